This is an optimization exercise on Yosys and OpenROAD, whose aim is small area, a short achievable clock period and few clock cycles, not a production implementation.
Function was checked by simulation only, so behaviour that the tests miss may differ from the original.
The runs stand in the order in which they began. Some may have run side by side, so a run need not build on the results above it, and the first need not be the original design.
The series may have gaps, and a smaller design here may also do less where the tests do not look.

File: design.v
module zs_codec (
    input             clk,
    input             rst,           
    input             host_req,
    input             host_we,
    input      [10:0] host_addr,
    input      [7:0]  host_wdata,
    output            host_ready,
    output reg        host_rvalid,
    output reg [7:0]  host_rdata,
    output            tx_valid,
    output     [31:0] tx_frame,      
    input             tx_ready
);
    localparam [7:0] OP_NOP        = 8'h00;
    localparam [7:0] OP_CW_U16     = 8'h10;
    localparam [7:0] OP_CW_BYTES   = 8'h11;
    localparam [7:0] OP_CW_SUBSYS  = 8'h12;
    localparam [7:0] OP_CW_TYPE    = 8'h13;
    localparam [7:0] OP_CW_NAME    = 8'h14;
    localparam [7:0] OP_CW_SER     = 8'h15;
    localparam [7:0] OP_HDR_BYTES  = 8'h20;
    localparam [7:0] OP_HDR_SER    = 8'h21;
    localparam [7:0] OP_FRM_BYTES  = 8'h22;
    localparam [7:0] OP_FRM_SER    = 8'h23;
    localparam [7:0] OP_CHECKSUM   = 8'h30;
    localparam [7:0] OP_ENV_BYTES  = 8'h31;
    localparam [7:0] OP_ENV_SER    = 8'h32;
    localparam [7:0] OP_ENV_CMD    = 8'h33;
    localparam [7:0] OP_LINK_MAKE  = 8'h40;
    localparam [7:0] OP_LINK_ACK   = 8'h41;
    localparam [7:0] OP_LINK_PARSE = 8'h42;
    localparam [3:0] E_OK        = 4'd0;
    localparam [3:0] E_FRAMING   = 4'd1;
    localparam [3:0] E_CHECKSUM  = 4'd2;
    localparam [3:0] E_TRUNC     = 4'd3;
    localparam [3:0] E_VARIANT   = 4'd4;
    localparam [3:0] E_LENGTH    = 4'd5;
    localparam [3:0] E_ILLEGAL   = 4'd6;
    localparam [2:0] G_NONE = 3'd0, G_ENVSER = 3'd1, G_FRMSER = 3'd2,
                     G_LINK = 3'd3, G_FRMFROM = 3'd4, G_ENVFROM = 3'd5,
                     G_CKSUM = 3'd6;
    localparam [1:0] W_IDLE = 2'd0, W_ARM = 2'd1, W_RUN = 2'd2, W_POST = 2'd3;
    localparam [1:0] OS_PAY = 2'd0, OS_PAY1 = 2'd1, OS_IB = 2'd2;
    function [15:0] crc_byte;
        input [15:0] c;
        input [7:0]  b;
        integer k;
        reg [15:0] x;
        begin
            x = c ^ {b, 8'h00};
            for (k = 0; k < 8; k = k + 1)
                x = x[15] ? ((x << 1) ^ 16'h1021) : (x << 1);
            crc_byte = x;
        end
    endfunction
    function known_subsys;
        input [4:0] c;
        begin
            known_subsys = (c <= 5'h09) || (c == 5'h0F) || (c == 5'h15);
        end
    endfunction
    reg [7:0]  op_r;
    reg [3:0]  err_r;
    reg        done_r;
    reg        sticky_r;
    reg [7:0]  cmd0_r, cmd1_r, len_r;
    reg        variant_r;
    reg [15:0] arg_r;
    reg [15:0] res_r;
    reg [8:0]  consumed_r;
    reg [8:0]  ibuf_len_r;
    reg [8:0]  obuf_len_r;
    reg [7:0]  obc0, obc1, obc2, obc3;       
    reg [7:0]  ibs0, ibs1, ibs2, ibs3, ibs4;  
    reg [7:0]  pay0s;                        
    reg        hold_r;                       
    reg        txv_r;
    reg [7:0]  pend_c;
    reg [15:0] pend_crc;
    reg  [7:0]    ph;
    reg  [2047:0] ibr, payr, obr;
    wire [2047:0] ibr_n, payr_n, obr_n;
    wire [7:0] ib_cur  [0:31];    
    wire [7:0] ib_prt  [0:31];    
    wire [7:0] pay_cur [0:31];    
    wire [7:0] pay_nx  [0:31];    
    wire [7:0] ob_cur  [0:31];
    wire [7:0] ib_nv   [0:31];    
    wire [7:0] pay_nv  [0:31];
    wire [7:0] ob_nv   [0:31];
    genvar gs, gk;
    generate
        for (gs = 0; gs < 256; gs = gs + 1) begin : g_slot
            if (gs % 8 != 0) begin : g_plain
                assign ibr_n [8*gs +: 8] = ibr [8*((gs+1)%256) +: 8];
                assign payr_n[8*gs +: 8] = payr[8*((gs+1)%256) +: 8];
                assign obr_n [8*gs +: 8] = obr [8*((gs+1)%256) +: 8];
            end else begin : g_port
                assign ibr_n [8*gs +: 8] = ib_nv [gs/8];
                assign payr_n[8*gs +: 8] = pay_nv[gs/8];
                assign obr_n [8*gs +: 8] = ob_nv [gs/8];
            end
        end
        for (gk = 0; gk < 32; gk = gk + 1) begin : g_taps
            assign ib_cur [gk] = ibr [8*(8*gk+1) +: 8];
            assign ib_prt [gk] = ibr [8*(8*gk)   +: 8];
            assign pay_cur[gk] = payr[8*(8*gk+1) +: 8];
            assign pay_nx [gk] = payr[8*(8*gk+2) +: 8];
            assign ob_cur [gk] = obr [8*(8*gk+1) +: 8];
        end
    endgenerate
    always @(posedge clk) begin
        ibr  <= ibr_n;
        payr <= payr_n;
        obr  <= obr_n;
    end
    always @(posedge clk) begin
        if (rst) ph <= 8'd0;
        else     ph <= ph + 8'd1;
    end
    reg        e0_v, e1_v;
    reg        e0_we, e1_we;
    reg [10:0] e0_a, e1_a;
    reg [7:0]  e0_d, e1_d;
    reg        rdy_r;
    assign host_ready = rdy_r;
    wire acc = host_req && rdy_r && !rst;
    wire [10:0] a       = e0_a;
    wire        a_reg   = (a[10:4] == 7'h00);
    wire        a_pay   = (a[10:8] == 3'h1) && (a[7:0] < 8'd250);
    wire        a_ib    = (a[10:8] == 3'h2);
    wire        a_obc   = (a[10:8] == 3'h4) && (a[7:2] == 6'd0);
    wire        a_obr   = ((a[10:8] == 3'h4) && (a[7:2] != 6'd0)) ||
                          ((a[10:8] == 3'h5) && (a[7:2] == 6'd0));
    wire        a_ring  = a_pay || a_ib || a_obr;
    wire [7:0]  a_j     = a_pay ? a[7:0] : (a[7:0] - 8'd4);    
    wire        a_algn  = (a_j[2:0] == ph[2:0]);
    wire [4:0]  a_port  = a_j[7:3] - ph[7:3];
    reg [2:0]  g_op;          
    reg [1:0]  w_st;          
    reg [2:0]  w_cnt;
    reg        w_b;           
    reg [7:0]  w_lo;          
    reg [8:0]  w_len;
    reg        w_cpo;         
    reg [1:0]  w_osrc;
    reg        w_cpp;         
    reg        w_psrc;        
    reg        w_xib, w_xpay; 
    reg        w_tl;          
    reg        reg_pend;      
    reg        tl_pend;       
    reg [7:0]  tl_lo;
    reg [1:0]  tl_len;
    reg [7:0]  g_n;           
    reg [8:0]  g_p;           
    reg [7:0]  xacc, xt_r;
    reg [7:0]  fcs_r;
    reg        post2;
    reg [4:0]  m_a, m_b;
    reg        m_w;
    wire [31:0] mask;
    generate
        for (gk = 0; gk < 32; gk = gk + 1) begin : g_mask
            wire ge = (gk >= m_a);
            wire lt = (gk <  m_b);
            assign mask[gk] = m_w ? (ge | lt) : (ge & lt);
        end
    endgenerate
    wire [7:0] m_e   = ph + 8'd1 - w_lo;
    wire [8:0] m_q9  = (w_len + 9'd7 - {6'd0, m_e[2:0]});
    wire [5:0] m_q   = m_q9[8:3];
    wire [4:0] m_an  = 5'd0 - m_e[7:3];
    wire [5:0] m_sum = {1'b0, m_an} + m_q;
    always @(posedge clk) begin
        m_a <= m_an;
        m_b <= m_sum[4:0];
        m_w <= m_sum[5];
    end
    wire w_run = (w_st == W_RUN);
    wire [2:0] tl_u = ph[2:0] + 3'd3 - g_p[2:0];
    wire [7:0] tl_val = (g_op == G_ENVSER) ? xacc :
                        (tl_u == 3'd0) ? res_r[15:8] :
                        (tl_u == 3'd1) ? res_r[7:0] : 8'h7E;
    reg [1:0]  cr_st;         
    reg [4:0]  cr_port;
    reg [8:0]  cr_cnt;
    reg [7:0]  crc_b;
    reg        crc_bv;
    reg [15:0] crc_r;
    wire cr_busy = (cr_st != 2'd0) || crc_bv;
    wire        fcs_take = w_run && (g_op == G_ENVFROM) && !w_b &&
                           (ph[2:0] == g_n[2:0]);
    wire        cr_take  = ((cr_st == 2'd1) && (ph[2:0] == 3'd4)) || (cr_st == 2'd2);
    wire [4:0]  cr_psel  = (cr_st == 2'd1) ? ~ph[7:3] : cr_port;
    reg  [1:0]  rm_ring;
    reg  [4:0]  rm_port;
    always @(*) begin
        if (cr_take) begin
            rm_ring = 2'd1; rm_port = cr_psel;
        end else if (fcs_take) begin
            rm_ring = 2'd1; rm_port = g_n[7:3] - ph[7:3];
        end else begin
            rm_ring = a_pay ? 2'd0 : a_ib ? 2'd1 : 2'd2;
            rm_port = a_port;
        end
    end
    wire [7:0] rm_out = (rm_ring == 2'd0) ? pay_nv[rm_port] :
                        (rm_ring == 2'd1) ? ib_nv[rm_port]  : ob_nv[rm_port];
    wire eng_idle = (g_op == G_NONE);
    wire tl_hit   = tl_pend && ((a_j - tl_lo) < {6'd0, tl_len});
    reg  can;
    always @(*) begin
        can = 1'b0;
        if (e0_v && !reg_pend) begin
            if (e0_we) begin
                if (a_reg && a[3:0] == 4'h0)
                    can = hold_r || eng_idle;
                else if (a_pay || a_ib)
                    can = hold_r || (eng_idle && a_algn);
                else
                    can = 1'b1;
            end else begin
                if (a_ring)
                    can = a_algn && !(a_obr && tl_hit);
                else
                    can = 1'b1;
            end
        end
    end
    wire proc    = can;
    wire do_wr   = proc && e0_we && !hold_r;         
    wire issue   = do_wr && a_reg && (a[3:0] == 4'h0);
    wire h_pay_w = do_wr && a_pay;
    wire h_ib_w  = do_wr && a_ib;
    wire [1:0] q_cnt  = {1'b0, e0_v} + {1'b0, e1_v};
    wire [1:0] q_next = q_cnt - {1'b0, proc} + {1'b0, acc};
    always @(posedge clk) begin
        if (rst) begin
            e0_v  <= 1'b0;
            e1_v  <= 1'b0;
            rdy_r <= 1'b0;
        end else begin
            rdy_r <= (q_next != 2'd2);
            if (proc || !e0_v) begin
                if (e1_v) begin
                    e0_v <= 1'b1; e0_we <= e1_we; e0_a <= e1_a; e0_d <= e1_d;
                    e1_v <= acc;
                    if (acc) begin e1_we <= host_we; e1_a <= host_addr; e1_d <= host_wdata; end
                end else begin
                    e0_v <= acc;
                    if (acc) begin e0_we <= host_we; e0_a <= host_addr; e0_d <= host_wdata; end
                end
            end else if (acc) begin
                e1_v <= 1'b1; e1_we <= host_we; e1_a <= host_addr; e1_d <= host_wdata;
            end
        end
    end
    wire [4:0] hp = a_port;
    generate
        for (gk = 0; gk < 32; gk = gk + 1) begin : g_ports
            wire hsel = (hp == gk);
            wire ib_w  = h_ib_w  && hsel;
            wire pay_w = h_pay_w && hsel;
            wire cpp   = w_run && w_cpp && mask[gk];
            wire cpo   = w_run && w_cpo && mask[gk];
            wire tlw   = w_run && w_tl  && mask[gk];
            assign ib_nv[gk]  = ib_w ? e0_d : ib_cur[gk];
            assign pay_nv[gk] = pay_w ? e0_d :
                                cpp ? (w_psrc ? ib_cur[gk] : ib_prt[gk]) :
                                pay_cur[gk];
            assign ob_nv[gk]  = cpo ? ((w_osrc == OS_PAY)  ? pay_cur[gk] :
                                       (w_osrc == OS_PAY1) ? pay_nx[gk] : ib_prt[gk]) :
                                tlw ? tl_val : ob_cur[gk];
        end
    endgenerate
    reg [7:0] xtree;
    integer xi;
    always @(*) begin
        xtree = 8'h00;
        for (xi = 0; xi < 32; xi = xi + 1)
            xtree = xtree ^ ({8{mask[xi] & w_xib}}  & ib_cur[xi])
                          ^ ({8{mask[xi] & w_xpay}} & pay_cur[xi]);
    end
    reg [7:0] rd_reg;
    always @(*) begin
        case (a[3:0])
            4'h0: rd_reg = op_r;
            4'h1: rd_reg = {1'b0, sticky_r, hold_r, done_r, err_r};
            4'h2: rd_reg = cmd0_r;
            4'h3: rd_reg = cmd1_r;
            4'h4: rd_reg = len_r;
            4'h5: rd_reg = {7'd0, variant_r};
            4'h6: rd_reg = arg_r[7:0];
            4'h7: rd_reg = arg_r[15:8];
            4'h8: rd_reg = res_r[7:0];
            4'h9: rd_reg = res_r[15:8];
            4'hA: rd_reg = consumed_r[7:0];
            4'hB: rd_reg = {7'd0, consumed_r[8]};
            4'hC: rd_reg = ibuf_len_r[7:0];
            4'hD: rd_reg = {7'd0, ibuf_len_r[8]};
            4'hE: rd_reg = obuf_len_r[7:0];
            default: rd_reg = {7'd0, obuf_len_r[8]};
        endcase
    end
    wire [7:0] rd_obc = (a[1:0] == 2'd0) ? obc0 : (a[1:0] == 2'd1) ? obc1 :
                        (a[1:0] == 2'd2) ? obc2 : obc3;
    always @(posedge clk) begin
        if (rst)
            host_rvalid <= 1'b0;
        else
            host_rvalid <= proc && !e0_we;
        if (proc && !e0_we)
            host_rdata <= a_reg ? rd_reg : a_obc ? rd_obc : a_ring ? rm_out : 8'h00;
    end
    assign tx_valid = txv_r;
    assign tx_frame = {8'h7E, pend_crc[7:0], pend_crc[15:8], pend_c};
    wire   tx_acc   = !rst && txv_r && tx_ready;
    reg        ak_pend;
    reg [1:0]  ak_cnt;
    wire       ak_fire = ak_pend && ((ak_cnt == 2'd0) || (ak_cnt == 2'd1 && proc));
    wire [7:0] wd     = e0_d;
    wire [9:0] env_need = 10'd5 + {2'd0, ibs1};
    wire [9:0] frm_need = 10'd3 + {2'd0, ibs0};
    wire [7:0] ack_c  = 8'h80 | {5'd0, arg_r[2:0]};
    wire [8:0] lk_p   = ibuf_len_r;
    task complete;
        input [3:0] e;
        begin
            err_r  <= e;
            done_r <= 1'b1;
            if (e != E_OK)
                sticky_r <= 1'b1;
        end
    endtask
    task sweep;
        input [7:0] lo;
        input [8:0] len;
        input       b;
        begin
            w_lo  <= lo;
            w_len <= len;
            w_b   <= b;
            w_st  <= W_ARM;
        end
    endtask
    always @(posedge clk) begin
        if (rst) begin
            op_r       <= 8'h00;
            err_r      <= E_OK;
            done_r     <= 1'b0;
            sticky_r   <= 1'b0;
            cmd0_r     <= 8'h00;
            cmd1_r     <= 8'h00;
            len_r      <= 8'h00;
            variant_r  <= 1'b0;
            arg_r      <= 16'h0000;
            res_r      <= 16'h0000;
            consumed_r <= 9'd0;
            ibuf_len_r <= 9'd0;
            obuf_len_r <= 9'd0;
            hold_r     <= 1'b0;
            txv_r      <= 1'b0;
            ak_pend    <= 1'b0;
            ak_cnt     <= 2'd0;
            g_op       <= G_NONE;
            w_st       <= W_IDLE;
            w_cpo      <= 1'b0;
            w_cpp      <= 1'b0;
            w_xib      <= 1'b0;
            w_xpay     <= 1'b0;
            w_tl       <= 1'b0;
            reg_pend   <= 1'b0;
            tl_pend    <= 1'b0;
            cr_st      <= 2'd0;
            crc_bv     <= 1'b0;
            xt_r       <= 8'h00;
        end else begin
            if (proc && e0_we && a_reg && a[3:0] == 4'h1 && wd[6])
                sticky_r <= 1'b0;
            if (do_wr && a_reg) begin
                case (a[3:0])
                    4'h2: cmd0_r    <= wd;
                    4'h3: cmd1_r    <= wd;
                    4'h4: len_r     <= wd;
                    4'h5: variant_r <= wd[0];
                    4'h6: arg_r[7:0]  <= wd;
                    4'h7: arg_r[15:8] <= wd;
                    4'hC: ibuf_len_r <= ({ibuf_len_r[8], wd} > 9'd256) ?
                                        9'd256 : {ibuf_len_r[8], wd};
                    4'hD: ibuf_len_r <= ({wd[0], ibuf_len_r[7:0]} > 9'd256) ?
                                        9'd256 : {wd[0], ibuf_len_r[7:0]};
                    default: ;
                endcase
            end
            if (h_ib_w) begin
                case (a[7:0])
                    8'd0: ibs0 <= wd;
                    8'd1: ibs1 <= wd;
                    8'd2: ibs2 <= wd;
                    8'd3: ibs3 <= wd;
                    8'd4: ibs4 <= wd;
                    default: ;
                endcase
            end
            if (h_pay_w && a[7:0] == 8'd0)
                pay0s <= wd;
            if (tx_acc) begin
                txv_r   <= 1'b0;
                ak_pend <= 1'b1;
                ak_cnt  <= q_next;
            end else if (ak_pend) begin
                if (ak_fire) begin
                    ak_pend    <= 1'b0;
                    hold_r     <= 1'b0;
                    obc0       <= pend_c;
                    obc1       <= pend_crc[15:8];
                    obc2       <= pend_crc[7:0];
                    obc3       <= 8'h7E;
                    obuf_len_r <= 9'd4;
                    res_r      <= pend_crc;
                    complete(E_OK);
                end else if (proc)
                    ak_cnt <= ak_cnt - 2'd1;
            end
            xt_r <= (w_run && (w_xib || w_xpay)) ? xtree : 8'h00;
            xacc <= xacc ^ xt_r;
            if (fcs_take)
                fcs_r <= rm_out;
            if (crc_bv)
                crc_r <= crc_byte(crc_r, crc_b);
            crc_bv <= cr_take;
            if (cr_take)
                crc_b <= rm_out;
            if (cr_st == 2'd1 && ph[2:0] == 3'd4) begin
                cr_port <= ~ph[7:3];
                cr_cnt  <= cr_cnt - 9'd1;
                cr_st   <= (cr_cnt == 9'd1) ? 2'd0 : 2'd2;
            end else if (cr_st == 2'd2) begin
                cr_cnt <= cr_cnt - 9'd1;
                if (cr_cnt == 9'd1)
                    cr_st <= 2'd0;
            end
            case (w_st)
                W_ARM: begin
                    w_st  <= W_RUN;
                    w_cnt <= 3'd0;
                    if (w_tl)
                        tl_pend <= 1'b0;
                end
                W_RUN: begin
                    w_cnt <= w_cnt + 3'd1;
                    if (w_cnt == 3'd7) begin
                        w_st  <= W_POST;
                        post2 <= 1'b0;
                    end
                end
                default: ;
            endcase
            if (w_st == W_POST || (w_st == W_IDLE && g_op != G_NONE)) begin
                case (g_op)
                    G_ENVSER: begin
                        if (!w_b) begin
                            w_cpo <= 1'b0; w_xpay <= 1'b0; w_tl <= 1'b1;
                            sweep(g_n, 9'd1, 1'b1);
                        end else begin
                            w_tl <= 1'b0; w_st <= W_IDLE; g_op <= G_NONE;
                        end
                    end
                    G_FRMSER, G_FRMFROM: begin
                        w_cpo <= 1'b0; w_cpp <= 1'b0;
                        w_st <= W_IDLE; g_op <= G_NONE;
                    end
                    G_LINK: begin
                        if (!w_b) begin
                            w_cpo <= 1'b0;
                            w_st  <= W_IDLE;
                            if (!cr_busy) begin
                                res_r    <= crc_r;
                                reg_pend <= 1'b0;
                                case (g_p)
                                    9'd0: begin obc1 <= crc_r[15:8]; obc2 <= crc_r[7:0]; obc3 <= 8'h7E; end
                                    9'd1: begin obc2 <= crc_r[15:8]; obc3 <= crc_r[7:0]; end
                                    9'd2: begin obc3 <= crc_r[15:8]; end
                                    default: ;
                                endcase
                                if (g_p == 9'd0) begin
                                    g_op <= G_NONE;
                                end else begin
                                    w_tl <= 1'b1;
                                    tl_pend <= 1'b1;
                                    sweep((g_p >= 9'd3) ? (g_p[7:0] - 8'd3) : 8'd0,
                                          (g_p >= 9'd3) ? 9'd3 : g_p, 1'b1);
                                end
                            end
                        end else begin
                            w_tl <= 1'b0; w_st <= W_IDLE; g_op <= G_NONE;
                        end
                    end
                    G_ENVFROM: begin
                        if (!w_b) begin
                            post2 <= 1'b1;
                            w_xib <= 1'b0;
                            if (post2) begin
                                w_st <= W_IDLE;
                                if (fcs_r != xacc) begin
                                    complete(E_CHECKSUM);
                                    reg_pend <= 1'b0;
                                    g_op <= G_NONE;
                                end else if (g_n > 8'd250) begin
                                    complete(E_LENGTH);
                                    reg_pend <= 1'b0;
                                    g_op <= G_NONE;
                                end else begin
                                    variant_r  <= 1'b0;
                                    len_r      <= g_n;
                                    cmd0_r     <= ibs2;
                                    cmd1_r     <= ibs3;
                                    res_r      <= {8'd0, xacc};
                                    consumed_r <= 9'd5 + {1'b0, g_n};
                                    complete(E_OK);
                                    reg_pend <= 1'b0;
                                    if (g_n == 8'd0)
                                        g_op <= G_NONE;
                                    else begin
                                        pay0s  <= ibs4;
                                        w_cpp  <= 1'b1;
                                        w_psrc <= 1'b1;
                                        sweep(8'd0, {1'b0, g_n}, 1'b1);
                                    end
                                end
                            end
                        end else begin
                            w_cpp <= 1'b0; w_st <= W_IDLE; g_op <= G_NONE;
                        end
                    end
                    G_CKSUM: begin
                        post2 <= 1'b1;
                        w_xib <= 1'b0;
                        if (post2) begin
                            res_r    <= {8'd0, xacc};
                            reg_pend <= 1'b0;
                            w_st     <= W_IDLE;
                            g_op     <= G_NONE;
                        end
                    end
                    default: begin
                        w_st <= W_IDLE; g_op <= G_NONE;
                    end
                endcase
            end
            if (issue) begin
                op_r   <= wd;
                done_r <= 1'b0;
                case (wd)
                    OP_NOP: complete(E_OK);
                    OP_CW_U16: begin
                        cmd0_r <= arg_r[7:0];
                        cmd1_r <= arg_r[15:8];
                        complete(E_OK);
                    end
                    OP_CW_BYTES: begin
                        if (ibuf_len_r < 9'd2)
                            complete(E_TRUNC);
                        else begin
                            cmd0_r     <= ibs0;
                            cmd1_r     <= ibs1;
                            consumed_r <= 9'd2;
                            complete(E_OK);
                        end
                    end
                    OP_CW_SUBSYS: begin
                        res_r <= known_subsys(cmd0_r[4:0]) ? {11'd0, cmd0_r[4:0]} : 16'd0;
                        complete(E_OK);
                    end
                    OP_CW_TYPE: begin
                        res_r <= {13'd0, cmd0_r[7:5]};
                        complete(E_OK);
                    end
                    OP_CW_NAME: begin
                        res_r <= {7'd0, known_subsys(cmd0_r[4:0]), 3'd0, cmd0_r[4:0]};
                        complete(E_OK);
                    end
                    OP_CW_SER: begin
                        obc0 <= cmd0_r;
                        obc1 <= cmd1_r;
                        obuf_len_r <= 9'd2;
                        complete(E_OK);
                    end
                    OP_HDR_BYTES: begin
                        if (ibuf_len_r < 9'd3)
                            complete(E_TRUNC);
                        else if (ibs0 > 8'd250)
                            complete(E_LENGTH);
                        else begin
                            len_r      <= ibs0;
                            cmd0_r     <= ibs1;
                            cmd1_r     <= ibs2;
                            consumed_r <= 9'd3;
                            complete(E_OK);
                        end
                    end
                    OP_HDR_SER: begin
                        obc0 <= len_r;
                        obc1 <= cmd0_r;
                        obc2 <= cmd1_r;
                        obuf_len_r <= 9'd3;
                        complete(E_OK);
                    end
                    OP_FRM_BYTES: begin
                        if (ibuf_len_r < 9'd3)
                            complete(E_TRUNC);
                        else if (ibs0 > 8'd250)
                            complete(E_LENGTH);
                        else if ({1'b0, ibuf_len_r} < frm_need)
                            complete(E_TRUNC);
                        else begin
                            len_r      <= ibs0;
                            cmd0_r     <= ibs1;
                            cmd1_r     <= ibs2;
                            consumed_r <= 9'd3 + {1'b0, ibs0};
                            complete(E_OK);
                            if (ibs0 != 8'd0) begin
                                pay0s  <= ibs3;
                                g_op   <= G_FRMFROM;
                                w_cpp  <= 1'b1;
                                w_psrc <= 1'b0;
                                sweep(8'd0, {1'b0, ibs0}, 1'b0);
                            end
                        end
                    end
                    OP_FRM_SER: begin
                        if (len_r > 8'd250)
                            complete(E_LENGTH);
                        else begin
                            obc0 <= len_r;
                            obc1 <= cmd0_r;
                            obc2 <= cmd1_r;
                            if (len_r != 8'd0)
                                obc3 <= pay0s;
                            obuf_len_r <= 9'd3 + {1'b0, len_r};
                            complete(E_OK);
                            if (len_r > 8'd1) begin
                                g_op   <= G_FRMSER;
                                w_cpo  <= 1'b1;
                                w_osrc <= OS_PAY1;
                                sweep(8'd0, {1'b0, len_r - 8'd1}, 1'b0);
                            end
                        end
                    end
                    OP_CHECKSUM: begin
                        xacc <= 8'h00;
                        if (ibuf_len_r == 9'd0) begin
                            res_r <= 16'd0;
                            complete(E_OK);
                        end else begin
                            complete(E_OK);
                            reg_pend <= 1'b1;
                            g_op     <= G_CKSUM;
                            w_xib    <= 1'b1;
                            sweep(8'd252, ibuf_len_r, 1'b0);
                        end
                    end
                    OP_ENV_BYTES: begin
                        xacc <= 8'h00;
                        if (ibuf_len_r < 9'd1 || ibs0 != 8'hFE)
                            complete(E_FRAMING);
                        else if (ibuf_len_r < 9'd2)
                            complete(E_FRAMING);
                        else if ({1'b0, ibuf_len_r} < env_need)
                            complete(E_FRAMING);
                        else begin
                            reg_pend <= 1'b1;
                            g_op     <= G_ENVFROM;
                            g_n      <= ibs1;
                            w_xib    <= 1'b1;
                            sweep(8'd253, {1'b0, ibs1} + 9'd3, 1'b0);
                        end
                    end
                    OP_ENV_SER: begin
                        if (variant_r)
                            complete(E_VARIANT);
                        else if (len_r > 8'd250)
                            complete(E_LENGTH);
                        else begin
                            xacc <= len_r ^ cmd0_r ^ cmd1_r;
                            obc0 <= 8'hFE;
                            obc1 <= len_r;
                            obc2 <= cmd0_r;
                            obc3 <= cmd1_r;
                            obuf_len_r <= 9'd5 + {1'b0, len_r};
                            complete(E_OK);
                            g_op    <= G_ENVSER;
                            g_n     <= len_r;
                            tl_pend <= 1'b1;
                            tl_lo   <= len_r;
                            tl_len  <= 2'd1;
                            if (len_r == 8'd0) begin
                                w_tl <= 1'b1;
                                sweep(8'd0, 9'd1, 1'b1);
                            end else begin
                                w_cpo  <= 1'b1;
                                w_osrc <= OS_PAY;
                                w_xpay <= 1'b1;
                                sweep(8'd0, {1'b0, len_r}, 1'b0);
                            end
                        end
                    end
                    OP_ENV_CMD: begin
                        if (variant_r)
                            complete(E_VARIANT);
                        else begin
                            res_r <= {cmd1_r, cmd0_r};
                            complete(E_OK);
                        end
                    end
                    OP_LINK_MAKE: begin
                        obc0 <= arg_r[7:0];
                        if (lk_p >= 9'd1) obc1 <= ibs0;
                        if (lk_p >= 9'd2) obc2 <= ibs1;
                        if (lk_p >= 9'd3) obc3 <= ibs2;
                        obuf_len_r <= lk_p + 9'd4;
                        complete(E_OK);
                        reg_pend <= 1'b1;
                        g_op     <= G_LINK;
                        w_b      <= 1'b0;
                        g_p      <= lk_p;
                        crc_r    <= crc_byte(16'h0000, arg_r[7:0]);
                        tl_lo    <= (lk_p >= 9'd3) ? (lk_p[7:0] - 8'd3) : 8'd0;
                        tl_len   <= (lk_p >= 9'd3) ? 2'd3 : lk_p[1:0];
                        tl_pend  <= 1'b1;
                        if (lk_p != 9'd0) begin
                            cr_st  <= 2'd1;
                            cr_cnt <= lk_p;
                        end
                        if (lk_p >= 9'd4) begin
                            w_cpo  <= 1'b1;
                            w_osrc <= OS_IB;
                            sweep(8'd0, lk_p - 9'd3, 1'b0);
                        end
                    end
                    OP_LINK_ACK: begin
                        pend_c   <= ack_c;
                        pend_crc <= crc_byte(16'h0000, ack_c);
                        hold_r   <= 1'b1;
                        txv_r    <= 1'b1;
                    end
                    OP_LINK_PARSE: begin
                        res_r <= {9'd0, arg_r[6:4] + 3'd1, arg_r[3], arg_r[6:4]};
                        complete(E_OK);
                    end
                    default: complete(E_ILLEGAL);
                endcase
            end
        end
    end
endmodule
File: run.sh
#!/bin/bash
# synth_recipe.tcl (not shown) runs the flow's synth.tcl, then flattens the netlist and writes it again
# the make line also repeats each setting of config.mk as NAME=value (left out here)
make -C /OpenROAD-flow-scripts/flow DESIGN_CONFIG=/design/flow/config.mk WORK_HOME=/design/flow/orfs CLKGATE_MAP_FILE= SYNTH_SCRIPT=/design/flow/synth_recipe.tcl finish
File: config.mk
export PLATFORM = sky130hd
export DESIGN_NAME = zs_codec
export DESIGN_NICKNAME = zs_codec
export VERILOG_FILES = /design/flow/design.v
export SDC_FILE = /design/flow/constraint.sdc
export NUM_CORES = 8
export LEC_CHECK = 0
export CAP_MARGIN = 20
export CORE_MARGIN = 2
export CORE_UTILIZATION = 25
export PLACE_DENSITY = 0.4
export SLEW_MARGIN = 20
export SYNTH_MEMORY_MAX_BITS = 4096
File: constraint.sdc
create_clock -name core_clock -period 10.0 [get_ports {clk}]
set_input_delay 2.0000 -clock core_clock [delete_from_list [all_inputs] [get_ports {clk}]]
set_output_delay 2.0000 -clock core_clock [all_outputs]
set_load 0.01 [all_outputs]
==> results of run 1 <==
layer usage:
| layer | vias up | share of wire [%] |
|---|---|---|
| met3 | 1649 | 6.8 |
| li1 | 52500 | - |
| met2 | 6443 | 43 |
| met4 | 50 | 8.7 |
| met1 | 62200 | 42 |
| met5 | - | 0.031 |
cell usage in the layout (no fill, tap or decap), types with 202 or more instances in the layout:
cell                        netlist  layout
sky130_fd_sc_hd__a21oi_1        732     702
sky130_fd_sc_hd__buf_4           29     606
sky130_fd_sc_hd__clkbuf_16        0     675
sky130_fd_sc_hd__dfxtp_1       6293    6288
sky130_fd_sc_hd__diode_2          0     540
sky130_fd_sc_hd__edfxtp_1       240     240
sky130_fd_sc_hd__inv_1          400     389
sky130_fd_sc_hd__mux2_2         493     493
sky130_fd_sc_hd__mux2i_1        690     676
sky130_fd_sc_hd__nand2_1       1191    1186
sky130_fd_sc_hd__nand3_1        249     249
sky130_fd_sc_hd__nor2_1         791     777
sky130_fd_sc_hd__o21ai_0        624     558
sky130_fd_sc_hd__o22ai_1        204     202
sky130_fd_sc_hd__xnor2_1        467     451
worst max-delay path: stages (launching register included):
cell and delay [ps]:
sky130_fd_sc_hd__edfxtp_1 520, sky130_fd_sc_hd__inv_1 170, sky130_fd_sc_hd__ha_1 240, sky130_fd_sc_hd__buf_4 230
sky130_fd_sc_hd__a21oi_1 380, sky130_fd_sc_hd__o21ai_2 160, sky130_fd_sc_hd__nand2_1 90, sky130_fd_sc_hd__a21boi_0 580
sky130_fd_sc_hd__inv_1 230, sky130_fd_sc_hd__ha_1 290, sky130_fd_sc_hd__fa_1 500, sky130_fd_sc_hd__xnor2_2 210
sky130_fd_sc_hd__a21oi_1 950, sky130_fd_sc_hd__o21ai_0 500, sky130_fd_sc_hd__nor2_4 800, sky130_fd_sc_hd__nand3_1 840
sky130_fd_sc_hd__o22ai_1 870, sky130_fd_sc_hd__buf_4 210, sky130_fd_sc_hd__or4_1 90, sky130_fd_sc_hd__or4_1 170
sky130_fd_sc_hd__nor4_1 80, sky130_fd_sc_hd__nor3_2 620, sky130_fd_sc_hd__buf_4 260, sky130_fd_sc_hd__a221o_1 150
path summary, 6_finish.rpt:
kind / start / end / slack (ps) / depth (start not counted)
worst max-delay path: e0_a[2] / host_rdata[7] / 720 / 23
worst min-delay path: payr[668] / payr[660] / 240 / 0
worst max register to register: e0_a[2] / host_rdata[7] / 720 / 23
worst min register to register: payr[668] / payr[660] / 240 / 0
registers in the layout, summed over array words and instances, names as in the netlist, 11 cells and up:
register and flops:
ibr 2048, obr 2048, payr 2048, arg_r 16, crc_r 16, res_r 16
e0_a 11, e1_a 11
through the flow:
step | std cells | utilization (%) | hold slack [ps] | setup slack (ps) | cell area (um^2)
floorplan | 14900 | - | 310 | 3920 | 186000
global placement | 24700 | 27.2 | 309 | 906 | 201000
detailed placement | 24700 | 27.3 | 312 | 1240 | 202000
CTS | 25900 | 30.4 | 241 | 1220 | 225000
global route | 26300 | 30.6 | 242 | 935 | 226000
finish | 26500 | 30.6 | 245 | 718 | 227000
cell families after synthesis:
logic type      Yosys count  share of synthesized area, %
mux                    1207                          6.93
buf+inv                1133                          2.41
fa+ha+maj               124                         0.832
xor+xnor                676                          3.27
flops                  6533                          71.8
compound gates         2426                          8.17
other cells               2                       0.00405
simple gates           2785                          6.62
cell type report:
| cell class | count | area (um^2) | area share (%) |
|---|---|---|---|
| clock inverters | 286 | 4200 | 1.85 |
| repair buffers | 677 | 5470 | 2.41 |
| diodes | 540 | 1350 | 0.596 |
| multi-input cells | 7238 | 49400 | 21.8 |
| inverters | 401 | 1510 | 0.668 |
| well taps | 9858 | 12300 | 5.44 |
| flip-flops and latches | 6533 | 133000 | 58.8 |
| clock buffers | 930 | 19200 | 8.46 |
==> notes.md, run 1 <==
Outcome
The run finished with no timing, DRC or antenna violations.

Die
Measured along the x axis, the die boundary spans 866 um. Once the floorplan was initialized, standard cells occupied 25.1% of the core. The number of placement rows is 316. The y dimension of the die is a little under 900 um. 67 I/O pins were placed. The die covers between 700000 and 800000 um^2. The total core area is 740000 um^2.

Synthesis
The part of the Yosys area used for sequential elements is 71.8%. Yosys attributes the largest share of cell area to sky130_fd_sc_hd__dfxtp_1, sky130_fd_sc_hd__edfxtp_1, sky130_fd_sc_hd__mux2i_1. Sorting the synthesized cells by how often they occur yields sky130_fd_sc_hd__dfxtp_1, sky130_fd_sc_hd__nand2_1, sky130_fd_sc_hd__nor2_1, sky130_fd_sc_hd__a21oi_1, sky130_fd_sc_hd__mux2i_1.

Synthesis handed over a netlist of 14.9k instances. For this run, the number of Yosys warnings is 1. In this run the cell area of the synthesized design comes to 186000 um^2.

Summed over all instances, the cell type with the most area after synthesis is sky130_fd_sc_hd__dfxtp_1. Among all flip-flop cells after synthesis, the most frequent one is sky130_fd_sc_hd__dfxtp_1. Synthesis instantiated 107 different standard cells from the library. Counting flops and latches in the post-synthesis netlist gives 6533. For this run, asynchronously set or reset flops after synthesis account for 0%. The mean instance size in the synthesized netlist is 12.5 um^2. In this run the biggest area consumer among cell types represents 67.9% of the synthesized area. The number of synthesized flops with an enable pin is between 200 and 250.

In the post-synthesis netlist, the cell with the most instances is sky130_fd_sc_hd__dfxtp_1.

STA
Setup violations remaining at the end of the flow were counted as 0. The final hold violation count is 0. On the final layout, the worst clock skew is about 130 ps. The number of pins with negative max-slew slack in the final report is 0. Of the available clock period, the critical path in the final layout requires 92.8%. For the pin with the worst max-slew slack, the measured transition is 1450 ps. Setup repair after global routing left no endpoint under its margin. Based on the critical path, the design can be clocked at up to 108 MHz. The post-layout minimum cycle time is 9280 ps. The relative max-transition margin is ~2.6%. In the final timing run, aggregate negative setup slack is 0 ps.

CTS
The H-tree was split into 6 levels. Counting every sink on the clock net gives 6533. TritonCTS built the clock tree. The count of hold-fix buffers inserted at cts is 0. The post-CTS resize count is 0. In this run the clock root is driven by a sky130_fd_sc_hd__clkbuf_16. The number of buffers on the longest clock path is 4.

The latest clock arrival within the worst-skew pair is between 1000 and 1500 ps. After clock tree synthesis, the clock-pin slew on the worst setup and hold paths is 60 ps. The post-CTS repair timing setup buffer count is 0. The number of buffers inserted during clock tree synthesis is about 670.

Global routing
Global routing consumed, on the met1 layer, 34.7% of the routing resources. The layer with the highest usage after global routing is met2. In the global route stage, overall resource usage came out at 26.8%. Entering global routing, the biggest net connects 91 pins. The first-pass GRT wire length is 1290000 um.

The met2 usage in global routing is roughly 40%. Global routing used 4.79% of the available met3 tracks. The number of antenna violations at the first check in global routing was 343.

The aggregate global routing overflow is 0. The via count of the first global-routing pass was 112k.

Worst setup path
The data required time at the worst endpoint is roughly 11000 ps. STA classifies the critical path endpoint as a flip-flop. The endpoint arrival time on the critical path is 10270 ps. The critical path class is flip-flop to flip-flop. The highest fanout seen on the critical path is 25. The critical path startpoint category is a flip-flop.

Routing
The total iterations of the first detailed-routing run is 8. The detail-routed net length per standard cell is a little under 40 um. The number of remaining DRC errors is 0.

The count of nets left with antenna violations once routing finished came out at 0. The routed via count divided by cell count is 4.64. The total number of vias is 123k.

For this block, the routed nets add up to 1040000 um of wire. The number of DRC markers in iteration 0 is 16.3k.

Layout
The synthesis-to-layout area growth is 22.1%. In the final design database the tool counted 15.6k nets. The filler cells instantiated in the layout total 75.4k.

The share of post-route cells with drive strength above 1 is 15.5%.

Placement
The HPWL after detailed placement is 846000 um. The weighted congestion at the end of routability-driven global placement is 1.04. Buffers placed on the I/O ports in this run total 46.

Run
The tool flagged a number of max-cap violations equal to 0.

Hold path
The worst hold path belongs to the class flip-flop to flip-flop.
Testbench counts, summed over its fixed seeds: cycles 115,880.
Power of run 1 is not shown: the default activity estimate is doubtful for this run.
==> run 2: changes to the inputs <==
--- a/design.v
+++ b/design.v
@@ -41,5 +41,6 @@
                      G_LINK = 3'd3, G_FRMFROM = 3'd4, G_ENVFROM = 3'd5,
                      G_CKSUM = 3'd6;
-    localparam [1:0] W_IDLE = 2'd0, W_ARM = 2'd1, W_RUN = 2'd2, W_POST = 2'd3;
+    localparam [2:0] W_IDLE = 3'd0, W_A1 = 3'd1, W_A2 = 3'd2, W_RUN = 3'd3,
+                     W_P1 = 3'd4, W_P2 = 3'd5;
     localparam [1:0] OS_PAY = 2'd0, OS_PAY1 = 2'd1, OS_IB = 2'd2;
     function [15:0] crc_byte;
@@ -55,4 +56,32 @@
         end
     endfunction
+    function [15:0] crc_zn;
+        input [15:0] c;
+        input integer n;
+        integer k;
+        reg [15:0] x;
+        begin
+            x = c;
+            for (k = 0; k < n; k = k + 1)
+                x = crc_byte(x, 8'h00);
+            crc_zn = x;
+        end
+    endfunction
+    function [15:0] crc_zeros;
+        input [15:0] c;
+        input [3:0]  n;
+        begin
+            case (n[2:0])
+                3'd1: crc_zeros = crc_zn(c, 1);
+                3'd2: crc_zeros = crc_zn(c, 2);
+                3'd3: crc_zeros = crc_zn(c, 3);
+                3'd4: crc_zeros = crc_zn(c, 4);
+                3'd5: crc_zeros = crc_zn(c, 5);
+                3'd6: crc_zeros = crc_zn(c, 6);
+                3'd7: crc_zeros = crc_zn(c, 7);
+                default: crc_zeros = crc_zn(c, 8);
+            endcase
+        end
+    endfunction
     function known_subsys;
         input [4:0] c;
@@ -74,4 +103,5 @@
     reg [7:0]  obc0, obc1, obc2, obc3;       
     reg [7:0]  ibs0, ibs1, ibs2, ibs3, ibs4;  
+    reg [8:0]  ibs1p4;                       
     reg [7:0]  pay0s;                        
     reg        hold_r;                       
@@ -90,5 +120,5 @@
     wire [7:0] pay_nv  [0:31];
     wire [7:0] ob_nv   [0:31];
-    genvar gs, gk;
+    genvar gs, gk, gm;
     generate
         for (gs = 0; gs < 256; gs = gs + 1) begin : g_slot
@@ -122,26 +152,42 @@
     reg        e0_v, e1_v;
     reg        e0_we, e1_we;
-    reg [10:0] e0_a, e1_a;
     reg [7:0]  e0_d, e1_d;
+    reg [7:0]  e0_a, e1_a;       
+    reg [5:0]  e0_c, e1_c;       
+    reg [7:0]  e0_dl, e1_dl;
     reg        rdy_r;
+    reg [7:0]  nk0, nk4;         
     assign host_ready = rdy_r;
     wire acc = host_req && rdy_r && !rst;
-    wire [10:0] a       = e0_a;
-    wire        a_reg   = (a[10:4] == 7'h00);
-    wire        a_pay   = (a[10:8] == 3'h1) && (a[7:0] < 8'd250);
-    wire        a_ib    = (a[10:8] == 3'h2);
-    wire        a_obc   = (a[10:8] == 3'h4) && (a[7:2] == 6'd0);
-    wire        a_obr   = ((a[10:8] == 3'h4) && (a[7:2] != 6'd0)) ||
-                          ((a[10:8] == 3'h5) && (a[7:2] == 6'd0));
-    wire        a_ring  = a_pay || a_ib || a_obr;
-    wire [7:0]  a_j     = a_pay ? a[7:0] : (a[7:0] - 8'd4);    
-    wire        a_algn  = (a_j[2:0] == ph[2:0]);
-    wire [4:0]  a_port  = a_j[7:3] - ph[7:3];
+    wire [10:0] ha     = host_addr;
+    wire [5:0]  in_c;
+    assign in_c[0] = (ha[10:4] == 7'h00);
+    assign in_c[1] = (ha[10:8] == 3'h1) && (ha[7:0] < 8'd250);
+    assign in_c[2] = (ha[10:8] == 3'h2);
+    assign in_c[3] = (ha[10:8] == 3'h4) && (ha[7:2] == 6'd0);
+    assign in_c[4] = ((ha[10:8] == 3'h4) && (ha[7:2] != 6'd0)) ||
+                     ((ha[10:8] == 3'h5) && (ha[7:2] == 6'd0));
+    assign in_c[5] = (ha == 11'h000) && host_we;
+    wire [7:0]  in_dl  = ha[7:0] + ((ha[9] | ha[10]) ? nk4 : nk0);
+    wire [7:0]  a      = e0_a;
+    wire        a_reg  = e0_c[0];
+    wire        a_pay  = e0_c[1];
+    wire        a_ib   = e0_c[2];
+    wire        a_obc  = e0_c[3];
+    wire        a_obr  = e0_c[4];
+    wire        a_op   = e0_c[5];
+    wire        a_ring = a_pay || a_ib || a_obr;
+    wire        a_algn = (e0_dl[2:0] == 3'd0);
+    wire [4:0]  a_port = e0_dl[7:3];
     reg [2:0]  g_op;          
-    reg [1:0]  w_st;          
+    reg        g_ph;          
+    reg [7:0]  g_n;           
+    reg [8:0]  g_p;           
+    reg        reg_pend;      
+    reg        tl_pend;       
+    reg [2:0]  w_st;
     reg [2:0]  w_cnt;
-    reg        w_b;           
-    reg [7:0]  w_lo;          
-    reg [8:0]  w_len;
+    reg [8:0]  w_len;         
+    reg [7:0]  w_e;           
     reg        w_cpo;         
     reg [1:0]  w_osrc;
@@ -149,66 +195,72 @@
     reg        w_psrc;        
     reg        w_xib, w_xpay; 
-    reg        w_tl;          
-    reg        reg_pend;      
-    reg        tl_pend;       
-    reg [7:0]  tl_lo;
-    reg [1:0]  tl_len;
-    reg [7:0]  g_n;           
-    reg [8:0]  g_p;           
-    reg [7:0]  xacc, xt_r;
-    reg [7:0]  fcs_r;
-    reg        post2;
-    reg [4:0]  m_a, m_b;
+    reg [4:0]  m_a, m_b;      
     reg        m_w;
-    wire [31:0] mask;
+    reg [31:0] mask;          
+    reg [7:0]  xg0, xg1, xg2, xg3;
+    reg [7:0]  xacc;
+    reg [7:0]  fcs_r;
+    wire w_run  = (w_st == W_RUN);
+    wire w_arm  = (w_st == W_A1) || (w_st == W_A2);
+    wire w_idle = (w_st == W_IDLE);
+    reg [1:0]  tq_st;         
+    reg [7:0]  tq_dl;         
+    reg [4:0]  tq_port;
+    reg [1:0]  tq_cnt;
+    reg [1:0]  tq_v;          
+    wire [7:0] tq_val = (tq_v == 2'd0) ? res_r[15:8] :
+                        (tq_v == 2'd1) ? res_r[7:0]  :
+                        (tq_v == 2'd2) ? 8'h7E : xacc;
+    wire       tq_w   = (tq_st == 2'd2);
+    reg        sv, sfv;
+    reg  [8:0] sm;
+    reg  [7:0] sx, sf, sfcs;
+    reg [15:0] sc;
+    reg        pv;
+    reg  [7:0] pm;
+    reg  [7:0] px;
+    reg [1:0]  cr_st;         
+    reg [4:0]  cr_port;
+    reg [8:0]  cr_cnt;
+    reg [7:0]  crc_b;
+    reg        crc_bv;
+    reg [15:0] crc_r;
+    wire [8:0] m_q9  = w_len + 9'd7 - {6'd0, w_e[2:0]};
+    wire [5:0] m_q   = m_q9[8:3];
+    wire [4:0] m_an  = 5'd0 - w_e[7:3];
+    wire [5:0] m_sum = {1'b0, m_an} + m_q;
+    wire [31:0] mask_n;
     generate
         for (gk = 0; gk < 32; gk = gk + 1) begin : g_mask
             wire ge = (gk >= m_a);
             wire lt = (gk <  m_b);
-            assign mask[gk] = m_w ? (ge | lt) : (ge & lt);
+            assign mask_n[gk] = m_w ? (ge | lt) : (ge & lt);
         end
     endgenerate
-    wire [7:0] m_e   = ph + 8'd1 - w_lo;
-    wire [8:0] m_q9  = (w_len + 9'd7 - {6'd0, m_e[2:0]});
-    wire [5:0] m_q   = m_q9[8:3];
-    wire [4:0] m_an  = 5'd0 - m_e[7:3];
-    wire [5:0] m_sum = {1'b0, m_an} + m_q;
     always @(posedge clk) begin
-        m_a <= m_an;
-        m_b <= m_sum[4:0];
-        m_w <= m_sum[5];
+        m_a  <= m_an;
+        m_b  <= m_sum[4:0];
+        m_w  <= m_sum[5];
+        mask <= mask_n;
     end
-    wire w_run = (w_st == W_RUN);
-    wire [2:0] tl_u = ph[2:0] + 3'd3 - g_p[2:0];
-    wire [7:0] tl_val = (g_op == G_ENVSER) ? xacc :
-                        (tl_u == 3'd0) ? res_r[15:8] :
-                        (tl_u == 3'd1) ? res_r[7:0] : 8'h7E;
-    reg [1:0]  cr_st;         
-    reg [4:0]  cr_port;
-    reg [8:0]  cr_cnt;
-    reg [7:0]  crc_b;
-    reg        crc_bv;
-    reg [15:0] crc_r;
-    wire cr_busy = (cr_st != 2'd0) || crc_bv;
-    wire        fcs_take = w_run && (g_op == G_ENVFROM) && !w_b &&
+    wire        fcs_take = w_run && (g_op == G_ENVFROM) && !g_ph &&
                            (ph[2:0] == g_n[2:0]);
     wire        cr_take  = ((cr_st == 2'd1) && (ph[2:0] == 3'd4)) || (cr_st == 2'd2);
     wire [4:0]  cr_psel  = (cr_st == 2'd1) ? ~ph[7:3] : cr_port;
-    reg  [1:0]  rm_ring;
-    reg  [4:0]  rm_port;
-    always @(*) begin
-        if (cr_take) begin
-            rm_ring = 2'd1; rm_port = cr_psel;
-        end else if (fcs_take) begin
-            rm_ring = 2'd1; rm_port = g_n[7:3] - ph[7:3];
-        end else begin
-            rm_ring = a_pay ? 2'd0 : a_ib ? 2'd1 : 2'd2;
-            rm_port = a_port;
+    reg  [1:0]  ps_ring;            
+    reg  [4:0]  ps_port;
+    reg  [1:0]  pg_sel;
+    reg  [7:0]  pg [0:3];
+    wire [7:0]  pg_out = pg[pg_sel];
+    generate
+        for (gm = 0; gm < 4; gm = gm + 1) begin : g_rgrp
+            wire [5:0] sl = 6'd8 * gm + {3'd0, ps_port[2:0]};
+            always @(posedge clk)
+                pg[gm] <= (ps_ring == 2'd0) ? payr[64*sl +: 8] :
+                          (ps_ring == 2'd1) ? ibr [64*sl +: 8] :
+                                              obr [64*sl +: 8];
         end
-    end
-    wire [7:0] rm_out = (rm_ring == 2'd0) ? pay_nv[rm_port] :
-                        (rm_ring == 2'd1) ? ib_nv[rm_port]  : ob_nv[rm_port];
+    endgenerate
     wire eng_idle = (g_op == G_NONE);
-    wire tl_hit   = tl_pend && ((a_j - tl_lo) < {6'd0, tl_len});
     reg  can;
     always @(*) begin
@@ -216,5 +268,5 @@
         if (e0_v && !reg_pend) begin
             if (e0_we) begin
-                if (a_reg && a[3:0] == 4'h0)
+                if (a_op)
                     can = hold_r || eng_idle;
                 else if (a_pay || a_ib)
@@ -224,5 +276,5 @@
             end else begin
                 if (a_ring)
-                    can = a_algn && !(a_obr && tl_hit);
+                    can = a_algn && !w_arm && !(a_obr && tl_pend);
                 else
                     can = 1'b1;
@@ -232,5 +284,5 @@
     wire proc    = can;
     wire do_wr   = proc && e0_we && !hold_r;         
-    wire issue   = do_wr && a_reg && (a[3:0] == 4'h0);
+    wire issue   = do_wr && a_op;
     wire h_pay_w = do_wr && a_pay;
     wire h_ib_w  = do_wr && a_ib;
@@ -242,29 +294,42 @@
             e1_v  <= 1'b0;
             rdy_r <= 1'b0;
+            nk0   <= 8'hFF;
+            nk4   <= 8'hFB;
         end else begin
+            nk0   <= nk0 - 8'd1;
+            nk4   <= nk4 - 8'd1;
             rdy_r <= (q_next != 2'd2);
+            e0_dl <= e0_dl - 8'd1;
+            e1_dl <= e1_dl - 8'd1;
             if (proc || !e0_v) begin
                 if (e1_v) begin
                     e0_v <= 1'b1; e0_we <= e1_we; e0_a <= e1_a; e0_d <= e1_d;
+                    e0_c <= e1_c; e0_dl <= e1_dl - 8'd1;
                     e1_v <= acc;
-                    if (acc) begin e1_we <= host_we; e1_a <= host_addr; e1_d <= host_wdata; end
+                    if (acc) begin
+                        e1_we <= host_we; e1_a <= ha[7:0]; e1_d <= host_wdata;
+                        e1_c <= in_c; e1_dl <= in_dl;
+                    end
                 end else begin
                     e0_v <= acc;
-                    if (acc) begin e0_we <= host_we; e0_a <= host_addr; e0_d <= host_wdata; end
+                    if (acc) begin
+                        e0_we <= host_we; e0_a <= ha[7:0]; e0_d <= host_wdata;
+                        e0_c <= in_c; e0_dl <= in_dl;
+                    end
                 end
             end else if (acc) begin
-                e1_v <= 1'b1; e1_we <= host_we; e1_a <= host_addr; e1_d <= host_wdata;
+                e1_v <= 1'b1; e1_we <= host_we; e1_a <= ha[7:0]; e1_d <= host_wdata;
+                e1_c <= in_c; e1_dl <= in_dl;
             end
         end
     end
-    wire [4:0] hp = a_port;
     generate
         for (gk = 0; gk < 32; gk = gk + 1) begin : g_ports
-            wire hsel = (hp == gk);
+            wire hsel  = (a_port == gk);
             wire ib_w  = h_ib_w  && hsel;
             wire pay_w = h_pay_w && hsel;
             wire cpp   = w_run && w_cpp && mask[gk];
             wire cpo   = w_run && w_cpo && mask[gk];
-            wire tlw   = w_run && w_tl  && mask[gk];
+            wire tlw   = tq_w && (tq_port == gk);
             assign ib_nv[gk]  = ib_w ? e0_d : ib_cur[gk];
             assign pay_nv[gk] = pay_w ? e0_d :
@@ -273,14 +338,16 @@
             assign ob_nv[gk]  = cpo ? ((w_osrc == OS_PAY)  ? pay_cur[gk] :
                                        (w_osrc == OS_PAY1) ? pay_nx[gk] : ib_prt[gk]) :
-                                tlw ? tl_val : ob_cur[gk];
+                                tlw ? tq_val : ob_cur[gk];
         end
     endgenerate
-    reg [7:0] xtree;
-    integer xi;
+    reg [7:0] xgrp [0:3];
+    integer xi, xm;
     always @(*) begin
-        xtree = 8'h00;
-        for (xi = 0; xi < 32; xi = xi + 1)
-            xtree = xtree ^ ({8{mask[xi] & w_xib}}  & ib_cur[xi])
-                          ^ ({8{mask[xi] & w_xpay}} & pay_cur[xi]);
+        for (xm = 0; xm < 4; xm = xm + 1) begin
+            xgrp[xm] = 8'h00;
+            for (xi = 8*xm; xi < 8*xm + 8; xi = xi + 1)
+                xgrp[xm] = xgrp[xm] ^ ({8{mask[xi] & w_xib}}  & ib_cur[xi])
+                                    ^ ({8{mask[xi] & w_xpay}} & pay_cur[xi]);
+        end
     end
     reg [7:0] rd_reg;
@@ -307,11 +374,36 @@
     wire [7:0] rd_obc = (a[1:0] == 2'd0) ? obc0 : (a[1:0] == 2'd1) ? obc1 :
                         (a[1:0] == 2'd2) ? obc2 : obc3;
+    reg       rq1_v, rq1_ring, rq2_v, rq2_ring;
+    reg [7:0] rq1_dat, rq2_dat;
+    reg       fq1, fq2, cq1, cq2;
     always @(posedge clk) begin
-        if (rst)
+        if (rst) begin
+            rq1_v       <= 1'b0;
+            rq2_v       <= 1'b0;
             host_rvalid <= 1'b0;
-        else
-            host_rvalid <= proc && !e0_we;
-        if (proc && !e0_we)
-            host_rdata <= a_reg ? rd_reg : a_obc ? rd_obc : a_ring ? rm_out : 8'h00;
+            fq1 <= 1'b0; fq2 <= 1'b0;
+            cq1 <= 1'b0; cq2 <= 1'b0;
+        end else begin
+            rq1_v       <= proc && !e0_we;
+            rq2_v       <= rq1_v;
+            host_rvalid <= rq2_v;
+            fq1 <= fcs_take; fq2 <= fq1;
+            cq1 <= cr_take;  cq2 <= cq1;
+        end
+        rq1_ring <= a_ring;
+        rq1_dat  <= a_reg ? rd_reg : a_obc ? rd_obc : 8'h00;
+        rq2_ring <= rq1_ring;
+        rq2_dat  <= rq1_dat;
+        pg_sel   <= ps_port[4:3];
+        if (rq2_v)
+            host_rdata <= rq2_ring ? pg_out : rq2_dat;
+        if (cr_take) begin
+            ps_ring <= 2'd1; ps_port <= cr_psel;
+        end else if (fcs_take) begin
+            ps_ring <= 2'd1; ps_port <= g_n[7:3] - ph[7:3];
+        end else begin
+            ps_ring <= a_pay ? 2'd0 : a_ib ? 2'd1 : 2'd2;
+            ps_port <= a_port;
+        end
     end
     assign tx_valid = txv_r;
@@ -321,9 +413,12 @@
     reg [1:0]  ak_cnt;
     wire       ak_fire = ak_pend && ((ak_cnt == 2'd0) || (ak_cnt == 2'd1 && proc));
-    wire [7:0] wd     = e0_d;
+    wire [7:0] wd       = e0_d;
     wire [9:0] env_need = 10'd5 + {2'd0, ibs1};
     wire [9:0] frm_need = 10'd3 + {2'd0, ibs0};
-    wire [7:0] ack_c  = 8'h80 | {5'd0, arg_r[2:0]};
-    wire [8:0] lk_p   = ibuf_len_r;
+    wire [7:0] ack_c    = 8'h80 | {5'd0, arg_r[2:0]};
+    wire [8:0] lk_p     = ibuf_len_r;
+    wire       lk_fast  = sv && (sm == ibuf_len_r);
+    wire       es_fast  = (len_r == 8'd0) || (pv && pm == len_r);
+    wire [7:0] es_fold  = len_r ^ cmd0_r ^ cmd1_r;
     task complete;
         input [3:0] e;
@@ -336,12 +431,24 @@
     endtask
     task sweep;
-        input [7:0] lo;
+        input [1:0] lo_code;      
         input [8:0] len;
-        input       b;
         begin
-            w_lo  <= lo;
             w_len <= len;
-            w_b   <= b;
-            w_st  <= W_ARM;
+            w_e   <= ph + ((lo_code == 2'd0) ? 8'd3 : (lo_code == 2'd1) ? 8'd7 : 8'd6);
+            w_st  <= W_A1;
+        end
+    endtask
+    task tail;
+        input [7:0] lo;
+        input [1:0] n;
+        input [1:0] v;
+        reg   [7:0] d;
+        begin
+            d = lo - ph - 8'd1;
+            tq_cnt <= n;
+            tq_v   <= v;
+            tq_dl  <= d;
+            tq_port <= d[7:3];
+            tq_st  <= (d[2:0] == 3'd0) ? 2'd2 : 2'd1;
         end
     endtask
@@ -371,10 +478,13 @@
             w_xib      <= 1'b0;
             w_xpay     <= 1'b0;
-            w_tl       <= 1'b0;
             reg_pend   <= 1'b0;
             tl_pend    <= 1'b0;
+            tq_st      <= 2'd0;
             cr_st      <= 2'd0;
             crc_bv     <= 1'b0;
-            xt_r       <= 8'h00;
+            xg0 <= 8'h00; xg1 <= 8'h00; xg2 <= 8'h00; xg3 <= 8'h00;
+            sv         <= 1'b0;
+            sfv        <= 1'b0;
+            pv         <= 1'b0;
         end else begin
             if (proc && e0_we && a_reg && a[3:0] == 4'h1 && wd[6])
@@ -398,5 +508,5 @@
                 case (a[7:0])
                     8'd0: ibs0 <= wd;
-                    8'd1: ibs1 <= wd;
+                    8'd1: begin ibs1 <= wd; ibs1p4 <= 9'd4 + {1'b0, wd}; end
                     8'd2: ibs2 <= wd;
                     8'd3: ibs3 <= wd;
@@ -404,7 +514,35 @@
                     default: ;
                 endcase
+                if (a[7:0] == 8'd0) begin
+                    sv  <= 1'b1;
+                    sm  <= 9'd1;
+                    sx  <= wd;
+                    sc  <= crc_byte(16'h0000, wd);
+                    sfv <= 1'b0;
+                end else if (sv && {1'b0, a[7:0]} == sm) begin
+                    sm <= sm + 9'd1;
+                    sx <= sx ^ wd;
+                    sc <= crc_byte(sc, wd);
+                    if (sm == ibs1p4) begin
+                        sf   <= sx ^ ibs0;
+                        sfcs <= wd;
+                        sfv  <= 1'b1;
+                    end
+                end else
+                    sv <= 1'b0;
+            end
+            if (h_pay_w) begin
+                if (a[7:0] == 8'd0)
+                    pay0s <= wd;
+                if (a[7:0] == 8'd0) begin
+                    pv <= 1'b1;
+                    pm <= 8'd1;
+                    px <= wd;
+                end else if (pv && a[7:0] == pm) begin
+                    pm <= pm + 8'd1;
+                    px <= px ^ wd;
+                end else
+                    pv <= 1'b0;
             end
-            if (h_pay_w && a[7:0] == 8'd0)
-                pay0s <= wd;
             if (tx_acc) begin
                 txv_r   <= 1'b0;
@@ -425,13 +563,17 @@
                     ak_cnt <= ak_cnt - 2'd1;
             end
-            xt_r <= (w_run && (w_xib || w_xpay)) ? xtree : 8'h00;
-            xacc <= xacc ^ xt_r;
-            if (fcs_take)
-                fcs_r <= rm_out;
+            if (w_run && (w_xib || w_xpay)) begin
+                xg0 <= xgrp[0]; xg1 <= xgrp[1]; xg2 <= xgrp[2]; xg3 <= xgrp[3];
+            end else begin
+                xg0 <= 8'h00; xg1 <= 8'h00; xg2 <= 8'h00; xg3 <= 8'h00;
+            end
+            xacc <= xacc ^ xg0 ^ xg1 ^ xg2 ^ xg3;
+            if (fq2)
+                fcs_r <= pg_out;
             if (crc_bv)
                 crc_r <= crc_byte(crc_r, crc_b);
-            crc_bv <= cr_take;
-            if (cr_take)
-                crc_b <= rm_out;
+            crc_bv <= cq2;
+            if (cq2)
+                crc_b <= pg_out;
             if (cr_st == 2'd1 && ph[2:0] == 3'd4) begin
                 cr_port <= ~ph[7:3];
@@ -442,42 +584,65 @@
                 if (cr_cnt == 9'd1)
                     cr_st <= 2'd0;
+            end else if (cr_st == 2'd3) begin
+                if (cr_cnt > 9'd8) begin
+                    crc_r  <= crc_zeros(crc_r, 4'd8);
+                    cr_cnt <= cr_cnt - 9'd8;
+                end else begin
+                    crc_r <= crc_zeros(crc_r, cr_cnt[3:0]) ^ sc;
+                    cr_st <= 2'd0;
+                end
             end
+            w_e <= w_e + 8'd1;
             case (w_st)
-                W_ARM: begin
+                W_A1: w_st <= W_A2;
+                W_A2: begin
                     w_st  <= W_RUN;
                     w_cnt <= 3'd0;
-                    if (w_tl)
-                        tl_pend <= 1'b0;
                 end
                 W_RUN: begin
                     w_cnt <= w_cnt + 3'd1;
-                    if (w_cnt == 3'd7) begin
-                        w_st  <= W_POST;
-                        post2 <= 1'b0;
-                    end
+                    if (w_cnt == 3'd7)
+                        w_st <= W_P1;
+                end
+                W_P1: w_st <= W_P2;
+                W_P2: begin
+                    w_st  <= W_IDLE;
+                    w_cpo <= 1'b0;
+                    w_cpp <= 1'b0;
+                    w_xib <= 1'b0;
+                    w_xpay <= 1'b0;
                 end
                 default: ;
             endcase
-            if (w_st == W_POST || (w_st == W_IDLE && g_op != G_NONE)) begin
+            if (tq_st == 2'd1) begin
+                tq_dl <= tq_dl - 8'd1;
+                if (tq_dl[2:0] == 3'd1) begin
+                    tq_st   <= 2'd2;
+                    tq_port <= tq_dl[7:3];
+                end
+            end else if (tq_st == 2'd2) begin
+                tq_v   <= tq_v + 2'd1;
+                tq_cnt <= tq_cnt - 2'd1;
+                if (tq_cnt == 2'd1)
+                    tq_st <= 2'd0;
+            end
+            if (g_op != G_NONE) begin
                 case (g_op)
                     G_ENVSER: begin
-                        if (!w_b) begin
-                            w_cpo <= 1'b0; w_xpay <= 1'b0; w_tl <= 1'b1;
-                            sweep(g_n, 9'd1, 1'b1);
-                        end else begin
-                            w_tl <= 1'b0; w_st <= W_IDLE; g_op <= G_NONE;
-                        end
-                    end
-                    G_FRMSER, G_FRMFROM: begin
-                        w_cpo <= 1'b0; w_cpp <= 1'b0;
-                        w_st <= W_IDLE; g_op <= G_NONE;
+                        if (!g_ph) begin
+                            if (w_idle) begin
+                                tail(g_n, 2'd1, 2'd3);
+                                tl_pend <= 1'b0;
+                                g_ph    <= 1'b1;
+                            end
+                        end else if (w_idle && tq_st == 2'd0)
+                            g_op <= G_NONE;
                     end
                     G_LINK: begin
-                        if (!w_b) begin
-                            w_cpo <= 1'b0;
-                            w_st  <= W_IDLE;
-                            if (!cr_busy) begin
+                        if (!g_ph) begin
+                            if (cr_st == 2'd0 && !cq1 && !cq2 && !crc_bv) begin
                                 res_r    <= crc_r;
                                 reg_pend <= 1'b0;
+                                g_ph     <= 1'b1;
                                 case (g_p)
                                     9'd0: begin obc1 <= crc_r[15:8]; obc2 <= crc_r[7:0]; obc3 <= 8'h7E; end
@@ -486,30 +651,21 @@
                                     default: ;
                                 endcase
-                                if (g_p == 9'd0) begin
-                                    g_op <= G_NONE;
-                                end else begin
-                                    w_tl <= 1'b1;
-                                    tl_pend <= 1'b1;
-                                    sweep((g_p >= 9'd3) ? (g_p[7:0] - 8'd3) : 8'd0,
-                                          (g_p >= 9'd3) ? 9'd3 : g_p, 1'b1);
-                                end
+                                if (g_p >= 9'd3)
+                                    tail(g_p[7:0] - 8'd3, 2'd3, 2'd0);
+                                else if (g_p != 9'd0)
+                                    tail(8'd0, g_p[1:0], 2'd3 - g_p[1:0]);
                             end
-                        end else begin
-                            w_tl <= 1'b0; w_st <= W_IDLE; g_op <= G_NONE;
-                        end
+                        end else if (w_idle && tq_st == 2'd0)
+                            g_op <= G_NONE;
                     end
                     G_ENVFROM: begin
-                        if (!w_b) begin
-                            post2 <= 1'b1;
-                            w_xib <= 1'b0;
-                            if (post2) begin
-                                w_st <= W_IDLE;
+                        if (!g_ph) begin
+                            if (w_idle) begin
+                                reg_pend <= 1'b0;
                                 if (fcs_r != xacc) begin
                                     complete(E_CHECKSUM);
-                                    reg_pend <= 1'b0;
                                     g_op <= G_NONE;
                                 end else if (g_n > 8'd250) begin
                                     complete(E_LENGTH);
-                                    reg_pend <= 1'b0;
                                     g_op <= G_NONE;
                                 end else begin
@@ -521,5 +677,8 @@
                                     consumed_r <= 9'd5 + {1'b0, g_n};
                                     complete(E_OK);
-                                    reg_pend <= 1'b0;
+                                    pv <= 1'b1;
+                                    pm <= g_n;
+                                    px <= xacc ^ ibs1 ^ ibs2 ^ ibs3;
+                                    g_ph <= 1'b1;
                                     if (g_n == 8'd0)
                                         g_op <= G_NONE;
@@ -528,24 +687,21 @@
                                         w_cpp  <= 1'b1;
                                         w_psrc <= 1'b1;
-                                        sweep(8'd0, {1'b0, g_n}, 1'b1);
+                                        sweep(2'd0, {1'b0, g_n});
                                     end
                                 end
                             end
-                        end else begin
-                            w_cpp <= 1'b0; w_st <= W_IDLE; g_op <= G_NONE;
-                        end
+                        end else if (w_idle)
+                            g_op <= G_NONE;
                     end
                     G_CKSUM: begin
-                        post2 <= 1'b1;
-                        w_xib <= 1'b0;
-                        if (post2) begin
+                        if (w_idle) begin
                             res_r    <= {8'd0, xacc};
                             reg_pend <= 1'b0;
-                            w_st     <= W_IDLE;
                             g_op     <= G_NONE;
                         end
                     end
                     default: begin
-                        w_st <= W_IDLE; g_op <= G_NONE;
+                        if (w_idle)
+                            g_op <= G_NONE;
                     end
                 endcase
@@ -554,4 +710,5 @@
                 op_r   <= wd;
                 done_r <= 1'b0;
+                g_ph   <= 1'b0;
                 case (wd)
                     OP_NOP: complete(E_OK);
@@ -624,8 +781,9 @@
                             if (ibs0 != 8'd0) begin
                                 pay0s  <= ibs3;
+                                pv     <= 1'b0;
                                 g_op   <= G_FRMFROM;
                                 w_cpp  <= 1'b1;
                                 w_psrc <= 1'b0;
-                                sweep(8'd0, {1'b0, ibs0}, 1'b0);
+                                sweep(2'd0, {1'b0, ibs0});
                             end
                         end
@@ -646,5 +804,5 @@
                                 w_cpo  <= 1'b1;
                                 w_osrc <= OS_PAY1;
-                                sweep(8'd0, {1'b0, len_r - 8'd1}, 1'b0);
+                                sweep(2'd0, {1'b0, len_r - 8'd1});
                             end
                         end
@@ -652,13 +810,14 @@
                     OP_CHECKSUM: begin
                         xacc <= 8'h00;
-                        if (ibuf_len_r == 9'd0) begin
+                        complete(E_OK);
+                        if (ibuf_len_r == 9'd0)
                             res_r <= 16'd0;
-                            complete(E_OK);
-                        end else begin
-                            complete(E_OK);
+                        else if (sv && sm == ibuf_len_r)
+                            res_r <= {8'd0, sx};
+                        else begin
                             reg_pend <= 1'b1;
                             g_op     <= G_CKSUM;
                             w_xib    <= 1'b1;
-                            sweep(8'd252, ibuf_len_r, 1'b0);
+                            sweep(2'd1, ibuf_len_r);
                         end
                     end
@@ -671,10 +830,36 @@
                         else if ({1'b0, ibuf_len_r} < env_need)
                             complete(E_FRAMING);
-                        else begin
+                        else if (sv && sfv) begin
+                            if (sfcs != sf)
+                                complete(E_CHECKSUM);
+                            else if (ibs1 > 8'd250)
+                                complete(E_LENGTH);
+                            else begin
+                                variant_r  <= 1'b0;
+                                len_r      <= ibs1;
+                                cmd0_r     <= ibs2;
+                                cmd1_r     <= ibs3;
+                                res_r      <= {8'd0, sf};
+                                consumed_r <= 9'd5 + {1'b0, ibs1};
+                                complete(E_OK);
+                                pv <= 1'b1;
+                                pm <= ibs1;
+                                px <= sf ^ ibs1 ^ ibs2 ^ ibs3;
+                                if (ibs1 != 8'd0) begin
+                                    pay0s  <= ibs4;
+                                    g_op   <= G_ENVFROM;
+                                    g_ph   <= 1'b1;
+                                    g_n    <= ibs1;
+                                    w_cpp  <= 1'b1;
+                                    w_psrc <= 1'b1;
+                                    sweep(2'd0, {1'b0, ibs1});
+                                end
+                            end
+                        end else begin
                             reg_pend <= 1'b1;
                             g_op     <= G_ENVFROM;
                             g_n      <= ibs1;
                             w_xib    <= 1'b1;
-                            sweep(8'd253, {1'b0, ibs1} + 9'd3, 1'b0);
+                            sweep(2'd2, {1'b0, ibs1} + 9'd3);
                         end
                     end
@@ -685,5 +870,4 @@
                             complete(E_LENGTH);
                         else begin
-                            xacc <= len_r ^ cmd0_r ^ cmd1_r;
                             obc0 <= 8'hFE;
                             obc1 <= len_r;
@@ -692,17 +876,19 @@
                             obuf_len_r <= 9'd5 + {1'b0, len_r};
                             complete(E_OK);
-                            g_op    <= G_ENVSER;
-                            g_n     <= len_r;
-                            tl_pend <= 1'b1;
-                            tl_lo   <= len_r;
-                            tl_len  <= 2'd1;
-                            if (len_r == 8'd0) begin
-                                w_tl <= 1'b1;
-                                sweep(8'd0, 9'd1, 1'b1);
-                            end else begin
+                            g_op <= G_ENVSER;
+                            g_n  <= len_r;
+                            if (len_r != 8'd0) begin
                                 w_cpo  <= 1'b1;
                                 w_osrc <= OS_PAY;
-                                w_xpay <= 1'b1;
-                                sweep(8'd0, {1'b0, len_r}, 1'b0);
+                                sweep(2'd0, {1'b0, len_r});
+                            end
+                            if (es_fast) begin
+                                xacc <= es_fold ^ (len_r == 8'd0 ? 8'h00 : px);
+                                g_ph <= 1'b1;
+                                tail(len_r, 2'd1, 2'd3);
+                            end else begin
+                                xacc    <= es_fold;
+                                w_xpay  <= 1'b1;
+                                tl_pend <= 1'b1;
                             end
                         end
@@ -725,12 +911,8 @@
                         reg_pend <= 1'b1;
                         g_op     <= G_LINK;
-                        w_b      <= 1'b0;
                         g_p      <= lk_p;
                         crc_r    <= crc_byte(16'h0000, arg_r[7:0]);
-                        tl_lo    <= (lk_p >= 9'd3) ? (lk_p[7:0] - 8'd3) : 8'd0;
-                        tl_len   <= (lk_p >= 9'd3) ? 2'd3 : lk_p[1:0];
-                        tl_pend  <= 1'b1;
                         if (lk_p != 9'd0) begin
-                            cr_st  <= 2'd1;
+                            cr_st  <= lk_fast ? 2'd3 : 2'd1;
                             cr_cnt <= lk_p;
                         end
@@ -738,5 +920,5 @@
                             w_cpo  <= 1'b1;
                             w_osrc <= OS_IB;
-                            sweep(8'd0, lk_p - 9'd3, 1'b0);
+                            sweep(2'd0, lk_p - 9'd3);
                         end
                     end
--- a/config.mk
+++ b/config.mk
@@ -6,8 +6,11 @@
 export NUM_CORES = 8
 export LEC_CHECK = 0
+export ABC_CLOCK_PERIOD_IN_PS = 4000
 export CAP_MARGIN = 20
 export CORE_MARGIN = 2
-export CORE_UTILIZATION = 25
-export PLACE_DENSITY = 0.4
+export CORE_UTILIZATION = 50
+export CTS_CLUSTER_DIAMETER = 60
+export CTS_CLUSTER_SIZE = 30
+export PLACE_DENSITY = 0.65
+export SETUP_SLACK_MARGIN = 5
 export SLEW_MARGIN = 20
-export SYNTH_MEMORY_MAX_BITS = 4096
==> notes.md, run 2 <==
CTS
The number of buffers on the longest clock path is 4. The later pin in the worst-skew pair is clocked with a latency of 1060 ps. The clock tree synthesis step divided the H-tree into 5 levels. In this run, CTS created clock tree buffers numbering 402. The post-CTS repair timing setup buffer count is 0. Counting every sink on the clock net gives about 6.8k. TritonCTS built the clock tree. The clock root buffer is sky130_fd_sc_hd__clkbuf_16. The clock-pin slew of the registers on the worst-case setup and hold paths is 100 ps.

Routing
The number of remaining DRC errors is 0. The total number of vias is 124k. For this block, the initial DRC count from the detailed router was 13.9k. After detailed routing, the average wire length per cell comes to 27.5 um.

The total routed wirelength is 615000 um. After detailed routing, the number of vias per cell comes to 5.54. The total iterations of the first detailed-routing run is 12. The count of antenna-violating nets left after detailed routing is 0.

Worst setup path
For flop-to-flop paths, the worst setup slack is 5130 ps. STA classifies the critical path endpoint as a flip-flop. STA classifies the critical path startpoint as a flip-flop. The critical path class is flip-flop to flip-flop. The number of cells on the worst reg-to-reg path is 16. In this run the critical register-to-register path is captured at g_n[6].

The data required time at the worst endpoint is 10610 ps. The worst register-to-register path begins at ibs1p4[1]. The highest fanout seen on the critical path is 15. STA puts the critical path data arrival time at 5480 ps.

STA
The worst clock skew is around 110 ps. The number of endpoints failing setup at the final stage is 0. The relative max-transition margin is 19.0%.

The final cycle utilization of the critical path is 48.7%. The final hold violation count is 0. In the final timing run, aggregate negative setup slack is 0 ps.

Setup repair after global routing left no endpoint under its margin. The number of pins with negative max-slew slack in the final report came to 0. The timing-limited maximum frequency is 205 MHz. For the pin with the worst max-slew slack, the measured transition is 1210 ps. The worst path in the final design needs a cycle of 4870 ps, including I/O delays and setup.

Die
The die boundary width is 639 um. In this run the core area contains 233 standard-cell rows. The area of the die is 408000 um^2. The number of primary I/O pins is 67. The y dimension of the die is 639 um.

Once the floorplan was initialized, standard cells occupied 50.2% of the core. In this run the standard cell core region covers 402000 um^2.

Synthesis
Yosys mapped a number of flops with a built-in enable equal to 340. In this run, synthesis produced a sequential element count of between 6k and 7k. The part of the Yosys area used for sequential elements is 69.0%. The number of unique standard cell types used by synthesis is 93. The netlist area before placement is approximately 200000 um^2. Summed over its instances, the top area cell type makes up 63.9% of the synthesized netlist area. The synthesis warning total is 3.

The post-synthesis instance total is 16.9k. Counting instances in the post-synthesis netlist gives the leading cell types as sky130_fd_sc_hd__dfxtp_1, sky130_fd_sc_hd__nand2_1, sky130_fd_sc_hd__o21ai_0, sky130_fd_sc_hd__nor2_1, sky130_fd_sc_hd__a21oi_1. In the synthesized netlist the dominant register cell turns out to be sky130_fd_sc_hd__dfxtp_1. After synthesis, the share of flip-flops with an asynchronous set or reset is 0%. Yosys attributes the largest share of cell area to sky130_fd_sc_hd__dfxtp_1, sky130_fd_sc_hd__edfxtp_1, sky130_fd_sc_hd__nand2_1. A synthesized cell averages 11.9 um^2.

The most numerous cell in the Yosys netlist is sky130_fd_sc_hd__dfxtp_1. The cell type with the highest aggregate area in the netlist is sky130_fd_sc_hd__dfxtp_1.

Global routing
The overall global routing resource usage is 29.4%. The number of antenna violations at the first check in global routing is 42. The first-pass GRT wire length is 864000 um. The via count of the first global-routing pass is 116k. Entering global routing, the biggest net connects 89 pins. The aggregate global routing overflow is 0.

Run
The number of maximum-capacitance constraint violations is 0.

Layout
The final layout contains approximately 17k nets. The sequential cell area is 139000 um^2. The synthesis-to-layout area growth is 10.5%. The number of fill cells is 33.2k. The largest registers in the layout are ibr x2048, obr x2048, payr x2048. The post-route netlist has around a tenth of its cells at a drive strength greater than 1.

The multi-input combinational cells in the finished layout cover a total of around 60000 um^2. The commonest non-fill, non-tap cell in the layout is sky130_fd_sc_hd__dfxtp_1. Leaving out fill and tap cells, the most frequent cells in the layout are sky130_fd_sc_hd__dfxtp_1, sky130_fd_sc_hd__nand2_1, sky130_fd_sc_hd__o21ai_0.

Placement
The HPWL after detailed placement is approximately 430000 um. The count of buffers from port buffering is 46. At the end of routability-driven placement, the weighted congestion stood at approximately 1.0.

Hold path
The worst hold path begins at payr[1206]. The instance count along the most critical hold path is 0. The type of the tightest min-delay check is flip-flop to flip-flop.

The sink of the worst hold path is payr[1198].

Outcome
The flow ran to the end and the layout has no timing, DRC or antenna violations.
[run 2: cell types whose count changed after synthesis, moves of 90 or more]
cell	change
sky130_fd_sc_hd__nand2_1	+746
sky130_fd_sc_hd__nor2_1	+170
sky130_fd_sc_hd__dfxtp_1	+142
sky130_fd_sc_hd__a21oi_1	+149
sky130_fd_sc_hd__mux4_2	+104
sky130_fd_sc_hd__edfxtp_1	+100
sky130_fd_sc_hd__xnor2_1	+189
sky130_fd_sc_hd__xor2_1	+90
sky130_fd_sc_hd__o21ai_0	+596
sky130_fd_sc_hd__o22ai_1	-147
sky130_fd_sc_hd__mux2_2	-104
sky130_fd_sc_hd__o211ai_1	+122
sky130_fd_sc_hd__inv_1	-238
sky130_fd_sc_hd__clkbuf_1	+313
[run 2: layout make-up]
| type | count | share of cell area, % |
|---|---|---|
| antenna | 38 | 0.0427 |
| clock buffer | 436 | 4.68 |
| clock inverter | 313 | 1.97 |
| inverter | 166 | 0.282 |
| multi-input combinational | 9030 | 26.3 |
| sequential | 6775 | 62.4 |
| tap | 5287 | 2.97 |
| timing repair buffer | 371 | 1.35 |
[run 2: per-stage QoR]
step | instances | instance area [um^2] | hold WS [ps] | setup slack (ps) | utilization, %
2_1_floorplan | 17000 | 202000 | 310 | 5100 | -
3_3_place_gp | 21600 | 208000 | 310 | 4560 | 51.7
3_5_place_dp | 21600 | 208000 | 312 | 4610 | 51.7
4_1_cts | 22400 | 223000 | 283 | 5140 | 55.4
5_1_grt | 22400 | 223000 | 285 | 5010 | 55.4
6_report | 22400 | 223000 | 285 | 5130 | 55.4
[run 2: worst max-delay path, cell delays in order, from the launching register on]
cell                       delay [ps]
sky130_fd_sc_hd__edfxtp_1         320
sky130_fd_sc_hd__buf_4            260
sky130_fd_sc_hd__inv_1            230
sky130_fd_sc_hd__ha_1             330
sky130_fd_sc_hd__inv_1             80
sky130_fd_sc_hd__ha_1             280
sky130_fd_sc_hd__o21a_1           110
sky130_fd_sc_hd__o21a_1           110
sky130_fd_sc_hd__o21a_1           100
sky130_fd_sc_hd__o21a_1           110
sky130_fd_sc_hd__o21a_1           110
sky130_fd_sc_hd__o21a_1           110
sky130_fd_sc_hd__o21a_1           210
sky130_fd_sc_hd__o21ai_0          240
sky130_fd_sc_hd__a21oi_2          920
sky130_fd_sc_hd__a21oi_1          270
sky130_fd_sc_hd__nor2_1           700
[run 2: worst max path at each step]
stage,startpoint,to,cells after the start
floorplan,rst,cr_cnt[0],4
global placement,rst,obc1[5],12
detailed placement,rst,obc1[5],12
CTS,ibs1p4[1],w_e[7],17
global route,ibs1p4[0],g_n[5],16
finish,ibs1p4[1],g_n[6],16
[run 2: repair_timing]
item / in CTS / in global routing
gates resized for setup: 1 / 5
setup endpoints to repair: 11 / 18
pin swaps: 0 / 0
hold buffers: 0 / 0
[run 2: logic make-up after synthesis]
logic type      after synthesis  synth area share, %
compound gates             3054                 8.94
xor+xnor                    983                 4.49
fa+ha+maj                   150                0.933
buf+inv                    1158                 2.23
flops                      6775                 69.0
mux                        1225                 7.04
other cells                   2              0.00372
simple gates               3598                 7.41
[run 2: layer usage]
| metal | vias to the layer above | wire length, um | track usage [%] |
|---|---|---|---|
| li1 | 56900 | - | - |
| met1 | 60900 | 269000 | 40.8 |
| met2 | 5099 | 264000 | 44.3 |
| met3 | 1243 | 47000 | 5.02 |
| met4 | 16 | 35200 | 14.8 |
| met5 | - | 99 | 0 |
Testbench counts for the RTL of run 2, summed over its fixed seeds: cycles 110,492.
Power of run 2 is not shown: the default activity estimate is doubtful for this run.
==> run 3: changes to the inputs <==
--- a/design.v
+++ b/design.v
@@ -185,7 +185,6 @@
     reg [8:0]  g_p;           
     reg        reg_pend;      
-    reg        tl_pend;       
     reg [2:0]  w_st;
-    reg [2:0]  w_cnt;
+    reg [3:0]  w_cnt;
     reg [8:0]  w_len;         
     reg [7:0]  w_e;           
@@ -194,9 +193,9 @@
     reg        w_cpp;         
     reg        w_psrc;        
-    reg        w_xib, w_xpay; 
-    reg [4:0]  m_a, m_b;      
+    reg        w_xib;         
+    reg [3:0]  m_a, m_b;      
     reg        m_w;
-    reg [31:0] mask;          
-    reg [7:0]  xg0, xg1, xg2, xg3;
+    reg [15:0] mask;          
+    reg [7:0]  xg0, xg1;
     reg [7:0]  xacc;
     reg [7:0]  fcs_r;
@@ -221,4 +220,5 @@
     reg  [7:0] px;
     reg [1:0]  cr_st;         
+    reg        st_pay;        
     reg [4:0]  cr_port;
     reg [8:0]  cr_cnt;
@@ -226,11 +226,11 @@
     reg        crc_bv;
     reg [15:0] crc_r;
-    wire [8:0] m_q9  = w_len + 9'd7 - {6'd0, w_e[2:0]};
-    wire [5:0] m_q   = m_q9[8:3];
-    wire [4:0] m_an  = 5'd0 - w_e[7:3];
-    wire [5:0] m_sum = {1'b0, m_an} + m_q;
-    wire [31:0] mask_n;
+    wire [8:0] m_q9  = w_len + 9'd15 - {5'd0, w_e[3:0]};
+    wire [4:0] m_q   = m_q9[8:4];
+    wire [3:0] m_an  = 4'd0 - w_e[7:4];
+    wire [4:0] m_sum = {1'b0, m_an} + m_q;
+    wire [15:0] mask_n;
     generate
-        for (gk = 0; gk < 32; gk = gk + 1) begin : g_mask
+        for (gk = 0; gk < 16; gk = gk + 1) begin : g_mask
             wire ge = (gk >= m_a);
             wire lt = (gk <  m_b);
@@ -240,12 +240,14 @@
     always @(posedge clk) begin
         m_a  <= m_an;
-        m_b  <= m_sum[4:0];
-        m_w  <= m_sum[5];
+        m_b  <= m_sum[3:0];
+        m_w  <= m_sum[4];
         mask <= mask_n;
     end
     wire        fcs_take = w_run && (g_op == G_ENVFROM) && !g_ph &&
                            (ph[2:0] == g_n[2:0]);
-    wire        cr_take  = ((cr_st == 2'd1) && (ph[2:0] == 3'd4)) || (cr_st == 2'd2);
-    wire [4:0]  cr_psel  = (cr_st == 2'd1) ? ~ph[7:3] : cr_port;
+    wire        cr_algn  = st_pay ? (ph[2:0] == 3'd0) : (ph[2:0] == 3'd4);
+    wire [4:0]  cr_p0    = st_pay ? (5'd0 - ph[7:3]) : ~ph[7:3];
+    wire        cr_take  = ((cr_st == 2'd1) && cr_algn) || (cr_st == 2'd2);
+    wire [4:0]  cr_psel  = (cr_st == 2'd1) ? cr_p0 : cr_port;
     reg  [1:0]  ps_ring;            
     reg  [4:0]  ps_port;
@@ -263,4 +265,5 @@
     endgenerate
     wire eng_idle = (g_op == G_NONE);
+    wire cp_young = w_run && !w_cnt[3];
     reg  can;
     always @(*) begin
@@ -276,5 +279,6 @@
             end else begin
                 if (a_ring)
-                    can = a_algn && !w_arm && !(a_obr && tl_pend);
+                    can = a_algn && !w_arm && !(cp_young && a_port[0] &&
+                                                 ((a_obr && w_cpo) || (a_pay && w_cpp)));
                 else
                     can = 1'b1;
@@ -329,6 +333,6 @@
             wire ib_w  = h_ib_w  && hsel;
             wire pay_w = h_pay_w && hsel;
-            wire cpp   = w_run && w_cpp && mask[gk];
-            wire cpo   = w_run && w_cpo && mask[gk];
+            wire cpp   = (gk % 2 == 0) && w_run && w_cpp && mask[gk/2];
+            wire cpo   = (gk % 2 == 0) && w_run && w_cpo && mask[gk/2];
             wire tlw   = tq_w && (tq_port == gk);
             assign ib_nv[gk]  = ib_w ? e0_d : ib_cur[gk];
@@ -341,12 +345,11 @@
         end
     endgenerate
-    reg [7:0] xgrp [0:3];
+    reg [7:0] xgrp [0:1];
     integer xi, xm;
     always @(*) begin
-        for (xm = 0; xm < 4; xm = xm + 1) begin
+        for (xm = 0; xm < 2; xm = xm + 1) begin
             xgrp[xm] = 8'h00;
             for (xi = 8*xm; xi < 8*xm + 8; xi = xi + 1)
-                xgrp[xm] = xgrp[xm] ^ ({8{mask[xi] & w_xib}}  & ib_cur[xi])
-                                    ^ ({8{mask[xi] & w_xpay}} & pay_cur[xi]);
+                xgrp[xm] = xgrp[xm] ^ ({8{mask[xi] & w_xib}} & ib_cur[2*xi]);
         end
     end
@@ -399,5 +402,5 @@
             host_rdata <= rq2_ring ? pg_out : rq2_dat;
         if (cr_take) begin
-            ps_ring <= 2'd1; ps_port <= cr_psel;
+            ps_ring <= st_pay ? 2'd0 : 2'd1; ps_port <= cr_psel;
         end else if (fcs_take) begin
             ps_ring <= 2'd1; ps_port <= g_n[7:3] - ph[7:3];
@@ -477,11 +480,9 @@
             w_cpp      <= 1'b0;
             w_xib      <= 1'b0;
-            w_xpay     <= 1'b0;
             reg_pend   <= 1'b0;
-            tl_pend    <= 1'b0;
             tq_st      <= 2'd0;
             cr_st      <= 2'd0;
             crc_bv     <= 1'b0;
-            xg0 <= 8'h00; xg1 <= 8'h00; xg2 <= 8'h00; xg3 <= 8'h00;
+            xg0 <= 8'h00; xg1 <= 8'h00;
             sv         <= 1'b0;
             sfv        <= 1'b0;
@@ -563,19 +564,19 @@
                     ak_cnt <= ak_cnt - 2'd1;
             end
-            if (w_run && (w_xib || w_xpay)) begin
-                xg0 <= xgrp[0]; xg1 <= xgrp[1]; xg2 <= xgrp[2]; xg3 <= xgrp[3];
+            if (w_run && w_xib) begin
+                xg0 <= xgrp[0]; xg1 <= xgrp[1];
             end else begin
-                xg0 <= 8'h00; xg1 <= 8'h00; xg2 <= 8'h00; xg3 <= 8'h00;
+                xg0 <= 8'h00; xg1 <= 8'h00;
             end
-            xacc <= xacc ^ xg0 ^ xg1 ^ xg2 ^ xg3;
+            xacc <= xacc ^ xg0 ^ xg1 ^ ((crc_bv && st_pay) ? crc_b : 8'h00);
             if (fq2)
                 fcs_r <= pg_out;
-            if (crc_bv)
+            if (crc_bv && !st_pay)
                 crc_r <= crc_byte(crc_r, crc_b);
             crc_bv <= cq2;
             if (cq2)
                 crc_b <= pg_out;
-            if (cr_st == 2'd1 && ph[2:0] == 3'd4) begin
-                cr_port <= ~ph[7:3];
+            if (cr_st == 2'd1 && cr_algn) begin
+                cr_port <= cr_p0;
                 cr_cnt  <= cr_cnt - 9'd1;
                 cr_st   <= (cr_cnt == 9'd1) ? 2'd0 : 2'd2;
@@ -598,10 +599,17 @@
                 W_A2: begin
                     w_st  <= W_RUN;
-                    w_cnt <= 3'd0;
+                    w_cnt <= 4'd0;
                 end
                 W_RUN: begin
-                    w_cnt <= w_cnt + 3'd1;
-                    if (w_cnt == 3'd7)
-                        w_st <= W_P1;
+                    w_cnt <= w_cnt + 4'd1;
+                    if (w_cnt == 4'd15) begin
+                        if (w_xib)
+                            w_st <= W_P1;       
+                        else begin
+                            w_st  <= W_IDLE;
+                            w_cpo <= 1'b0;
+                            w_cpp <= 1'b0;
+                        end
+                    end
                 end
                 W_P1: w_st <= W_P2;
@@ -611,5 +619,4 @@
                     w_cpp <= 1'b0;
                     w_xib <= 1'b0;
-                    w_xpay <= 1'b0;
                 end
                 default: ;
@@ -631,8 +638,8 @@
                     G_ENVSER: begin
                         if (!g_ph) begin
-                            if (w_idle) begin
+                            if (cr_st == 2'd0 && !cq1 && !cq2 && !crc_bv) begin
                                 tail(g_n, 2'd1, 2'd3);
-                                tl_pend <= 1'b0;
-                                g_ph    <= 1'b1;
+                                reg_pend <= 1'b0;
+                                g_ph     <= 1'b1;
                             end
                         end else if (w_idle && tq_st == 2'd0)
@@ -888,7 +895,9 @@
                                 tail(len_r, 2'd1, 2'd3);
                             end else begin
-                                xacc    <= es_fold;
-                                w_xpay  <= 1'b1;
-                                tl_pend <= 1'b1;
+                                xacc     <= es_fold;
+                                reg_pend <= 1'b1;
+                                st_pay   <= 1'b1;
+                                cr_st    <= 2'd1;
+                                cr_cnt   <= {1'b0, len_r};
                             end
                         end
@@ -913,4 +922,5 @@
                         g_p      <= lk_p;
                         crc_r    <= crc_byte(16'h0000, arg_r[7:0]);
+                        st_pay   <= 1'b0;
                         if (lk_p != 9'd0) begin
                             cr_st  <= lk_fast ? 2'd3 : 2'd1;
==> flow/run.sh (new file) <==
#!/bin/bash
set -uo pipefail
bash standard.sh SETUP_SLACK_MARGIN=6.5 finish > flow_make.log 2>&1
status=$?
echo "standard.sh exit status $status" >> flow_make.log
exit $status
==> standard.sh (new file) <==
#!/bin/bash
# synth_recipe.tcl (not shown) runs the flow's synth.tcl, then flattens the netlist and writes it again
# the make line also repeats each setting of config.mk as NAME=value (left out here)
make -C /OpenROAD-flow-scripts/flow DESIGN_CONFIG=/design/flow/config.mk WORK_HOME=/design/flow/orfs CLKGATE_MAP_FILE= SYNTH_SCRIPT=/design/flow/synth_recipe.tcl "${@:-finish}"
--- a/config.mk
+++ b/config.mk
@@ -6,9 +6,9 @@
 export NUM_CORES = 8
 export LEC_CHECK = 0
-export ABC_CLOCK_PERIOD_IN_PS = 4000
+export ABC_CLOCK_PERIOD_IN_PS = 3500
 export CAP_MARGIN = 20
 export CORE_MARGIN = 2
 export CORE_UTILIZATION = 50
-export CTS_CLUSTER_DIAMETER = 60
+export CTS_CLUSTER_DIAMETER = 70
 export CTS_CLUSTER_SIZE = 30
 export PLACE_DENSITY = 0.65
removed: run.sh
==> notes.md, run 3 <==
Outcome
The run finished with no timing, DRC or antenna violations.

Layout
In the final layout, the registers with the most flip-flops are ibr x2048, obr x2048, payr x2048. The final layout contains 14.9k nets. The number of fill cells is 30.8k. The commonest non-fill, non-tap cell in the layout is sky130_fd_sc_hd__dfxtp_1.

The final standard cell count with taps included and fillers excluded is 19.9k. The library cells used most frequently in the layout, excluding fill and tap cells, are sky130_fd_sc_hd__dfxtp_1, sky130_fd_sc_hd__nand2_1, sky130_fd_sc_hd__o21ai_0. The post-route netlist has between 10 and 15% of its cells at a drive strength greater than 1. Compared with the post-synthesis result, the final layout area differs by 11.8%.

STA
The number of pins with negative max-slew slack in the final report came to 0. The timing-limited maximum frequency is ~250 MHz. For the pin with the worst max-slew slack, the measured transition is 1250 ps. Setup violations remaining at the end of the flow were counted as 0.

Setup repair after global routing could not meet its margin everywhere. The final-layout setup total negative slack is 0 ps. The relative max-transition margin is 15.8%. Subtracting the final worst setup slack from the clock period gives 4050 ps. The final hold violation count is 0. The worst clock skew is 91.2 ps.

Setup slack on the critical path of the routed design comes to ~6000 ps. The final cycle utilization of the critical path is ~40%.

Worst setup path
The worst setup path is launched from a flip-flop. The cell that appears most often on the critical path is sky130_fd_sc_hd__xor2_4. The register-to-register setup slack is 5950 ps. The data required time at the worst endpoint is 10700 ps.

Together, buffers and inverters on the worst path number 1. The largest single stage delay on the critical path is 580 ps. Grouping stages by cell kind, the critical path spends the most delay in XOR/XNOR gates. The worst setup path is captured at a flip-flop.

By startpoint and endpoint, the worst setup path is classified as flip-flop to flip-flop. The critical path goes through xnor3_4, xor2_4, xnor3_4, xnor2_4, xor2_4, xor2_4, xor2_4, xnor2_4, buf_6, xnor2_2, a21oi_1, xor2_1, o21ai_1, nand2_1. The highest fanout seen on the critical path is 6. Data arrives at the worst endpoint at 4740 ps. The slowest cell on the critical path is sky130_fd_sc_hd__xnor3_4.

CTS
The H-tree depth is 5. Counting every sink on the clock net gives 6741. The number of buffers on the longest clock path is 4. After clock tree synthesis, the clock-pin slew on the worst setup and hold paths is between 100 and 150 ps. TritonCTS built the clock tree. Buffers inserted during clock tree synthesis total 305. The count of hold-fix buffers inserted at cts is 0. The latest clock arrival within the worst-skew pair is 990 ps. The clock root buffer is sky130_fd_sc_hd__clkbuf_16.

Synthesis
Of the total synthesized cell area, the portion taken by XOR and XNOR cells is 3.60%. Of all cell types, the one taking the most synthesized area is sky130_fd_sc_hd__dfxtp_1. In the synthesized netlist, the cells that appear most often are sky130_fd_sc_hd__dfxtp_1, sky130_fd_sc_hd__nand2_1, sky130_fd_sc_hd__o21ai_0, sky130_fd_sc_hd__nor2_1, sky130_fd_sc_hd__a21oi_1. The post-synthesis instance total is 14.6k. The number of unique standard cell types used by synthesis is 93. Yosys attributes the largest share of cell area to sky130_fd_sc_hd__dfxtp_1, sky130_fd_sc_hd__edfxtp_1, sky130_fd_sc_hd__mux2_2. After synthesis, the mean cell area works out to between 10 and 15 um^2. The mux cell area share after synthesis is 6.73%.

The part of the Yosys area used for sequential elements is about 73%. The total of flip-flops plus latches after synthesis is 6741. The simple-gate portion of the synthesized area is about 5.7%. The synthesized netlist devotes under 10% of its cell area to compound gates. By area, the combinational part of the netlist is dominated by compound AO/OA/AOI/OAI gates. The async set-or-reset flop fraction in the synthesized netlist is 0%. The portion of synthesized cell area occupied by the leading cell type is 68.0%. The synthesis warning total is 3. The synthesized netlist devotes 0.940% of its cell area to adder and majority cells. The most used flip-flop cell after synthesis is sky130_fd_sc_hd__dfxtp_1.

The most numerous cell in the Yosys netlist is sky130_fd_sc_hd__dfxtp_1. Yosys mapped a number of flops with a built-in enable equal to 342. The netlist area before placement is 189000 um^2.

Die
The number of placement rows is between 200 and 250. The die boundary width is 618 um. The effective utilization at floorplan is ~50%.

In this run the standard cell core region covers 376000 um^2. The area of the die is 382000 um^2. Measured along the y axis, the die boundary spans 618 um. The number of primary I/O pins is 67.

Global routing
The first global-routing pass estimated ~770000 um of wire. The number of antenna violations at the first check in global routing is 49. The via count of the first global-routing pass is 102k. Global routing consumed, over all layers together, 28.2% of the routing resources. The maximum number of pins on one net before global-route repair is 149. Global routing finished with a remaining overflow of 0.

Routing
In this run, the number of DRC markers left after iteration 0 of detailed routing was 11.8k. Across all layers, the routed design uses approximately 110k vias. The count of antenna-violating nets left after detailed routing is 0. The total iterations of the first detailed-routing run is 9.

The detail-routed net length per standard cell is 27.8 um. In the routed design, unresolved DRC markers number 0. The total routed wirelength is 555000 um. The routed via count divided by cell count is about 5.5.

Placement
The weighted congestion at the end of routability-driven global placement is 1.00. The worst slack at placement is 4990 ps. In this run the tool buffered the top-level ports with 46 buffer cells. Including well taps, the total number of placed cells is 19.1k. Detailed placement finished with a half-perimeter wire length of 367000 um.

Hold path
The path class of the tightest hold or removal check is flip-flop to flip-flop.

Run
Across the run, the number of max-cap violations was 0.
run 3: changes by cell type after synthesis, sizes merged, moves of 42 or more:
cell | previous run | this run
xnor2 | 668 | 466
nand3 | 215 | 108
nand2 | 1937 | 1266
nand2b | 70 | 28
xor2 | 297 | 215
clkbuf | 843 | 657
a21oi | 881 | 658
o21ai | 1231 | 999
mux2 | 389 | 465
o211ai | 168 | 85
nor2 | 961 | 810
and3 | 82 | 28
mux2i | 721 | 483
run 3: repair_timing:
action	CTS	global route
pin swaps	137	145
endpoints found under the setup margin	924	259
gates resized for setup	528	268
gates cloned	12	4
setup buffers	218	97
run 3: cell families after synthesis:
kind of cell | after synthesis
AO/OA/AOI/OAI | 2446
XOR/XNOR | 699
flip-flops | 6741
buffers and inverters | 910
adder cells (fa/ha/maj) | 139
multiplexers | 1064
AND/OR/NAND/NOR | 2586
other | 2
run 3: area by class of cell:
class	count	area, um^2	area share, %
sequential	6741	138000	65.7
multi-input combinational	6957	49900	23.7
clock buffer	337	7920	3.76
tap	4994	6250	2.97
timing repair buffer	626	6060	2.87
clock inverter	109	1530	0.726
inverter	143	578	0.274
antenna	34	85.1	0.0404
timing repair inverter	1	7.51	0.00356
run 3: metrics by stage:
step,area [um^2],util (%),hold WS (ps)
detailed placement,195000,51.9,312
floorplan,189000,-,310
global route,211000,56.1,301
CTS,208000,55.5,281
global placement,195000,51.9,309
finish,211000,56.1,298
run 3: path summary, 6_finish.rpt:
path              start    endpoint  cells past startpoint
max            crc_r[6]   crc_r[15]                     14
min          payr[1886]  payr[1878]                      0
max reg2reg    crc_r[6]   crc_r[15]                     14
min reg2reg  payr[1886]  payr[1878]                      0
run 3: layer usage:
layer	routed length [um]	part of all wire (%)	track usage [%]	vias to the layer above
li1	-	-	-	49500
met1	238000	43	38.4	53700
met2	239000	43	43.0	4693
met3	41300	7.4	4.80	1366
met4	36900	6.6	15.5	12
met5	103	0.019	0	-
run 3: worst reg2reg max path, delay by kind of cell (launching register included):
kind / cells / cell delay (ps)
and+or+nand+nor: 1 / 90
xor gates and xnor gates: 10 / 2870
DFF: 1 / 440
AOI/OAI and AO/OA: 2 / 260
buffers and inverters: 1 / 130
Testbench counts for the RTL of run 3, summed over its fixed seeds: cycles 111,908.
Power of run 3 is not shown: the default activity estimate is doubtful for this run.
==> run 4: changes to the inputs <==
--- a/design.v
+++ b/design.v
@@ -44,42 +44,177 @@
                      W_P1 = 3'd4, W_P2 = 3'd5;
     localparam [1:0] OS_PAY = 2'd0, OS_PAY1 = 2'd1, OS_IB = 2'd2;
-    function [15:0] crc_byte;
-        input [15:0] c;
-        input [7:0]  b;
-        integer k;
-        reg [15:0] x;
+    function [15:0] crc_m1;
+        input [15:0] x;
         begin
-            x = c ^ {b, 8'h00};
-            for (k = 0; k < 8; k = k + 1)
-                x = x[15] ? ((x << 1) ^ 16'h1021) : (x << 1);
-            crc_byte = x;
+            crc_m1[0] = ^(x & 16'h1100);
+            crc_m1[1] = ^(x & 16'h2200);
+            crc_m1[2] = ^(x & 16'h4400);
+            crc_m1[3] = ^(x & 16'h8800);
+            crc_m1[4] = ^(x & 16'h1000);
+            crc_m1[5] = ^(x & 16'h3100);
+            crc_m1[6] = ^(x & 16'h6200);
+            crc_m1[7] = ^(x & 16'hC400);
+            crc_m1[8] = ^(x & 16'h8801);
+            crc_m1[9] = ^(x & 16'h1002);
+            crc_m1[10] = ^(x & 16'h2004);
+            crc_m1[11] = ^(x & 16'h4008);
+            crc_m1[12] = ^(x & 16'h9110);
+            crc_m1[13] = ^(x & 16'h2220);
+            crc_m1[14] = ^(x & 16'h4440);
+            crc_m1[15] = ^(x & 16'h8880);
         end
     endfunction
-    function [15:0] crc_zn;
-        input [15:0] c;
-        input integer n;
-        integer k;
-        reg [15:0] x;
-        begin
-            x = c;
-            for (k = 0; k < n; k = k + 1)
-                x = crc_byte(x, 8'h00);
-            crc_zn = x;
+    function [15:0] crc_m2;
+        input [15:0] x;
+        begin
+            crc_m2[0] = ^(x & 16'h1911);
+            crc_m2[1] = ^(x & 16'h3222);
+            crc_m2[2] = ^(x & 16'h6444);
+            crc_m2[3] = ^(x & 16'hC888);
+            crc_m2[4] = ^(x & 16'h9110);
+            crc_m2[5] = ^(x & 16'h3B31);
+            crc_m2[6] = ^(x & 16'h7662);
+            crc_m2[7] = ^(x & 16'hECC4);
+            crc_m2[8] = ^(x & 16'hD988);
+            crc_m2[9] = ^(x & 16'hB310);
+            crc_m2[10] = ^(x & 16'h6620);
+            crc_m2[11] = ^(x & 16'hCC40);
+            crc_m2[12] = ^(x & 16'h8191);
+            crc_m2[13] = ^(x & 16'h0322);
+            crc_m2[14] = ^(x & 16'h0644);
+            crc_m2[15] = ^(x & 16'h0C88);
+        end
+    endfunction
+    function [15:0] crc_m3;
+        input [15:0] x;
+        begin
+            crc_m3[0] = ^(x & 16'h5819);
+            crc_m3[1] = ^(x & 16'hB032);
+            crc_m3[2] = ^(x & 16'h6064);
+            crc_m3[3] = ^(x & 16'hC0C8);
+            crc_m3[4] = ^(x & 16'h8191);
+            crc_m3[5] = ^(x & 16'h5B3B);
+            crc_m3[6] = ^(x & 16'hB676);
+            crc_m3[7] = ^(x & 16'h6CEC);
+            crc_m3[8] = ^(x & 16'hD9D9);
+            crc_m3[9] = ^(x & 16'hB3B3);
+            crc_m3[10] = ^(x & 16'h6766);
+            crc_m3[11] = ^(x & 16'hCECC);
+            crc_m3[12] = ^(x & 16'hC581);
+            crc_m3[13] = ^(x & 16'h8B03);
+            crc_m3[14] = ^(x & 16'h1606);
+            crc_m3[15] = ^(x & 16'h2C0C);
+        end
+    endfunction
+    function [15:0] crc_m4;
+        input [15:0] x;
+        begin
+            crc_m4[0] = ^(x & 16'h1C58);
+            crc_m4[1] = ^(x & 16'h38B0);
+            crc_m4[2] = ^(x & 16'h7160);
+            crc_m4[3] = ^(x & 16'hE2C0);
+            crc_m4[4] = ^(x & 16'hC581);
+            crc_m4[5] = ^(x & 16'h975B);
+            crc_m4[6] = ^(x & 16'h2EB6);
+            crc_m4[7] = ^(x & 16'h5D6C);
+            crc_m4[8] = ^(x & 16'hBAD9);
+            crc_m4[9] = ^(x & 16'h75B3);
+            crc_m4[10] = ^(x & 16'hEB67);
+            crc_m4[11] = ^(x & 16'hD6CE);
+            crc_m4[12] = ^(x & 16'hB1C5);
+            crc_m4[13] = ^(x & 16'h638B);
+            crc_m4[14] = ^(x & 16'hC716);
+            crc_m4[15] = ^(x & 16'h8E2C);
+        end
+    endfunction
+    function [15:0] crc_m5;
+        input [15:0] x;
+        begin
+            crc_m5[0] = ^(x & 16'h0B1C);
+            crc_m5[1] = ^(x & 16'h1638);
+            crc_m5[2] = ^(x & 16'h2C71);
+            crc_m5[3] = ^(x & 16'h58E2);
+            crc_m5[4] = ^(x & 16'hB1C5);
+            crc_m5[5] = ^(x & 16'h6897);
+            crc_m5[6] = ^(x & 16'hD12E);
+            crc_m5[7] = ^(x & 16'hA25D);
+            crc_m5[8] = ^(x & 16'h44BA);
+            crc_m5[9] = ^(x & 16'h8975);
+            crc_m5[10] = ^(x & 16'h12EB);
+            crc_m5[11] = ^(x & 16'h25D6);
+            crc_m5[12] = ^(x & 16'h40B1);
+            crc_m5[13] = ^(x & 16'h8163);
+            crc_m5[14] = ^(x & 16'h02C7);
+            crc_m5[15] = ^(x & 16'h058E);
         end
     endfunction
-    function [15:0] crc_zeros;
+    function [15:0] crc_m6;
+        input [15:0] x;
+        begin
+            crc_m6[0] = ^(x & 16'h040B);
+            crc_m6[1] = ^(x & 16'h0816);
+            crc_m6[2] = ^(x & 16'h102C);
+            crc_m6[3] = ^(x & 16'h2058);
+            crc_m6[4] = ^(x & 16'h40B1);
+            crc_m6[5] = ^(x & 16'h8568);
+            crc_m6[6] = ^(x & 16'h0AD1);
+            crc_m6[7] = ^(x & 16'h15A2);
+            crc_m6[8] = ^(x & 16'h2B44);
+            crc_m6[9] = ^(x & 16'h5689);
+            crc_m6[10] = ^(x & 16'hAD12);
+            crc_m6[11] = ^(x & 16'h5A25);
+            crc_m6[12] = ^(x & 16'hB040);
+            crc_m6[13] = ^(x & 16'h6081);
+            crc_m6[14] = ^(x & 16'hC102);
+            crc_m6[15] = ^(x & 16'h8205);
+        end
+    endfunction
+    function [15:0] crc_m7;
+        input [15:0] x;
+        begin
+            crc_m7[0] = ^(x & 16'h9B04);
+            crc_m7[1] = ^(x & 16'h3608);
+            crc_m7[2] = ^(x & 16'h6C10);
+            crc_m7[3] = ^(x & 16'hD820);
+            crc_m7[4] = ^(x & 16'hB040);
+            crc_m7[5] = ^(x & 16'hFB85);
+            crc_m7[6] = ^(x & 16'hF70A);
+            crc_m7[7] = ^(x & 16'hEE15);
+            crc_m7[8] = ^(x & 16'hDC2B);
+            crc_m7[9] = ^(x & 16'hB856);
+            crc_m7[10] = ^(x & 16'h70AD);
+            crc_m7[11] = ^(x & 16'hE15A);
+            crc_m7[12] = ^(x & 16'h59B0);
+            crc_m7[13] = ^(x & 16'hB360);
+            crc_m7[14] = ^(x & 16'h66C1);
+            crc_m7[15] = ^(x & 16'hCD82);
+        end
+    endfunction
+    function [15:0] crc_m8;
+        input [15:0] x;
+        begin
+            crc_m8[0] = ^(x & 16'h859B);
+            crc_m8[1] = ^(x & 16'h0B36);
+            crc_m8[2] = ^(x & 16'h166C);
+            crc_m8[3] = ^(x & 16'h2CD8);
+            crc_m8[4] = ^(x & 16'h59B0);
+            crc_m8[5] = ^(x & 16'h36FB);
+            crc_m8[6] = ^(x & 16'h6DF7);
+            crc_m8[7] = ^(x & 16'hDBEE);
+            crc_m8[8] = ^(x & 16'hB7DC);
+            crc_m8[9] = ^(x & 16'h6FB8);
+            crc_m8[10] = ^(x & 16'hDF70);
+            crc_m8[11] = ^(x & 16'hBEE1);
+            crc_m8[12] = ^(x & 16'hF859);
+            crc_m8[13] = ^(x & 16'hF0B3);
+            crc_m8[14] = ^(x & 16'hE166);
+            crc_m8[15] = ^(x & 16'hC2CD);
+        end
+    endfunction
+    function [15:0] crc_byte;
         input [15:0] c;
-        input [3:0]  n;
+        input [7:0]  b;
         begin
-            case (n[2:0])
-                3'd1: crc_zeros = crc_zn(c, 1);
-                3'd2: crc_zeros = crc_zn(c, 2);
-                3'd3: crc_zeros = crc_zn(c, 3);
-                3'd4: crc_zeros = crc_zn(c, 4);
-                3'd5: crc_zeros = crc_zn(c, 5);
-                3'd6: crc_zeros = crc_zn(c, 6);
-                3'd7: crc_zeros = crc_zn(c, 7);
-                default: crc_zeros = crc_zn(c, 8);
-            endcase
+            crc_byte = crc_m1(c ^ {b, 8'h00});
         end
     endfunction
@@ -104,4 +239,6 @@
     reg [7:0]  ibs0, ibs1, ibs2, ibs3, ibs4;  
     reg [8:0]  ibs1p4;                       
+    reg [9:0]  ibs0p3, ibs1p5;               
+    reg        frm_short, env_short;         
     reg [7:0]  pay0s;                        
     reg        hold_r;                       
@@ -220,4 +357,7 @@
     reg  [7:0] px;
     reg [1:0]  cr_st;         
+    reg [1:0]  zph;           
+    reg [2:0]  z_rem;
+    reg [5:0]  z_chk;
     reg        st_pay;        
     reg [4:0]  cr_port;
@@ -417,6 +557,6 @@
     wire       ak_fire = ak_pend && ((ak_cnt == 2'd0) || (ak_cnt == 2'd1 && proc));
     wire [7:0] wd       = e0_d;
-    wire [9:0] env_need = 10'd5 + {2'd0, ibs1};
-    wire [9:0] frm_need = 10'd3 + {2'd0, ibs0};
+    wire [8:0] il_wr    = a[0] ? {wd[0], ibuf_len_r[7:0]} : {ibuf_len_r[8], wd};
+    wire [8:0] il_new   = (il_wr > 9'd256) ? 9'd256 : il_wr;
     wire [7:0] ack_c    = 8'h80 | {5'd0, arg_r[2:0]};
     wire [8:0] lk_p     = ibuf_len_r;
@@ -471,4 +611,6 @@
             ibuf_len_r <= 9'd0;
             obuf_len_r <= 9'd0;
+            frm_short  <= 1'b1;
+            env_short  <= 1'b1;
             hold_r     <= 1'b0;
             txv_r      <= 1'b0;
@@ -499,8 +641,9 @@
                     4'h6: arg_r[7:0]  <= wd;
                     4'h7: arg_r[15:8] <= wd;
-                    4'hC: ibuf_len_r <= ({ibuf_len_r[8], wd} > 9'd256) ?
-                                        9'd256 : {ibuf_len_r[8], wd};
-                    4'hD: ibuf_len_r <= ({wd[0], ibuf_len_r[7:0]} > 9'd256) ?
-                                        9'd256 : {wd[0], ibuf_len_r[7:0]};
+                    4'hC, 4'hD: begin
+                        ibuf_len_r <= il_new;
+                        frm_short  <= {1'b0, il_new} < ibs0p3;
+                        env_short  <= {1'b0, il_new} < ibs1p5;
+                    end
                     default: ;
                 endcase
@@ -508,6 +651,15 @@
             if (h_ib_w) begin
                 case (a[7:0])
-                    8'd0: ibs0 <= wd;
-                    8'd1: begin ibs1 <= wd; ibs1p4 <= 9'd4 + {1'b0, wd}; end
+                    8'd0: begin
+                        ibs0      <= wd;
+                        ibs0p3    <= 10'd3 + {2'd0, wd};
+                        frm_short <= {1'b0, ibuf_len_r} < 10'd3 + {2'd0, wd};
+                    end
+                    8'd1: begin
+                        ibs1      <= wd;
+                        ibs1p4    <= 9'd4 + {1'b0, wd};
+                        ibs1p5    <= 10'd5 + {2'd0, wd};
+                        env_short <= {1'b0, ibuf_len_r} < 10'd5 + {2'd0, wd};
+                    end
                     8'd2: ibs2 <= wd;
                     8'd3: ibs3 <= wd;
@@ -586,11 +738,28 @@
                     cr_st <= 2'd0;
             end else if (cr_st == 2'd3) begin
-                if (cr_cnt > 9'd8) begin
-                    crc_r  <= crc_zeros(crc_r, 4'd8);
-                    cr_cnt <= cr_cnt - 9'd8;
-                end else begin
-                    crc_r <= crc_zeros(crc_r, cr_cnt[3:0]) ^ sc;
-                    cr_st <= 2'd0;
-                end
+                case (zph)
+                    2'd0: begin
+                        case (z_rem)
+                            3'd1: crc_r <= crc_m1(crc_r);
+                            3'd2: crc_r <= crc_m2(crc_r);
+                            3'd3: crc_r <= crc_m3(crc_r);
+                            3'd4: crc_r <= crc_m4(crc_r);
+                            3'd5: crc_r <= crc_m5(crc_r);
+                            3'd6: crc_r <= crc_m6(crc_r);
+                            default: crc_r <= crc_m7(crc_r);
+                        endcase
+                        zph <= (z_chk != 6'd0) ? 2'd1 : 2'd2;
+                    end
+                    2'd1: begin
+                        crc_r <= crc_m8(crc_r);
+                        z_chk <= z_chk - 6'd1;
+                        if (z_chk == 6'd1)
+                            zph <= 2'd2;
+                    end
+                    default: begin
+                        crc_r <= crc_r ^ sc;
+                        cr_st <= 2'd0;
+                    end
+                endcase
             end
             w_e <= w_e + 8'd1;
@@ -778,5 +947,5 @@
                         else if (ibs0 > 8'd250)
                             complete(E_LENGTH);
-                        else if ({1'b0, ibuf_len_r} < frm_need)
+                        else if (frm_short)
                             complete(E_TRUNC);
                         else begin
@@ -835,5 +1004,5 @@
                         else if (ibuf_len_r < 9'd2)
                             complete(E_FRAMING);
-                        else if ({1'b0, ibuf_len_r} < env_need)
+                        else if (env_short)
                             complete(E_FRAMING);
                         else if (sv && sfv) begin
@@ -926,4 +1095,7 @@
                             cr_st  <= lk_fast ? 2'd3 : 2'd1;
                             cr_cnt <= lk_p;
+                            z_rem  <= lk_p[2:0];
+                            z_chk  <= lk_p[8:3];
+                            zph    <= (lk_p[2:0] != 3'd0) ? 2'd0 : 2'd1;
                         end
                         if (lk_p >= 9'd4) begin
==> notes.md, run 4 <==
Outcome
The flow ran to the end and the layout has no timing, DRC or antenna violations.

Routing
Dividing the detail-routed wire length by the instance count gives 28.5 um. The detailed router finished its first iteration with 13.9k violations. The total iterations of the first detailed-routing run is 10. The number of remaining DRC errors is 0.

The routed via count divided by cell count is 5.53. The count of antenna-violating nets left after detailed routing is 0. Across all layers, the routed design uses 111k vias. The total routed wirelength is 574000 um.

Worst setup path
The highest fanout seen on the critical path is 3. For the worst setup path, the data arrival time is 1740 ps. The data required time at the worst endpoint is roughly 8000 ps. STA classifies the critical path startpoint as a flip-flop. The register-to-register setup slack is 6360 ps. The worst setup path is of the flip-flop to output pin kind. The type of element capturing the critical path is an output pin.

Layout
The share of post-route cells with drive strength above 1 is 11.0%. The largest registers in the layout are ibr x2048, obr x2048, payr x2048. Relative to the synthesized area, the layout overhead comes to 9.98%. The layout has 31.3k filler cells. The library cell used most frequently in the layout, excluding fill and tap cells, is sky130_fd_sc_hd__dfxtp_1. The library cells used most frequently in the layout, excluding fill and tap cells, are sky130_fd_sc_hd__dfxtp_1, sky130_fd_sc_hd__nand2_1, sky130_fd_sc_hd__o21ai_0. The final-stage net count is approximately 15k.

Hold path
The worst hold path belongs to the class flip-flop to flip-flop.

STA
Setup repair after global routing could not meet its margin everywhere. The number of pins with negative max-slew slack in the final report is 0. The worst clock skew is 74.7 ps. After layout, the minimum clock period comes to 3740 ps. The number of endpoints failing setup at the final stage is 0. The timing-limited maximum frequency is 267 MHz. Dividing the final minimum period by the clock period gives 37.4%. The final-layout setup total negative slack is 0 ps. The relative max-transition margin is 23.7%.

The worst-margin pin slew is 1140 ps. The final hold violation count is 0.

Synthesis
A synthesized cell averages 12.7 um^2. The number of synthesized flops with an enable pin is 370. Ranked by instance count, the synthesized netlist is headed by sky130_fd_sc_hd__dfxtp_1, sky130_fd_sc_hd__nand2_1, sky130_fd_sc_hd__o21ai_0, sky130_fd_sc_hd__nor2_1, sky130_fd_sc_hd__clkbuf_1. The synthesis warning total is 3. The cell area that synthesis handed to floorplanning was ~190000 um^2. The primary flip-flop cell chosen by synthesis mapping is sky130_fd_sc_hd__dfxtp_1. In this run the biggest area consumer among cell types represents around 67% of the synthesized area. In the post-synthesis netlist, the cell with the most instances is sky130_fd_sc_hd__dfxtp_1. The number of unique standard cell types used by synthesis is 97. The part of the Yosys area used for sequential elements is 73.1%. For this run, asynchronously set or reset flops after synthesis account for 0%. After synthesis, the cell types taking the most area are sky130_fd_sc_hd__dfxtp_1, sky130_fd_sc_hd__edfxtp_1, sky130_fd_sc_hd__nand2_1. The synthesized design contains 6771 register bits. The cell type with the highest aggregate area in the netlist is sky130_fd_sc_hd__dfxtp_1. Synthesis handed over a netlist of 15.0k instances.

Die
67 I/O pins were placed. The total core area is 379000 um^2. The die boundary width is 621 um. The effective utilization at floorplan is 50.2%. The floorplan step set the die height to 621 um.

The floorplan has between 200 and 250 rows. The floorplan step defined a die boundary enclosing roughly 390000 um^2.

Global routing
The first global-routing pass estimated ~790000 um of wire. The number of antenna violations at the first check in global routing is 57. The aggregate global routing overflow is 0. The via count of the first global-routing pass is 103k. Entering global routing, the biggest net connects 142 pins. The overall global routing resource usage is 28.7%.

Run
The number of maximum-capacitance constraint violations is 0.

CTS
Buffers inserted to repair hold after CTS numbered 0. The clock root buffer is sky130_fd_sc_hd__clkbuf_16. The latest clock arrival within the worst-skew pair is 1000 ps.

Clock tree synthesis found a total of 6771 sinks. The number of buffers on the longest clock path is 4. The clock-pin slew of the registers on the worst-case setup and hold paths is around 100 ps. The number of buffers inserted during clock tree synthesis is 307. The clock tree synthesis step divided the H-tree into 5 levels. TritonCTS built the clock tree.

Placement
Summed over all nets, the half-perimeter wirelength after detailed placement is 380000 um. The count of buffers from port buffering is 46. At the end of routability-driven placement, the weighted congestion stood at 1.05.
## run 4: changes by cell type after synthesis, moves of 33 or more
| cell | change |
|---|---|
| sky130_fd_sc_hd__xnor2_1 | +123 |
| sky130_fd_sc_hd__inv_1 | +34 |
| sky130_fd_sc_hd__nand2_1 | +98 |
| sky130_fd_sc_hd__mux2_2 | -109 |
| sky130_fd_sc_hd__nor2_1 | +56 |
| sky130_fd_sc_hd__clkbuf_1 | +33 |
## run 4: metal layers
layer / vias to the layer above / GRT usage [%] / share of wire [%]
met4: 32 / 16.9 / 7.0
met2: 5251 / 41.9 / 42
met5: - / 0 / 0.039
met3: 1473 / 6.20 / 8.8
li1: 50400 / - / -
met1: 54300 / 39.3 / 42
## run 4: path summary, 6_finish.rpt
check	startpoint	endpoint	depth (start not counted)
worst max register to register	g_op[1]	ibr[836]	8
worst min register to register	payr[1513]	payr[1505]	0
worst min-delay path	payr[1513]	payr[1505]	0
worst max-delay path	tx_frame[18]	tx_frame[2]	3
## run 4: cells by family after synthesis
kind of cell,after synthesis,share of synthesized area (%)
flops,6771,73.1
simple gates,2804,6.24
compound gates,2524,7.86
buf+inv,992,2.04
mux,934,5.88
xor+xnor,808,3.73
fa+ha+maj,168,1.12
other cells,2,0.00394
## run 4: area by class of cell
| cell class | count | area (um^2) | area share [%] |
|---|---|---|---|
| repair buffers | 448 | 4420 | 2.11 |
| diodes | 28 | 70.1 | 0.0334 |
| clock buffers | 339 | 8090 | 3.86 |
| well taps | 5016 | 6280 | 3.00 |
| multi-input cells | 7264 | 49000 | 23.4 |
| inverters | 178 | 723 | 0.345 |
| clock inverters | 101 | 1550 | 0.741 |
| repair inverters | 1 | 7.51 | 0.00358 |
| flip-flops and latches | 6771 | 139000 | 66.5 |
## run 4: timing repair
action                     in CTS  in global routing
resized for setup             378                125
gates cloned                   15                  4
setup endpoints to repair     895                311
setup buffers                  66                 52
pin swaps                      25                 27
## run 4: through the flow
step                      worst slack [ps]  util, %  cells  hold WS (ps)  instance area (um^2)
after global placement                4410     51.9  19500           309                197000
after CTS                             6220     54.9  20100           297                208000
after global routing                  6240     55.2  20100           312                209000
after detailed placement              4380     51.9  19500           312                197000
final                                 6260     55.2  20100           306                209000
after floorplan                       6060        -  15000           310                191000
## run 4: worst max-delay path, cell delays in order (launching register included)
cell	delay, ps
sky130_fd_sc_hd__edfxtp_1	430
sky130_fd_sc_hd__buf_6	160
sky130_fd_sc_hd__buf_6	110
sky130_fd_sc_hd__buf_6	110
Testbench counts for the RTL of run 4, summed over its fixed seeds: cycles 111,956.
Power of run 4 is not shown: the default activity estimate is doubtful for this run.
==> run 5: changes to the inputs <==
--- a/design.v
+++ b/design.v
@@ -38,4 +38,23 @@
     localparam [3:0] E_LENGTH    = 4'd5;
     localparam [3:0] E_ILLEGAL   = 4'd6;
+    localparam [4:0] I_NOP = 5'd0,
+                     I_CW_U16 = 5'd1,
+                     I_CW_BYTES = 5'd2,
+                     I_CW_SUBSYS = 5'd3,
+                     I_CW_TYPE = 5'd4,
+                     I_CW_NAME = 5'd5,
+                     I_CW_SER = 5'd6,
+                     I_HDR_BYTES = 5'd7,
+                     I_HDR_SER = 5'd8,
+                     I_FRM_BYTES = 5'd9,
+                     I_FRM_SER = 5'd10,
+                     I_CHECKSUM = 5'd11,
+                     I_ENV_BYTES = 5'd12,
+                     I_ENV_SER = 5'd13,
+                     I_ENV_CMD = 5'd14,
+                     I_LINK_MAKE = 5'd15,
+                     I_LINK_ACK = 5'd16,
+                     I_LINK_PARSE = 5'd17,
+                     I_ILL = 5'd31;
     localparam [2:0] G_NONE = 3'd0, G_ENVSER = 3'd1, G_FRMSER = 3'd2,
                      G_LINK = 3'd3, G_FRMFROM = 3'd4, G_ENVFROM = 3'd5,
@@ -219,4 +238,30 @@
         end
     endfunction
+    function [4:0] op_index;
+        input [7:0] d;
+        begin
+            case (d)
+                OP_NOP: op_index = I_NOP;
+                OP_CW_U16: op_index = I_CW_U16;
+                OP_CW_BYTES: op_index = I_CW_BYTES;
+                OP_CW_SUBSYS: op_index = I_CW_SUBSYS;
+                OP_CW_TYPE: op_index = I_CW_TYPE;
+                OP_CW_NAME: op_index = I_CW_NAME;
+                OP_CW_SER: op_index = I_CW_SER;
+                OP_HDR_BYTES: op_index = I_HDR_BYTES;
+                OP_HDR_SER: op_index = I_HDR_SER;
+                OP_FRM_BYTES: op_index = I_FRM_BYTES;
+                OP_FRM_SER: op_index = I_FRM_SER;
+                OP_CHECKSUM: op_index = I_CHECKSUM;
+                OP_ENV_BYTES: op_index = I_ENV_BYTES;
+                OP_ENV_SER: op_index = I_ENV_SER;
+                OP_ENV_CMD: op_index = I_ENV_CMD;
+                OP_LINK_MAKE: op_index = I_LINK_MAKE;
+                OP_LINK_ACK: op_index = I_LINK_ACK;
+                OP_LINK_PARSE: op_index = I_LINK_PARSE;
+                default: op_index = I_ILL;
+            endcase
+        end
+    endfunction
     function known_subsys;
         input [4:0] c;
@@ -244,6 +289,7 @@
     reg        hold_r;                       
     reg        txv_r;
-    reg [7:0]  pend_c;
-    reg [15:0] pend_crc;
+    reg        tx_arm;                       
+    reg [2:0]  pend_a;                       
+    reg [31:0] txf_r;                        
     reg  [7:0]    ph;
     reg  [2047:0] ibr, payr, obr;
@@ -293,4 +339,5 @@
     reg [5:0]  e0_c, e1_c;       
     reg [7:0]  e0_dl, e1_dl;
+    reg [4:0]  e0_oi;            
     reg        rdy_r;
     reg [7:0]  nk0, nk4;         
@@ -449,4 +496,5 @@
                 if (e1_v) begin
                     e0_v <= 1'b1; e0_we <= e1_we; e0_a <= e1_a; e0_d <= e1_d;
+                    e0_oi <= op_index(e1_d);
                     e0_c <= e1_c; e0_dl <= e1_dl - 8'd1;
                     e1_v <= acc;
@@ -459,4 +507,5 @@
                     if (acc) begin
                         e0_we <= host_we; e0_a <= ha[7:0]; e0_d <= host_wdata;
+                        e0_oi <= op_index(host_wdata);
                         e0_c <= in_c; e0_dl <= in_dl;
                     end
@@ -539,6 +588,5 @@
         rq2_dat  <= rq1_dat;
         pg_sel   <= ps_port[4:3];
-        if (rq2_v)
-            host_rdata <= rq2_ring ? pg_out : rq2_dat;
+        host_rdata <= !rq2_v ? 8'h00 : rq2_ring ? pg_out : rq2_dat;
         if (cr_take) begin
             ps_ring <= st_pay ? 2'd0 : 2'd1; ps_port <= cr_psel;
@@ -550,6 +598,12 @@
         end
     end
+    wire [7:0]  ack_b   = 8'h80 | {5'd0, pend_a};
+    wire [15:0] ack_crc = crc_byte(16'h0000, ack_b);
+    always @(posedge clk)
+        txf_r <= {8'h7E, ack_crc[7:0], ack_crc[15:8], ack_b};
+    always @(posedge clk)
+        txv_r <= !rst && (tx_arm || (txv_r && !tx_ready));
     assign tx_valid = txv_r;
-    assign tx_frame = {8'h7E, pend_crc[7:0], pend_crc[15:8], pend_c};
+    assign tx_frame = txf_r;
     wire   tx_acc   = !rst && txv_r && tx_ready;
     reg        ak_pend;
@@ -614,5 +668,5 @@
             env_short  <= 1'b1;
             hold_r     <= 1'b0;
-            txv_r      <= 1'b0;
+            tx_arm     <= 1'b0;
             ak_pend    <= 1'b0;
             ak_cnt     <= 2'd0;
@@ -698,6 +752,7 @@
                     pv <= 1'b0;
             end
+            if (tx_arm)
+                tx_arm <= 1'b0;
             if (tx_acc) begin
-                txv_r   <= 1'b0;
                 ak_pend <= 1'b1;
                 ak_cnt  <= q_next;
@@ -706,10 +761,10 @@
                     ak_pend    <= 1'b0;
                     hold_r     <= 1'b0;
-                    obc0       <= pend_c;
-                    obc1       <= pend_crc[15:8];
-                    obc2       <= pend_crc[7:0];
+                    obc0       <= txf_r[7:0];
+                    obc1       <= txf_r[15:8];
+                    obc2       <= txf_r[23:16];
                     obc3       <= 8'h7E;
                     obuf_len_r <= 9'd4;
-                    res_r      <= pend_crc;
+                    res_r      <= {txf_r[15:8], txf_r[23:16]};
                     complete(E_OK);
                 end else if (proc)
@@ -887,12 +942,12 @@
                 done_r <= 1'b0;
                 g_ph   <= 1'b0;
-                case (wd)
-                    OP_NOP: complete(E_OK);
-                    OP_CW_U16: begin
+                case (e0_oi)
+                    I_NOP: complete(E_OK);
+                    I_CW_U16: begin
                         cmd0_r <= arg_r[7:0];
                         cmd1_r <= arg_r[15:8];
                         complete(E_OK);
                     end
-                    OP_CW_BYTES: begin
+                    I_CW_BYTES: begin
                         if (ibuf_len_r < 9'd2)
                             complete(E_TRUNC);
@@ -904,17 +959,17 @@
                         end
                     end
-                    OP_CW_SUBSYS: begin
+                    I_CW_SUBSYS: begin
                         res_r <= known_subsys(cmd0_r[4:0]) ? {11'd0, cmd0_r[4:0]} : 16'd0;
                         complete(E_OK);
                     end
-                    OP_CW_TYPE: begin
+                    I_CW_TYPE: begin
                         res_r <= {13'd0, cmd0_r[7:5]};
                         complete(E_OK);
                     end
-                    OP_CW_NAME: begin
+                    I_CW_NAME: begin
                         res_r <= {7'd0, known_subsys(cmd0_r[4:0]), 3'd0, cmd0_r[4:0]};
                         complete(E_OK);
                     end
-                    OP_CW_SER: begin
+                    I_CW_SER: begin
                         obc0 <= cmd0_r;
                         obc1 <= cmd1_r;
@@ -922,5 +977,5 @@
                         complete(E_OK);
                     end
-                    OP_HDR_BYTES: begin
+                    I_HDR_BYTES: begin
                         if (ibuf_len_r < 9'd3)
                             complete(E_TRUNC);
@@ -935,5 +990,5 @@
                         end
                     end
-                    OP_HDR_SER: begin
+                    I_HDR_SER: begin
                         obc0 <= len_r;
                         obc1 <= cmd0_r;
@@ -942,5 +997,5 @@
                         complete(E_OK);
                     end
-                    OP_FRM_BYTES: begin
+                    I_FRM_BYTES: begin
                         if (ibuf_len_r < 9'd3)
                             complete(E_TRUNC);
@@ -965,5 +1020,5 @@
                         end
                     end
-                    OP_FRM_SER: begin
+                    I_FRM_SER: begin
                         if (len_r > 8'd250)
                             complete(E_LENGTH);
@@ -984,5 +1039,5 @@
                         end
                     end
-                    OP_CHECKSUM: begin
+                    I_CHECKSUM: begin
                         xacc <= 8'h00;
                         complete(E_OK);
@@ -998,5 +1053,5 @@
                         end
                     end
-                    OP_ENV_BYTES: begin
+                    I_ENV_BYTES: begin
                         xacc <= 8'h00;
                         if (ibuf_len_r < 9'd1 || ibs0 != 8'hFE)
@@ -1040,5 +1095,5 @@
                         end
                     end
-                    OP_ENV_SER: begin
+                    I_ENV_SER: begin
                         if (variant_r)
                             complete(E_VARIANT);
@@ -1072,5 +1127,5 @@
                         end
                     end
-                    OP_ENV_CMD: begin
+                    I_ENV_CMD: begin
                         if (variant_r)
                             complete(E_VARIANT);
@@ -1080,5 +1135,5 @@
                         end
                     end
-                    OP_LINK_MAKE: begin
+                    I_LINK_MAKE: begin
                         obc0 <= arg_r[7:0];
                         if (lk_p >= 9'd1) obc1 <= ibs0;
@@ -1105,11 +1160,10 @@
                         end
                     end
-                    OP_LINK_ACK: begin
-                        pend_c   <= ack_c;
-                        pend_crc <= crc_byte(16'h0000, ack_c);
+                    I_LINK_ACK: begin
+                        pend_a   <= arg_r[2:0];
                         hold_r   <= 1'b1;
-                        txv_r    <= 1'b1;
+                        tx_arm   <= 1'b1;
                     end
-                    OP_LINK_PARSE: begin
+                    I_LINK_PARSE: begin
                         res_r <= {9'd0, arg_r[6:4] + 3'd1, arg_r[3], arg_r[6:4]};
                         complete(E_OK);
==> notes.md, run 5 <==
Outcome
The run finished with no timing, DRC or antenna violations.

Layout
Relative to the synthesized area, the layout overhead comes to 9.23%. The final standard cell count with taps included and fillers excluded is 20.1k. The library cell used most frequently in the layout, excluding fill and tap cells, is sky130_fd_sc_hd__dfxtp_1. Leaving out fill and tap cells, the most frequent cells in the layout are sky130_fd_sc_hd__dfxtp_1, sky130_fd_sc_hd__nand2_1, sky130_fd_sc_hd__o21ai_0.

The share of post-route cells with drive strength above 1 is 11.4%. After routing the design area is 210000 um^2. The final layout contains 15.1k nets. The largest registers in the layout are ibr x2048, obr x2048, payr x2048.

Worst setup path
The highest fanout seen on the critical path is 24. The register-to-register setup slack is 6390 ps. The slowest cell on the critical path is sky130_fd_sc_hd__o21ai_0. STA classifies the critical path startpoint as a flip-flop.

The data required time at the worst endpoint is 10720 ps. The number of cells on the worst reg-to-reg path is 11. The critical path starts at len_r[1]. The critical path class is flip-flop to flip-flop. The reg-to-reg critical path startpoint is len_r[1]. The signal on the critical path passes through buf_6, ha_1, nor2b_1, o2111a_1, buf_4, o31ai_2, and2_1, o21ai_0, nand2b_1, a211oi_1, nor2_1. The type of element capturing the critical path is a flip-flop.

The endpoint arrival time on the critical path is approximately 4300 ps. The termination of the worst setup path is w_e[7]. The endpoint identified for the worst register-to-register timing path is w_e[7]. The highest cell delay on the worst timing path is roughly 470 ps.

Placement
Once placement finished, the instance area stood at 198000 um^2. In this run the tool buffered the top-level ports with 46 buffer cells. The total placed cells including tap cells is 19.5k. The HPWL after detailed placement is 376000 um. Routability-driven placement finished with a final weighted congestion of 1.01.

Global routing
The number of antenna violations at the first check in global routing is 56. The layer with the highest usage after global routing is met2. Entering global routing, the biggest net connects around 160 pins. The first global-routing pass estimated 770000 um of wire.

Summed over all layers, the global routing overflow is 0. For this run, global-route usage on met2 was measured as 40.9%. Global routing used between 30% and 40% of the available met1 tracks. The global routing met3 resource utilization is 4.97%. The via count of the first global-routing pass was 103k.

Global routing consumed, over all layers together, around 28% of the routing resources.

Synthesis
The synthesis warning total is 3. After synthesis, the mean cell area works out to 12.8 um^2. The netlist area before placement is a little under 200000 um^2. After synthesis, the cell types taking the most area are sky130_fd_sc_hd__dfxtp_1, sky130_fd_sc_hd__edfxtp_1, sky130_fd_sc_hd__mux2_2. The post-synthesis instance total is 15.0k. By count the netlist is led by sky130_fd_sc_hd__dfxtp_1, sky130_fd_sc_hd__nand2_1, sky130_fd_sc_hd__o21ai_0, sky130_fd_sc_hd__nor2_1, sky130_fd_sc_hd__a21oi_1. The cell type with the highest aggregate area in the netlist is sky130_fd_sc_hd__dfxtp_1.

Yosys mapped a number of flops with a built-in enable equal to 365. The async set-or-reset flop fraction in the synthesized netlist is 0%. Yosys instantiated no cell more often than sky130_fd_sc_hd__dfxtp_1. The total of flip-flops plus latches after synthesis is 6780. The primary flip-flop cell chosen by synthesis mapping is sky130_fd_sc_hd__dfxtp_1.

The number of unique standard cell types used by synthesis is 125. Of the synthesized area, sequential elements account for 72.5%. The portion of synthesized cell area occupied by the leading cell type is about two thirds.

CTS
TritonCTS built the clock tree. The number of buffers inserted during clock tree synthesis is 312. The number of buffers on the longest clock path is 4. The clock-pin slew of the registers on the worst-case setup and hold paths is approximately 100 ps. At the later pin of the worst-skew pair, clock insertion delay measures 980 ps.

The clock root buffer is sky130_fd_sc_hd__clkbuf_16. Counting every sink on the clock net gives 6780. The H-tree was split into 5 levels.

Die
In this run the core area contains 227 standard-cell rows. The area of the die is 390000 um^2. 67 I/O pins were placed.

In this run the horizontal extent of the chip is 624 um. The total area inside the core boundary comes to approximately 380000 um^2. The effective utilization at floorplan is 50.3%.

The y dimension of the die is roughly 620 um.

Routing
After the first detailed-routing iteration, the DRC count stood at 13.3k. The total iterations of the first detailed-routing run is 9. For this run, design rule violations remaining after detail routing come to 0. The routed via count divided by cell count is between 5 and 6. Once detail routing completed, the nets flagged for antenna violations numbered 0. The total routed wirelength is 554000 um. The detail-routed net length per standard cell is 27.6 um. Across all layers, the routed design uses around 110k vias.

STA
At the pin with the least slew margin, the transition time is ~1200 ps. The final cycle utilization of the critical path is 36.1%. Subtracting the final worst setup slack from the clock period gives 3610 ps. Derived from the worst setup path, the maximum achievable clock frequency is 277 MHz. The number of endpoints failing setup at the final stage is 0. The worst clock skew is 73.4 ps. Setup total negative slack on the finished layout was measured at 0 ps. The number of pins with negative max-slew slack in the final report is 0. Hold is met by 283 ps.

The final hold violation count is 0. Measured against its own limit, the worst slew margin works out to 16.3%. Setup repair after global routing could not meet its margin everywhere.

Hold path
The min-delay analysis places its worst path in the category flip-flop to flip-flop.

Run
The tool flagged a number of max-cap violations equal to 0.
[run 5: changes by cell type after synthesis, moves of 42 or more]
cell and delta:
sky130_fd_sc_hd__mux2_2 +134, sky130_fd_sc_hd__nand3_1 +44, sky130_fd_sc_hd__nor2_1 -42, sky130_fd_sc_hd__buf_2 +50, sky130_fd_sc_hd__nand2_1 -178, sky130_fd_sc_hd__clkbuf_1 -78, sky130_fd_sc_hd__xnor2_1 -48, sky130_fd_sc_hd__o21ai_0 -77
[run 5: worst min-delay path by stage]
stage	startpoint	to	slack [ps]	depth (start not counted)
6_report	ibr[1707]	ibr[1699]	280	0
5_1_grt	ibr[1753]	ibr[1745]	280	0
4_1_cts	ibr[1707]	ibr[1699]	250	0
3_5_place_dp	ibr[1530]	ibr[1522]	310	0
3_3_place_gp	ibr[249]	ibr[241]	310	0
2_1_floorplan	ibr[1008]	ibr[1000]	310	0
[run 5: kinds of logic after synthesis]
| kind of cell | Yosys count | share of synthesized area, % |
|---|---|---|
| mux | 1091 | 6.73 |
| fa+ha+maj | 158 | 1.04 |
| simple gates | 2738 | 6.31 |
| compound gates | 2455 | 7.62 |
| flops | 6780 | 72.5 |
| buf+inv | 975 | 2.03 |
| other cells | 2 | 0.00391 |
| xor+xnor | 804 | 3.77 |
[run 5: stage by stage]
stage | setup WS [ps] | util, %
3_5_place_dp | 4900 | 51.8
2_1_floorplan | 5760 | -
6_report | 6390 | 54.9
3_3_place_gp | 4910 | 51.8
5_1_grt | 6380 | 54.9
4_1_cts | 6350 | 54.7
[run 5: cell type report]
cell class	count	area (um^2)
fill	31500	173000
sequential	6780	139000
multi-input combinational	7269	50200
clock buffer	335	8060
tap	5038	6300
timing repair buffer	373	3290
clock inverter	121	1980
inverter	161	646
antenna	19	47.5
timing repair inverter	1	7.51
[run 5: routing by layer]
metal	vias up	wire length (um)
met5	-	69
met4	12	33600
met3	1248	47000
met2	4994	233000
met1	54400	241000
li1	50300	-
[run 5: what timing repair did]
action | in CTS | in global routing
gates resized for setup | 244 | 102
cloned | 5 | 0
pin swaps | 11 | 10
hold buffers | 0 | 0
hold endpoints to repair | 0 | 0
setup buffers | 39 | 35
setup endpoints to repair | 635 | 588
[run 5: critical path: cells and delay by family, from the launching register on]
family	cells	cell delay, ps
AO/OA/AOI/OAI	4	1410
AND/OR/NAND/NOR	4	780
buffers and inverters	2	580
flip-flops	1	340
adder cells (fa/ha/maj)	1	220
Testbench counts for the RTL of run 5, summed over its fixed seeds: cycles 111,956.
Power of run 5 is not shown: the default activity estimate is doubtful for this run.
==> run 6: changes to the inputs <==
==> flow/run.sh (replaced) <==
#!/bin/bash
set -uo pipefail
bash standard.sh SETUP_SLACK_MARGIN=7 finish > flow_make.log 2>&1
status=$?
echo "standard.sh exit status $status" >> flow_make.log
exit $status
--- a/config.mk
+++ b/config.mk
@@ -6,5 +6,5 @@
 export NUM_CORES = 8
 export LEC_CHECK = 0
-export ABC_CLOCK_PERIOD_IN_PS = 3500
+export ABC_CLOCK_PERIOD_IN_PS = 3000
 export CAP_MARGIN = 20
 export CORE_MARGIN = 2
==> notes.md, run 6 <==
Outcome
The flow ran to the end and the layout has no timing, DRC or antenna violations.

STA
Setup repair after global routing could not meet its margin everywhere. The final cycle utilization of the critical path is 34.9%. The number of pins with negative max-slew slack in the final report is 0. At the pin with the least slew margin, the transition time is 1220 ps.

Based on the critical path, the design can be clocked at up to about 290 MHz. In this run the tightest slew margin relative to its limit is between 10% and 20%. Setup total negative slack on the finished layout was measured at 0 ps. Counting I/O delays and the setup requirement, the final critical path takes 3490 ps. Setup violations remaining at the end of the flow were counted as 0. The final hold violation count is 0. The worst clock skew is 78.1 ps.

Worst setup path
The cell class contributing the biggest share of worst-path delay is flip-flops. The reg-to-reg critical path startpoint is g_p[0]. The highest cell delay on the worst timing path is roughly 410 ps. Along the worst path, the maximum fanout reaches 6. The endpoint of the most critical register-to-register path is tq_port[4]. The critical path is of the flip-flop to output pin type. The endpoint arrival time on the critical path is between 1000 and 1500 ps.

The worst setup path is launched from a flip-flop. The critical path starts at tx_frame[22]. On the critical path, the stage with the largest delay is an instance of sky130_fd_sc_hd__dfxtp_4.

The type of element capturing the critical path is an output pin. The register-to-register setup slack is 6790 ps. The number of cells on the worst reg-to-reg path is 15. At the worst endpoint, the required time is 8000 ps. Walking the worst path, the cells encountered are buf_6. The critical path buffer and inverter count is 1.

CTS
For this design, the CTS-stage hold fixing added 0 buffers. For this design, the sink count on the clock tree is 6780. TritonCTS created 309 clock buffers. Clock latency on the worst-skew pair, taken at its later pin, is between 900 and 1000 ps.

In this run the deepest clock path goes through 4 buffers. The H-tree generated during clock tree synthesis spans 5 levels. In this run the clock root is driven by a sky130_fd_sc_hd__clkbuf_16. After clock tree synthesis, the clock-pin slew on the worst setup and hold paths is about 100 ps.

TritonCTS built the clock tree.

Run
The number of maximum-capacitance constraint violations is 0.

Placement
The count of buffers from port buffering is 46. The HPWL after detailed placement is 372000 um. The congestion estimate from routability-driven global placement came to 0.999. The total placed cells including tap cells is 19.6k.

Layout
The synthesis-to-layout area growth is 12.0%. The commonest non-fill, non-tap cell in the layout is sky130_fd_sc_hd__dfxtp_1. In the layout the commonest cells are sky130_fd_sc_hd__dfxtp_1, sky130_fd_sc_hd__nand2_1, sky130_fd_sc_hd__o21ai_0. Of the cells placed in the final design, the portion with a size suffix greater than 1 is ~15%.

The largest registers in the layout are ibr x2048, obr x2048, payr x2048. The final-stage net count is 15.3k. The count of cells in the finished layout, fillers not included, comes to 20.4k.

Synthesis
The synthesized design contains 6780 register bits. The mapped netlist covers slightly below 200000 um^2. The part of the Yosys area used for sequential elements is between 70% and 80%. The cell type with the highest aggregate area in the netlist is sky130_fd_sc_hd__dfxtp_1.

Each instance of the synthesized netlist takes up on average around 13 um^2. By count the netlist is led by sky130_fd_sc_hd__dfxtp_1, sky130_fd_sc_hd__nand2_1, sky130_fd_sc_hd__o21ai_0, sky130_fd_sc_hd__nor2_1, sky130_fd_sc_hd__a21oi_1. Yosys mapped a number of flops with a built-in enable equal to 365. By area the synthesized netlist is led by sky130_fd_sc_hd__dfxtp_1, sky130_fd_sc_hd__edfxtp_1, sky130_fd_sc_hd__mux2_2. The async set-or-reset flop fraction in the synthesized netlist is 0%.

Counting every instance in the synthesized netlist gives 15.0k. The most numerous cell in the Yosys netlist is sky130_fd_sc_hd__dfxtp_1. The synthesis warning total is 3. For this run, the leading register cell type out of synthesis is sky130_fd_sc_hd__dfxtp_1. The number of unique standard cell types used by synthesis is 125. The portion of synthesized cell area occupied by the leading cell type is roughly two thirds.

Die
The number of placement rows is 227. The y dimension of the die is 624 um. The die is 624 um wide. The die covers slightly below 400000 um^2.

In this run the count of I/O pins placed on the die edge is 67. The initial utilization of the core area, before any placement, comes to between 50% and 60%. The total core area is 383000 um^2.

Routing
The number of DRC markers in iteration 0 is 13.2k. For this run, design rule violations remaining after detail routing come to 0. The routed design has about 570000 um of wire. The routed layout has 113k vias. The total iterations of the first detailed-routing run is 10.

The detail-routed net length per standard cell is 27.9 um. After detailed routing, the number of vias per cell comes to 5.54. The detail route stage leaves a number of antenna-violating nets equal to 0.

Global routing
Entering global routing, the biggest net connects 137 pins. The via count of the first global-routing pass is 105k. The aggregate global routing overflow is 0. The first-pass GRT wire length is about 790000 um.

The overall global routing resource usage is 28.2%. The number of antenna violations at the first check in global routing was 40.

Hold path
The path with the worst hold slack has its endpoint at payr[942]. The type of the tightest min-delay check is flip-flop to flip-flop. The worst hold path was traced through 0 stages.

The worst hold path startpoint is payr[950].
-- run 6: how the worst max path moves through the flow --
stage	endpoint	slack, ps	cells past startpoint
floorplan	e0_dl[6]	5770	15
global placement	e1_d[4]	5190	7
detailed placement	e1_d[6]	5170	7
CTS	tx_frame[22]	6460	1
global route	tx_frame[13]	6490	1
finish	tx_frame[22]	6510	1
-- run 6: metrics by stage --
step	cell area [um^2]	setup slack [ps]	hold slack (ps)	util (%)
after floorplan	193000	5770	310	-
after global placement	199000	5190	309	51.9
after detailed placement	199000	5170	312	51.9
after CTS	213000	6460	248	55.6
after global routing	215000	6490	267	56.3
final	215000	6510	270	56.3
-- run 6: timing repair --
item                        CTS  global route
pin swaps                    92           122
resized for setup           655           320
setup endpoints to repair  1107           622
gates cloned                 17             6
setup buffers               179           133
-- run 6: cell families after synthesis --
family	synth area share, %
compound gates	7.62
xor+xnor	3.77
fa+ha+maj	1.04
buf+inv	2.03
flops	72.5
mux	6.73
other cells	0.00391
simple gates	6.31
-- run 6: routing by layer --
layer  vias to the layer above  global-route usage, %  wire length [um]  share of wire (%)
li1                      50900                      -                 -                  -
met3                      1534                   5.91             50000                8.8
met5                         -                      0               111              0.020
met1                     55200                   38.6            240000                 42
met2                      5249                   42.0            242000                 43
met4                        16                   14.9             35900                6.3
-- run 6: layout make-up --
class | count | area, um^2
Multi-Input combinational cell | 7271 | 52300
Fill cell | 31200 | 167000
Sequential cell | 6780 | 139000
Clock inverter | 110 | 1710
Tap cell | 5038 | 6300
Clock buffer | 336 | 8020
Timing Repair Buffer | 644 | 6790
Timing Repair inverter | 3 | 25.0
Inverter | 161 | 682
Antenna cell | 29 | 72.6
Power of run 6 is not shown: the default activity estimate is doubtful for this run.
==> run 7: changes to the inputs <==
--- a/design.v
+++ b/design.v
@@ -264,4 +264,16 @@
         end
     endfunction
+    function reg_only;
+        input [4:0] i;
+        begin
+            case (i)
+                I_NOP, I_CW_U16, I_CW_BYTES, I_CW_SUBSYS, I_CW_TYPE, I_CW_NAME,
+                I_CW_SER, I_HDR_BYTES, I_HDR_SER, I_ENV_CMD, I_LINK_PARSE, I_ILL:
+                    reg_only = 1'b1;
+                default:
+                    reg_only = 1'b0;
+            endcase
+        end
+    endfunction
     function known_subsys;
         input [4:0] c;
@@ -340,4 +352,5 @@
     reg [7:0]  e0_dl, e1_dl;
     reg [4:0]  e0_oi;            
+    reg        e0_ro;            
     reg        rdy_r;
     reg [7:0]  nk0, nk4;         
@@ -392,6 +405,6 @@
     reg [1:0]  tq_cnt;
     reg [1:0]  tq_v;          
-    wire [7:0] tq_val = (tq_v == 2'd0) ? res_r[15:8] :
-                        (tq_v == 2'd1) ? res_r[7:0]  :
+    wire [7:0] tq_val = (tq_v == 2'd0) ? crc_r[15:8] :
+                        (tq_v == 2'd1) ? crc_r[7:0]  :
                         (tq_v == 2'd2) ? 8'h7E : xacc;
     wire       tq_w   = (tq_st == 2'd2);
@@ -452,4 +465,8 @@
     endgenerate
     wire eng_idle = (g_op == G_NONE);
+    wire eng_ib   = (g_op == G_LINK) || (g_op == G_FRMFROM) || (g_op == G_ENVFROM) ||
+                    (g_op == G_CKSUM);
+    wire eng_pay  = (g_op == G_ENVSER) || (g_op == G_FRMSER) || (g_op == G_FRMFROM) ||
+                    (g_op == G_ENVFROM);
     wire cp_young = w_run && !w_cnt[3];
     reg  can;
@@ -459,7 +476,7 @@
             if (e0_we) begin
                 if (a_op)
-                    can = hold_r || eng_idle;
+                    can = hold_r || eng_idle || e0_ro;
                 else if (a_pay || a_ib)
-                    can = hold_r || (eng_idle && a_algn);
+                    can = hold_r || ((a_pay ? !eng_pay : !eng_ib) && a_algn);
                 else
                     can = 1'b1;
@@ -497,4 +514,5 @@
                     e0_v <= 1'b1; e0_we <= e1_we; e0_a <= e1_a; e0_d <= e1_d;
                     e0_oi <= op_index(e1_d);
+                    e0_ro <= reg_only(op_index(e1_d));
                     e0_c <= e1_c; e0_dl <= e1_dl - 8'd1;
                     e1_v <= acc;
@@ -508,4 +526,5 @@
                         e0_we <= host_we; e0_a <= ha[7:0]; e0_d <= host_wdata;
                         e0_oi <= op_index(host_wdata);
+                        e0_ro <= reg_only(op_index(host_wdata));
                         e0_c <= in_c; e0_dl <= in_dl;
                     end
@@ -941,5 +960,4 @@
                 op_r   <= wd;
                 done_r <= 1'b0;
-                g_ph   <= 1'b0;
                 case (e0_oi)
                     I_NOP: complete(E_OK);
@@ -1090,4 +1108,5 @@
                             reg_pend <= 1'b1;
                             g_op     <= G_ENVFROM;
+                            g_ph     <= 1'b0;
                             g_n      <= ibs1;
                             w_xib    <= 1'b1;
@@ -1108,4 +1127,5 @@
                             complete(E_OK);
                             g_op <= G_ENVSER;
+                            g_ph <= 1'b0;
                             g_n  <= len_r;
                             if (len_r != 8'd0) begin
@@ -1144,4 +1164,5 @@
                         reg_pend <= 1'b1;
                         g_op     <= G_LINK;
+                        g_ph     <= 1'b0;
                         g_p      <= lk_p;
                         crc_r    <= crc_byte(16'h0000, arg_r[7:0]);
--- a/config.mk
+++ b/config.mk
@@ -9,8 +9,8 @@
 export CAP_MARGIN = 20
 export CORE_MARGIN = 2
-export CORE_UTILIZATION = 50
+export CORE_UTILIZATION = 58
 export CTS_CLUSTER_DIAMETER = 70
 export CTS_CLUSTER_SIZE = 30
-export PLACE_DENSITY = 0.65
+export PLACE_DENSITY = 0.72
 export SETUP_SLACK_MARGIN = 5
 export SLEW_MARGIN = 20
==> notes.md, run 7 <==
Synthesis
The netlist area before placement is 191000 um^2. The portion of synthesized cell area occupied by the leading cell type is 67.1%. After synthesis, flip-flops and latches occupy ~73% of the total area. The synthesis warning total is 3. For this run, the leading register cell type out of synthesis is sky130_fd_sc_hd__dfxtp_1.

The most numerous cell in the Yosys netlist is sky130_fd_sc_hd__dfxtp_1. A synthesized cell averages between 10 and 15 um^2. Synthesis produced 14.9k cells. After synthesis, the netlist uses 108 different library cells. The synthesized design contains 366 enable-type register cells.

In the synthesized netlist, the cells that appear most often are sky130_fd_sc_hd__dfxtp_1, sky130_fd_sc_hd__nand2_1, sky130_fd_sc_hd__nor2_1, sky130_fd_sc_hd__a21oi_1, sky130_fd_sc_hd__o21ai_0. Ranked by total cell area, the synthesized netlist is headed by sky130_fd_sc_hd__dfxtp_1, sky130_fd_sc_hd__edfxtp_1, sky130_fd_sc_hd__mux2i_1. The cell type with the highest aggregate area in the netlist is sky130_fd_sc_hd__dfxtp_1. After synthesis, the share of flip-flops with an asynchronous set or reset is 0%. The synthesized design contains 6781 register bits.

Worst setup path
Grouping stages by cell kind, the critical path spends the most delay in flip-flops. Traced cell by cell, the critical path runs through buf_6. The critical path starts at rdy_r. The worst setup path is captured at an output pin. The slowest cell on the critical path is sky130_fd_sc_hd__dfxtp_4. The worst setup path is of the flip-flop to output pin kind. The critical path buffer and inverter count is 1. For the worst setup path, the data required time is 8000 ps. The critical path startpoint category is a flip-flop.

For the worst setup path, the data arrival time is approximately 1500 ps. Of all nets on the critical path, the largest fanout is 2. The highest cell delay on the worst timing path is ~430 ps. The reg-to-reg critical path startpoint is e0_we.

Run
Max-cap violations in this run came to 0.

Layout
The final-stage net count is around 15k. In the layout the commonest cells are sky130_fd_sc_hd__dfxtp_1, sky130_fd_sc_hd__nand2_1, sky130_fd_sc_hd__nor2_1. In the final layout, the registers with the most flip-flops are ibr x2048, obr x2048, payr x2048. The number of fill cells is 23.5k. Measured on the finished design, the core utilization comes to 66.6%. The share of post-route cells with drive strength above 1 is roughly 18%. The library cell used most frequently in the layout, excluding fill and tap cells, is sky130_fd_sc_hd__dfxtp_1.

The final standard cell count with taps included and fillers excluded is approximately 20k. The synthesis-to-layout area growth is 14.0%.

STA
The final hold violation count is 0. The number of endpoints failing setup at the final stage is 0. The setup slack of the critical path after layout is about 6500 ps. The worst-margin pin slew is 1330 ps. Counting I/O delays and the setup requirement, the final critical path takes 3520 ps.

The final cycle utilization of the critical path is 35.2%. Setup repair after global routing could not meet its margin everywhere. The worst clock skew is 80.5 ps. In this run the tightest slew margin relative to its limit is between 10% and 20%. In the final timing run, aggregate negative setup slack is 0 ps. For this run, the top clock speed supported by timing is 284 MHz. The number of pins with negative max-slew slack in the final report is 0.

Hold path
The worst hold path startpoint is ibr[61]. The type of the tightest min-delay check is flip-flop to flip-flop.

Routing
For this run, the detailed router's first-pass iteration total came to 7. The detail-routed net length per standard cell is just over 30 um. The final layout contains routed wiring with a total length of 598000 um. In this run the remaining antenna-violating nets after routing total 1. For this block, the initial DRC count from the detailed router was 13.8k. In the routed design, unresolved DRC markers number 0. The total number of vias is 116k.

After detailed routing, the number of vias per cell comes to roughly 6.

Placement
The HPWL after detailed placement is 376000 um. Routability-driven placement finished with a final weighted congestion of between 1 and 1.5. Once placement completed, the tool counted placed cells totaling 18.7k. OpenSTA, run right after detailed placement, puts the worst setup slack at roughly 4800 ps. Buffers placed on the I/O ports in this run total 46.

Die
The die boundary width is 579 um. The area of the die is 335000 um^2. The effective utilization at floorplan is 58.4%. The total core area is 328000 um^2. In this run the count of I/O pins placed on the die edge is 67. Row generation in the floorplan step produced 210 rows. The y dimension of the die is 579 um.

Global routing
The first global-routing pass estimated 809000 um of wire. The maximum number of pins on one net before global-route repair is 125. The via count of the first global-routing pass is 107k. In the global route stage, overall resource usage came out at 34.3%. The aggregate global routing overflow is 0. The number of antenna violations at the first check in global routing is 52.

CTS
In this run the number of H-tree levels came out at 5. Counting every sink on the clock net gives 6781. The count of hold-fix buffers inserted at cts is 0.

The clock-pin slew of the registers on the worst-case setup and hold paths is 110 ps. The number of buffers inserted during clock tree synthesis is around 300. The number of buffers on the longest clock path is 4. The CTS tree is done. The clock root buffer is sky130_fd_sc_hd__clkbuf_16. For the worst-skew pair, the clock arrives at the later sink with an insertion delay of 990 ps.

Outcome
The flow ran to the end, but the layout failed its checks. The checks that failed: antenna rules.
## run 7: cell count changes after synthesis, moves of 36 or more
cell                      previous run  this run
sky130_fd_sc_hd__mux2_2            490       397
sky130_fd_sc_hd__o21ai_0           931       742
sky130_fd_sc_hd__nand2_1          1186      1103
sky130_fd_sc_hd__mux2_1              2        89
sky130_fd_sc_hd__a21oi_1           700       807
sky130_fd_sc_hd__nor2_1            824       926
sky130_fd_sc_hd__nand3_1           142       106
## run 7: area by class of cell
type	count	area (um^2)	share of cell area [%]
well taps	4346	5440	2.49
clock buffers	312	7520	3.45
multi-input cells	7160	54100	24.8
repair inverters	1	7.51	0.00344
clock inverters	67	1060	0.484
flip-flops and latches	6781	140000	63.9
inverters	162	688	0.315
repair buffers	878	9830	4.50
diodes	32	80.1	0.0367
## run 7: what timing repair did
| item | in CTS | in global routing |
|---|---|---|
| endpoints found under the setup margin | 1261 | 1048 |
| gates resized for setup | 1003 | 900 |
| endpoints found under the hold margin | 0 | 0 |
| cloned | 40 | 30 |
| pin swaps | 170 | 267 |
| setup buffers | 327 | 204 |
## run 7: final timing paths
| kind | slack [ps] | cells after the start | end |
|---|---|---|---|
| worst max register to register | 6520 | 11 | px[3] |
| worst max-delay path | 6480 | 1 | host_ready |
| worst min register to register | 280 | 0 | ibr[53] |
| worst min-delay path | 280 | 0 | ibr[53] |
## run 7: cell families (layout without fill, tap and decap cells)
kind of cell,after synthesis,after routing,synth area share (%)
flip-flops,6781,6781,72.8
AND/OR/NAND/NOR,2660,2681,6.08
AO/OA/AOI/OAI,2391,2391,7.54
multiplexers,1099,1099,6.81
buffers and inverters,950,1420,1.98
XOR/XNOR,810,810,3.72
adder cells (fa/ha/maj),159,159,1.05
other,2,52,0.00392
## run 7: through the flow
stage               hold slack, ps  instance area [um^2]
floorplan                      310                192000
global placement               309                197000
detailed placement             312                197000
CTS                            290                213000
global route                   300                218000
finish                         277                218000
## run 7: layer usage
layer	vias up	global-route usage [%]	part of all wire, %
li1	50900	-	-
met1	56400	45.7	40
met2	6261	50.4	42
met3	1890	8.01	10
met4	16	22.4	8.1
met5	-	0	0.017
Testbench counts for the RTL of run 7, summed over its fixed seeds: cycles 111,708.
Power of run 7 is not shown: the default activity estimate is doubtful for this run.
==> run 8: changes to the inputs <==
--- a/design.v
+++ b/design.v
@@ -84,130 +84,4 @@
         end
     endfunction
-    function [15:0] crc_m2;
-        input [15:0] x;
-        begin
-            crc_m2[0] = ^(x & 16'h1911);
-            crc_m2[1] = ^(x & 16'h3222);
-            crc_m2[2] = ^(x & 16'h6444);
-            crc_m2[3] = ^(x & 16'hC888);
-            crc_m2[4] = ^(x & 16'h9110);
-            crc_m2[5] = ^(x & 16'h3B31);
-            crc_m2[6] = ^(x & 16'h7662);
-            crc_m2[7] = ^(x & 16'hECC4);
-            crc_m2[8] = ^(x & 16'hD988);
-            crc_m2[9] = ^(x & 16'hB310);
-            crc_m2[10] = ^(x & 16'h6620);
-            crc_m2[11] = ^(x & 16'hCC40);
-            crc_m2[12] = ^(x & 16'h8191);
-            crc_m2[13] = ^(x & 16'h0322);
-            crc_m2[14] = ^(x & 16'h0644);
-            crc_m2[15] = ^(x & 16'h0C88);
-        end
-    endfunction
-    function [15:0] crc_m3;
-        input [15:0] x;
-        begin
-            crc_m3[0] = ^(x & 16'h5819);
-            crc_m3[1] = ^(x & 16'hB032);
-            crc_m3[2] = ^(x & 16'h6064);
-            crc_m3[3] = ^(x & 16'hC0C8);
-            crc_m3[4] = ^(x & 16'h8191);
-            crc_m3[5] = ^(x & 16'h5B3B);
-            crc_m3[6] = ^(x & 16'hB676);
-            crc_m3[7] = ^(x & 16'h6CEC);
-            crc_m3[8] = ^(x & 16'hD9D9);
-            crc_m3[9] = ^(x & 16'hB3B3);
-            crc_m3[10] = ^(x & 16'h6766);
-            crc_m3[11] = ^(x & 16'hCECC);
-            crc_m3[12] = ^(x & 16'hC581);
-            crc_m3[13] = ^(x & 16'h8B03);
-            crc_m3[14] = ^(x & 16'h1606);
-            crc_m3[15] = ^(x & 16'h2C0C);
-        end
-    endfunction
-    function [15:0] crc_m4;
-        input [15:0] x;
-        begin
-            crc_m4[0] = ^(x & 16'h1C58);
-            crc_m4[1] = ^(x & 16'h38B0);
-            crc_m4[2] = ^(x & 16'h7160);
-            crc_m4[3] = ^(x & 16'hE2C0);
-            crc_m4[4] = ^(x & 16'hC581);
-            crc_m4[5] = ^(x & 16'h975B);
-            crc_m4[6] = ^(x & 16'h2EB6);
-            crc_m4[7] = ^(x & 16'h5D6C);
-            crc_m4[8] = ^(x & 16'hBAD9);
-            crc_m4[9] = ^(x & 16'h75B3);
-            crc_m4[10] = ^(x & 16'hEB67);
-            crc_m4[11] = ^(x & 16'hD6CE);
-            crc_m4[12] = ^(x & 16'hB1C5);
-            crc_m4[13] = ^(x & 16'h638B);
-            crc_m4[14] = ^(x & 16'hC716);
-            crc_m4[15] = ^(x & 16'h8E2C);
-        end
-    endfunction
-    function [15:0] crc_m5;
-        input [15:0] x;
-        begin
-            crc_m5[0] = ^(x & 16'h0B1C);
-            crc_m5[1] = ^(x & 16'h1638);
-            crc_m5[2] = ^(x & 16'h2C71);
-            crc_m5[3] = ^(x & 16'h58E2);
-            crc_m5[4] = ^(x & 16'hB1C5);
-            crc_m5[5] = ^(x & 16'h6897);
-            crc_m5[6] = ^(x & 16'hD12E);
-            crc_m5[7] = ^(x & 16'hA25D);
-            crc_m5[8] = ^(x & 16'h44BA);
-            crc_m5[9] = ^(x & 16'h8975);
-            crc_m5[10] = ^(x & 16'h12EB);
-            crc_m5[11] = ^(x & 16'h25D6);
-            crc_m5[12] = ^(x & 16'h40B1);
-            crc_m5[13] = ^(x & 16'h8163);
-            crc_m5[14] = ^(x & 16'h02C7);
-            crc_m5[15] = ^(x & 16'h058E);
-        end
-    endfunction
-    function [15:0] crc_m6;
-        input [15:0] x;
-        begin
-            crc_m6[0] = ^(x & 16'h040B);
-            crc_m6[1] = ^(x & 16'h0816);
-            crc_m6[2] = ^(x & 16'h102C);
-            crc_m6[3] = ^(x & 16'h2058);
-            crc_m6[4] = ^(x & 16'h40B1);
-            crc_m6[5] = ^(x & 16'h8568);
-            crc_m6[6] = ^(x & 16'h0AD1);
-            crc_m6[7] = ^(x & 16'h15A2);
-            crc_m6[8] = ^(x & 16'h2B44);
-            crc_m6[9] = ^(x & 16'h5689);
-            crc_m6[10] = ^(x & 16'hAD12);
-            crc_m6[11] = ^(x & 16'h5A25);
-            crc_m6[12] = ^(x & 16'hB040);
-            crc_m6[13] = ^(x & 16'h6081);
-            crc_m6[14] = ^(x & 16'hC102);
-            crc_m6[15] = ^(x & 16'h8205);
-        end
-    endfunction
-    function [15:0] crc_m7;
-        input [15:0] x;
-        begin
-            crc_m7[0] = ^(x & 16'h9B04);
-            crc_m7[1] = ^(x & 16'h3608);
-            crc_m7[2] = ^(x & 16'h6C10);
-            crc_m7[3] = ^(x & 16'hD820);
-            crc_m7[4] = ^(x & 16'hB040);
-            crc_m7[5] = ^(x & 16'hFB85);
-            crc_m7[6] = ^(x & 16'hF70A);
-            crc_m7[7] = ^(x & 16'hEE15);
-            crc_m7[8] = ^(x & 16'hDC2B);
-            crc_m7[9] = ^(x & 16'hB856);
-            crc_m7[10] = ^(x & 16'h70AD);
-            crc_m7[11] = ^(x & 16'hE15A);
-            crc_m7[12] = ^(x & 16'h59B0);
-            crc_m7[13] = ^(x & 16'hB360);
-            crc_m7[14] = ^(x & 16'h66C1);
-            crc_m7[15] = ^(x & 16'hCD82);
-        end
-    endfunction
     function [15:0] crc_m8;
         input [15:0] x;
@@ -426,4 +300,5 @@
     reg        crc_bv;
     reg [15:0] crc_r;
+    wire [15:0] crc_step = crc_m1(crc_r ^ {(cr_st == 2'd3) ? 8'h00 : crc_b, 8'h00});
     wire [8:0] m_q9  = w_len + 9'd15 - {5'd0, w_e[3:0]};
     wire [4:0] m_q   = m_q9[8:4];
@@ -799,5 +674,5 @@
                 fcs_r <= pg_out;
             if (crc_bv && !st_pay)
-                crc_r <= crc_byte(crc_r, crc_b);
+                crc_r <= crc_step;
             crc_bv <= cq2;
             if (cq2)
@@ -814,14 +689,8 @@
                 case (zph)
                     2'd0: begin
-                        case (z_rem)
-                            3'd1: crc_r <= crc_m1(crc_r);
-                            3'd2: crc_r <= crc_m2(crc_r);
-                            3'd3: crc_r <= crc_m3(crc_r);
-                            3'd4: crc_r <= crc_m4(crc_r);
-                            3'd5: crc_r <= crc_m5(crc_r);
-                            3'd6: crc_r <= crc_m6(crc_r);
-                            default: crc_r <= crc_m7(crc_r);
-                        endcase
-                        zph <= (z_chk != 6'd0) ? 2'd1 : 2'd2;
+                        crc_r <= crc_step;
+                        z_rem <= z_rem - 3'd1;
+                        if (z_rem == 3'd1)
+                            zph <= (z_chk != 6'd0) ? 2'd1 : 2'd2;
                     end
                     2'd1: begin
==> notes.md, run 8 <==
Synthesis
In the post-synthesis netlist, the biggest area contributors are sky130_fd_sc_hd__dfxtp_1, sky130_fd_sc_hd__edfxtp_1, sky130_fd_sc_hd__mux2_2. The netlist uses 110 different library cells. The largest total area in the synthesized netlist belongs to sky130_fd_sc_hd__dfxtp_1. The synthesized design devotes to its leading area cell type just under 70% of total area. The average instance in the mapped netlist occupies 12.9 um^2. The synthesized netlist occupies a cell area of 190000 um^2.

The number of synthesized flops with an enable pin is roughly 370. The part of the Yosys area used for sequential elements is 73.5%. The total of flip-flops plus latches after synthesis is approximately 6.8k. Of all flip-flops after synthesis, the portion carrying an async set or reset was 0%.

The commonest cells after synthesis are sky130_fd_sc_hd__dfxtp_1, sky130_fd_sc_hd__nand2_1, sky130_fd_sc_hd__nor2_1, sky130_fd_sc_hd__a21oi_1, sky130_fd_sc_hd__o21ai_0. sky130_fd_sc_hd__dfxtp_1 is the most common cell in the netlist. The primary flip-flop cell chosen by synthesis mapping is sky130_fd_sc_hd__dfxtp_1. Synthesis produced 14.7k cells. The Yosys step of the flow raised 3 warnings.

STA
The final cycle utilization of the critical path is between 30% and 40%. Static timing analysis puts the maximum clock frequency at 277 MHz. The number of pins with negative max-slew slack in the final report was 5.

Between clock sinks in the finished design, the worst skew comes to 78.9 ps. The setup slack of the critical path after layout is ~6400 ps. The worst-margin pin slew is ~1500 ps.

Headroom to the max-slew limit came out at -0.592%. The final hold violation count is 0. Setup total negative slack on the finished layout was measured at 0 ps. Setup violations remaining at the end of the flow were counted as 0. Setup repair after global routing could not meet its margin everywhere.

The routed design could run at a clock period as short as 3610 ps.

CTS
TritonCTS created slightly below 300 clock buffers. TritonCTS built the clock tree. The latest clock arrival within the worst-skew pair is 1000 ps. For this design, the CTS-stage hold fixing added 0 buffers. The H-tree depth is 5. After clock tree synthesis, the clock-pin slew on the worst setup and hold paths is between 100 and 150 ps. CTS saw 6781 sinks. The clock passes through at most 4 buffers.

The clock root buffer is sky130_fd_sc_hd__clkbuf_16.

Routing
Once detail routing completed, the nets flagged for antenna violations numbered 0. Dividing the detail-routed via count by the number of cells gives about 5.9. The total routed wirelength is 592000 um.

The detail-routed net length per standard cell is 30.2 um. The total iterations of the first detailed-routing run is 9. For this run, design rule violations remaining after detail routing come to 0. The number of DRC markers in iteration 0 is between 10k and 15k.

The total number of vias is 115k.

Worst setup path
The type of element capturing the critical path is a flip-flop. Counting cells, the worst reg-to-reg path comes to 11. The critical path class is flip-flop to flip-flop.

At the worst endpoint, the required time is between 10000 and 15000 ps. The slowest cell on the critical path is sky130_fd_sc_hd__edfxtp_1. The highest cell delay on the worst timing path is 510 ps.

The logic depth of the worst setup path including buffers is 11. The highest fanout seen on the critical path is 3. The critical path startpoint category is a flip-flop.

The critical path goes through inv_2, ha_4, or4b_4, o211a_4, nand4b_1, buf_12, mux2i_4, mux2i_1, a221oi_2, o22ai_1, or3_1. The critical path buffer and inverter count is 2. The cell class contributing the biggest share of worst-path delay is simple AND/OR/NAND/NOR gates. The endpoint arrival time on the critical path is between 4000 and 5000 ps.

Layout
Leaving out fill and tap cells, the most frequent cell in the layout is sky130_fd_sc_hd__dfxtp_1. The net count of the finished layout is 15.3k. The area of the multi-input gates is 52400 um^2. Relative to the synthesized area, the layout overhead comes to 14.5%. The largest registers in the layout are ibr x2048, obr x2048, payr x2048.

Leaving out fill and tap cells, the most frequent cells in the layout are sky130_fd_sc_hd__dfxtp_1, sky130_fd_sc_hd__nand2_1, sky130_fd_sc_hd__nor2_1. The sequential cell area is 140000 um^2. Cells with a size suffix above 1 make up ~18% of the layout. The filler cells instantiated in the layout total between 20k and 25k. The final standard cell count with taps included and fillers excluded is 19.6k. The post-layout utilization of the core is 66.8%.

Placement
The count of buffers from port buffering is 46. The number of placed instances, taps included, is 18.5k. Detailed placement finished with a half-perimeter wire length of 376000 um. The weighted congestion at the end of routability-driven global placement is 1.03. OpenSTA, run right after detailed placement, puts the worst setup slack at ~5000 ps.

Die
The floorplan has about 210 rows. The core region is 325000 um^2. The die is 576 um tall. For this design the top-level I/O count stands at 67. In this run the horizontal extent of the chip is between 500 and 600 um.

The effective utilization at floorplan is 58.4%. The floorplan step defined a die boundary enclosing 331000 um^2.

Global routing
The maximum number of pins on one net before global-route repair is 141. The via count of the first global-routing pass was ~100k. The number of antenna violations at the first check in global routing was 52. The overall global routing resource usage is between 30% and 40%.

The first-pass GRT wire length is 783000 um. The aggregate global routing overflow is 0.

Outcome
The run finished, with violations left. The violated checks flagged are capacitance limit, slew limit.

Hold path
The instance count along the most critical hold path is 0. The type of the tightest min-delay check is flip-flop to flip-flop.

Run
The number of maximum-capacitance constraint violations is 2.
-- run 8: changes by cell type in the layout (fill, tap and decap cells not counted), sizes merged, moves of 18 or more --
cell,delta
xnor2,-146
xor2,-47
mux2i,-46
mux2,-25
o21ai,+23
and3,+21
nand2,+20
o221ai,-20
a211oi,+19
nor3,-18
o211ai,-18
-- run 8: repair_timing --
action | CTS | global route
cloned | 27 | 57
setup buffers | 309 | 241
gates resized for setup | 828 | 1141
endpoints found under the setup margin | 1277 | 1050
pin swaps | 192 | 318
-- run 8: final timing paths --
kind | start | to | slack [ps]
setup / recovery | g_n[1] | w_len[1] | 6390
hold / removal | payr[447] | payr[439] | 300
setup reg to reg | g_n[1] | w_len[1] | 6390
hold reg to reg | payr[447] | payr[439] | 300
-- run 8: cell type report --
cell class	count	area share [%]
well taps	4325	2.49
clock inverters	65	0.503
flip-flops and latches	6781	64.3
clock buffers	315	3.51
repair inverters	2	0.00692
repair buffers	877	4.72
multi-input cells	7006	24.1
inverters	168	0.333
diodes	26	0.0300
-- run 8: kinds of logic (layout without fill, tap and decap cells) --
group	Yosys count	count (layout)	synth area share, %
fa+ha+maj	160	160	1.07
other cells	2	46	0.00396
flops	6781	6781	73.5
simple gates	2736	2762	6.39
buf+inv	955	1427	2.02
compound gates	2414	2418	7.62
mux	1027	1027	6.47
xor+xnor	619	619	2.87
-- run 8: through the flow --
stage	hold WS, ps	instance area (um^2)
after detailed placement	312	195000
after global placement	309	195000
after global routing	309	217000
after floorplan	310	190000
after CTS	297	210000
final	305	217000
-- run 8: per-layer routing --
layer / GRT usage, % / wire length [um] / vias to the layer above
met5: 0.316 / 483 / -
met4: 18.7 / 41000 / 25
met3: 7.50 / 64900 / 1700
met2: 48.4 / 247000 / 6516
met1: 46.4 / 239000 / 56400
li1: - / - / 50500
Testbench counts for the RTL of run 8, summed over its fixed seeds: cycles 111,884.
Power of run 8 is not shown: the default activity estimate is doubtful for this run.
==> run 9: changes to the inputs <==
==> flow/run.sh (replaced) <==
#!/bin/bash
set -uo pipefail
MARGIN=7
REP=orfs/reports/sky130hd/zs_codec/base

clean_layout() {
  local r=$REP/6_finish.rpt
  [[ -f $r && -f $REP/drt_antennas.log ]] || return 1
  grep -q "^Net:" $REP/drt_antennas.log && return 1
  for k in "max slew" "max cap" "setup" "hold"; do
    grep -q "^$k violation count 0$" $r || return 1
  done
  return 0
}

attempt() {
  local n=$1; shift
  rm -f out/final.def
  bash standard.sh SETUP_SLACK_MARGIN=$MARGIN "$@" finish > flow_make_$n.log 2>&1
  local st=$?
  echo "standard.sh exit status $st" >> flow_make_$n.log
  [[ $st -eq 0 && -s out/final.def ]] || return 1
  if ! clean_layout; then
    echo "the layout has violations; trying again" >> flow_make_$n.log
    return 1
  fi
  return 0
}

attempt 1 && exit 0
mv orfs orfs_attempt1
attempt 2 PLACE_DENSITY=0.68 CORE_UTILIZATION=54 && exit 0
mv orfs orfs_attempt2
rm -f out/final.def
bash standard.sh SETUP_SLACK_MARGIN=$MARGIN PLACE_DENSITY=0.65 CORE_UTILIZATION=50 finish > flow_make_3.log 2>&1
st=$?
echo "standard.sh exit status $st" >> flow_make_3.log
exit $st
--- a/config.mk
+++ b/config.mk
@@ -7,5 +7,5 @@
 export LEC_CHECK = 0
 export ABC_CLOCK_PERIOD_IN_PS = 3000
-export CAP_MARGIN = 20
+export CAP_MARGIN = 25
 export CORE_MARGIN = 2
 export CORE_UTILIZATION = 58
@@ -14,3 +14,3 @@
 export PLACE_DENSITY = 0.72
 export SETUP_SLACK_MARGIN = 5
-export SLEW_MARGIN = 20
+export SLEW_MARGIN = 25
==> notes.md, run 9 <==
Placement
Counting tap cells, the placed design contains a total of roughly 19k instances. The HPWL after detailed placement is 375000 um. Port buffering added 46 buffers. The congestion estimate from routability-driven global placement came to 1.03. At the placement stage, the worst setup path has a slack of 5100 ps.

Layout
The largest registers in the layout are ibr x2048, obr x2048, payr x2048. The sequential cell area is 140000 um^2. The top cell types in the final layout, fill and taps aside, are sky130_fd_sc_hd__dfxtp_1, sky130_fd_sc_hd__nand2_1, sky130_fd_sc_hd__nor2_1. The finished layout holds 19.6k standard cells, fillers aside. The synthesis-to-layout area growth is 14.9%.

The commonest non-fill, non-tap cell in the layout is sky130_fd_sc_hd__dfxtp_1. The final-stage net count is around 15k. The area of the multi-input gates is 52800 um^2.

The share of post-route cells with drive strength above 1 is a little under a fifth. Once layout is complete, the utilization of the core stands at 67.0%. The number of fill cells is 23.0k.

CTS
The root buffer cell chosen for the clock tree is sky130_fd_sc_hd__clkbuf_16. The number of buffers on the longest clock path is 4. The H-tree depth is 5. The count of clock tree sinks is 6781. The CTS tree is done. For the worst-skew pair, the clock arrives at the later sink with an insertion delay of 970 ps. Clock tree synthesis inserted a total of 293 buffers.

The clock-pin slew of the registers on the worst-case setup and hold paths is 100 ps.

Die
From left edge to right edge, the die measures 576 um. The area of the die is 331000 um^2. The floorplan step set the die height to around 580 um. The number of placement rows is between 200 and 250. In this run the count of I/O pins placed on the die edge is 67. Once the floorplan was initialized, standard cells occupied 58.4% of the core.

The floorplan step defined a core boundary enclosing 325000 um^2.

Worst setup path
The worst setup path is launched from a flip-flop. The reg-to-reg critical path startpoint is g_n[1]. The origin of the worst setup path is g_n[1]. The critical path ends at w_len[1]. Setup slack on the worst reg-to-reg path comes out at 6400 ps.

The critical path class is flip-flop to flip-flop. The data required time at the worst endpoint is 10690 ps. The endpoint arrival time on the critical path is 4290 ps.

The highest fanout seen on the critical path is 3. The type of element capturing the critical path is a flip-flop. The number of cells on the worst reg-to-reg path is 11.

The endpoint of the most critical register-to-register path is w_len[1].

Routing
The pre-antenna-repair detailed-routing pass consisted of 13 iterations. For this block, wires on met1 add up to 240000 um. The total number of vias is between 100k and 150k. Dividing the detail-routed wire length by the instance count gives 30.3 um. The number of remaining DRC errors is 0.

In this run, the number of DRC markers left after iteration 0 of detailed routing was 14.6k. The detailed-routed wire length on met2 is 247000 um. The highest layer touched by signal routing is met5. The final layout contains routed wiring with a total length of 593000 um.

In the routed layout, each cell is associated on average with a via count of 5.88. The met3 layer wire length in the routed design is around 64000 um. The count of antenna-violating nets left after detailed routing is 0.

Global routing
The maximum number of pins on one net before global-route repair is roughly 140. The via count of the first global-routing pass was ~100k. The total overflow left after global routing is 0. Across every metal layer, demand over resource in global routing totals 34.0%. The first global-routing pass estimated slightly below 800000 um of wire.

The number of antenna violations at the first check in global routing is between 50 and 60.

STA
The relative max-transition margin is 6.17%. The number of endpoints failing setup at the final stage is 0. For the pin with the worst max-slew slack, the measured transition is 1400 ps. The final-layout setup total negative slack is 0 ps.

Setup repair after global routing could not meet its margin everywhere. Based on the critical path, the design can be clocked at up to 278 MHz. The number of pins with negative max-slew slack in the final report came to 0. The final critical path takes up 36.0% of the cycle. The final hold violation count is 0. On the final layout, the worst clock skew is 67.3 ps. The smallest clock period supported by the final layout is computed as 3600 ps.

Once routing completed, OpenROAD measured the worst setup slack at 6400 ps.

Synthesis
Of all cell types, the one taking the most synthesized area is sky130_fd_sc_hd__dfxtp_1. The synthesized design contains 366 enable-type register cells. The synthesized netlist contains between 100 and 150 unique library cells. By area the synthesized netlist is led by sky130_fd_sc_hd__dfxtp_1, sky130_fd_sc_hd__edfxtp_1, sky130_fd_sc_hd__mux2_2. The part of the Yosys area used for sequential elements is 73.5%. The mean instance size in the synthesized netlist is 12.9 um^2. The synthesis warning total is 3. The portion of synthesized cell area occupied by the leading cell type is 67.7%. Synthesis handed over a netlist of 14.7k instances. The mapped netlist covers 190000 um^2. By instance count, the leading cell after synthesis is sky130_fd_sc_hd__dfxtp_1. The primary flip-flop cell chosen by synthesis mapping is sky130_fd_sc_hd__dfxtp_1.

The async set-or-reset flop fraction in the synthesized netlist is 0%. The total of flip-flops plus latches after synthesis is 6781. Ranked by instance count, the synthesized netlist is headed by sky130_fd_sc_hd__dfxtp_1, sky130_fd_sc_hd__nand2_1, sky130_fd_sc_hd__nor2_1, sky130_fd_sc_hd__a21oi_1, sky130_fd_sc_hd__o21ai_0.

Outcome
The flow ran to the end and the layout has no timing, DRC or antenna violations.

Hold path
The type of the tightest min-delay check is flip-flop to flip-flop.

Run
Max-cap violations in this run came to 0.
## run 9: cell types whose count changed in the layout (fill, tap and decap cells not counted), moves of 10 or more
cell | previous run | this run
sky130_fd_sc_hd__buf_16 | 18 | 29
sky130_fd_sc_hd__o21ai_1 | 142 | 126
sky130_fd_sc_hd__nand2_8 | 39 | 49
sky130_fd_sc_hd__clkbuf_16 | 332 | 316
sky130_fd_sc_hd__buf_4 | 455 | 476
sky130_fd_sc_hd__nand2_4 | 65 | 51
sky130_fd_sc_hd__nor2_1 | 863 | 851
## run 9: worst max-delay path: stages (launching register included)
cell,delay (ps)
sky130_fd_sc_hd__edfxtp_1,490
sky130_fd_sc_hd__inv_2,180
sky130_fd_sc_hd__ha_4,140
sky130_fd_sc_hd__or4b_4,490
sky130_fd_sc_hd__o211a_4,300
sky130_fd_sc_hd__nand4b_1,340
sky130_fd_sc_hd__buf_12,170
sky130_fd_sc_hd__mux2i_4,290
sky130_fd_sc_hd__mux2i_1,140
sky130_fd_sc_hd__a221oi_2,370
sky130_fd_sc_hd__o22ai_1,120
sky130_fd_sc_hd__or3_1,300
## run 9: per-stage QoR
stage          cell area (um^2)  hold WS, ps
2_1_floorplan            190000          310
3_3_place_gp             195000          309
3_5_place_dp             195000          312
4_1_cts                  212000          286
5_1_grt                  218000          298
6_report                 218000          310
## run 9: final cells by class
cell class              instances  area share, %
repair buffers                902           4.83
repair inverters                2        0.00747
clock inverters                69          0.514
diodes                         29         0.0333
flip-flops and latches       6781           64.1
well taps                    4325           2.49
clock buffers                 310           3.45
multi-input cells            7010           24.3
inverters                     168          0.334
## run 9: layer usage
metal / vias to the layer above / global-route usage [%]
li1: 50600 / -
met1: 56200 / 46.9
met2: 6573 / 49.4
met3: 1766 / 7.99
met4: 20 / 19.0
met5: - / 0
## run 9: worst min path at each step
stage | startpoint | end | slack [ps] | cells after the start
3_5_place_dp | ibr[1779] | ibr[1771] | 310 | 0
4_1_cts | payr[2033] | payr[2025] | 290 | 0
2_1_floorplan | ibr[1008] | ibr[1000] | 310 | 0
5_1_grt | payr[2033] | payr[2025] | 300 | 0
3_3_place_gp | obr[610] | obr[602] | 310 | 0
6_report | ibr[1361] | ibr[1353] | 310 | 0
## run 9: kinds of logic after synthesis
group,share of synthesized area (%)
XOR/XNOR,2.87
buffers and inverters,2.02
flip-flops,73.5
AND/OR/NAND/NOR,6.39
AO/OA/AOI/OAI,7.62
other,0.00396
adder cells (fa/ha/maj),1.07
multiplexers,6.47
## run 9: repair_timing
action | in CTS | in global routing
pin swaps | 297 | 260
setup buffers | 352 | 226
endpoints found under the setup margin | 1265 | 952
resized for setup | 1142 | 903
hold buffers | 0 | 0
gates cloned | 52 | 31
Power of run 9 is not shown: the default activity estimate is doubtful for this run.
==> run 10: changes to the inputs <==
--- a/flow/run.sh
+++ b/flow/run.sh
@@ -30,8 +30,8 @@
 attempt 1 && exit 0
 mv orfs orfs_attempt1
-attempt 2 PLACE_DENSITY=0.68 CORE_UTILIZATION=54 && exit 0
+attempt 2 PLACE_DENSITY=0.62 CORE_UTILIZATION=48 && exit 0
 mv orfs orfs_attempt2
 rm -f out/final.def
-bash standard.sh SETUP_SLACK_MARGIN=$MARGIN PLACE_DENSITY=0.65 CORE_UTILIZATION=50 finish > flow_make_3.log 2>&1
+bash standard.sh SETUP_SLACK_MARGIN=$MARGIN PLACE_DENSITY=0.68 CORE_UTILIZATION=52 finish > flow_make_3.log 2>&1
 st=$?
 echo "standard.sh exit status $st" >> flow_make_3.log
==> config.mk (replaced) <==
export PLATFORM = sky130hd
export DESIGN_NAME = zs_codec
export DESIGN_NICKNAME = zs_codec
export VERILOG_FILES = /design/flow/design.v
export SDC_FILE = /design/flow/constraint.sdc
export NUM_CORES = 8
export LEC_CHECK = 0
export ABC_CLOCK_PERIOD_IN_PS = 5000
export CAP_MARGIN = 20
export CORE_MARGIN = 2
export CORE_UTILIZATION = 50
export CTS_CLUSTER_DIAMETER = 70
export CTS_CLUSTER_SIZE = 30
export PLACE_DENSITY = 0.65
export SETUP_SLACK_MARGIN = 5
export SLEW_MARGIN = 20
==> notes.md, run 10 <==
CTS
The CTS tree is done. The clock-pin slew of the registers on the worst-case setup and hold paths is approximately 110 ps. The number of buffers on the longest clock path is 4. The latest clock arrival within the worst-skew pair is 1010 ps. The count of clock tree sinks is 6781. In this run the clock root is driven by a sky130_fd_sc_hd__clkbuf_16. The H-tree depth is 5. The number of buffers inserted during clock tree synthesis is 319. For this design, the CTS-stage hold fixing added 0 buffers.

Global routing
The overall global routing resource usage is 28.9%. The number of antenna violations at the first check in global routing came to 65. The first-pass GRT wire length is 810000 um.

The via count of the first global-routing pass is between 100k and 150k. The maximum number of pins on one net before global-route repair is 94. The total overflow left after global routing is 0.

Routing
In the routed layout, each cell is associated on average with a via count of 5.49. The detail route stage leaves a number of antenna-violating nets equal to 0. The number of DRC markers in iteration 0 is around 14k. Across all layers, the routed design uses 113k vias. The number of remaining DRC errors is 0.

The total iterations of the first detailed-routing run is 10. The total routed wirelength is 602000 um. After detailed routing, the average wire length per cell comes to 29.3 um.

Synthesis
The mean instance size in the synthesized netlist is 12.9 um^2. The synthesized design spends more area on one cell type than any other, namely sky130_fd_sc_hd__dfxtp_1. The synthesis warning total is 3. The primary flip-flop cell chosen by synthesis mapping is sky130_fd_sc_hd__dfxtp_1. The number of synthesized flops with an enable pin is ~370. The number of unique standard cell types used by synthesis is 110. Synthesis handed over a netlist of approximately 15k instances. The netlist area before placement is ~190000 um^2. Ranked by instance count, the synthesized netlist is headed by sky130_fd_sc_hd__dfxtp_1, sky130_fd_sc_hd__nand2_1, sky130_fd_sc_hd__nor2_1, sky130_fd_sc_hd__a21oi_1, sky130_fd_sc_hd__o21ai_0. Ranked by total cell area, the synthesized netlist is headed by sky130_fd_sc_hd__dfxtp_1, sky130_fd_sc_hd__edfxtp_1, sky130_fd_sc_hd__mux2_2.

The most numerous cell in the Yosys netlist is sky130_fd_sc_hd__dfxtp_1. The part of the Yosys area used for sequential elements is between 70% and 80%. The synthesized design contains 6781 register bits. The top cell type by area accounts for a little under 70% of the synthesized area.

The async set-or-reset flop fraction in the synthesized netlist is 0%.

STA
The number of endpoints failing setup at the final stage is 0. Clock skew on the completed layout was measured at 90.5 ps. Adding up every negative setup slack in the final design gives 0 ps. Static timing analysis puts the maximum clock frequency at approximately 280 MHz. The relative max-transition margin is 8.07%.

The worst-margin pin slew is ~1400 ps. On the final layout, the worst hold slack is 274 ps. Setup repair after global routing could not meet its margin everywhere. The final hold violation count came to 0. The final cycle utilization of the critical path is a little over a third.

The number of pins with negative max-slew slack in the final report came to 0. The post-layout minimum cycle time is 3540 ps.

Worst setup path
Traced cell by cell, the critical path runs through buf_2. The data required time at the worst endpoint is 8000 ps. Setup slack on the worst reg-to-reg path comes out at between 6000 and 7000 ps. The highest cell delay on the worst timing path is 400 ps. STA classifies the critical path startpoint as a flip-flop.

In this run the worst path has a maximum fanout of 4. The type of element capturing the critical path is an output pin. Among all stages on the critical path, the largest delay is contributed by sky130_fd_sc_hd__dfxtp_4. The critical path is of the flip-flop to output pin type. The critical path buffer and inverter count is 1. Data on the critical path arrives at its endpoint at 1540 ps. In this design, the largest share of critical-path delay is due to flip-flops.

Layout
The commonest non-fill, non-tap cell in the layout is sky130_fd_sc_hd__dfxtp_1. The final-stage net count is 15.3k. Cells with a size suffix above 1 make up around a fifth of the layout. Relative to the synthesized area, the layout overhead comes to 15.8%. Excluding fillers, the count of instances in the completed layout stands at 20.5k.

In the final layout, the registers with the most flip-flops are ibr x2048, obr x2048, payr x2048. In the layout the commonest cells are sky130_fd_sc_hd__dfxtp_1, sky130_fd_sc_hd__nand2_1, sky130_fd_sc_hd__nor2_1.

Die
The number of placement rows is 230. The die covers around 400000 um^2. The y dimension of the die is 632 um. The number of primary I/O pins is 67.

For this configuration, the core starts out at a cell density of 48.3%. The total area inside the core boundary comes to 393000 um^2. The die boundary width is ~630 um.

Outcome
The run finished with no timing, DRC or antenna violations.

Hold path
The worst hold path belongs to the class flip-flop to flip-flop.

Placement
Detailed placement finished with a half-perimeter wire length of 395000 um. During placement, the flow inserted port buffers numbering 46. The number of placed instances, taps included, is 19.4k. The weighted congestion at the end of routability-driven global placement is 1.01.

Run
The number of maximum-capacitance constraint violations is 0.
run 10: cell counts after synthesis:
No cell type changed its count.
run 10: final timing paths:
check,cells after the start,from,to
setup / recovery,1,tx_frame[18],tx_frame[18]
hold / removal,0,payr[377],payr[369]
hold reg to reg,0,payr[377],payr[369]
setup reg to reg,16,e0_c[1],payr[1027]
run 10: through the flow:
stage	cell area [um^2]	util [%]	setup WS, ps
after floorplan	190000	-	5930
after global placement	196000	49.9	5050
after detailed placement	196000	49.9	5050
after CTS	214000	54.5	6420
after global routing	219000	55.9	6430
final	220000	55.9	6460
run 10: layout make-up:
cell class / instances / area, um^2
diodes: 44 / 110
clock buffers: 338 / 8230
clock inverters: 139 / 2050
fillers: 32100 / 173000
inverters: 168 / 747
multi-input cells: 7006 / 52600
flip-flops and latches: 6781 / 140000
well taps: 5220 / 6530
repair buffers: 847 / 9770
repair inverters: 2 / 16.3
run 10: cell families (layout without fill, tap and decap cells):
group / after synthesis / after routing / synth area share (%)
buf+inv: 955 / 1494 / 2.02
fa+ha+maj: 160 / 160 / 1.07
mux: 1027 / 1027 / 6.47
flops: 6781 / 6781 / 73.5
other cells: 2 / 64 / 0.00396
compound gates: 2414 / 2416 / 7.62
simple gates: 2736 / 2764 / 6.39
xor+xnor: 619 / 619 / 2.87
run 10: timing repair:
item                                    in CTS  in global routing
hold endpoints to repair                     0                  0
setup buffers                              351                176
pin swaps                                  195                312
endpoints found under the setup margin    1232                967
gates resized for setup                   1062                912
cloned                                      27                 28
run 10: metal layers:
layer  part of all wire, %  track usage (%)  routed length (um)  vias to the layer above
li1                      -                -                   -                    50600
met1                    43             40.2              257000                    55500
met2                    42             42.6              254000                     5426
met3                   9.3             6.40               55900                     1420
met4                   5.9             13.9               35300                        8
met5                 0.048                0                 290                        -
Power of run 10 is not shown: the default activity estimate is doubtful for this run.
==> run 11: changes to the inputs <==
--- a/design.v
+++ b/design.v
@@ -175,7 +175,7 @@
     reg        hold_r;                       
     reg        txv_r;
-    reg        tx_arm;                       
-    reg [2:0]  pend_a;                       
-    reg [31:0] txf_r;                        
+    reg        tx_arm, tx_arm2, tx_arm3;     
+    reg [2:0]  fa1, fa2, fa3;
+    reg        fa4, fn0, fn2;
     reg  [7:0]    ph;
     reg  [2047:0] ibr, payr, obr;
@@ -492,10 +492,18 @@
         end
     end
-    wire [7:0]  ack_b   = 8'h80 | {5'd0, pend_a};
-    wire [15:0] ack_crc = crc_byte(16'h0000, ack_b);
-    always @(posedge clk)
-        txf_r <= {8'h7E, ack_crc[7:0], ack_crc[15:8], ack_b};
+    always @(posedge clk) begin
+        fa1 <= arg_r[2:0];
+        fa2 <= fa1;
+        fa3 <= fa2;
+        fa4 <= fa3[1];
+        fn0 <= ~fa1[0];
+        fn2 <= ~fa1[2];
+    end
+    wire [31:0] txf_r = {8'h7E,
+                         fn2, fa4, fa3[0], 1'b0, 1'b1, fa3[2], fa3[1], fa2[0],
+                         1'b1, fa2[2], fa2[1], fn0, 3'b000, 1'b1,
+                         1'b1, 4'b0000, fa1[2], fa1[1], fa1[0]};
     always @(posedge clk)
-        txv_r <= !rst && (tx_arm || (txv_r && !tx_ready));
+        txv_r <= !rst && (tx_arm3 || (txv_r && !tx_ready));
     assign tx_valid = txv_r;
     assign tx_frame = txf_r;
@@ -563,4 +571,6 @@
             hold_r     <= 1'b0;
             tx_arm     <= 1'b0;
+            tx_arm2    <= 1'b0;
+            tx_arm3    <= 1'b0;
             ak_pend    <= 1'b0;
             ak_cnt     <= 2'd0;
@@ -646,4 +656,6 @@
                     pv <= 1'b0;
             end
+            tx_arm2 <= tx_arm;
+            tx_arm3 <= tx_arm2;
             if (tx_arm)
                 tx_arm <= 1'b0;
@@ -1051,5 +1063,4 @@
                     end
                     I_LINK_ACK: begin
-                        pend_a   <= arg_r[2:0];
                         hold_r   <= 1'b1;
                         tx_arm   <= 1'b1;
--- a/config.mk
+++ b/config.mk
@@ -7,5 +7,5 @@
 export LEC_CHECK = 0
 export ABC_CLOCK_PERIOD_IN_PS = 5000
-export CAP_MARGIN = 20
+export CAP_MARGIN = 25
 export CORE_MARGIN = 2
 export CORE_UTILIZATION = 50
@@ -14,3 +14,3 @@
 export PLACE_DENSITY = 0.65
 export SETUP_SLACK_MARGIN = 5
-export SLEW_MARGIN = 20
+export SLEW_MARGIN = 25
==> notes.md, run 11 <==
Routing
Dividing the detail-routed wire length by the instance count gives 27.3 um. The number of remaining DRC errors is 0. The number of DRC markers in iteration 0 is between 10k and 15k. The total routed wirelength is between 500000 and 600000 um. The total iterations of the first detailed-routing run is 9. After detailed routing, the number of vias per cell comes to 5.38. The total number of vias is 108k. The count of antenna-violating nets left after detailed routing is 0.

Die
The number of primary I/O pins is 67. The area of the die is 400000 um^2. The initial utilization of the core area, before any placement, comes to 48.3%.

The y dimension of the die is 633 um. The number of placement rows is 230. The total core area is between 300000 and 400000 um^2.

The die boundary width is 633 um.

Global routing
The first global-routing pass estimated roughly 760000 um of wire. The number of antenna violations at the first check in global routing is 37. The via count of the first global-routing pass is roughly 100k.

The aggregate global routing overflow is 0. The maximum number of pins on one net before global-route repair is 127. For this run, the total global-route usage over all layers was measured as 26.9%.

Worst setup path
The endpoint arrival time on the critical path is 1470 ps. In this run the critical register-to-register path is launched from g_p[1]. The origin of the worst setup path is fa3[2].

The cell class contributing the biggest share of worst-path delay is flip-flops. The highest fanout seen on the critical path is 2. The data required time at the worst endpoint is 8000 ps. The type of element capturing the critical path is an output pin. The worst setup path is of the flip-flop to output pin kind. In this design, the stage delay of the slowest critical-path cell is 400 ps. The critical path buffer and inverter count is 1. The signal on the critical path passes through buf_6. The slowest cell on the critical path is sky130_fd_sc_hd__dfxtp_4. The critical path startpoint category is a flip-flop.

CTS
The H-tree depth is 5. The number of buffers on the longest clock path is 4. At the later pin of the worst-skew pair, clock insertion delay measures a little under 1000 ps. The number of buffers inserted during clock tree synthesis is 318. The count of clock tree sinks is 6787. The clock-pin slew of the registers on the worst-case setup and hold paths is 100 ps. For this design, the CTS-stage hold fixing added 0 buffers. In this run the clock root is driven by a sky130_fd_sc_hd__clkbuf_16. The CTS tree is done.

Synthesis
The post-synthesis instance total is 14.6k. Sequential elements use 73.5% of the synthesized area. The most used flip-flop cell after synthesis is sky130_fd_sc_hd__dfxtp_1. After synthesis, the mean cell area works out to 13.0 um^2. The netlist area before placement is 190000 um^2. The number of different library cells used by synthesis comes to between 100 and 150. After synthesis, the most frequently instantiated cells are sky130_fd_sc_hd__dfxtp_1, sky130_fd_sc_hd__nand2_1, sky130_fd_sc_hd__nor2_1, sky130_fd_sc_hd__o21ai_0, sky130_fd_sc_hd__a21oi_1. Yosys attributes the largest share of cell area to sky130_fd_sc_hd__dfxtp_1, sky130_fd_sc_hd__edfxtp_1, sky130_fd_sc_hd__mux2_2.

The synthesis warning total is 3. Summed over all instances, the cell type with the most area after synthesis is sky130_fd_sc_hd__dfxtp_1. The most numerous cell in the Yosys netlist is sky130_fd_sc_hd__dfxtp_1. The number of synthesized flops with an enable pin is 363. Synthesis inferred 6787 register bits. The async set-or-reset flop fraction in the synthesized netlist is 0%. The portion of synthesized cell area occupied by the leading cell type is 67.8%.

Placement
Port buffering added 46 buffers. Routability-driven placement finished with a final weighted congestion of ~1. The HPWL after detailed placement is 368000 um.

Layout
Counting the fill cells in the layout gives 33.0k. The largest registers in the layout are ibr x2048, obr x2048, payr x2048. Summing all multi-input logic gate instances after layout gives 49300 um^2. The net count of the finished layout is 14.9k. The synthesis-to-layout area growth is 12.0%. In the layout the commonest cells are sky130_fd_sc_hd__dfxtp_1, sky130_fd_sc_hd__nand2_1, sky130_fd_sc_hd__nor2_1. Of the cells placed in the final design, the portion with a size suffix greater than 1 is 15.4%.

The sequential cells in the finished layout cover a total of around 140000 um^2. The commonest non-fill, non-tap cell in the layout is sky130_fd_sc_hd__dfxtp_1.

STA
The number of endpoints failing setup at the final stage is 0. The relative max-transition margin is 18.0%. Counting I/O delays and the setup requirement, the final critical path takes 3470 ps.

Setup repair after global routing could not meet its margin everywhere. The number of pins with negative max-slew slack in the final report is 0. The worst-margin pin slew is 1230 ps. The worst clock skew is 76.3 ps. Summed over all failing endpoints, the final setup total negative slack is 0 ps. The final critical path takes up 34.7% of the cycle.

The final hold violation count is 0. The timing-limited maximum frequency is a little under 300 MHz.

Hold path
The worst hold path begins at payr[830]. The type of the tightest min-delay check is flip-flop to flip-flop.

Run
The tool flagged a number of max-cap violations equal to 0.

Outcome
The flow ran to the end and the layout has no timing, DRC or antenna violations.
==> run 11: cell count changes after synthesis, moves of 27 or more <==
cell / before / now
sky130_fd_sc_hd__a221oi_1: 53 / 21
sky130_fd_sc_hd__nor2_1: 939 / 823
sky130_fd_sc_hd__a21o_1: 33 / 60
sky130_fd_sc_hd__mux2i_1: 453 / 493
sky130_fd_sc_hd__mux2_2: 453 / 562
sky130_fd_sc_hd__clkbuf_1: 638 / 586
sky130_fd_sc_hd__nand2_1: 1101 / 1130
sky130_fd_sc_hd__buf_2: 50 / 84
sky130_fd_sc_hd__a21oi_1: 808 / 752
==> run 11: cell families after synthesis <==
logic type	Yosys count	share of synthesized area, %
XOR/XNOR	614	2.84
flip-flops	6787	73.5
AND/OR/NAND/NOR	2600	5.98
buffers and inverters	940	1.98
adder cells (fa/ha/maj)	163	1.09
multiplexers	1182	7.36
AO/OA/AOI/OAI	2298	7.25
other	2	0.00396
==> run 11: stage by stage <==
step                hold slack [ps]  worst slack [ps]  instances  util, %  area, um^2
global placement                309              4930      19300     50.0      196000
floorplan                       310              6090      14600        -      191000
global route                    271              6470      20200     54.1      212000
CTS                             261              6420      20100     53.6      211000
detailed placement              312              4910      19400     50.0      197000
finish                          277              6530      20200     54.1      213000
==> run 11: worst reg2reg max path, stage by stage, from the launching register on <==
cell                       delay, ps
sky130_fd_sc_hd__edfxtp_1        430
sky130_fd_sc_hd__buf_12          170
sky130_fd_sc_hd__ha_4            270
sky130_fd_sc_hd__ha_4            140
sky130_fd_sc_hd__inv_2            40
sky130_fd_sc_hd__fa_2            360
sky130_fd_sc_hd__nor2b_2         130
sky130_fd_sc_hd__o21ai_2          90
sky130_fd_sc_hd__a211o_1         260
sky130_fd_sc_hd__o211ai_1        160
sky130_fd_sc_hd__mux2i_1         110
sky130_fd_sc_hd__or3_1           390
sky130_fd_sc_hd__a21oi_2         230
sky130_fd_sc_hd__a21oi_2          80
==> run 11: area by class of cell <==
type	count	share of cell area, %
inverters	169	0.347
clock inverters	138	0.905
well taps	5220	3.07
repair inverters	3	0.0118
flip-flops and latches	6787	65.7
diodes	27	0.0318
clock buffers	343	3.88
multi-input cells	6881	23.2
repair buffers	602	2.84
==> run 11: worst paths after layout <==
kind	to	slack, ps	cells after the start
worst min register to register	payr[822]	280	0
worst max register to register	tq_port[4]	6910	13
worst max-delay path	tx_frame[18]	6530	1
worst min-delay path	payr[822]	280	0
==> run 11: routing by layer <==
| layer | vias up | wire length [um] | global-route usage, % |
|---|---|---|---|
| li1 | 49600 | - | - |
| met1 | 53400 | 237000 | 36.4 |
| met2 | 4277 | 240000 | 41.3 |
| met3 | 1265 | 39900 | 4.49 |
| met4 | 8 | 34200 | 14.1 |
| met5 | - | 55 | 0 |
==> run 11: what timing repair did <==
action / 4_1_cts / 5_1_grt
setup buffers: 204 / 90
resized for setup: 647 / 216
endpoints found under the setup margin: 1212 / 471
pin swaps: 84 / 83
cloned: 15 / 3
Testbench counts for the RTL of run 11, summed over its fixed seeds: cycles 111,884.
Power of run 11 is not shown: the default activity estimate is doubtful for this run.
==> run 12: changes to the inputs <==
--- a/config.mk
+++ b/config.mk
@@ -6,6 +6,6 @@
 export NUM_CORES = 8
 export LEC_CHECK = 0
-export ABC_CLOCK_PERIOD_IN_PS = 5000
-export CAP_MARGIN = 25
+export ABC_CLOCK_PERIOD_IN_PS = 3000
+export CAP_MARGIN = 20
 export CORE_MARGIN = 2
 export CORE_UTILIZATION = 50
@@ -14,3 +14,3 @@
 export PLACE_DENSITY = 0.65
 export SETUP_SLACK_MARGIN = 5
-export SLEW_MARGIN = 25
+export SLEW_MARGIN = 20
==> notes.md, run 12 <==
STA
Measured against its own limit, the worst slew margin works out to between 10% and 20%. Setup repair after global routing could not meet its margin everywhere. For the pin with the worst max-slew slack, the measured transition is 1290 ps. The number of endpoints failing setup at the final stage is 0. Hold is met by 274 ps. Adding up every negative setup slack in the final design gives 0 ps. After layout, the worst path uses a little over a third of the clock period.

Based on the critical path, the design can be clocked at up to 288 MHz. The worst clock skew is 96.0 ps. The final hold violation count is 0. Subtracting the final worst setup slack from the clock period gives 3470 ps. The number of pins with negative max-slew slack in the final report is 0.

Layout
The commonest non-fill, non-tap cell in the layout is sky130_fd_sc_hd__dfxtp_1. In the final layout, the registers with the most flip-flops are ibr x2048, obr x2048, payr x2048. In the final layout, the share of cells above drive strength 1 is 14.9%. The number of fill cells is 31.0k. The final-stage net count is roughly 15k.

The synthesis-to-layout area growth is 11.7%. The library cells used most frequently in the layout, excluding fill and tap cells, are sky130_fd_sc_hd__dfxtp_1, sky130_fd_sc_hd__nand2_1, sky130_fd_sc_hd__nor2_1.

Worst setup path
STA classifies the critical path endpoint as an output pin. By startpoint and endpoint, the worst setup path is classified as flip-flop to output pin. In this run the register-to-register setup slack is 6800 ps. The endpoint identified for the worst register-to-register timing path is pay0s[2]. The endpoint arrival time on the critical path is 1470 ps. Tracing the worst setup path back leads to its startpoint at rdy_r. The largest single stage delay on the critical path is ~370 ps. The worst setup path is launched from a flip-flop. In this design, the largest share of critical-path delay is due to flip-flops. The number of buffers and inverters on the critical path is 1. The startpoint identified for the worst register-to-register timing path is e0_oi[3]. The slowest cell on the critical path is sky130_fd_sc_hd__dfxtp_4. The number of cells on the worst reg-to-reg path is 11. Traced cell by cell, the critical path runs through buf_6. The data required time at the worst endpoint is 8000 ps. The highest fanout seen on the critical path is 2.

Die
The floorplan step defined a die boundary enclosing 385000 um^2. The number of primary I/O pins is 67. The initial utilization of the core area, before any placement, comes to 50.2%. The y dimension of the die is 620 um. The total core area is 378000 um^2. In this run the core area contains 226 standard-cell rows. From left edge to right edge, the die measures 620 um.

Synthesis
For this run, the number of Yosys warnings is 3. The mean instance size in the synthesized netlist is 13.0 um^2. The fraction of the mapped netlist area in adder cells is under 10%. In the synthesized netlist, mux cells make up 7.36% of the area. By count the netlist is led by sky130_fd_sc_hd__dfxtp_1, sky130_fd_sc_hd__nand2_1, sky130_fd_sc_hd__nor2_1, sky130_fd_sc_hd__o21ai_0, sky130_fd_sc_hd__a21oi_1. The number of unique standard cell types used by synthesis is roughly 110. Counting flops with an async set or reset pin after synthesis yields a share of 0%. After synthesis the cells add up to 190000 um^2.

The post-synthesis instance total is around 15k. The synthesized netlist devotes 7.25% of its cell area to compound gates. The portion of synthesized cell area occupied by the leading cell type is 67.8%.

In the post-synthesis netlist, the biggest area contributors are sky130_fd_sc_hd__dfxtp_1, sky130_fd_sc_hd__edfxtp_1, sky130_fd_sc_hd__mux2_2. The synthesized design contains 6787 register bits. The simple-gate portion of the synthesized area is 5.98%.

Of the synthesized area, sequential elements account for 73.5%. The cell type with the highest aggregate area in the netlist is sky130_fd_sc_hd__dfxtp_1. After synthesis, the largest family of logic cells by area is multiplexers. The primary flip-flop cell chosen by synthesis mapping is sky130_fd_sc_hd__dfxtp_1. The synthesized design contains 363 enable-type register cells. The most numerous cell in the Yosys netlist is sky130_fd_sc_hd__dfxtp_1. After Yosys synthesis, XOR and XNOR cells account for roughly 2.8% of the synthesized area.

CTS
The clock reaches the later pin of the worst-skew pair after 1010 ps. The count of clock tree sinks is 6787. TritonCTS built the clock tree. The H-tree was split into 5 levels.

The number of buffers inserted during clock tree synthesis is roughly 310. The clock-pin slew of the registers on the worst-case setup and hold paths is 110 ps. No sink is reached through more buffers than the 4 on the longest clock path. The tree is rooted in a sky130_fd_sc_hd__clkbuf_16.

Routing
For this run, design rule violations remaining after detail routing come to 0. Wires add up to 555000 um. The total iterations of the first detailed-routing run is 9. The total number of vias is around 110k. In this run, the number of DRC markers left after iteration 0 of detailed routing was 12.4k. The count of antenna-violating nets left after detailed routing is 0. The routed via count divided by cell count is approximately 5.5. After detailed routing, the average wire length per cell comes to 27.8 um.

Outcome
The flow ran to the end and the layout has no timing, DRC or antenna violations.

Global routing
Summed over all layers, the global routing overflow is 0. The via count of the first global-routing pass is 102k. The number of antenna violations at the first check in global routing is 47. The first global-routing pass estimated 761000 um of wire. Global routing consumed, over all layers together, 27.9% of the routing resources. The maximum number of pins on one net before global-route repair is 92.

Hold path
The tightest min-delay check is of the flip-flop to flip-flop type. The sink of the worst hold path is obr[1431]. The instance count along the most critical hold path is 0. The worst hold path startpoint is obr[1439].

Run
The number of maximum-capacitance constraint violations is 0.

Placement
The weighted congestion at the end of routability-driven global placement is 1.03. The HPWL after detailed placement is between 300000 and 400000 um. The count of buffers added on input and output ports is 46.
[run 12: final cells by class]
class / instances / area (um^2) / area share (%)
well taps: 5016 / 6280 / 2.96
multi-input cells: 6883 / 49200 / 23.2
repair inverters: 2 / 16.3 / 0.00767
inverters: 169 / 749 / 0.354
clock inverters: 122 / 1870 / 0.883
flip-flops and latches: 6787 / 140000 / 65.9
repair buffers: 575 / 5950 / 2.81
diodes: 33 / 82.6 / 0.0390
clock buffers: 342 / 8110 / 3.83
[run 12: layer usage]
metal	GRT usage (%)	part of all wire, %
met1	37.4	42
met2	42.6	43
met3	5.39	8.1
met4	15.0	6.4
met5	0.0884	0.021
[run 12: repair_timing]
item / 4_1_cts / 5_1_grt
pin swaps: 91 / 110
hold buffers: 0 / 0
setup endpoints to repair: 1209 / 525
setup buffers: 172 / 101
gates resized for setup: 642 / 245
gates cloned: 14 / 9
[run 12: cells by family (layout without fill, tap and decap cells)]
group	Yosys count	count (layout)
other	2	53
DFF	6787	6787
muxes	1182	1182
AOI/OAI and AO/OA	2298	2299
xor gates and xnor gates	614	614
buffers and inverters	940	1210
adders and majority gates	163	163
and+or+nand+nor	2600	2605
[run 12: worst register-to-register path: stages (launching register included)]
cell and delay (ps):
sky130_fd_sc_hd__edfxtp_1 510, sky130_fd_sc_hd__buf_6 170, sky130_fd_sc_hd__or3b_4 440, sky130_fd_sc_hd__a2111o_1 400, sky130_fd_sc_hd__nor3_4 370, sky130_fd_sc_hd__buf_6 170, sky130_fd_sc_hd__buf_12 100, sky130_fd_sc_hd__a21oi_4 40
sky130_fd_sc_hd__buf_12 180, sky130_fd_sc_hd__o21ai_4 330, sky130_fd_sc_hd__o21ai_1 100, sky130_fd_sc_hd__a21o_1 160
[run 12: how the worst max path moves through the flow]
stage	end	slack (ps)	depth (start not counted)
finish	host_ready	6530	1
global route	host_ready	6480	1
CTS	host_ready	6460	1
detailed placement	e0_dl[7]	5300	12
global placement	e0_dl[7]	5230	12
floorplan	e0_dl[7]	6090	11
[run 12: per-stage QoR]
stage          util (%)  std cells  instance area (um^2)  setup slack, ps
2_1_floorplan         -      14600                191000             6090
3_3_place_gp       51.8      19100                196000             5230
3_5_place_dp       51.8      19100                196000             5300
4_1_cts            55.5      19800                210000             6460
5_1_grt            56.0      19900                212000             6480
6_report           56.0      19900                212000             6530
Power of run 12 is not shown: the default activity estimate is doubtful for this run.
==> run 13: changes to the inputs <==
--- a/design.v
+++ b/design.v
@@ -230,5 +230,5 @@
     reg [7:0]  nk0, nk4;         
     assign host_ready = rdy_r;
-    wire acc = host_req && rdy_r && !rst;
+    wire acc = host_req && !e1_v && !rst;
     wire [10:0] ha     = host_addr;
     wire [5:0]  in_c;
@@ -376,5 +376,5 @@
             e0_v  <= 1'b0;
             e1_v  <= 1'b0;
-            rdy_r <= 1'b0;
+            rdy_r <= 1'b1;
             nk0   <= 8'hFF;
             nk4   <= 8'hFB;
@@ -515,5 +515,6 @@
     wire [8:0] il_wr    = a[0] ? {wd[0], ibuf_len_r[7:0]} : {ibuf_len_r[8], wd};
     wire [8:0] il_new   = (il_wr > 9'd256) ? 9'd256 : il_wr;
-    wire [7:0] ack_c    = 8'h80 | {5'd0, arg_r[2:0]};
+    wire [7:0]  ack_c   = 8'h80 | {5'd0, arg_r[2:0]};
+    wire [15:0] ack_crc = crc_byte(16'h0000, ack_c);
     wire [8:0] lk_p     = ibuf_len_r;
     wire       lk_fast  = sv && (sm == ibuf_len_r);
@@ -667,10 +668,10 @@
                     ak_pend    <= 1'b0;
                     hold_r     <= 1'b0;
-                    obc0       <= txf_r[7:0];
-                    obc1       <= txf_r[15:8];
-                    obc2       <= txf_r[23:16];
+                    obc0       <= ack_c;
+                    obc1       <= ack_crc[15:8];
+                    obc2       <= ack_crc[7:0];
                     obc3       <= 8'h7E;
                     obuf_len_r <= 9'd4;
-                    res_r      <= {txf_r[15:8], txf_r[23:16]};
+                    res_r      <= ack_crc;
                     complete(E_OK);
                 end else if (proc)
--- a/flow/run.sh
+++ b/flow/run.sh
@@ -1,5 +1,5 @@
 #!/bin/bash
 set -uo pipefail
-MARGIN=7
+MARGIN=6.8
 REP=orfs/reports/sky130hd/zs_codec/base
 
--- a/config.mk
+++ b/config.mk
@@ -6,6 +6,6 @@
 export NUM_CORES = 8
 export LEC_CHECK = 0
-export ABC_CLOCK_PERIOD_IN_PS = 3000
-export CAP_MARGIN = 20
+export ABC_CLOCK_PERIOD_IN_PS = 5000
+export CAP_MARGIN = 25
 export CORE_MARGIN = 2
 export CORE_UTILIZATION = 50
@@ -14,3 +14,3 @@
 export PLACE_DENSITY = 0.65
 export SETUP_SLACK_MARGIN = 5
-export SLEW_MARGIN = 20
+export SLEW_MARGIN = 25
==> notes.md, run 13 <==
Global routing
The first-pass GRT wire length is 759000 um. The via count of the first global-routing pass came to 101k. The maximum number of pins on one net before global-route repair is 107. The number of antenna violations at the first check in global routing is 52.

The overall global routing resource usage is 27.8%. For this run the aggregate overflow at the end of global routing stands at 0.

Worst setup path
The highest cell delay on the worst timing path is between 300 and 400 ps. Among all stages on the critical path, the largest delay is contributed by sky130_fd_sc_hd__dfxtp_2. The critical path buffer and inverter count is 1.

The critical path class is flip-flop to output pin. In this run the worst path has a maximum fanout of 1. The type of element capturing the critical path is an output pin. The endpoint arrival time on the critical path is 1440 ps. The cell class contributing the biggest share of worst-path delay is flip-flops. STA classifies the critical path startpoint as a flip-flop. The data required time at the worst endpoint is roughly 8000 ps. Traced cell by cell, the critical path runs through buf_6.

Synthesis
The mux cell area share after synthesis is 7.10%. Summed over its instances, the top area cell type makes up 67.8% of the synthesized netlist area. The netlist area before placement is 190000 um^2. The number of synthesized flops with an enable pin is 363. The xor/xnor cell area share of the yosys netlist is 2.83%. In this run, synthesis produced a sequential element count of between 6k and 7k.

In the synthesized netlist the async set-or-reset flop fraction comes to 0%. Synthesis produced a netlist whose cell count is 14.6k. The fraction of the mapped netlist area in adder cells is 1.07%. The largest total area in the synthesized netlist belongs to sky130_fd_sc_hd__dfxtp_1. After synthesis, the largest family of logic cells by area is compound AO/OA/AOI/OAI gates. The number of unique standard cell types used by synthesis is 99. The most used flip-flop cell after synthesis is sky130_fd_sc_hd__dfxtp_1. Ranked by total cell area, the synthesized netlist is headed by sky130_fd_sc_hd__dfxtp_1, sky130_fd_sc_hd__edfxtp_1, sky130_fd_sc_hd__mux2_2. Among all cell types in the netlist, the one instantiated most often is sky130_fd_sc_hd__dfxtp_1. The synthesis warning total is 3. Of the total synthesized cell area, the portion taken by AND, OR, NAND and NOR gates is 6.08%. The commonest cells after synthesis are sky130_fd_sc_hd__dfxtp_1, sky130_fd_sc_hd__nand2_1, sky130_fd_sc_hd__nor2_1, sky130_fd_sc_hd__o21ai_0, sky130_fd_sc_hd__a21oi_1. The mean instance size in the synthesized netlist is 13.0 um^2. The synthesized netlist devotes 7.42% of its cell area to compound gates.

The part of the Yosys area used for sequential elements is between 70 and 80%.

STA
After layout, the worst path uses 34.4% of the clock period. The final hold violation count was 0. For this run, the top clock speed supported by timing is a little under 300 MHz. For the finished layout, the period the worst path requires is between 3000 and 4000 ps. The final-layout setup total negative slack is 0 ps. The number of pins with negative max-slew slack in the final report is 0. Setup repair after global routing could not meet its margin everywhere. Clock skew on the completed layout was measured at between 70 and 80 ps. At the pin with the least slew margin, the transition time is 1270 ps. The relative max-transition margin is 14.7%. Setup violations remaining at the end of the flow were counted as 0.

CTS
The latest clock arrival within the worst-skew pair is 990 ps. The clock passes through at most 4 buffers. The H-tree was split into 5 levels. For this design, the CTS-stage hold fixing added 0 buffers. The clock-pin slew of the registers on the worst-case setup and hold paths is between 100 and 150 ps.

The number of buffers inserted during clock tree synthesis is 308. The clock root buffer is sky130_fd_sc_hd__clkbuf_16. TritonCTS built the clock tree. The count of clock tree sinks is 6787.

Run
Across the run, the number of max-cap violations was 0.

Placement
The weighted congestion at the end of routability-driven global placement is 1.08. The HPWL after detailed placement is 369000 um. The instance area after placement is 196000 um^2. In this run the tool buffered the top-level ports with 46 buffer cells.

Die
Pin placement for this block handled 67 I/O pins. The die is 620 um tall. The area of the die is 385000 um^2. The core region is between 300000 and 400000 um^2. The die boundary width is a little over 600 um. The effective utilization at floorplan is about 50%. The number of placement rows is 226.

Layout
Fill cells in the final layout number 31.1k. The share of post-route cells with drive strength above 1 is 14.0%. Once layout is done, the placed cells without fillers occupy 211000 um^2.

The final layout contains around 15k nets. In the final layout, the registers with the most flip-flops are ibr x2048, obr x2048, payr x2048. The commonest non-fill, non-tap cell in the layout is sky130_fd_sc_hd__dfxtp_1. The synthesis-to-layout area growth is 11.0%.

In the layout the commonest cells are sky130_fd_sc_hd__dfxtp_1, sky130_fd_sc_hd__nand2_1, sky130_fd_sc_hd__nor2_1. The post-layout utilization of the core is between 50% and 60%.

Routing
Dividing the detail-routed wire length by the instance count gives 27.6 um. The number of remaining DRC errors is 0. The final layout contains routed wiring with a total length of ~550000 um. The count of antenna-violating nets left after detailed routing is 0. For this block, the initial DRC count from the detailed router was 12.6k. After detailed routing, the number of vias per cell comes to 5.48. The total number of vias is 109k. The first detailed-routing pass took 12 iterations.

Outcome
The run finished with no timing, DRC or antenna violations.

Hold path
The type of the tightest min-delay check is flip-flop to flip-flop.
==> run 13: cell count changes after synthesis, sizes merged, moves of 15 or more <==
cell    before   now
nor2       827   914
nand2     1150  1068
clkbuf     587   652
buf        184   133
a221oi      22    55
mux2       575   549
and2        23    44
a211oi     145   165
a21o        60    40
mux2i      493   473
a222oi      28    13
o21ai      782   767
==> run 13: area by class of cell <==
cell class                 instances  area (um^2)  area share [%]
timing repair inverter             1         7.51         0.00356
tap                             5016         6280            2.98
sequential                      6787       140000            66.2
inverter                         178          716           0.340
antenna                           33         82.6          0.0392
clock inverter                   123         1750           0.830
clock buffer                     326         7920            3.76
timing repair buffer             510         5360            2.54
multi-input combinational       6904        49000            23.3
==> run 13: metrics by stage <==
stage	hold WS [ps]	setup WS [ps]	instances
after floorplan	310	5620	14700
after global placement	310	5070	19200
after detailed placement	312	5100	19200
after CTS	275	6490	19800
after global routing	278	6520	19800
final	268	6560	19900
==> run 13: timing repair <==
item / 4_1_cts / 5_1_grt
pin swaps: 71 / 65
setup buffers: 142 / 67
endpoints found under the hold margin: 0 / 0
cloned: 9 / 7
resized for setup: 558 / 223
setup endpoints to repair: 1167 / 819
==> run 13: kinds of logic after synthesis <==
family	count (synthesis)
buffers and inverters	963
muxes	1136
xor gates and xnor gates	610
other	2
AOI/OAI and AO/OA	2343
and+or+nand+nor	2633
adders and majority gates	160
DFF	6787
==> run 13: worst paths after layout <==
kind,cells past startpoint,slack [ps],start,to
setup / recovery,1,6560,rdy_r,host_ready
hold reg to reg,0,270,ibr[144],ibr[136]
setup reg to reg,10,6690,len_r[4],obc1[1]
hold / removal,0,270,ibr[144],ibr[136]
==> run 13: routing by layer <==
metal  share of wire, %  up-vias  global-route usage (%)
met5              0.038        -                       0
met4                6.5       14                    15.1
met3                8.3     1442                    5.96
met2                 42     4806                    41.4
met1                 43    53300                    37.9
li1                   -    49400                       -
Testbench counts for the RTL of run 13, summed over its fixed seeds: cycles 111,884.
Power of run 13 is not shown: the default activity estimate is doubtful for this run.
==> run 14: changes to the inputs <==
--- a/design.v
+++ b/design.v
@@ -174,5 +174,6 @@
     reg [7:0]  pay0s;                        
     reg        hold_r;                       
-    reg        txv_r;
+    reg        txv_r;                        
+    reg        txv_i;                        
     reg        tx_arm, tx_arm2, tx_arm3;     
     reg [2:0]  fa1, fa2, fa3;
@@ -240,5 +241,7 @@
                      ((ha[10:8] == 3'h5) && (ha[7:2] == 6'd0));
     assign in_c[5] = (ha == 11'h000) && host_we;
-    wire [7:0]  in_dl  = ha[7:0] + ((ha[9] | ha[10]) ? nk4 : nk0);
+    wire [7:0]  in_dl0 = ha[7:0] + nk0;
+    wire [7:0]  in_dl4 = ha[7:0] + nk4;
+    wire [7:0]  in_dl  = (ha[9] | ha[10]) ? in_dl4 : in_dl0;
     wire [7:0]  a      = e0_a;
     wire        a_reg  = e0_c[0];
@@ -274,13 +277,17 @@
     wire w_arm  = (w_st == W_A1) || (w_st == W_A2);
     wire w_idle = (w_st == W_IDLE);
-    reg [1:0]  tq_st;         
+    reg [2:0]  tq_pend;       
     reg [7:0]  tq_dl;         
+    reg [1:0]  tq_v0;         
+    reg        tq_w;
     reg [4:0]  tq_port;
-    reg [1:0]  tq_cnt;
-    reg [1:0]  tq_v;          
-    wire [7:0] tq_val = (tq_v == 2'd0) ? crc_r[15:8] :
-                        (tq_v == 2'd1) ? crc_r[7:0]  :
-                        (tq_v == 2'd2) ? 8'h7E : xacc;
-    wire       tq_w   = (tq_st == 2'd2);
+    reg [1:0]  tq_vi;
+    wire [7:0] tq_val = (tq_vi == 2'd0) ? crc_r[15:8] :
+                        (tq_vi == 2'd1) ? crc_r[7:0]  :
+                        (tq_vi == 2'd2) ? 8'h7E : xacc;
+    wire       tq_idle = (tq_pend == 3'd0) && !tq_w;
+    wire [7:0] tq_dln  = tq_dl - 8'd1;
+    wire [2:0] tq_un   = 3'd0 - tq_dln[2:0];
+    wire       tq_fire = (tq_un < 3'd3) && tq_pend[tq_un[1:0]];
     reg        sv, sfv;
     reg  [8:0] sm;
@@ -373,4 +380,6 @@
     wire [1:0] q_next = q_cnt - {1'b0, proc} + {1'b0, acc};
     always @(posedge clk) begin
+        e0_dl <= e0_dl - 8'd1;
+        e1_dl <= e1_dl - 8'd1;
         if (rst) begin
             e0_v  <= 1'b0;
@@ -383,6 +392,4 @@
             nk4   <= nk4 - 8'd1;
             rdy_r <= (q_next != 2'd2);
-            e0_dl <= e0_dl - 8'd1;
-            e1_dl <= e1_dl - 8'd1;
             if (proc || !e0_v) begin
                 if (e1_v) begin
@@ -497,6 +504,6 @@
         fa3 <= fa2;
         fa4 <= fa3[1];
-        fn0 <= ~fa1[0];
-        fn2 <= ~fa1[2];
+        fn0 <= ~arg_r[0];
+        fn2 <= ~arg_r[2];
     end
     wire [31:0] txf_r = {8'h7E,
@@ -506,7 +513,9 @@
     always @(posedge clk)
         txv_r <= !rst && (tx_arm3 || (txv_r && !tx_ready));
+    always @(posedge clk)
+        txv_i <= !rst && (tx_arm3 || (txv_i && !tx_ready));
     assign tx_valid = txv_r;
     assign tx_frame = txf_r;
-    wire   tx_acc   = !rst && txv_r && tx_ready;
+    wire   tx_acc   = !rst && txv_i && tx_ready;
     reg        ak_pend;
     reg [1:0]  ak_cnt;
@@ -544,11 +553,16 @@
         input [1:0] v;
         reg   [7:0] d;
+        reg   [2:0] u;
+        reg   [2:0] m;
         begin
-            d = lo - ph - 8'd1;
-            tq_cnt <= n;
-            tq_v   <= v;
-            tq_dl  <= d;
-            tq_port <= d[7:3];
-            tq_st  <= (d[2:0] == 3'd0) ? 2'd2 : 2'd1;
+            d = lo - ph - 8'd1;           
+            u = 3'd0 - d[2:0];            
+            m = (n == 2'd3) ? 3'b111 : (n == 2'd2) ? 3'b011 : 3'b001;
+            tq_dl   <= d;
+            tq_v0   <= v;
+            tq_w    <= (u < {1'b0, n});
+            tq_port <= d[7:3] + {4'd0, (u != 3'd0)};
+            tq_vi   <= v + u[1:0];
+            tq_pend <= (u < {1'b0, n}) ? (m & ~(3'b001 << u)) : m;
         end
     endtask
@@ -582,5 +596,6 @@
             w_xib      <= 1'b0;
             reg_pend   <= 1'b0;
-            tq_st      <= 2'd0;
+            tq_pend    <= 3'd0;
+            tq_w       <= 1'b0;
             cr_st      <= 2'd0;
             crc_bv     <= 1'b0;
@@ -747,16 +762,10 @@
                 default: ;
             endcase
-            if (tq_st == 2'd1) begin
-                tq_dl <= tq_dl - 8'd1;
-                if (tq_dl[2:0] == 3'd1) begin
-                    tq_st   <= 2'd2;
-                    tq_port <= tq_dl[7:3];
-                end
-            end else if (tq_st == 2'd2) begin
-                tq_v   <= tq_v + 2'd1;
-                tq_cnt <= tq_cnt - 2'd1;
-                if (tq_cnt == 2'd1)
-                    tq_st <= 2'd0;
-            end
+            tq_dl   <= tq_dln;
+            tq_w    <= tq_fire;
+            tq_port <= tq_dln[7:3] + {4'd0, (tq_un != 3'd0)};
+            tq_vi   <= tq_v0 + tq_un[1:0];
+            if (tq_fire)
+                tq_pend[tq_un[1:0]] <= 1'b0;
             if (g_op != G_NONE) begin
                 case (g_op)
@@ -768,5 +777,5 @@
                                 g_ph     <= 1'b1;
                             end
-                        end else if (w_idle && tq_st == 2'd0)
+                        end else if (w_idle && tq_idle)
                             g_op <= G_NONE;
                     end
@@ -788,5 +797,5 @@
                                     tail(8'd0, g_p[1:0], 2'd3 - g_p[1:0]);
                             end
-                        end else if (w_idle && tq_st == 2'd0)
+                        end else if (w_idle && tq_idle)
                             g_op <= G_NONE;
                     end
==> notes.md, run 14 <==
Global routing
The total overflow left after global routing is 0. The number of antenna violations at the first check in global routing was 53. The first-pass GRT wire length is 796000 um. The via count of the first global-routing pass is 101k. The maximum number of pins on one net before global-route repair is 78.

The overall global routing resource usage is 29.6%.

Synthesis
The synthesized netlist contains 102 unique library cells. Sorting the synthesized cells by area gives the leading types as sky130_fd_sc_hd__dfxtp_1, sky130_fd_sc_hd__edfxtp_1, sky130_fd_sc_hd__mux2_2. In the synthesized netlist the dominant register cell turns out to be sky130_fd_sc_hd__dfxtp_1. By instance count, the leading cell after synthesis is sky130_fd_sc_hd__dfxtp_1. The share of the Yosys chip area taken by registers is between 70% and 80%. After synthesis, the largest area contributor takes up 67.9% of total cell area. After synthesis the netlist holds a flip-flop and latch count of between 6k and 7k. The synthesis warning total is 3. By count the netlist is led by sky130_fd_sc_hd__dfxtp_1, sky130_fd_sc_hd__nand2_1, sky130_fd_sc_hd__nor2_1, sky130_fd_sc_hd__a21oi_1, sky130_fd_sc_hd__mux2_2. After synthesis, the mean cell area works out to 13.2 um^2. The cell type with the highest aggregate area in the netlist is sky130_fd_sc_hd__dfxtp_1. The async set-or-reset flop fraction in the synthesized netlist is 0%. The number of synthesized flops with an enable pin is 347. The post-synthesis instance total is 14.4k. The mapped netlist covers 190000 um^2.

STA
The relative max-transition margin is 21.8%. Setup total negative slack on the finished layout was measured at 0 ps. The setup slack of the critical path after layout is about 6600 ps. The worst path uses 34.5% of the clock period. The number of pins with negative max-slew slack in the final report is 0.

The timing-limited maximum frequency is around 290 MHz. The post-layout minimum cycle time is 3450 ps. Setup repair after global routing could not meet its margin everywhere. Setup violations remaining at the end of the flow were counted as 0.

The final hold violation count is 0. At the pin with the least slew margin, the transition time is between 1000 and 1500 ps. The worst clock skew is 68.9 ps.

Layout
In the layout the commonest cells are sky130_fd_sc_hd__dfxtp_1, sky130_fd_sc_hd__nand2_1, sky130_fd_sc_hd__nor2_1. The final layout contains 14.8k nets. In the final layout, the registers with the most flip-flops are ibr x2048, obr x2048, payr x2048.

The number of fill cells is 30.9k. The library cell used most frequently in the layout, excluding fill and tap cells, is sky130_fd_sc_hd__dfxtp_1. Cells with a size suffix above 1 make up 14.9% of the layout. The area of the multi-input gates is 49700 um^2. The sequential cell area is 139000 um^2.

Compared with the post-synthesis result, the final layout area differs by 11.2%.

Worst setup path
The highest cell delay on the worst timing path is around 340 ps. The logic depth of the worst setup path including buffers is 1. The worst setup path is captured at an output pin. The critical path buffer and inverter count is 1. The data required time at the worst endpoint is 8000 ps. The largest individual stage delay along the critical path comes from the cell sky130_fd_sc_hd__dfxtp_2. The number of cells on the worst reg-to-reg path is 10. The endpoint arrival time on the critical path is between 1000 and 1500 ps. Of all nets on the critical path, the largest fanout is 2. The register-to-register setup slack is 6710 ps. The critical path startpoint category is a flip-flop. The cell class contributing the biggest share of worst-path delay is flip-flops. The signal on the critical path passes through buf_6. The critical path is of the flip-flop to output pin type.

Routing
Dividing the detail-routed wire length by the instance count gives slightly below 30 um. The routed via count divided by cell count is 5.51. The total number of vias is 109k. The count of antenna-violating nets left after detailed routing is 0. After the first detailed-routing iteration, the DRC count stood at 12.3k. The final layout contains routed wiring with a total length of just under 600000 um. The first detailed-routing pass took 14 iterations.

After detailed routing, the number of remaining DRC violations is 0.

Die
The die covers 385000 um^2. The effective utilization at floorplan is 50.2%. The floorplan step set the die width to 621 um.

After floorplanning, the core was divided into 226 placement rows. From bottom edge to top edge, the die measures 621 um. 67 I/O pins were placed. The region available for standard cell placement spans 379000 um^2.

CTS
The count of hold-fix buffers inserted at cts is 0. No sink is reached through more buffers than the 4 on the longest clock path. The latest clock arrival within the worst-skew pair is ~990 ps. The clock-pin slew of the registers on the worst-case setup and hold paths is 100 ps. TritonCTS created 309 clock buffers. CTS built an H-tree with a depth of 5.

The count of clock tree sinks is between 6k and 7k. Clock tree synthesis selected as its root buffer the cell sky130_fd_sc_hd__clkbuf_16. TritonCTS built the clock tree.

Placement
The weighted congestion at the end of routability-driven global placement is about 0.98. The worst slack at placement is roughly 5100 ps. Input and output buffers added on the ports amount to 46.

The HPWL after detailed placement is 400000 um.

Hold path
Counting instances, the worst hold path has a depth of 0. The min-delay analysis places its worst path in the category flip-flop to flip-flop.

Outcome
The run finished with no timing, DRC or antenna violations.

Run
The number of maximum-capacitance constraint violations is 0.
-- run 14: repair_timing --
item / 4_1_cts / 5_1_grt
setup endpoints to repair: 1197 / 692
pin swaps: 77 / 71
gates cloned: 13 / 8
setup buffers: 135 / 79
resized for setup: 531 / 245
-- run 14: final timing paths --
kind	start	to
worst max-delay path	fa1[1]	tx_frame[1]
worst min register to register	payr[1717]	payr[1709]
worst max register to register	len_r[1]	w_e[1]
worst min-delay path	payr[1717]	payr[1709]
-- run 14: cell families (layout without fill, tap and decap cells) --
group / Yosys count / after routing / share of synthesized area, %
other: 2 / 52 / 0.00395
xor gates and xnor gates: 633 / 633 / 2.92
muxes: 1274 / 1274 / 7.88
adders and majority gates: 179 / 179 / 1.20
buffers and inverters: 911 / 1151 / 1.87
and+or+nand+nor: 2474 / 2481 / 5.74
AOI/OAI and AO/OA: 2179 / 2179 / 7.03
DFF: 6790 / 6790 / 73.4
-- run 14: layout make-up --
class | instances | area share [%]
Antenna cell | 32 | 0.0379
Clock buffer | 334 | 3.81
Clock inverter | 107 | 0.780
Inverter | 182 | 0.375
Multi-Input combinational cell | 6766 | 23.5
Sequential cell | 6790 | 66.0
Tap cell | 5016 | 2.97
Timing Repair Buffer | 525 | 2.51
Timing Repair inverter | 3 | 0.0130
-- run 14: metal layers --
layer / share of wire [%] / GRT usage [%]
met3: 7.3 / 4.43
met1: 42 / 39.7
met2: 45 / 46.6
met5: 0.0066 / 0
met4: 6.1 / 15.2
-- run 14: stage by stage --
step | cells | area, um^2 | util, % | hold slack [ps]
finish | 19800 | 211000 | 55.8 | 291
global route | 19700 | 211000 | 55.8 | 294
CTS | 19600 | 209000 | 55.3 | 293
detailed placement | 19000 | 197000 | 52.0 | 312
global placement | 19000 | 197000 | 51.9 | 310
floorplan | 14500 | 191000 | - | 310
Testbench counts for the RTL of run 14, summed over its fixed seeds: cycles 111,884.
Power of run 14 is not shown: the default activity estimate is doubtful for this run.
==> run 15: changes to the inputs <==
--- a/flow/run.sh
+++ b/flow/run.sh
@@ -1,5 +1,5 @@
 #!/bin/bash
 set -uo pipefail
-MARGIN=6.8
+MARGIN=7
 REP=orfs/reports/sky130hd/zs_codec/base
 
--- a/config.mk
+++ b/config.mk
@@ -6,6 +6,6 @@
 export NUM_CORES = 8
 export LEC_CHECK = 0
-export ABC_CLOCK_PERIOD_IN_PS = 5000
-export CAP_MARGIN = 25
+export ABC_CLOCK_PERIOD_IN_PS = 3000
+export CAP_MARGIN = 20
 export CORE_MARGIN = 2
 export CORE_UTILIZATION = 50
@@ -14,3 +14,3 @@
 export PLACE_DENSITY = 0.65
 export SETUP_SLACK_MARGIN = 5
-export SLEW_MARGIN = 25
+export SLEW_MARGIN = 20
==> notes.md, run 15 <==
STA
The number of endpoints failing setup at the final stage is 0. The worst-margin pin slew is approximately 1200 ps. Setup repair after global routing could not meet its margin everywhere. The clock arrives with 85.0 ps of skew. The relative max-transition margin is 20.2%. The timing-limited maximum frequency is between 200 and 300 MHz. The final hold violation count is 0. Dividing the final minimum period by the clock period gives 34.2%. The final-layout setup total negative slack is 0 ps.

The number of pins with negative max-slew slack in the final report is 0. The worst path in the final design needs a cycle of 3420 ps, including I/O delays and setup. The setup slack of the critical path after layout is 6580 ps.

Routing
The number of remaining DRC errors is 0. Dividing the detail-routed wire length by the instance count gives slightly below 30 um. The total number of vias is between 100k and 150k. The number of DRC markers in iteration 0 is 12.3k. The count of antenna-violating nets left after detailed routing is 0. The total routed wirelength is 597000 um. In the routed layout, each cell is associated on average with a via count of 5.53. The total iterations of the first detailed-routing run is 6.

Layout
Once layout is complete, the cells apart from fillers number 20.1k. In the final layout, the registers with the most flip-flops are ibr x2048, obr x2048, payr x2048. The share of post-route cells with drive strength above 1 is ~18%.

The top cell types in the final layout, fill and taps aside, are sky130_fd_sc_hd__dfxtp_1, sky130_fd_sc_hd__nand2_1, sky130_fd_sc_hd__nor2_1. The final-stage net count is 15.1k. Across the whole layout, storage elements account for 139000 um^2. The number of fill cells is 30.4k. The area growth from synthesis to layout is 14.3%. The area of the multi-input gates is roughly 52000 um^2. Leaving out fill and tap cells, the most frequent cell in the layout is sky130_fd_sc_hd__dfxtp_1.

Die
The die boundary width is 621 um. The number of placement rows is between 200 and 250. Pin placement for this block handled 67 I/O pins. The total core area is 379000 um^2. For this configuration, the core starts out at a cell density of between 50% and 60%.

The die is 621 um tall. The area of the die is 385000 um^2.

Hold path
The type of the tightest min-delay check is flip-flop to flip-flop.

Worst setup path
Together, buffers and inverters on the worst path number 1. The worst setup path is captured at an output pin. The highest cell delay on the worst timing path is 340 ps. The largest individual stage delay along the critical path comes from the cell sky130_fd_sc_hd__dfxtp_2. The cell family contributing the most delay on the critical path is flip-flops. The setup path with the least slack is of type flip-flop to output pin. The signal on the critical path passes through buf_6. STA classifies the critical path startpoint as a flip-flop. At the worst endpoint, the arrival time is 1420 ps. The highest fanout seen on the critical path is 2. At the worst endpoint, the required time is 8000 ps.

Global routing
The overall global routing resource usage is between 20% and 30%. In the global route stage, met1 resource usage came out at 39.3%. The via count of the first global-routing pass is 103k. The first global-routing pass estimated around 800000 um of wire. The number of antenna violations at the first check in global routing is 59. The aggregate global routing overflow is 0. The maximum number of pins on one net before global-route repair is between 100 and 150. The global routing met3 resource utilization is 5.22%. The met2 usage in global routing is 46.5%.

The layer with the highest usage after global routing is met2.

Placement
At the end of routability-driven placement, the weighted congestion stood at 1.02. At the placement stage, the worst setup path has a slack of between 5000 and 6000 ps. Once detailed placement completed, the half-perimeter wirelength came to slightly below 400000 um. The total placed cells including tap cells is between 15k and 20k.

The count of buffers added on input and output ports is 46.

Synthesis
The portion of synthesized cell area occupied by the leading cell type is 67.9%. The synthesized design contains 6790 register bits. By area the synthesized netlist is led by sky130_fd_sc_hd__dfxtp_1, sky130_fd_sc_hd__edfxtp_1, sky130_fd_sc_hd__mux2_2.

The part of the Yosys area used for sequential elements is 73.4%. The post-synthesis instance total is 14.4k. Summing every instance area after synthesis gives 190000 um^2.

After synthesis, the mean cell area works out to 13.2 um^2. The most common cell in the synthesized netlist is sky130_fd_sc_hd__dfxtp_1. The async set-or-reset flop fraction in the synthesized netlist is 0%.

The cell type with the highest aggregate area in the netlist is sky130_fd_sc_hd__dfxtp_1. For this run, the number of Yosys warnings is 3. After synthesis, the netlist uses 102 different library cells. The primary flip-flop cell chosen by synthesis mapping is sky130_fd_sc_hd__dfxtp_1. The commonest cells after synthesis are sky130_fd_sc_hd__dfxtp_1, sky130_fd_sc_hd__nand2_1, sky130_fd_sc_hd__nor2_1, sky130_fd_sc_hd__a21oi_1, sky130_fd_sc_hd__mux2_2. Counting flops with a built-in enable in the synthesized netlist gives approximately 350.

CTS
The H-tree depth is 5. CTS saw about 6.8k sinks. The CTS tree is done.

Buffers inserted during clock tree synthesis total slightly above 300. The count of hold-fix buffers inserted at cts is 0. The number of buffers on the longest clock path is 4. After clock tree synthesis, the clock-pin slew on the worst setup and hold paths is 100 ps. The later pin in the worst-skew pair is clocked with a latency of 990 ps. The clock root buffer is sky130_fd_sc_hd__clkbuf_16.

Run
Max-cap violations in this run came to 0.

Outcome
The run finished with no timing, DRC or antenna violations.
## run 15: cell counts after synthesis
No cell type changed its count.
## run 15: metrics by stage
stage | hold WS [ps] | util (%) | cell area (um^2)
2_1_floorplan | 310 | - | 191000
3_3_place_gp | 309 | 52.0 | 197000
3_5_place_dp | 312 | 52.0 | 197000
4_1_cts | 284 | 56.2 | 213000
5_1_grt | 294 | 57.3 | 217000
6_report | 273 | 57.4 | 217000
## run 15: repair_timing
action	CTS	global route
gates cloned	21	20
resized for setup	803	705
endpoints found under the setup margin	1333	852
pin swaps	138	188
setup buffers	303	184
## run 15: cells by family after synthesis
family / share of synthesized area [%]
fa+ha+maj: 1.20
buf+inv: 1.87
simple gates: 5.74
compound gates: 7.03
flops: 73.4
xor+xnor: 2.92
other cells: 0.00395
mux: 7.88
## run 15: per-layer routing
layer	share of wire [%]	up-vias
met5	0.031	-
met4	7.1	24
met1	41	54700
met3	8.1	1429
li1	-	49900
met2	44	5047
## run 15: cell type report
cell class / instances / area share (%)
antenna: 36 / 0.0415
clock inverter: 96 / 0.620
multi-input combinational: 6771 / 24.0
inverter: 182 / 0.372
tap: 5016 / 2.89
clock buffer: 345 / 3.74
timing repair inverter: 1 / 0.00346
timing repair buffer: 829 / 4.14
sequential: 6790 / 64.2
## run 15: final timing paths
| path | endpoint | cells past startpoint | slack (ps) | startpoint |
|---|---|---|---|---|
| setup / recovery | tx_frame[1] | 1 | 6580 | fa1[1] |
| hold / removal | ibr[867] | 0 | 270 | ibr[875] |
| setup reg to reg | payr[1478] | 13 | 6680 | e0_c[4] |
| hold reg to reg | ibr[867] | 0 | 270 | ibr[875] |
Power of run 15 is not shown: the default activity estimate is doubtful for this run.

## port drivers added, routing unchanged
The results above use ideal ports. As a check the final layouts listed here were re-extracted and re-timed, cells and wires unchanged. Step 1 assumes that a clkbuf_16 drives the clock port and a buf_2 every other input. Step 2 also shifts input and output timing later by t, the mid clock arrival at the registers, as if the neighbouring blocks saw the same clock. a / b / c = ideal / step 1 / step 2; a / b = the first two.
run | t (ns) | setup WS [ns] | worst setup path at the end | slew at the worst register clock pin (ns)
run 1 | 1.268 | 0.718 / 0.718 / 0.718 | register to register | 0.08 / 0.08
run 2 | 1.114 | 5.127 / 5.127 / 4.489 | input to register | 0.11 / 0.11
run 3 | 1.043 | 5.955 / 5.955 / 5.462 | input to register | 0.11 / 0.11
run 4 | 1.065 | 6.256 / 6.146 / 5.603 | input to register | 0.12 / 0.12
run 5 | 1.050 | 6.391 / 6.343 / 5.566 | input to register | 0.11 / 0.11
run 6 | 1.060 | 6.506 / 6.399 / 5.734 | input to register | 0.12 / 0.12
run 7 | 1.067 | 6.477 / 6.365 / 5.651 | input to register | 0.12 / 0.12
run 8 | 1.062 | 6.388 / 6.388 / 5.557 | input to register | 0.12 / 0.12
run 9 | 1.041 | 6.399 / 6.399 / 5.710 | input to register | 0.11 / 0.11
run 10 | 1.067 | 6.460 / 6.348 / 5.623 | input to register | 0.12 / 0.12
run 11 | 1.054 | 6.533 / 6.432 / 5.797 | input to register | 0.11 / 0.11
run 12 | 1.055 | 6.527 / 6.427 / 5.602 | input to register | 0.11 / 0.11
run 13 | 1.050 | 6.565 / 6.457 / 5.687 | input to register | 0.11 / 0.11
run 14 | 1.062 | 6.554 / 6.448 / 5.738 | input to register | 0.11 / 0.11
run 15 | 1.062 | 6.578 / 6.470 / 5.661 | input to register | 0.11 / 0.11
For run 12, which loses most, drivers alone change the setup slack by -0.100 ns; drivers and shift together by -0.925 ns.
